This is an optimization exercise on Yosys and OpenROAD, whose aim is small area, a short achievable clock period and few clock cycles per item, not a production implementation. RTL that was checked went through simulation tests only; none was proved equivalent to the original. Runs are listed by start time; runs that overlapped did not see each other's results, and the first one shown may already differ from the original design. The series may have gaps, and a smaller design here may also do less where the tests do not look. For runs 2 to 8, 12, 15 and 16, only the layout was checked, not whether the RTL still works. Power figures rest on the tool's default switching activity, not on a simulated workload.

## config.mk

```make
export PLATFORM = sky130hd
export DESIGN_NAME = x64ptw
export DESIGN_NICKNAME = x64ptw
export VERILOG_FILES = /design/flow/design.v
export SDC_FILE = /design/flow/constraint.sdc
export NUM_CORES = 4
export LEC_CHECK = 0
export CAP_MARGIN = 20
export CORE_AREA = 5 5 275 275
export DIE_AREA = 0 0 280 280
export PLACE_DENSITY = 0.6
export SLEW_MARGIN = 20
```

## run.sh

```bash
#!/bin/bash
# synth_recipe.tcl (not shown) runs the flow's synth.tcl, then flattens the netlist and writes it again
# the make line also repeats each setting of config.mk as NAME=value (left out here)
make -C /OpenROAD-flow-scripts/flow DESIGN_CONFIG=/design/flow/config.mk WORK_HOME=/design/flow/orfs CLKGATE_MAP_FILE= SYNTH_SCRIPT=/design/flow/synth_recipe.tcl finish
```

## constraint.sdc

```tcl
create_clock -name core_clock -period 6.0 [get_ports {clk}]
set_input_delay 1.2000 -clock core_clock [delete_from_list [all_inputs] [get_ports {clk}]]
set_output_delay 1.2000 -clock core_clock [all_outputs]
set_load 0.01 [all_outputs]
```

## design.v

```verilog
`timescale 1ns/1ps
module x64ptw_entry_decode (
    input  wire [2:0]  level,         
    input  wire [63:0] raw,
    output wire        leaf,
    output wire        present,
    output wire        writable,
    output wire        user,
    output wire        write_through,
    output wire        cache_disable,
    output wire        accessed,
    output wire        exec_disable,
    output wire        ps_valid,
    output wire        ps,
    output wire        dirty,
    output wire        global_pg,
    output wire        pat,
    output wire [4:0]  frame_shift,
    output wire [27:0] frame_ref,
    output wire [63:0] reserved,
    output wire        faulty
);
    localparam [63:0] RM = 64'h000F_FF00_0000_0000;    
    wire lvl1 = (level == 3'd1);
    wire lvl2 = (level == 3'd2);
    wire lvl3 = (level == 3'd3);
    wire lvl4 = (level == 3'd4);
    assign leaf          = lvl1 | ((lvl2 | lvl3) & raw[7]);
    assign present       = raw[0];
    assign writable      = raw[1];
    assign user          = raw[2];
    assign write_through = raw[3];
    assign cache_disable = raw[4];
    assign accessed      = raw[5];
    assign exec_disable  = raw[63];
    assign ps_valid      = !lvl1;
    assign ps            = !lvl1 & raw[7];
    assign dirty         = leaf & raw[6];
    assign global_pg     = leaf & raw[8];
    assign pat           = lvl1 ? raw[7] : (leaf ? raw[12] : 1'b0);
    assign frame_shift = (leaf & lvl3) ? 5'd30 :
                         (leaf & lvl2) ? 5'd21 : 5'd12;
    assign frame_ref = (frame_shift == 5'd30) ? {18'd0, raw[39:30]} :
                       (frame_shift == 5'd21) ? {9'd0, raw[39:21]} :
                                                raw[39:12];
    reg [63:0] mask;
    always @(*) begin
        mask = RM;
        if (lvl4)
            mask = mask | 64'h80;
        else if (leaf & lvl3)
            mask = mask | 64'h3FFF_E000;
        else if (leaf & lvl2)
            mask = mask | 64'h001F_E000;
    end
    assign reserved = raw & mask;
    assign faulty   = |reserved;
endmodule
`timescale 1ns/1ps
module x64ptw (
    input  wire        clk,
    input  wire        rst,
    input  wire        cmd_valid,
    output wire        cmd_ready,
    input  wire [63:0] cmd_root,
    input  wire [63:0] cmd_va,
    input  wire        abort_req,
    output wire        mem_req_valid,
    input  wire        mem_req_ready,
    output wire [63:0] mem_req_addr,
    input  wire        mem_rsp_valid,
    input  wire [63:0] mem_rsp_data,
    input  wire        mem_rsp_err,
    output wire        ent_valid,
    output wire [2:0]  ent_level,
    output wire [8:0]  ent_index,
    output wire [63:0] ent_table_base,
    output wire [63:0] ent_raw,
    output wire        ent_leaf,
    output wire        ent_present,
    output wire        ent_writable,
    output wire        ent_user,
    output wire        ent_write_through,
    output wire        ent_cache_disable,
    output wire        ent_accessed,
    output wire        ent_exec_disable,
    output wire        ent_ps_valid,
    output wire        ent_ps,
    output wire        ent_dirty,
    output wire        ent_global,
    output wire        ent_pat,
    output wire [4:0]  ent_frame_shift,
    output wire [27:0] ent_frame_ref,
    output wire [63:0] ent_reserved,
    output wire        ent_faulty,
    output wire        rsp_valid,
    output wire [2:0]  rsp_status,
    output wire        rsp_mapped,
    output wire [63:0] rsp_page_base,
    output wire [4:0]  rsp_page_shift,
    output wire [29:0] rsp_page_offset,
    output wire [63:0] rsp_pa,
    output wire [2:0]  rsp_count,
    output wire [63:0] rsp_info
);
    localparam [2:0] ST_OK      = 3'd0;
    localparam [2:0] ST_AWV     = 3'd1;    
    localparam [2:0] ST_HRF     = 3'd2;    
    localparam [2:0] ST_ABORTED = 3'd7;
    localparam [2:0] S_IDLE = 3'd0;
    localparam [2:0] S_REQ  = 3'd1;
    localparam [2:0] S_WAIT = 3'd2;
    localparam [2:0] S_DEC  = 3'd3;
    localparam [2:0] S_DONE = 3'd4;
    reg [2:0]  state;
    reg [63:0] va_q;
    reg [63:0] base_q;       
    reg [2:0]  level_q;
    reg [63:0] addr_q;       
    reg [63:0] raw_q;        
    reg [2:0]  count_q;      
    reg [2:0]  r_status;
    reg        r_mapped;
    reg [63:0] r_page_base;
    reg [4:0]  r_page_shift;
    reg [29:0] r_page_offset;
    reg [63:0] r_pa;
    reg [63:0] r_info;
    reg [8:0] index;
    always @(*) begin
        case (level_q)
            3'd4:    index = va_q[47:39];
            3'd3:    index = va_q[38:30];
            3'd2:    index = va_q[29:21];
            default: index = va_q[20:12];
        endcase
    end
    wire [63:0] entry_addr = base_q + {52'd0, index, 3'b000};
    wire canonical = (cmd_va[63:47] == 17'd0) || (cmd_va[63:47] == 17'h1FFFF);
    wire        d_leaf, d_present, d_ps_valid, d_ps;
    wire [4:0]  d_shift;
    wire [27:0] d_frame;
    x64ptw_entry_decode u_dec (
        .level        (level_q),
        .raw          (raw_q),
        .leaf         (d_leaf),
        .present      (d_present),
        .writable     (ent_writable),
        .user         (ent_user),
        .write_through(ent_write_through),
        .cache_disable(ent_cache_disable),
        .accessed     (ent_accessed),
        .exec_disable (ent_exec_disable),
        .ps_valid     (d_ps_valid),
        .ps           (d_ps),
        .dirty        (ent_dirty),
        .global_pg    (ent_global),
        .pat          (ent_pat),
        .frame_shift  (d_shift),
        .frame_ref    (d_frame),
        .reserved     (ent_reserved),
        .faulty       (ent_faulty)
    );
    wire [39:0] leaf_base40 = {12'd0, d_frame} << d_shift;
    wire [63:0] leaf_base   = {24'd0, leaf_base40};
    reg  [29:0] leaf_offset;
    always @(*) begin
        case (level_q)
            3'd3:    leaf_offset = va_q[29:0];
            3'd2:    leaf_offset = {9'd0, va_q[20:0]};
            default: leaf_offset = {18'd0, va_q[11:0]};
        endcase
    end
    always @(posedge clk) begin
        if (rst) begin
            state <= S_IDLE;
        end else begin
            case (state)
                S_IDLE: begin
                    if (cmd_valid) begin
                        va_q          <= cmd_va;
                        base_q        <= cmd_root;
                        level_q       <= 3'd4;
                        count_q       <= 3'd0;
                        r_mapped      <= 1'b0;
                        r_page_base   <= 64'd0;
                        r_page_shift  <= 5'd0;
                        r_page_offset <= 30'd0;
                        r_pa          <= 64'd0;
                        if (canonical) begin
                            state <= S_REQ;
                        end else begin
                            r_status <= ST_AWV;
                            r_info   <= cmd_va;
                            state    <= S_DONE;
                        end
                    end
                end
                S_REQ: begin
                    if (mem_req_ready) begin
                        addr_q <= entry_addr;
                        state  <= S_WAIT;
                    end
                end
                S_WAIT: begin
                    if (mem_rsp_valid) begin
                        if (mem_rsp_err) begin
                            r_status <= ST_HRF;
                            r_info   <= addr_q;
                            state    <= S_DONE;
                        end else begin
                            raw_q <= mem_rsp_data;
                            state <= S_DEC;
                        end
                    end
                end
                S_DEC: begin
                    count_q <= count_q + 3'd1;
                    if (!d_present) begin
                        r_status <= ST_OK;
                        r_info   <= 64'd0;
                        state    <= S_DONE;
                    end else if (d_leaf) begin
                        r_status      <= ST_OK;
                        r_info        <= 64'd0;
                        r_mapped      <= 1'b1;
                        r_page_base   <= leaf_base;
                        r_page_shift  <= d_shift;
                        r_page_offset <= leaf_offset;
                        r_pa          <= leaf_base + {34'd0, leaf_offset};
                        state         <= S_DONE;
                    end else if (abort_req) begin
                        r_status <= ST_ABORTED;
                        r_info   <= 64'd0;
                        state    <= S_DONE;
                    end else begin
                        base_q  <= {24'd0, d_frame, 12'd0};
                        level_q <= level_q - 3'd1;
                        state   <= S_REQ;
                    end
                end
                default: begin    
                    state <= S_IDLE;
                end
            endcase
        end
    end
    assign cmd_ready     = (state == S_IDLE);
    assign mem_req_valid = (state == S_REQ);
    assign mem_req_addr  = entry_addr;
    assign ent_valid       = (state == S_DEC);
    assign ent_level       = level_q;
    assign ent_index       = index;
    assign ent_table_base  = base_q;
    assign ent_raw         = raw_q;
    assign ent_leaf        = d_leaf;
    assign ent_present     = d_present;
    assign ent_ps_valid    = d_ps_valid;
    assign ent_ps          = d_ps;
    assign ent_frame_shift = d_shift;
    assign ent_frame_ref   = d_frame;
    assign rsp_valid       = (state == S_DONE);
    assign rsp_status      = r_status;
    assign rsp_mapped      = r_mapped;
    assign rsp_page_base   = r_page_base;
    assign rsp_page_shift  = r_page_shift;
    assign rsp_page_offset = r_page_offset;
    assign rsp_pa          = r_pa;
    assign rsp_count       = count_q;
    assign rsp_info        = r_info;
endmodule
```

==> results.txt, run 1 <==
Run status: complete, no violations
Clock Pin Slew Worst Setup and Hold Paths: 60 ps
Crit Path Class: reg -> out
Max Cap Violations: 0
Vias in the first global route: 16,000
Reg2reg end: r_pa[25]
Post-synth top cells: edfxtp_1 (422), nand2_1 (231), buf_4 (112), o21ai_0 (90), and2_1 (89)
Min-delay src: base_q[2]
Fmax: 0.170 GHz
Worst hold path class: reg -> reg
Number of antenna violations at the first check in global routing: 14
Leak pwr: 11.3 nW
Final RePlAce weighted congestion: 0.901
Critical Path Stages: 13
Critical path's slowest cell: clkdlybuf4s50_1
Startpoint Class: flip-flop
Crit path cell chain: ha_4, nor2b_2, a222oi_1, nand2_1, ha_2, fa_2, a211o_1, a21o_1, a211o_1, nand2_4, nor3_1, xor2_1, clkdlybuf4s50_1
Hold_buf cts: 0
Reg2reg path depth: 15
Max FO, Critical Path: 9
Synthesized area: 0.0204 mm^2
FF-to-FF Start: level_q[0]
Num CTS Buffers: 50
Number of synthesized flops with an enable pin: 422
# setup viols final: 0
First DRT Iteration DRCs: 1,490
Crit-path most repeated cell: a211o_1
Total Wirelength: 91.5 mm
Placed Instance Area: 0.0279 mm^2
Clock Path Buffers: 3
PwrDens: 244 mW/mm^2
Crit. End Element: output port
Via/cell ratio: 4.83
Area Growth Syn to Fin: 46.4%
Via count: 16,300
Core Region: 0.0726 mm^2
Synth Warn #: 2
GRT Util Overall: 22.1%
Antenna-violating nets left: 0
First-pass GRT wire length: 125 mm
CP arrival: 4670 ps
TritonCTS clock tree: done
Final period utilization: 97.8%
Avg WL per Cell: 27.2 um
Slew Limit Fails: 0
Mean Syn Cell Area: 12.2 um^2
Top-area cell type share of the netlist area: 62.1%
Fin crit period: 5870 ps
Yosys cell types: 76
Most frequent cell after synthesis: edfxtp_1
Cells after Synth: 1,676
R2r setup slk: 840 ps
I/O pin count: 752
Synth Flop Type: edfxtp_1
Hold worst-path end: addr_q[2]
VDD IR max: 0.000202 V
Fraction of final layout cells sized beyond drive strength 1: 9.00%
Fin Clk Skew: 24.8 ps
HPWL Detailed: 72.2 mm
Worst Setup SP: level_q[1]
Ys async rst share: 0%
Largest net degree at the start of global routing: 99
Post-route cell area: 0.0299 mm^2
Synth top area cells: edfxtp_1 (62%), nand2_1 (4.2%), buf_4 (4.1%)
CP top delay family: compound AO/OA/AOI/OAI gates
Largest stage delay on the critical path: 600 ps
H-tree lvl count: 2
Synth Register Bits: 425
Pre-Repair DR Iteration Count: 7
Clock root buffer: clkbuf_16
Clk sink count: 425
Post-synth top area cell: edfxtp_1
Height of the chip: 280 um
Hold slack: 493 ps
Worst-Skew Late Latency: 600 ps
Starting Density: 28.1%
Sequential area share after synthesis: 62.4%
Worst slew pin tran: 1090 ps
RSZ-0062 raised after global routing: true
Relative slew margins: 27.5%
DRC violations left: 0
Cell row count: 99
Buf+Inv Stages, Crit Path: 1
Grt ovf: 0
Total die area: 0.0784 mm^2
Final Hold Vio Count: 0
Die width: 280 um
Worst EP required: 4800 ps
Input/output buffers: 665
Nets: 2,602
Worst Hold Path Cells: 0
## final cells by class
class | instances | area, um^2
diodes | 10 | 25.0
clock inverters | 32 | 382
inverters | 26 | 97.6
well taps | 959 | 1200
flip-flops and latches | 425 | 12700
repair buffers | 720 | 7100
multi-input cells | 1137 | 7030
fillers | 6939 | 42700
clock buffers | 59 | 1310
## registers in the layout (all words and copies together), names as in the netlist
register and count:
addr_q 64, base_q 64, count_q 3, level_q 3, r_info 64, r_mapped 1, r_pa 37, r_page_base 36
r_page_offset 30, r_page_shift 5, r_status 3, raw_q 64, state 3, va_q 48
## metrics by stage
stage          worst slack [ps]  power (mW)  instances  util, %  TNS (ps)
2_1_floorplan              79.1        3.73       1777        -         0
3_3_place_gp                396        4.15       3254     38.4         0
3_5_place_dp                249        4.15       3254     38.4         0
4_1_cts                    8.12        7.36       3352     40.9         0
5_1_grt                   -16.7        7.54       3363     41.1     -38.8
6_report                    134        7.29       3368     41.2         0
## cells in the final DEF (no fill, tap or decap), drive strengths merged, types with 15 or more instances in the layout
master	instances
mux2	31
nor4	15
clkinv	21
o21ai	93
xor2	30
and3	90
inv	26
nand4	27
nor2b	15
xnor2	41
ha	41
clkbuf	59
nor2	67
edfxtp	422
clkdlybuf4s50	643
a21oi	44
and2	89
buf	56
nand3	30
conb	103
nor3	37
nand2	232
## power by group
part / leakage [nW] / switching, mW / internal (mW) / total [mW]
Combinational: 6.58 / 0.341 / 0.346 / 0.686
Clock: 0.817 / 1.29 / 1.90 / 3.19
Sequential: 3.94 / 0.0648 / 3.36 / 3.42
## logic make-up after synthesis
| family | Yosys count | synth area share (%) |
|---|---|---|
| AO/OA/AOI/OAI | 239 | 7.49 |
| XOR/XNOR | 71 | 3.05 |
| adder cells (fa/ha/maj) | 43 | 2.71 |
| buffers and inverters | 215 | 6.08 |
| flip-flops | 425 | 62.4 |
| multiplexers | 40 | 2.15 |
| other | 2 | 0.0368 |
| AND/OR/NAND/NOR | 641 | 16.1 |
## routing by layer
metal | vias to the layer above | track usage [%] | wire length, um
met5 | - | 0 | 29
met4 | 4 | 5.15 | 2230
met3 | 113 | 5.41 | 7220
met2 | 733 | 36.9 | 44400
met1 | 8090 | 29.1 | 37700
li1 | 7318 | - | -
## worst max-delay path by stage
stage,endpoint,slack (ps)
final,mem_req_addr[49],130
after global routing,mem_req_addr[23],-20
after CTS,mem_req_addr[33],8
after detailed placement,mem_req_addr[58],250
after global placement,mem_req_addr[58],400
after floorplan,r_info[0],80
## timing repair
item	4_1_cts	5_1_grt
pin swaps	3	6
cloned	0	0
resized for setup	24	25
setup endpoints to repair	53	35
setup buffers	7	6
Testbench counts, summed over its fixed seeds: cycles 42,828, walks 3,200.
==> run 2: changes to the inputs <==
==> design.v (replaced) <==
`timescale 1ns/1ps
module x64ptw_entry_decode (
    input  wire [1:0]  lv,
    input  wire [63:0] raw,
    output wire        leaf,
    output wire        big1g,         
    output wire        big2m,         
    output wire [4:0]  frame_shift,
    output wire [27:0] frame_ref,
    output wire        dirty,
    output wire        global_pg,
    output wire        pat,
    output wire [63:0] reserved,
    output wire        faulty
);
    wire l1 = (lv == 2'd0);
    wire l2 = (lv == 2'd1);
    wire l3 = (lv == 2'd2);
    wire l4 = (lv == 2'd3);
    assign big1g     = l3 & raw[7];
    assign big2m     = l2 & raw[7];
    assign leaf      = l1 | big1g | big2m;
    assign dirty     = leaf & raw[6];
    assign global_pg = leaf & raw[8];
    assign pat       = l1 ? raw[7] : ((big1g | big2m) & raw[12]);
    assign frame_shift = big1g ? 5'd30 : big2m ? 5'd21 : 5'd12;
    assign frame_ref[9:0]   = big1g ? raw[39:30] : big2m ? raw[30:21] : raw[21:12];
    assign frame_ref[18:10] = big1g ? 9'd0 : big2m ? raw[39:31] : raw[30:22];
    assign frame_ref[27:19] = (big1g | big2m) ? 9'd0 : raw[39:31];
    assign reserved[6:0]   = 7'd0;
    assign reserved[7]     = l4 & raw[7];
    assign reserved[12:8]  = 5'd0;
    assign reserved[20:13] = (big1g | big2m) ? raw[20:13] : 8'd0;
    assign reserved[29:21] = big1g ? raw[29:21] : 9'd0;
    assign reserved[39:30] = 10'd0;
    assign reserved[51:40] = raw[51:40];
    assign reserved[63:52] = 12'd0;
    assign faulty = (|raw[51:40]) | (l4 & raw[7]) |
                    ((big1g | big2m) & (|raw[20:13])) | (big1g & (|raw[29:21]));
endmodule
`timescale 1ns/1ps
module x64ptw (
    input  wire        clk,
    input  wire        rst,
    input  wire        cmd_valid,
    output wire        cmd_ready,
    input  wire [63:0] cmd_root,
    input  wire [63:0] cmd_va,
    input  wire        abort_req,
    output wire        mem_req_valid,
    input  wire        mem_req_ready,
    output wire [63:0] mem_req_addr,
    input  wire        mem_rsp_valid,
    input  wire [63:0] mem_rsp_data,
    input  wire        mem_rsp_err,
    output wire        ent_valid,
    output wire [2:0]  ent_level,
    output wire [8:0]  ent_index,
    output wire [63:0] ent_table_base,
    output wire [63:0] ent_raw,
    output wire        ent_leaf,
    output wire        ent_present,
    output wire        ent_writable,
    output wire        ent_user,
    output wire        ent_write_through,
    output wire        ent_cache_disable,
    output wire        ent_accessed,
    output wire        ent_exec_disable,
    output wire        ent_ps_valid,
    output wire        ent_ps,
    output wire        ent_dirty,
    output wire        ent_global,
    output wire        ent_pat,
    output wire [4:0]  ent_frame_shift,
    output wire [27:0] ent_frame_ref,
    output wire [63:0] ent_reserved,
    output wire        ent_faulty,
    output wire        rsp_valid,
    output wire [2:0]  rsp_status,
    output wire        rsp_mapped,
    output wire [63:0] rsp_page_base,
    output wire [4:0]  rsp_page_shift,
    output wire [29:0] rsp_page_offset,
    output wire [63:0] rsp_pa,
    output wire [2:0]  rsp_count,
    output wire [63:0] rsp_info
);
    reg        st_req;       
    reg        st_wait;      
    reg        st_done;      
    reg [1:0]  lv_q;         
    reg [63:0] va_q;
    reg [63:0] base_q;       
    wire [63:0] raw = mem_rsp_data;
    function [8:0] va_index(input [1:0] lv, input [63:0] va);
        case (lv)
            2'd3:    va_index = va[47:39];
            2'd2:    va_index = va[38:30];
            2'd1:    va_index = va[29:21];
            default: va_index = va[20:12];
        endcase
    endfunction
    wire [8:0]  index     = va_index(lv_q, va_q);
    wire [1:0]  lv_next   = lv_q - 2'd1;
    wire [8:0]  index_nxt = va_index(lv_next, va_q);
    wire [63:0] cur_addr  = base_q + {52'd0, index, 3'b000};
    wire canonical = (cmd_va[63:47] == 17'd0) || (cmd_va[63:47] == 17'h1FFFF);
    wire        d_leaf, d_big1g, d_big2m;
    wire [4:0]  d_shift;
    wire [27:0] d_frame;
    x64ptw_entry_decode u_dec (
        .lv         (lv_q),
        .raw        (raw),
        .leaf       (d_leaf),
        .big1g      (d_big1g),
        .big2m      (d_big2m),
        .frame_shift(d_shift),
        .frame_ref  (d_frame),
        .dirty      (ent_dirty),
        .global_pg  (ent_global),
        .pat        (ent_pat),
        .reserved   (ent_reserved),
        .faulty     (ent_faulty)
    );
    wire answer   = st_wait & mem_rsp_valid;
    wire stop     = mem_rsp_err | !raw[0] | d_leaf | abort_req;
    wire w_end    = answer & stop;                
    wire w_next   = answer & !stop;               
    wire idle     = !(st_req | st_wait | st_done);
    assign cmd_ready = idle | st_done | w_end;
    wire accept      = cmd_valid & cmd_ready;
    wire first_req   = accept & canonical;
    assign mem_req_valid = st_req | w_next | first_req;
    assign mem_req_addr  = w_next ? {24'd0, raw[39:12], index_nxt, 3'b000} :
                           st_req ? cur_addr :
                                    cmd_root + {52'd0, cmd_va[47:39], 3'b000};
    always @(posedge clk) begin
        if (rst) begin
            st_req  <= 1'b0;
            st_wait <= 1'b0;
            st_done <= 1'b0;
        end else if (accept) begin
            st_req  <= canonical & !mem_req_ready;
            st_wait <= canonical & mem_req_ready;
            st_done <= !canonical;
        end else if (w_next) begin
            st_req  <= !mem_req_ready;
            st_wait <= mem_req_ready;
        end else begin
            if (st_req & mem_req_ready) begin
                st_req  <= 1'b0;
                st_wait <= 1'b1;
            end
            if (w_end)
                st_wait <= 1'b0;
            st_done <= 1'b0;
        end
    end
    always @(posedge clk) begin
        if (cmd_ready) begin
            va_q   <= cmd_va;
            base_q <= cmd_root;
            lv_q   <= 2'd3;
        end else if (w_next) begin
            base_q <= {24'd0, raw[39:12], 12'd0};
            lv_q   <= lv_next;
        end
    end
    assign ent_valid         = answer & !mem_rsp_err;
    assign ent_level         = {1'b0, lv_q} + 3'd1;
    assign ent_index         = index;
    assign ent_table_base    = base_q;
    assign ent_raw           = raw;
    assign ent_leaf          = d_leaf;
    assign ent_present       = raw[0];
    assign ent_writable      = raw[1];
    assign ent_user          = raw[2];
    assign ent_write_through = raw[3];
    assign ent_cache_disable = raw[4];
    assign ent_accessed      = raw[5];
    assign ent_exec_disable  = raw[63];
    assign ent_ps_valid      = (lv_q != 2'd0);
    assign ent_ps            = (lv_q != 2'd0) & raw[7];
    assign ent_frame_shift   = d_shift;
    assign ent_frame_ref     = d_frame;
    wire mapped = st_wait & !mem_rsp_err & raw[0] & d_leaf;
    wire [29:0] offset = d_big1g ? va_q[29:0] :
                         d_big2m ? {9'd0, va_q[20:0]} : {18'd0, va_q[11:0]};
    wire [39:0] pbase  = {raw[39:30],
                          d_big1g ? 9'd0 : raw[29:21],
                          (d_big1g | d_big2m) ? 9'd0 : raw[20:12],
                          12'd0};
    assign rsp_valid       = st_done | w_end;
    assign rsp_status      = st_done ? 3'd1 :
                             mem_rsp_err ? 3'd2 :
                             (raw[0] & !d_leaf) ? 3'd7 : 3'd0;
    assign rsp_mapped      = mapped;
    assign rsp_page_base   = mapped ? {24'd0, pbase} : 64'd0;
    assign rsp_page_shift  = mapped ? d_shift : 5'd0;
    assign rsp_page_offset = mapped ? offset : 30'd0;
    assign rsp_pa          = mapped ? {24'd0, pbase | {10'd0, offset}} : 64'd0;
    assign rsp_count       = st_done ? 3'd0 : ({1'b0, ~lv_q} + {2'd0, !mem_rsp_err});
    assign rsp_info        = st_done ? va_q : mem_rsp_err ? cur_addr : 64'd0;
endmodule
--- a/config.mk
+++ b/config.mk
@@ -7,2 +7,3 @@
 export LEC_CHECK = 0
+export ABC_CLOCK_PERIOD_IN_PS = 2500
 export CAP_MARGIN = 20
@@ -11,2 +12,3 @@
 export PLACE_DENSITY = 0.6
+export SETUP_SLACK_MARGIN = 3.0
 export SLEW_MARGIN = 20
==> results.txt, run 2 <==
CP top delay family: compound AO/OA/AOI/OAI gates
Worst EP required: 4800 ps
Place WS: 237 ps
Placed Instance Area: 0.0209 mm^2
VDD IR max: 0.000201 V
Final RePlAce weighted congestion: 0.949
Cell row count: 99
Crit path cell chain: inv_6, ha_4, buf_6, a222oi_1, mux2i_4, ha_4, nand2b_4, a211o_4, o21ai_4, nand3_2, buf_12, buf_12, buf_4, nor3_4, xnor2_2, a211oi_2, buf_2
Critical path's slowest cell: a222oi_1
Post-synth top cells: nand2_1 (240), buf_4 (203), edfxtp_1 (128), o21ai_0 (85), and2_1 (80)
Fin crit period: 5490 ps
Max FO, Critical Path: 7
Cells after Synth: 1,571
Die width: 280 um
Commonest non-fill, non-tap cell in the layout: buf_4
Ys async rst share: 0%
Leak pwr: 12.6 nW
Critical Path Stages: 17
Area Growth Syn to Fin: 107%
Post-synth top area cell: edfxtp_1
Max Cap Violations: 0
Number of synthesized flops with an enable pin: 128
Final Hold Vio Count: 0
Core Region: 0.0726 mm^2
Reg2reg path depth: 22
HPWL Detailed: 74.5 mm
Buf+Inv Stages, Crit Path: 6
CP arrival: 4290 ps
Worst slew pin tran: 1170 ps
Hold_buf cts: 0
Total Wirelength: 106 mm
Starting Density: 17.9%
Clock Pin Slew Worst Setup and Hold Paths: 60 ps
GRT Util Overall: 23.0%
Worst Hold Path Cells: 2
Dpl cells: 3,047
Total die area: 0.0784 mm^2
Startpoint Class: flip-flop
Via count: 16,800
Largest stage delay on the critical path: 530 ps
Num CTS Buffers: 17
Fmax: 0.182 GHz
Clock Path Buffers: 2
Setup TNS: 0 ps
Worst-Skew Late Latency: 500 ps
PwrDens: 182 mW/mm^2
Synth top area cells: edfxtp_1 (30%), buf_4 (12%), nand2_1 (6.9%)
First DRT Iteration DRCs: 1,960
Final period utilization: 91.5%
Worst hold path class: reg -> reg
Input/output buffers: 610
Most frequent cells in the layout: buf_4 (289), nand2_1 (221), clkdlybuf4s50_1 (185), buf_6 (168), edfxtp_1 (128)
Vias in the first global route: 15,200
Final worst slack: 510 ps
Post-route cell area: 0.0269 mm^2
Number of antenna violations at the first check in global routing: 5
Top-area cell type share of the netlist area: 29.5%
Crit Path Class: reg -> out
Clk sink count: 133
Fraction of final layout cells sized beyond drive strength 1: 49.3%
Synth Register Bits: 133
Synth Flop Type: edfxtp_1
Mean Syn Cell Area: 8.28 um^2
Fin Clk Skew: 15.4 ps
H-tree lvl count: 4
Antenna-violating nets left: 0
Most frequent cell after synthesis: nand2_1
First-pass GRT wire length: 126 mm
Clock root buffer: clkbuf_16
Nets: 2,708
TritonCTS clock tree: done
Top flop regs: base_q x64, va_q x64, lv_q x2
Height of the chip: 280 um
Grt ovf: 0
Avg WL per Cell: 30.7 um
Crit. End Element: output port
Sequential area share after synthesis: 30.3%
Synthesized area: 0.0130 mm^2
Final cell count without fillers: 3,453
Run status: complete, no violations
Yosys cell types: 80
RSZ-0062 raised after global routing: true
Slew Limit Fails: 0
Hold slack: 592 ps
DRC violations left: 0
Synth Warn #: 1
Via/cell ratio: 4.86
Relative slew margins: 21.7%
I/O pin count: 752
Largest net degree at the start of global routing: 59
Pre-Repair DR Iteration Count: 10
# setup viols final: 0
==> run 2: cell types whose count changed after synthesis, moves of 19 or more <==
cell and change:
a22o_1 +38, and3_1 -41, buf_4 +91, edfxtp_1 -294
mux2_2 -28, nand3_1 +19, xor2_1 +29
==> run 2: timing repair <==
action / in CTS / in global routing
gates cloned: 2 / 38
setup buffers: 95 / 239
resized for setup: 433 / 1226
pin swaps: 74 / 132
endpoints found under the setup margin: 485 / 487
==> run 2: metal layers <==
metal | wire length (um) | vias to the layer above | track usage (%)
li1 | - | 7166 | -
met1 | 39600 | 8209 | 27.8
met2 | 50200 | 1152 | 38.6
met3 | 11600 | 243 | 7.39
met4 | 4680 | 6 | 7.86
met5 | 41 | - | 0
==> run 2: through the flow <==
stage,utilization (%),power (mW)
floorplan,-,2.08
global placement,28.7,3.12
detailed placement,28.7,3.11
CTS,31.6,4.40
global route,37.0,5.06
finish,37.0,4.89
==> run 2: final timing paths <==
kind            from                to  slack [ps]
max          lv_q[0]  mem_req_addr[63]         510
min          lv_q[1]           lv_q[1]         590
max reg2reg  lv_q[0]        base_q[10]        2230
min reg2reg  lv_q[1]           lv_q[1]         590
==> run 2: kinds of logic (layout without fill, tap and decap cells) <==
logic type               count (synthesis)  after routing  synth area share, %
buffers and inverters                  325           1152                 15.5
AO/OA/AOI/OAI                          305            305                 16.6
other                                    2             96               0.0577
adder cells (fa/ha/maj)                 28             28                 2.81
AND/OR/NAND/NOR                        644            646                 25.5
multiplexers                            21             21                 1.64
XOR/XNOR                               113            113                 7.61
flip-flops                             133            133                 30.3
==> run 2: worst reg2reg max path, cell delays in order, from the launching register on <==
cell	delay (ps)
dfxtp_4	370
buf_6	120
ha_4	180
buf_6	140
buf_4	130
buf_6	110
buf_6	100
buf_6	120
o21ai_4	230
inv_4	90
nor2_4	110
buf_8	140
clkinv_8	90
buf_6	130
nor3_4	170
buf_4	160
nor2_2	50
nor2_4	300
clkinv_8	120
buf_4	170
clkbuf_16	180
buf_16	160
and2_1	170
==> run 2: layout make-up <==
class	instances	area, um^2
Clock inverter	14	138
Timing Repair inverter	3	26.3
Clock buffer	17	425
Antenna cell	1	2.50
Sequential cell	133	3960
Fill cell	7271	45700
Tap cell	959	1200
Timing Repair Buffer	1077	10700
Multi-Input combinational cell	1208	10200
Inverter	41	228
==> run 2: power by group <==
part           internal [mW]  switching [mW]
logic                   1.16            1.28
clock network          0.604           0.510
registers               1.16           0.180
total                   2.92            1.97
==> run 3: changes to the inputs <==
--- a/design.v
+++ b/design.v
@@ -93,2 +93,5 @@
     reg [63:0] base_q;       
+    reg [63:3] nxt_q;        
+    reg        nxt_ok;       
+    reg        nxt_canon;    
     wire [63:0] raw = mem_rsp_data;
@@ -105,3 +108,4 @@
     wire [8:0]  index_nxt = va_index(lv_next, va_q);
-    wire [63:0] cur_addr  = base_q + {52'd0, index, 3'b000};
+    wire [63:0] root_addr = base_q + {52'd0, va_q[47:39], 3'b000};
+    wire [63:0] cur_addr  = (lv_q == 2'd3) ? root_addr : {base_q[63:12], index, 3'b000};
     wire canonical = (cmd_va[63:47] == 17'd0) || (cmd_va[63:47] == 17'h1FFFF);
@@ -131,7 +135,11 @@
     wire accept      = cmd_valid & cmd_ready;
-    wire first_req   = accept & canonical;
+    wire first_req   = accept & nxt_ok & nxt_canon;
     assign mem_req_valid = st_req | w_next | first_req;
-    assign mem_req_addr  = w_next ? {24'd0, raw[39:12], index_nxt, 3'b000} :
-                           st_req ? cur_addr :
-                                    cmd_root + {52'd0, cmd_va[47:39], 3'b000};
+    assign mem_req_addr  = (st_wait & !stop) ? {24'd0, raw[39:12], index_nxt, 3'b000} :
+                           st_req ? cur_addr : {nxt_q, cmd_root[2:0]};
+    always @(posedge clk) begin
+        nxt_q     <= cmd_root[63:3] + {52'd0, cmd_va[47:39]};
+        nxt_canon <= canonical;
+        nxt_ok    <= cmd_valid & !accept;
+    end
     always @(posedge clk) begin
@@ -142,4 +150,4 @@
         end else if (accept) begin
-            st_req  <= canonical & !mem_req_ready;
-            st_wait <= canonical & mem_req_ready;
+            st_req  <= canonical & !(nxt_ok & mem_req_ready);
+            st_wait <= canonical & nxt_ok & mem_req_ready;
             st_done <= !canonical;
==> flow/run.sh (new file) <==
#!/bin/bash
# Standard layout, with plain buffers (not delay cells) on the ports.
set -euo pipefail
export BUFFER_PORTS_ARGS="-buffer_cell sky130_fd_sc_hd__buf_1"
bash standard.sh > standard.log 2>&1
==> standard.sh (new file) <==
#!/bin/bash
# synth_recipe.tcl (not shown) runs the flow's synth.tcl, then flattens the netlist and writes it again
# the make line also repeats each setting of config.mk as NAME=value (left out here)
make -C /OpenROAD-flow-scripts/flow DESIGN_CONFIG=/design/flow/config.mk WORK_HOME=/design/flow/orfs CLKGATE_MAP_FILE= SYNTH_SCRIPT=/design/flow/synth_recipe.tcl "${@:-finish}"
--- a/config.mk
+++ b/config.mk
@@ -7,3 +7,2 @@
 export LEC_CHECK = 0
-export ABC_CLOCK_PERIOD_IN_PS = 2500
 export CAP_MARGIN = 20
@@ -12,3 +11,2 @@
 export PLACE_DENSITY = 0.6
-export SETUP_SLACK_MARGIN = 3.0
 export SLEW_MARGIN = 20
removed: run.sh
==> results.txt, run 3 <==
Final RePlAce weighted congestion: 0.931
Max FO, Critical Path: 12
Post-layout util: 24.0%
Worst hold path class: reg -> reg
Xor/xnor cell area share of the yosys netlist: 6.62%
Area Growth Syn to Fin: 22.0%
Max Cap Violations: 0
Fraction of final layout cells sized beyond drive strength 1: 6.39%
GRT Util Overall: 23.1%
Mean Syn Cell Area: 8.46 um^2
Grt ovf: 0
Worst-Skew Late Latency: 510 ps
Post-synth top area cell: edfxtp_1
Nets: 2,389
Commonest non-fill, non-tap cell in the layout: buf_1
Final cell count without fillers: 3,138
Relative slew margins: 22.7%
Clock Path Buffers: 2
HPWL Detailed: 76.8 mm
Slew Limit Fails: 0
Critical path's slowest cell: o31a_1
Worst slew pin tran: 1160 ps
H-tree lvl count: 4
Design Power: 3.74 mW
Synth Flop Type: edfxtp_1
I/O pin count: 752
TritonCTS clock tree: done
Largest stage delay on the critical path: 750 ps
Yosys cell types: 65
Final worst slack: 321 ps
Synth top area cells: edfxtp_1 (27%), buf_4 (11%), dfxtp_1 (9.5%)
Leak pwr: 6.58 nW
Synth Warn #: 1
Vias in the first global route: 14,400
Post-cts sizing count: 0
Area share of fa/ha/maj cells after synthesis: 2.65%
Core Region: 0.0726 mm^2
Buf+Inv Stages, Crit Path: 2
Run status: complete, no violations
Synth Register Bits: 196
Post-CTS setup buffer count: 0
Fin Clk Skew: 20.2 ps
DRC violations left: 0
Ys async rst share: 0%
Crit. End Element: output port
Max layer used: met5
Clock root buffer: clkbuf_16
Clock Pin Slew Worst Setup and Hold Paths: 80 ps
Most frequent cells in the layout: buf_1 (584), nand2_1 (210), edfxtp_1 (128), o21ai_0 (102), conb_1 (95)
Total Wirelength: 96.1 mm
Clk sink count: 196
CP top delay family: compound AO/OA/AOI/OAI gates
Top-area cell type share of the netlist area: 26.9%
Worst EP required: 4800 ps
Most frequent cell after synthesis: nand2_1
VDD IR max: 0.000175 V
Crit Path Class: reg -> out
Starting Density: 19.7%
Cell row count: 99
Via/cell ratio: 4.85
Met1 WL: 39.3 mm
Number of synthesized flops with an enable pin: 128
Fin crit period: 5680 ps
Height of the chip: 280 um
Fmax: 0.176 GHz
CP arrival: 4480 ps
Post-synth top cells: nand2_1 (213), buf_4 (204), edfxtp_1 (128), o21ai_0 (103), xnor2_1 (94)
Top flop regs: base_q x64, va_q x64, nxt_q x61
Input/output buffers: 610
Setup TNS: 0 ps
RSZ-0062 raised after global routing: false
Dpl cells: 3,101
Post-synthesis simple-gate area fraction: 23.9%
PwrDens: 215 mW/mm^2
Routed met2 length: 44.0 mm
First DRT Iteration DRCs: 1,524
First-pass GRT wire length: 125 mm
# setup viols final: 0
Cells after Synth: 1,688
Avg WL per Cell: 30.6 um
Place WS: 747 ps
Hold_buf cts: 0
Sequential area share after synthesis: 36.4%
Crit path cell chain: ha_1, and3_1, a221oi_1, o31a_1, buf_4, nor2_1, xnor2_1, o21ai_0, buf_1
Die width: 280 um
Mux cell area share after synthesis: 1.30%
Num CTS Buffers: 17
Largest net degree at the start of global routing: 65
Pre-Repair DR Iteration Count: 10
Via count: 15,200
Compound-Gate Fraction of Synth Area: 15.0%
Synthesized area: 0.0143 mm^2
Startpoint Class: flip-flop
Largest family of logic cells by synthesized area: simple AND/OR/NAND/NOR gates
Final Hold Vio Count: 0
Final period utilization: 94.7%
Total die area: 0.0784 mm^2
Number of antenna violations at the first check in global routing: 19
Antenna-violating nets left: 0
Metal3 WL: 9.05 mm
run 3: layout make-up:
type / count / area, um^2
clock buffer: 17 / 425
antenna: 5 / 12.5
clock inverter: 15 / 214
sequential: 196 / 5210
multi-input combinational: 1254 / 7470
timing repair buffer: 657 / 2770
fill: 8201 / 55200
inverter: 35 / 134
tap: 959 / 1200
run 3: stage by stage:
step | cell area (um^2) | hold WS [ps]
2_1_floorplan | 14600 | 463
3_3_place_gp | 16800 | 495
3_5_place_dp | 16800 | 491
4_1_cts | 17400 | 505
5_1_grt | 17400 | 523
6_report | 17400 | 508
run 3: logic make-up (layout without fill, tap and decap cells):
family          count (synthesis)  count (layout)
fa+ha+maj                      29              29
flops                         196             196
xor+xnor                      108             108
other cells                     2             100
mux                            18              18
simple gates                  668             668
buf+inv                       331             724
compound gates                336             336
run 3: power by group:
group          internal, mW  switching (mW)  total [mW]
sequential             1.51          0.0946        1.61
combinational         0.236           0.557       0.792
clock                 0.678           0.661        1.34
run 3: worst reg2reg max path, cell delays in order (launching register included):
cell	delay, ps
dfxtp_1	500
inv_1	100
ha_1	320
o21ai_4	180
inv_1	280
nor4b_2	950
o21a_1	310
inv_4	220
buf_4	510
buf_4	410
and2_1	250
run 3: metal layers:
layer / vias up / GRT usage (%)
met4: 10 / 8.91
met1: 7457 / 29.2
met2: 906 / 36.9
li1: 6701 / -
met3: 152 / 7.50
met5: - / 0
run 3: final timing paths:
path	slack [ps]	cells past startpoint	to	startpoint
setup reg to reg	1740	10	base_q[0]	lv_q[0]
hold reg to reg	510	2	st_wait	nxt_ok
setup / recovery	320	9	mem_req_addr[18]	va_q[43]
hold / removal	510	2	st_wait	nxt_ok
==> run 4: changes to the inputs <==
--- a/config.mk
+++ b/config.mk
@@ -8,5 +8,6 @@
 export CAP_MARGIN = 20
-export CORE_AREA = 5 5 275 275
-export DIE_AREA = 0 0 280 280
+export CORE_AREA = 5 5 195 195
+export DIE_AREA = 0 0 200 200
 export PLACE_DENSITY = 0.6
+export SETUP_SLACK_MARGIN = 1.5
 export SLEW_MARGIN = 20
==> results.txt, run 4 <==
Synth Flop Type: edfxtp_1
Post-synth top cells: nand2_1 (213), buf_4 (204), edfxtp_1 (128), o21ai_0 (103), xnor2_1 (94)
Die width: 200 um
Cell row count: 69
Yosys cell types: 65
Sequential area share after synthesis: 36.4%
Halt point of the flow: I/O pin placement
Starting Density: 40.2%
Ys async rst share: 0%
Number of synthesized flops with an enable pin: 128
Cells after Synth: 1,688
Tool error: [ERROR PPL-0024] Number of IO pins (752) exceeds maximum number of available positions (718). Increase the die perimeter from 800.00um to 1022.72um.
Top-area cell type share of the netlist area: 26.9%
Synth top area cells: edfxtp_1 (27%), buf_4 (11%), dfxtp_1 (9.5%)
Post-synth top area cell: edfxtp_1
Most frequent cell after synthesis: nand2_1
Synth Warn #: 1
Run status: aborted with a tool error
Synth Register Bits: 196
Synthesized area: 0.0143 mm^2
Height of the chip: 200 um
Mean Syn Cell Area: 8.46 um^2
[run 4: logic make-up after synthesis]
group	after synthesis	share of synthesized area, %
AO/OA/AOI/OAI	336	15.0
XOR/XNOR	108	6.62
adder cells (fa/ha/maj)	29	2.65
buffers and inverters	331	14.1
flip-flops	196	36.4
multiplexers	18	1.30
other	2	0.0526
AND/OR/NAND/NOR	668	23.9
==> run 5: changes to the inputs <==
--- a/config.mk
+++ b/config.mk
@@ -8,4 +8,4 @@
 export CAP_MARGIN = 20
-export CORE_AREA = 5 5 195 195
-export DIE_AREA = 0 0 200 200
+export CORE_AREA = 5 5 275 275
+export DIE_AREA = 0 0 280 280
 export PLACE_DENSITY = 0.6
==> results.txt, run 5 <==
Ys async rst share: 0%
Sw frac: 36.5%
First-pass GRT wire length: 128 mm
Largest net degree at the start of global routing: 70
Via count: 15,700
DRC violations left: 0
Most frequent cells in the layout: buf_1 (529), nand2_1 (207), buf_4 (140), edfxtp_1 (128), conb_1 (95)
Worst EP required: 4800 ps
Via/cell ratio: 4.89
Starting Density: 19.7%
VDD IR max: 0.000232 V
Post-synth top cells: nand2_1 (213), buf_4 (204), edfxtp_1 (128), o21ai_0 (103), xnor2_1 (94)
Total Wirelength: 99.5 mm
H-tree lvl count: 4
Fmax: 0.220 GHz
Yosys cell types: 65
Height of the chip: 280 um
Grt ovf: 0
Relative slew margins: 22.8%
Mean Syn Cell Area: 8.46 um^2
Number of antenna violations at the first check in global routing: 14
Clock Pin Slew Worst Setup and Hold Paths: 80 ps
Pint: 2.41 mW
GRT Util Overall: 23.7%
Clock root buffer: clkbuf_16
First DRT Iteration DRCs: 1,698
Number of synthesized flops with an enable pin: 128
Critical path's slowest cell: or4_4
Top-area cell type share of the netlist area: 26.9%
Fin crit period: 4550 ps
Synthesized area: 0.0143 mm^2
Core Region: 0.0726 mm^2
Most frequent cell after synthesis: nand2_1
Top flop regs: base_q x64, va_q x64, nxt_q x61
Sequential area share after synthesis: 36.4%
Input/output buffers: 610
Setup TNS: 0 ps
Startpoint Class: flip-flop
Clock share of power: 32.2%
Fraction of final layout cells sized beyond drive strength 1: 17.9%
Avg WL per Cell: 30.9 um
Pre-Repair DR Iteration Count: 10
Worst hold path class: reg -> reg
Fin Clk Skew: 22.0 ps
Synth Flop Type: edfxtp_1
Leak pwr: 7.47 nW
# setup viols final: 0
Comb power frac: 25.6%
Crit path cell chain: ha_4, a21o_4, or4_4, o211a_4, buf_12, buf_6, nand4_1, xor2_2, o21ai_1, buf_4
Slew Limit Fails: 0
Synth Warn #: 1
Crit Path Class: reg -> out
Nets: 2,472
Clock Path Buffers: 2
Hold slack: 514 ps
Commonest non-fill, non-tap cell in the layout: buf_1
Max FO, Critical Path: 7
Total die area: 0.0784 mm^2
Final RePlAce weighted congestion: 0.900
Crit. End Element: output port
Worst-Skew Late Latency: 520 ps
Die width: 280 um
CP arrival: 3350 ps
Area Growth Syn to Fin: 35.8%
TritonCTS clock tree: done
Num CTS Buffers: 17
RSZ-0062 raised after global routing: true
Cells after Synth: 1,688
Post-synth top area cell: edfxtp_1
Run status: complete, no violations
Final period utilization: 75.9%
Synth Register Bits: 196
Synth top area cells: edfxtp_1 (27%), buf_4 (11%), dfxtp_1 (9.5%)
I/O pin count: 752
Clk sink count: 196
Sequential share of power: 42.1%
Switching power total: 1.39 mW
PwrDens: 196 mW/mm^2
Cell row count: 99
Max Cap Violations: 0
Final Hold Vio Count: 0
HPWL Detailed: 77.7 mm
Vias in the first global route: 14,500
Antenna-violating nets left: 0
Largest stage delay on the critical path: 520 ps
Worst slew pin tran: 1160 ps
[run 5: area by class of cell]
class,count,area (um^2)
Clock buffer,18,429
Fill cell,7949,53200
Tap cell,959,1200
Sequential cell,196,5220
Inverter,35,149
Clock inverter,14,139
Timing Repair Buffer,739,3710
Antenna cell,3,7.51
Multi-Input combinational cell,1255,8540
[run 5: logic make-up after synthesis]
group / after synthesis / share of synthesized area, %
compound gates: 336 / 15.0
fa+ha+maj: 29 / 2.65
other cells: 2 / 0.0526
mux: 18 / 1.30
simple gates: 668 / 23.9
buf+inv: 331 / 14.1
flops: 196 / 36.4
xor+xnor: 108 / 6.62
[run 5: layer usage]
layer	GRT usage [%]	wire, um	share of wire, %	vias up
met1	28.8	39000	39	7805
met4	7.62	3390	3.4	14
met5	0	77	0.077	-
met2	38.0	45900	46	913
met3	10.1	11100	11	147
li1	-	-	-	6866
[run 5: through the flow]
stage          std cells  cell area [um^2]  total power [mW]  util [%]  setup WS, ps
2_1_floorplan       1781             14600              2.04         -          1570
3_3_place_gp        3093             16700              2.41      23.0           808
3_5_place_dp        3093             16700              2.41      23.0           691
4_1_cts             3187             18600              3.75      25.6          1350
5_1_grt             3218             19400              3.93      26.7          1350
6_report            3219             19400              3.79      26.7          1450
[run 5: path summary, 6_finish.rpt]
check,from,end,slack (ps),cells past startpoint
setup / recovery,base_q[9],rsp_info[37],1450,10
hold / removal,nxt_ok,st_wait,510,2
setup reg to reg,lv_q[0],base_q[2],2520,13
hold reg to reg,nxt_ok,st_wait,510,2
[run 5: timing repair]
item                       4_1_cts  5_1_grt
setup buffers                   60       28
setup endpoints to repair      212       89
gates resized for setup        152      149
hold buffers                     0        0
pin swaps                       26       50
gates cloned                     2        1
[run 5: worst max-delay path, delay by kind of cell, from the launching register on]
family	cells	cell delay, ps
flops	1	500
simple gates	2	640
xor+xnor	1	310
compound gates	3	670
fa+ha+maj	1	300
buf+inv	3	430
[run 5: power by group through the flow]
stage                     clock, mW  sequential [mW]  combinational [mW]
after floorplan                   0             1.59               0.451
after global placement            0             1.63               0.783
after detailed placement          0             1.63               0.783
after CTS                      1.25             1.60               0.897
after global routing           1.29             1.60                1.03
final                          1.22             1.60               0.972
==> run 6: changes to the inputs <==
--- a/design.v
+++ b/design.v
@@ -93,5 +93,2 @@
     reg [63:0] base_q;       
-    reg [63:3] nxt_q;        
-    reg        nxt_ok;       
-    reg        nxt_canon;    
     wire [63:0] raw = mem_rsp_data;
@@ -135,11 +132,7 @@
     wire accept      = cmd_valid & cmd_ready;
-    wire first_req   = accept & nxt_ok & nxt_canon;
+    wire first_req   = accept & canonical;
     assign mem_req_valid = st_req | w_next | first_req;
     assign mem_req_addr  = (st_wait & !stop) ? {24'd0, raw[39:12], index_nxt, 3'b000} :
-                           st_req ? cur_addr : {nxt_q, cmd_root[2:0]};
-    always @(posedge clk) begin
-        nxt_q     <= cmd_root[63:3] + {52'd0, cmd_va[47:39]};
-        nxt_canon <= canonical;
-        nxt_ok    <= cmd_valid & !accept;
-    end
+                           st_req ? cur_addr :
+                                    cmd_root + {52'd0, cmd_va[47:39], 3'b000};
     always @(posedge clk) begin
@@ -150,4 +143,4 @@
         end else if (accept) begin
-            st_req  <= canonical & !(nxt_ok & mem_req_ready);
-            st_wait <= canonical & nxt_ok & mem_req_ready;
+            st_req  <= canonical & !mem_req_ready;
+            st_wait <= canonical & mem_req_ready;
             st_done <= !canonical;
--- a/config.mk
+++ b/config.mk
@@ -7,2 +7,3 @@
 export LEC_CHECK = 0
+export ABC_CLOCK_PERIOD_IN_PS = 2000
 export CAP_MARGIN = 20
@@ -11,3 +12,3 @@
 export PLACE_DENSITY = 0.6
-export SETUP_SLACK_MARGIN = 1.5
+export SETUP_SLACK_MARGIN = 2.0
 export SLEW_MARGIN = 20
==> results.txt, run 6 <==
Run status: complete, no violations
PwrDens: 154 mW/mm^2
Worst EP required: 4800 ps
Area Growth Syn to Fin: 70.9%
Fin Clk Skew: 28.6 ps
Total Wirelength: 98.1 mm
TritonCTS clock tree: done
DRC violations left: 0
First-pass GRT wire length: 125 mm
Fmax: 0.207 GHz
Final period utilization: 80.4%
Crit path cell chain: buf_8, ha_4, fa_2, a21o_1, a221oi_4, buf_12, a211oi_4, buf_6, buf_6, nand2_8, buf_6, nor3_4, xor2_1, o211a_1, buf_6
Via/cell ratio: 4.75
Die width: 280 um
Largest net degree at the start of global routing: 66
HPWL Detailed: 75.8 mm
Top-area cell type share of the netlist area: 29.7%
Avg WL per Cell: 31.0 um
Max Cap Violations: 0
First DRT Iteration DRCs: 1,270
Post-synth top cells: buf_4 (204), nand2_1 (155), edfxtp_1 (128), and2_1 (83), o21ai_0 (71)
I/O pin count: 752
Number of synthesized flops with an enable pin: 128
Mean Syn Cell Area: 8.70 um^2
VDD IR max: 0.000140 V
Filler cell count: 7,640
Critical path's slowest cell: fa_2
Synthesized area: 0.0129 mm^2
Buf+Inv Stages, Crit Path: 6
Pre-Repair DR Iteration Count: 9
Via count: 15,000
Final RePlAce weighted congestion: 0.887
Worst hold path class: reg -> reg
Most frequent cells in the layout: buf_1 (377), buf_6 (180), buf_4 (150), nand2_1 (141), edfxtp_1 (128)
Yosys cell types: 80
Synth top area cells: edfxtp_1 (30%), buf_4 (12%), nand2_1 (4.5%)
Commonest non-fill, non-tap cell in the layout: buf_1
Post-layout util: 30.5%
Nets: 2,413
Clock root buffer: clkbuf_16
Slew Limit Fails: 0
Worst Setup SP: cmd_va[39]
Grt ovf: 0
# setup viols final: 0
Total die area: 0.0784 mm^2
Startpoint Class: input pin
Top flop regs: base_q x64, va_q x64, lv_q x2
Relative slew margins: 32.6%
Placed Instance Area: 0.0157 mm^2
Final Hold Vio Count: 0
FF-to-FF Start: lv_q[1]
Starting Density: 17.8%
Worst-Skew Late Latency: 490 ps
Worst slew pin tran: 1010 ps
Clk sink count: 133
CP top delay family: buffers and inverters
GRT Util Overall: 23.2%
Clock Path Buffers: 2
Post-synth top area cell: edfxtp_1
Crit Path Class: in -> out
Multi-input logic area: 0.00980 mm^2
Fraction of final layout cells sized beyond drive strength 1: 43.0%
CP arrival: 3620 ps
Num CTS Buffers: 17
Vias in the first global route: 14,100
H-tree lvl count: 4
Post-route cell area: 0.0221 mm^2
Height of the chip: 280 um
Ys async rst share: 0%
Most frequent cell after synthesis: buf_4
Synth Register Bits: 133
Max FO, Critical Path: 5
Antenna-violating nets left: 0
Core Region: 0.0726 mm^2
Min-delay src: lv_q[1]
RSZ-0062 raised after global routing: true
Largest stage delay on the critical path: 350 ps
Fin crit period: 4820 ps
Setup TNS: 0 ps
Synth Warn #: 1
Synth Flop Type: edfxtp_1
Register Area: 0.00396 mm^2
Crit. End Element: output port
Clock Pin Slew Worst Setup and Hold Paths: 60 ps
Crit-path most repeated cell: buf_6
Cells after Synth: 1,488
Cell row count: 99
Leak pwr: 8.78 nW
Sequential area share after synthesis: 30.5%
Input/output buffers: 610
Number of antenna violations at the first check in global routing: 10
-- run 6: changes by cell type in the layout (fill, tap and decap cells not counted), sizes merged, moves of 23 or more --
cell / change
buf: +116
dfxtp: -63
nand2: -57
a21oi: -38
mux2: +32
xnor2: -30
xor2: +29
nand3: -23
-- run 6: kinds of logic after synthesis --
group                    Yosys count  synth area share [%]
adder cells (fa/ha/maj)           29                  2.92
XOR/XNOR                         107                  7.24
buffers and inverters            321                  15.4
flip-flops                       133                  30.5
AND/OR/NAND/NOR                  549                  23.1
multiplexers                      53                  4.45
AO/OA/AOI/OAI                    294                  16.4
other                              2                0.0580
-- run 6: power by group --
group | internal [mW] | switching, mW
Sequential | 1.06 | 0.0805
Combinational | 0.481 | 0.669
Clock | 0.617 | 0.502
Total | 2.16 | 1.25
-- run 6: worst paths after layout --
| kind | to | slack [ps] | depth (start not counted) |
|---|---|---|---|
| setup / recovery | mem_req_addr[51] | 1180 | 15 |
| hold / removal | lv_q[1] | 540 | 1 |
| setup reg to reg | st_req | 3120 | 13 |
| hold reg to reg | lv_q[1] | 540 | 1 |
-- run 6: stage by stage --
stage	hold WS [ps]	power (mW)	setup WS, ps	std cells
6_report	542	3.41	1180	3162
5_1_grt	575	3.55	1120	3157
4_1_cts	554	3.33	1100	3081
3_5_place_dp	626	1.97	439	2912
3_3_place_gp	620	1.97	485	2912
2_1_floorplan	515	1.59	1630	1581
-- run 6: area by class of cell --
type,count,share of cell area (%)
Timing Repair Buffer,868,28.9
Multi-Input combinational cell,1127,44.3
Tap cell,959,5.43
Antenna cell,5,0.0566
Sequential cell,133,17.9
Clock inverter,13,0.662
Inverter,38,0.809
Clock buffer,19,1.96
-- run 6: metal layers --
layer | vias up | routed length, um | GRT usage (%)
li1 | 6519 | - | -
met3 | 147 | 10300 | 8.51
met5 | - | 79 | 0
met1 | 7459 | 37500 | 28.0
met2 | 885 | 47300 | 39.4
met4 | 12 | 2930 | 5.80
-- run 6: worst reg2reg max path: stages (launching register included) --
cell,delay [ps]
dfxtp_4,370
buf_6,120
buf_12,110
ha_4,170
o21ai_4,150
buf_6,180
buf_16,210
nand3_4,170
o21bai_2,210
nand2_4,100
buf_4,400
nand2_1,240
o21ai_0,90
a211oi_1,270
-- run 6: timing repair --
item / CTS / global route
gates cloned: 8 / 5
setup buffers: 129 / 70
setup endpoints to repair: 280 / 226
hold buffers: 0 / 0
pin swaps: 96 / 149
gates resized for setup: 608 / 466
==> run 7: changes to the inputs <==
==> flow/run.sh (replaced) <==
#!/bin/bash
# Standard layout with plain buffers (not delay cells) on the ports and with
# adders left to abc as plain gates (no ripple half/full adder cells).
set -euo pipefail
export BUFFER_PORTS_ARGS="-buffer_cell sky130_fd_sc_hd__buf_1"
export ADDER_MAP_FILE=
bash standard.sh > standard.log 2>&1
--- a/config.mk
+++ b/config.mk
@@ -12,3 +12,4 @@
 export PLACE_DENSITY = 0.6
-export SETUP_SLACK_MARGIN = 2.0
+export SETUP_SLACK_MARGIN = 2.2
 export SLEW_MARGIN = 20
+export TNS_END_PERCENT = 10
==> results.txt, run 7 <==
Ys async rst share: 0%
Sequential area share after synthesis: 30.7%
Fin crit period: 4730 ps
Relative slew margins: 49.1%
Cells after Synth: 1,568
Top flop regs: base_q x64, va_q x64, lv_q x2
Cell row count: 99
GRT Util Overall: 21.7%
Worst-Skew Late Latency: 490 ps
Num CTS Buffers: 17
I/O pin count: 752
RSZ-0062 raised after global routing: true
CP arrival: 3530 ps
Antenna-violating nets left: 0
Synthesized area: 0.0128 mm^2
Leak pwr: 7.01 nW
Startpoint Class: input pin
Clock Pin Slew Worst Setup and Hold Paths: 70 ps
Hold slack: 682 ps
Input/output buffers: 610
Filler cell count: 8,004
Synth Flop Type: edfxtp_1
Hold worst-path end: st_done
Avg WL per Cell: 28.5 um
Post-layout util: 26.1%
Vias in the first global route: 14,200
Clk sink count: 133
Final period utilization: 78.8%
Slew Limit Fails: 0
Die width: 280 um
Worst slew pin tran: 756 ps
Largest net degree at the start of global routing: 59
Most frequent cell after synthesis: nand2_1
FF-to-FF Start: lv_q[1]
Final RePlAce weighted congestion: 0.890
Hold_buf cts: 0
Run status: complete, no violations
First DRT Iteration DRCs: 1,248
Worst hold path class: reg -> reg
HPWL Detailed: 70.7 mm
Worst Hold Path Cells: 2
Crit Path Class: in -> out
Max FO, Critical Path: 5
Post-synth top area cell: edfxtp_1
Fmax: 0.211 GHz
Dpl cells: 2,997
TritonCTS clock tree: done
Post-synth top cells: nand2_1 (219), buf_4 (204), edfxtp_1 (128), nor2_1 (112), o21ai_0 (96)
Mean Syn Cell Area: 8.19 um^2
Min-delay src: st_done
Reg2reg end: base_q[4]
Synth top area cells: edfxtp_1 (30%), buf_4 (12%), nand2_1 (6.4%)
Clock root buffer: clkbuf_16
# setup viols final: 0
Total die area: 0.0784 mm^2
DRC violations left: 0
First-pass GRT wire length: 118 mm
Fraction of final layout cells sized beyond drive strength 1: 24.8%
PwrDens: 182 mW/mm^2
Commonest non-fill, non-tap cell in the layout: buf_1
Synth Warn #: 1
Core Region: 0.0726 mm^2
Final Hold Vio Count: 0
Reg2reg path depth: 11
Top-area cell type share of the netlist area: 29.9%
R2r setup slk: 2940 ps
Yosys cell types: 79
Synth Register Bits: 133
Nets: 2,396
Total Wirelength: 90.6 mm
Number of antenna violations at the first check in global routing: 18
Starting Density: 17.7%
Most frequent cells in the layout: buf_1 (519), nand2_1 (209), buf_4 (163), edfxtp_1 (128), nor2_1 (99)
Via/cell ratio: 4.65
Number of synthesized flops with an enable pin: 128
Final cell count without fillers: 3,175
H-tree lvl count: 4
Clock Path Buffers: 2
Fin Clk Skew: 21.6 ps
Setup TNS: 0 ps
Pre-Repair DR Iteration Count: 5
Worst EP required: 4800 ps
VDD IR max: 0.000173 V
Height of the chip: 280 um
Area Growth Syn to Fin: 47.6%
Max Cap Violations: 0
Via count: 14,800
Grt ovf: 0
Design Power: 3.46 mW
Crit. End Element: output port
-- run 7: report_power, final --
part / switching (mW) / internal [mW] / leakage [nW]
sequential: 0.0972 / 1.10 / 1.39
combinational: 0.724 / 0.414 / 5.34
clock: 0.537 / 0.589 / 0.280
-- run 7: final cells by class --
cell class | count | area [um^2] | share of cell area (%)
timing repair inverter | 1 | 5.00 | 0.0264
antenna | 6 | 15.0 | 0.0792
inverter | 40 | 170 | 0.897
clock inverter | 15 | 159 | 0.838
timing repair buffer | 801 | 4520 | 23.8
clock buffer | 17 | 425 | 2.24
tap | 959 | 1200 | 6.33
multi-input combinational | 1203 | 8510 | 44.9
sequential | 133 | 3960 | 20.9
-- run 7: metal layers --
layer	global-route usage (%)	vias up	wire [um]
met5	0	-	55
li1	-	6497	-
met4	9.24	10	3700
met2	37.5	930	44500
met3	4.41	136	7040
met1	26.4	7204	35300
-- run 7: cells by family after synthesis --
family	after synthesis	share of synthesized area, %
buf+inv	326	15.8
other cells	2	0.0585
flops	133	30.7
simple gates	644	24.9
xor+xnor	132	9.06
compound gates	301	15.3
fa+ha+maj	7	0.545
mux	23	3.62
-- run 7: what timing repair did --
| item | in CTS | in global routing |
|---|---|---|
| setup endpoints to repair | 369 | 258 |
| resized for setup | 228 | 173 |
| setup buffers | 86 | 45 |
| pin swaps | 45 | 46 |
| cloned | 9 | 0 |
-- run 7: worst max-delay path by stage --
stage | from | to | slack, ps
finish | cmd_root[6] | mem_req_addr[21] | 1270
global route | cmd_root[6] | mem_req_addr[21] | 1190
CTS | base_q[7] | mem_req_addr[13] | 1230
detailed placement | cmd_root[17] | mem_req_addr[59] | 700
global placement | cmd_root[4] | mem_req_addr[57] | 690
floorplan | cmd_root[8] | mem_req_addr[21] | 1830
-- run 7: per-stage QoR --
step / worst slack (ps) / instance area, um^2
after floorplan: 1830 / 13300
after global placement: 694 / 15500
after detailed placement: 696 / 15500
after CTS: 1230 / 18000
after global routing: 1190 / 19000
final: 1270 / 19000
-- run 7: critical path: stages --
cell and delay, ps:
buf_12 110, xnor2_4 130, or3_4 390, o21a_4 230, o21ai_4 140, buf_12 130, buf_12 130, and3_4 240
nand2_4 60, xnor2_2 120, a222oi_1 410, buf_2 230
==> run 8: changes to the inputs <==
--- a/design.v
+++ b/design.v
@@ -93,2 +93,5 @@
     reg [63:0] base_q;       
+    reg [63:3] nxt_q;        
+    reg        nxt_ok;       
+    reg        nxt_canon;    
     wire [63:0] raw = mem_rsp_data;
@@ -132,7 +135,11 @@
     wire accept      = cmd_valid & cmd_ready;
-    wire first_req   = accept & canonical;
+    wire first_req   = accept & nxt_ok & nxt_canon;
     assign mem_req_valid = st_req | w_next | first_req;
     assign mem_req_addr  = (st_wait & !stop) ? {24'd0, raw[39:12], index_nxt, 3'b000} :
-                           st_req ? cur_addr :
-                                    cmd_root + {52'd0, cmd_va[47:39], 3'b000};
+                           st_req ? cur_addr : {nxt_q, cmd_root[2:0]};
+    always @(posedge clk) begin
+        nxt_q     <= cmd_root[63:3] + {52'd0, cmd_va[47:39]};
+        nxt_canon <= canonical;
+        nxt_ok    <= cmd_valid & !accept;
+    end
     always @(posedge clk) begin
@@ -143,4 +150,4 @@
         end else if (accept) begin
-            st_req  <= canonical & !mem_req_ready;
-            st_wait <= canonical & mem_req_ready;
+            st_req  <= canonical & !(nxt_ok & mem_req_ready);
+            st_wait <= canonical & nxt_ok & mem_req_ready;
             st_done <= !canonical;
==> results.txt, run 8 <==
Design Power: 3.94 mW
Num CTS Buffers: 17
FF-to-FF Start: lv_q[0]
Hold worst-path end: st_wait
Filler cell count: 8,005
Setup TNS: 0 ps
Most frequent cell after synthesis: nand2_1
Post-route cell area: 0.0192 mm^2
Crit. End Element: output port
Via count: 15,300
Reg2reg end: base_q[9]
Total Wirelength: 96.1 mm
Top flop regs: base_q x64, va_q x64, nxt_q x61
Cell row count: 99
Clock Pin Slew Worst Setup and Hold Paths: 90 ps
Height of the chip: 280 um
DRC violations left: 0
Critical path's slowest cell: edfxtp_1
Max FO, Critical Path: 5
Area Growth Syn to Fin: 35.5%
I/O pin count: 752
Input/output buffers: 610
Place WS: 738 ps
GRT Util Overall: 23.2%
# setup viols final: 0
Final period utilization: 72.8%
Synth Register Bits: 196
CP arrival: 3170 ps
Sequential area share after synthesis: 36.7%
Synthesized area: 0.0142 mm^2
Commonest non-fill, non-tap cell in the layout: buf_1
R2r setup slk: 2990 ps
Most frequent cells in the layout: buf_1 (561), nand2_1 (205), edfxtp_1 (128), o21ai_0 (121), buf_4 (119)
Largest net degree at the start of global routing: 65
Number of synthesized flops with an enable pin: 128
Pre-Repair DR Iteration Count: 5
Post-layout util: 26.5%
Die width: 280 um
H-tree lvl count: 4
Multi-input logic area: 0.00803 mm^2
Core Region: 0.0726 mm^2
Grt ovf: 0
Final RePlAce weighted congestion: 0.888
Number of antenna violations at the first check in global routing: 8
Crit Path Class: reg -> out
Fmax: 0.229 GHz
Buf+Inv Stages, Crit Path: 1
Clock Path Buffers: 2
VDD IR max: 0.000154 V
Synth Flop Type: edfxtp_1
Worst-Skew Late Latency: 520 ps
Fin crit period: 4370 ps
Final Hold Vio Count: 0
Synth Warn #: 1
Register Area: 0.00522 mm^2
Hold_buf cts: 0
Post-synth top area cell: edfxtp_1
Total die area: 0.0784 mm^2
Ys async rst share: 0%
Vias in the first global route: 14,500
Worst hold path class: reg -> reg
First-pass GRT wire length: 126 mm
Fraction of final layout cells sized beyond drive strength 1: 17.5%
Min-delay src: nxt_ok
Cells after Synth: 1,678
Fin Clk Skew: 16.5 ps
Worst EP required: 4800 ps
Leak pwr: 7.20 nW
Antenna-violating nets left: 0
Post-synth top cells: nand2_1 (214), buf_4 (212), o21ai_0 (136), edfxtp_1 (128), nor2_1 (117)
Top-area cell type share of the netlist area: 27.1%
Crit path cell chain: xnor2_2, nor4_2, and2_1, or3_1, xor2_1, o21ai_1, a22o_1, buf_1
Dpl cells: 3,073
CP top delay family: compound AO/OA/AOI/OAI gates
RSZ-0062 raised after global routing: true
TritonCTS clock tree: done
Final cell count without fillers: 3,229
Final worst slack: 1630 ps
Avg WL per Cell: 29.8 um
Placed Instance Area: 0.0164 mm^2
Run status: complete, no violations
Startpoint Class: flip-flop
Synth top area cells: edfxtp_1 (27%), buf_4 (11%), dfxtp_1 (9.6%)
Worst Hold Path Cells: 2
Hold slack: 558 ps
Nets: 2,455
First DRT Iteration DRCs: 1,522
Reg2reg path depth: 9
Max Cap Violations: 0
Relative slew margins: 31.7%
Largest stage delay on the critical path: 540 ps
HPWL Detailed: 73.5 mm
Slew Limit Fails: 0
PwrDens: 205 mW/mm^2
Starting Density: 19.5%
Yosys cell types: 66
Via/cell ratio: 4.75
Worst slew pin tran: 1020 ps
Mean Syn Cell Area: 8.45 um^2
Clock root buffer: clkbuf_16
Clk sink count: 196
[run 8: kinds of logic (layout without fill, tap and decap cells)]
kind of cell               count (synthesis)  after routing  synth area share (%)
and+or+nand+nor                          645            646                  22.7
buffers and inverters                    338            835                  14.7
muxes                                     21             21                  3.08
adders and majority gates                  6              6                 0.459
xor gates and xnor gates                 137            137                  8.46
AOI/OAI and AO/OA                        333            333                  13.9
other                                      2             96                0.0529
DFF                                      196            196                  36.7
[run 8: how the worst max path moves through the flow]
stage	depth (start not counted)	start	end
floorplan	6	mem_rsp_data[7]	cmd_ready
global route	9	va_q[45]	mem_req_addr[56]
global placement	7	mem_rsp_data[7]	rsp_pa[27]
finish	8	va_q[43]	rsp_info[10]
detailed placement	7	mem_rsp_data[7]	rsp_pa[26]
CTS	7	va_q[42]	rsp_info[44]
[run 8: final cells by class]
cell class | count | share of cell area [%]
clock buffer | 20 | 2.38
multi-input combinational | 1238 | 41.8
clock inverter | 12 | 0.670
antenna | 1 | 0.0130
inverter | 38 | 0.866
timing repair inverter | 1 | 0.0260
tap | 959 | 6.24
timing repair buffer | 764 | 20.9
sequential | 196 | 27.2
[run 8: power by group]
part / internal (mW) / total, mW / switching [mW]
clock network: 0.582 / 1.26 / 0.674
registers: 1.55 / 1.68 / 0.130
logic: 0.341 / 1.01 / 0.669
[run 8: metal layers]
metal	track usage, %	up-vias	routed length, um
met4	5.64	8	2190
met5	0	-	52
met1	30.2	7649	40400
met3	6.62	108	8210
li1	-	6730	-
met2	38.0	846	45200
[run 8: worst register-to-register path, delay by kind of cell, from the launching register on]
family                     cells  cell delay, ps
DFF                            1             390
and+or+nand+nor                2             480
buffers and inverters          5            1130
adders and majority gates      1             360
AOI/OAI and AO/OA              1             400
[run 8: what timing repair did]
item,4_1_cts,5_1_grt
resized for setup,206,58
gates cloned,10,1
setup buffers,106,6
pin swaps,33,10
setup endpoints to repair,291,286
==> run 9: changes to the inputs <==
--- a/design.v
+++ b/design.v
@@ -108,4 +108,3 @@
     wire [8:0]  index_nxt = va_index(lv_next, va_q);
-    wire [63:0] root_addr = base_q + {52'd0, va_q[47:39], 3'b000};
-    wire [63:0] cur_addr  = (lv_q == 2'd3) ? root_addr : {base_q[63:12], index, 3'b000};
+    wire [63:0] cur_addr  = (lv_q == 2'd3) ? {nxt_q, base_q[2:0]} : {base_q[63:12], index, 3'b000};
     wire canonical = (cmd_va[63:47] == 17'd0) || (cmd_va[63:47] == 17'h1FFFF);
@@ -139,6 +138,8 @@
                            st_req ? cur_addr : {nxt_q, cmd_root[2:0]};
+    wire nxt_hold = (lv_q == 2'd3) & (st_req | (st_wait & !mem_rsp_valid));
     always @(posedge clk) begin
-        nxt_q     <= cmd_root[63:3] + {52'd0, cmd_va[47:39]};
+        if (!nxt_hold)
+            nxt_q <= cmd_root[63:3] + {52'd0, cmd_va[47:39]};
         nxt_canon <= canonical;
-        nxt_ok    <= cmd_valid & !accept;
+        nxt_ok    <= cmd_valid & !accept & !nxt_hold;
     end
--- a/config.mk
+++ b/config.mk
@@ -7,3 +7,2 @@
 export LEC_CHECK = 0
-export ABC_CLOCK_PERIOD_IN_PS = 2000
 export CAP_MARGIN = 20
@@ -12,3 +11,3 @@
 export PLACE_DENSITY = 0.6
-export SETUP_SLACK_MARGIN = 2.2
+export SETUP_SLACK_MARGIN = 2.5
 export SLEW_MARGIN = 20
==> results.txt, run 9 <==
Pre-Repair DR Iteration Count: 6
Most frequent cells in the layout: buf_1 (513), nand2_1 (255), edfxtp_1 (189), conb_1 (95), nor2_1 (75)
Synth Register Bits: 196
Core Region: 0.0726 mm^2
Post-synth top area cell: edfxtp_1
Height of the chip: 280 um
Cells after Synth: 1,584
R2r setup slk: 3200 ps
H-tree lvl count: 4
Worst slew pin tran: 1090 ps
First-pass GRT wire length: 116 mm
Final Hold Vio Count: 0
Mean Syn Cell Area: 9.12 um^2
Clock Path Buffers: 2
Max FO, Critical Path: 7
Total Wirelength: 88.6 mm
Post-synth top cells: nand2_1 (260), buf_4 (204), edfxtp_1 (189), nor2_1 (92), o21ai_0 (74)
Input/output buffers: 610
Synth top area cells: edfxtp_1 (39%), buf_4 (11%), nand2_1 (6.8%)
VDD IR max: 0.000177 V
Die width: 280 um
Run status: complete, no violations
DRC violations left: 0
Starting Density: 19.9%
Fin Clk Skew: 17.7 ps
Avg WL per Cell: 28.9 um
Top-area cell type share of the netlist area: 39.3%
Fin crit period: 3880 ps
Total die area: 0.0784 mm^2
Antenna-violating nets left: 0
First DRT Iteration DRCs: 1,754
TritonCTS clock tree: done
Post-layout util: 26.3%
Min-delay src: nxt_ok
Via count: 14,900
Fmax: 0.258 GHz
# setup viols final: 0
Setup TNS: 0 ps
PwrDens: 231 mW/mm^2
Commonest non-fill, non-tap cell in the layout: buf_1
Worst hold path class: reg -> reg
Synthesized area: 0.0144 mm^2
Hold worst-path end: st_req
Filler cell count: 7,903
Clk sink count: 196
Most frequent cell after synthesis: nand2_1
Synth Flop Type: edfxtp_1
Sequential area share after synthesis: 40.3%
Clock Pin Slew Worst Setup and Hold Paths: 90 ps
Largest net degree at the start of global routing: 53
Nets: 2,288
Ys async rst share: 0%
Cell row count: 99
Crit. End Element: output port
Reg2reg end: base_q[39]
Worst EP required: 4800 ps
Fraction of final layout cells sized beyond drive strength 1: 18.6%
Max Cap Violations: 0
Top flop regs: base_q x64, va_q x64, nxt_q x61
GRT Util Overall: 21.1%
Synth Warn #: 1
Vias in the first global route: 14,100
Num CTS Buffers: 17
Leak pwr: 6.89 nW
Worst Hold Path Cells: 2
Slew Limit Fails: 0
Final period utilization: 64.7%
HPWL Detailed: 65.1 mm
Number of synthesized flops with an enable pin: 189
Reg2reg path depth: 8
Final RePlAce weighted congestion: 0.927
Relative slew margins: 27.0%
Clock root buffer: clkbuf_16
Area Growth Syn to Fin: 32.4%
CP arrival: 2680 ps
Yosys cell types: 61
FF-to-FF Start: lv_q[0]
Crit Path Class: in -> out
Startpoint Class: input pin
I/O pin count: 752
Via/cell ratio: 4.86
RSZ-0062 raised after global routing: true
Number of antenna violations at the first check in global routing: 14
Worst-Skew Late Latency: 500 ps
Grt ovf: 0
run 9: worst max-delay path by stage:
| stage | start | to | slack (ps) | depth (start not counted) |
|---|---|---|---|---|
| after global placement | mem_rsp_data[7] | mem_req_addr[34] | 1350 | 7 |
| after global routing | mem_rsp_err | rsp_pa[28] | 2090 | 11 |
| final | mem_rsp_err | rsp_pa[28] | 2120 | 11 |
| after floorplan | mem_rsp_err | cmd_ready | 1870 | 7 |
| after detailed placement | mem_rsp_data[7] | rsp_pa[29] | 1290 | 7 |
| after CTS | mem_rsp_err | mem_req_valid | 2180 | 10 |
run 9: worst max-delay path, cell delays in order:
cell	delay (ps)
buf_6	90
buf_6	120
nor2b_4	140
buf_6	130
buf_6	100
nand3_4	90
buf_4	190
buf_12	140
nor3_2	160
or2_2	150
buf_1	150
run 9: kinds of logic after synthesis:
logic type                 Yosys count  synth area share [%]
AOI/OAI and AO/OA                  264                  11.6
xor gates and xnor gates            73                  4.43
adders and majority gates            3                 0.208
buffers and inverters              354                  15.0
DFF                                196                  40.3
muxes                              107                  9.21
other                                2                0.0520
and+or+nand+nor                    585                  19.2
run 9: timing repair:
item                       CTS  global route
cloned                      16             3
setup buffers               37            12
pin swaps                   19             9
setup endpoints to repair  344           297
hold buffers                 0             0
resized for setup          235            75
run 9: layout make-up:
| type | count | area, um^2 | share of cell area, % |
|---|---|---|---|
| multi-input cells | 1134 | 7500 | 39.2 |
| flip-flops and latches | 196 | 5830 | 30.5 |
| clock inverters | 14 | 169 | 0.883 |
| diodes | 10 | 25.0 | 0.131 |
| clock buffers | 18 | 429 | 2.24 |
| inverters | 34 | 166 | 0.870 |
| well taps | 959 | 1200 | 6.27 |
| repair inverters | 3 | 17.5 | 0.0916 |
| repair buffers | 703 | 3790 | 19.8 |
run 9: per-stage QoR:
step / instances / setup WS (ps) / area [um^2] / hold WS, ps / power (mW)
after floorplan: 1677 / 1870 / 14800 / 527 / 2.52
after global placement: 2961 / 1350 / 16600 / 563 / 3.08
after detailed placement: 2961 / 1290 / 16600 / 573 / 3.09
after CTS: 3046 / 2180 / 18700 / 574 / 4.44
after global routing: 3061 / 2090 / 19100 / 606 / 4.61
final: 3071 / 2120 / 19100 / 576 / 4.41
run 9: per-layer routing:
metal	wire [um]	GRT usage [%]	part of all wire, %	vias to the layer above
met5	61	0	0.069	-
met4	4890	10.4	5.5	8
met3	9150	6.91	10	202
met2	40200	33.0	45	1069
met1	34300	26.1	39	7295
li1	-	-	-	6361
run 9: power breakdown:
part / internal (mW) / switching [mW] / total [mW]
combinational: 0.364 / 0.772 / 1.14
clock: 0.630 / 0.640 / 1.27
sequential: 1.75 / 0.250 / 2.00
total: 2.75 / 1.66 / 4.41
Testbench counts for the RTL of run 9, summed over its fixed seeds: cycles 21,230, walks 3,200.
==> run 10: changes to the inputs <==
--- a/config.mk
+++ b/config.mk
@@ -7,2 +7,3 @@
 export LEC_CHECK = 0
+export ABC_CLOCK_PERIOD_IN_PS = 2000
 export CAP_MARGIN = 20
@@ -11,3 +12,3 @@
 export PLACE_DENSITY = 0.6
-export SETUP_SLACK_MARGIN = 2.5
+export SETUP_SLACK_MARGIN = 2.2
 export SLEW_MARGIN = 20
==> results.txt, run 10 <==
Clk sink count: 196
Cell row count: 99
Starting Density: 19.9%
Total Wirelength: 87.2 mm
Fin Clk Skew: 15.6 ps
Critical path's slowest cell: a21o_4
Die width: 280 um
Antenna-violating nets left: 0
Number of antenna violations at the first check in global routing: 15
Switching power total: 1.64 mW
Max FO, Critical Path: 8
H-tree lvl count: 4
Leak pwr: 6.60 nW
TritonCTS clock tree: done
Hold_buf cts: 0
GR Layer Usage met1: 26.0%
Synthesized area: 0.0144 mm^2
Pint: 2.72 mW
Nets: 2,271
Area Growth Syn to Fin: 27.6%
Height of the chip: 280 um
Vias in the first global route: 13,900
I/O pin count: 752
Via count: 14,700
First DRT Iteration DRCs: 1,677
Clock Pin Slew Worst Setup and Hold Paths: 90 ps
Comb power frac: 25.2%
Busiest layer in global routing: met2
Startpoint Class: input pin
Grt ovf: 0
Most frequent cell after synthesis: nand2_1
Crit path cell chain: clkbuf_16, nand2b_4, a21o_4, clkinvlp_4, nand3_4, buf_12, buf_16, nor2_1, buf_1
Fin crit period: 3860 ps
Via/cell ratio: 4.80
Crit. End Element: output port
Largest stage delay on the critical path: 250 ps
Clock share of power: 29.0%
Post-synth top cells: nand2_1 (260), buf_4 (204), edfxtp_1 (189), nor2_1 (92), o21ai_0 (74)
Cells after Synth: 1,584
First-pass GRT wire length: 115 mm
Run status: complete, no violations
Final period utilization: 64.4%
Sw frac: 37.6%
Synth Flop Type: edfxtp_1
Setup TNS: 0 ps
Core Region: 0.0726 mm^2
Avg WL per Cell: 28.5 um
Worst EP required: 4800 ps
Commonest non-fill, non-tap cell in the layout: buf_1
PwrDens: 237 mW/mm^2
Crit Path Class: in -> out
VDD IR max: 0.000175 V
Filler cell count: 7,988
DRC violations left: 0
Synth Warn #: 1
Worst-Skew Late Latency: 490 ps
Pre-Repair DR Iteration Count: 6
Num CTS Buffers: 17
M3 GR Usage: 6.93%
Total die area: 0.0784 mm^2
Post-layout util: 25.4%
Largest net degree at the start of global routing: 53
Max Cap Violations: 0
Number of synthesized flops with an enable pin: 189
Input/output buffers: 610
RSZ-0062 raised after global routing: true
Sequential share of power: 45.9%
Clock Path Buffers: 2
Place WS: 1290 ps
# setup viols final: 0
Final worst slack: 2140 ps
Worst slew pin tran: 1060 ps
Ys async rst share: 0%
HPWL Detailed: 65.1 mm
Mean Syn Cell Area: 9.12 um^2
Final RePlAce weighted congestion: 0.927
Top flop regs: base_q x64, va_q x64, nxt_q x61
Top-area cell type share of the netlist area: 39.3%
Slew Limit Fails: 0
Multi-input logic area: 0.00721 mm^2
Worst hold path class: reg -> reg
Clock root buffer: clkbuf_16
Most frequent cells in the layout: buf_1 (548), nand2_1 (255), edfxtp_1 (189), conb_1 (95), nor2_1 (86)
Post-synth top area cell: edfxtp_1
GRT Util Overall: 20.9%
Hold slack: 569 ps
Final Hold Vio Count: 0
Sequential area share after synthesis: 40.3%
R2r setup slk: 3200 ps
Synth Register Bits: 196
Synth top area cells: edfxtp_1 (39%), buf_4 (11%), nand2_1 (6.8%)
Yosys cell types: 61
Fraction of final layout cells sized beyond drive strength 1: 14.6%
Register Area: 0.00583 mm^2
Met2 Use GR: 32.9%
Relative slew margins: 29.0%
CP arrival: 2660 ps
Fmax: 0.259 GHz
-- run 10: cell counts after synthesis --
No cell type changed its count.
-- run 10: kinds of logic after synthesis --
kind of cell / count (synthesis) / synth area share (%)
other: 2 / 0.0520
flip-flops: 196 / 40.3
XOR/XNOR: 73 / 4.43
AND/OR/NAND/NOR: 585 / 19.2
multiplexers: 107 / 9.21
AO/OA/AOI/OAI: 264 / 11.6
buffers and inverters: 354 / 15.0
adder cells (fa/ha/maj): 3 / 0.208
-- run 10: path summary, 6_finish.rpt --
path,start,end,depth (start not counted)
setup / recovery,mem_rsp_data[7],rsp_page_base[38],9
hold / removal,nxt_ok,st_req,2
setup reg to reg,lv_q[0],base_q[39],8
hold reg to reg,nxt_ok,st_req,2
-- run 10: final cells by class --
cell class / instances / share of cell area (%)
Inverter: 34 / 0.883
Timing Repair Buffer: 686 / 18.3
Clock inverter: 14 / 0.917
Sequential cell: 196 / 31.6
Tap cell: 959 / 6.51
Antenna cell: 12 / 0.163
Multi-Input combinational cell: 1134 / 39.1
Timing Repair inverter: 3 / 0.109
Clock buffer: 18 / 2.33
-- run 10: layer usage --
metal | routed length [um] | vias up
met3 | 8610 | 177
li1 | - | 6332
met5 | 75 | -
met1 | 34300 | 7135
met2 | 39800 | 1009
met4 | 4380 | 10
-- run 10: critical path, delay by kind of cell --
family,cells,cell delay [ps]
AND/OR/NAND/NOR,3,410
buffers and inverters,5,790
AO/OA/AOI/OAI,1,250
-- run 10: metrics by stage --
| stage | instances | area, um^2 | power, mW |
|---|---|---|---|
| final | 3056 | 18400 | 4.37 |
| after global routing | 3044 | 18400 | 4.57 |
| after CTS | 3036 | 18200 | 4.41 |
| after detailed placement | 2961 | 16600 | 3.09 |
| after global placement | 2961 | 16600 | 3.08 |
| after floorplan | 1677 | 14800 | 2.52 |
-- run 10: power by group through the flow --
stage          Sequential [mW]  Clock [mW]  Combinational (mW)
2_1_floorplan             1.91           0               0.611
3_3_place_gp              2.03           0                1.05
3_5_place_dp              2.03           0                1.06
4_1_cts                   2.00        1.32                1.09
5_1_grt                   2.03        1.37                1.18
6_report                  2.00        1.26                1.10
-- run 10: repair_timing --
item | in CTS | in global routing
setup buffers | 28 | 7
endpoints found under the hold margin | 0 | 0
pin swaps | 12 | 5
setup endpoints to repair | 296 | 168
resized for setup | 129 | 43
cloned | 15 | 1
==> run 11: changes to the inputs <==
--- a/design.v
+++ b/design.v
@@ -91,3 +91,3 @@
     reg [1:0]  lv_q;         
-    reg [63:0] va_q;
+    reg [47:0] va_q;
     reg [63:0] base_q;       
@@ -97,3 +97,3 @@
     wire [63:0] raw = mem_rsp_data;
-    function [8:0] va_index(input [1:0] lv, input [63:0] va);
+    function [8:0] va_index(input [1:0] lv, input [47:0] va);
         case (lv)
@@ -169,4 +169,4 @@
         if (cmd_ready) begin
-            va_q   <= cmd_va;
-            base_q <= cmd_root;
+            va_q   <= cmd_va[47:0];
+            base_q <= {canonical ? cmd_root[63:48] : cmd_va[63:48], cmd_root[47:0]};
             lv_q   <= 2'd3;
@@ -211,3 +211,3 @@
     assign rsp_count       = st_done ? 3'd0 : ({1'b0, ~lv_q} + {2'd0, !mem_rsp_err});
-    assign rsp_info        = st_done ? va_q : mem_rsp_err ? cur_addr : 64'd0;
+    assign rsp_info        = st_done ? {base_q[63:48], va_q} : mem_rsp_err ? cur_addr : 64'd0;
 endmodule
--- a/config.mk
+++ b/config.mk
@@ -10,2 +10,4 @@
 export CORE_AREA = 5 5 275 275
+export CTS_BUF_LIST = sky130_fd_sc_hd__clkbuf_8 sky130_fd_sc_hd__clkbuf_16
+export CTS_CLUSTER_SIZE = 12
 export DIE_AREA = 0 0 280 280
==> results.txt, run 11 <==
Run status: complete, no violations
Final period utilization: 65.0%
Yosys cell types: 61
Xor/xnor cell area share of the yosys netlist: 4.63%
HPWL Detailed: 64.9 mm
FF-to-FF Start: lv_q[0]
Dpl cells: 2,963
Crit. End Element: output port
Starting Density: 19.0%
Final RePlAce weighted congestion: 0.869
I/O pin count: 752
Worst-Skew Late Latency: 490 ps
Clock root buffer: clkbuf_16
Total Wirelength: 84.0 mm
CP arrival: 2700 ps
Crit Path Class: in -> out
Fin crit period: 3900 ps
Worst EP required: 4800 ps
Total die area: 0.0784 mm^2
Height of the chip: 280 um
Fin Clk Skew: 15.0 ps
Synthesized area: 0.0138 mm^2
Synth top area cells: edfxtp_1 (38%), buf_4 (11%), nand2_1 (7.2%)
Nets: 2,251
Core Region: 0.0726 mm^2
Top flop regs: base_q x64, nxt_q x61, va_q x48
RSZ-0062 raised after global routing: true
Startpoint Class: input pin
VDD IR max: 0.000117 V
Pre-Repair DR Iteration Count: 5
Largest net degree at the start of global routing: 49
Slew Limit Fails: 0
Max FFs per register: 64
Most frequent cells in the layout: buf_1 (578), nand2_1 (259), edfxtp_1 (173), conb_1 (95), nor2_1 (94)
Final cell count without fillers: 3,030
Worst slew pin tran: 1020 ps
Antenna-violating nets left: 0
Clock Path Buffers: 2
Max FO, Critical Path: 9
Area share of fa/ha/maj cells after synthesis: 0.218%
Num CTS Buffers: 17
Die width: 280 um
Input/output buffers: 610
Clk sink count: 180
Post-synthesis simple-gate area fraction: 21.1%
Number of synthesized flops with an enable pin: 173
Largest family of logic cells by synthesized area: simple AND/OR/NAND/NOR gates
Via/cell ratio: 4.72
Post-synth top area cell: edfxtp_1
Max Cap Violations: 0
Fraction of final layout cells sized beyond drive strength 1: 11.8%
Cell row count: 99
Worst hold path class: reg -> reg
Final Hold Vio Count: 0
Number of antenna violations at the first check in global routing: 14
Synth Warn #: 1
First-pass GRT wire length: 110 mm
Min-delay src: nxt_ok
Mean Syn Cell Area: 8.79 um^2
TritonCTS clock tree: done
GRT Util Overall: 20.1%
Synth Register Bits: 180
Top-area cell type share of the netlist area: 37.6%
Post-synth top cells: nand2_1 (266), buf_4 (203), edfxtp_1 (173), nor2_1 (109), o21ai_0 (86)
Vias in the first global route: 13,400
Relative slew margins: 32.1%
Mux cell area share after synthesis: 7.22%
Synth Flop Type: edfxtp_1
Worst Setup SP: mem_rsp_data[0]
Leak pwr: 6.37 nW
Cells after Synth: 1,570
Compound-Gate Fraction of Synth Area: 13.3%
Grt ovf: 0
Hold_buf cts: 0
Largest Register: base_q
# setup viols final: 0
Sequential area share after synthesis: 38.7%
Via count: 14,300
Fmax: 0.256 GHz
Avg WL per Cell: 27.7 um
Area Growth Syn to Fin: 29.1%
Ys async rst share: 0%
DRC violations left: 0
Clock Pin Slew Worst Setup and Hold Paths: 70 ps
First DRT Iteration DRCs: 1,250
Most frequent cell after synthesis: nand2_1
Setup TNS: 0 ps
Commonest non-fill, non-tap cell in the layout: buf_1
H-tree lvl count: 4
PwrDens: 208 mW/mm^2
[run 11: layout make-up]
| class | instances | area [um^2] |
|---|---|---|
| clock buffer | 17 | 425 |
| timing repair buffer | 670 | 3220 |
| tap | 959 | 1200 |
| fill | 7995 | 54800 |
| antenna | 6 | 15.0 |
| multi-input combinational | 1152 | 7290 |
| timing repair inverter | 2 | 12.5 |
| sequential | 180 | 5340 |
| inverter | 29 | 131 |
| clock inverter | 15 | 174 |
[run 11: cells by family after synthesis]
family / count (synthesis)
AO/OA/AOI/OAI: 285
flip-flops: 180
AND/OR/NAND/NOR: 618
XOR/XNOR: 73
multiplexers: 77
other: 2
buffers and inverters: 332
adder cells (fa/ha/maj): 3
[run 11: what timing repair did]
item                       4_1_cts  5_1_grt
pin swaps                        5        5
gates cloned                     8        3
setup buffers                   13        5
setup endpoints to repair      258      161
resized for setup              122       67
[run 11: through the flow]
| stage | util, % | area (um^2) | power [mW] | worst slack, ps | hold WS (ps) |
|---|---|---|---|---|---|
| 2_1_floorplan | - | 14200 | 2.08 | 1930 | 544 |
| 3_3_place_gp | 22.1 | 16100 | 2.45 | 1180 | 504 |
| 3_5_place_dp | 22.1 | 16100 | 2.45 | 1130 | 507 |
| 4_1_cts | 24.0 | 17500 | 3.74 | 2080 | 567 |
| 5_1_grt | 24.5 | 17800 | 3.88 | 2040 | 608 |
| 6_report | 24.5 | 17800 | 3.71 | 2100 | 589 |
[run 11: critical path, stage by stage]
cell     delay (ps)
buf_12          110
nor2b_4         190
nor2b_4         170
and2_4          180
nand2_8          80
buf_6           180
buf_16          150
nor2_1          220
a31oi_4          50
buf_2           150
[run 11: path summary, 6_finish.rpt]
check,endpoint,slack [ps],cells after the start
setup reg to reg,base_q[22],3150,9
hold / removal,st_wait,590,2
setup / recovery,mem_req_addr[4],2100,10
hold reg to reg,st_wait,590,2
[run 11: power by group]
| part | leakage [nW] | internal [mW] | switching, mW |
|---|---|---|---|
| clock | 0.279 | 0.625 | 0.605 |
| combinational | 4.21 | 0.270 | 0.565 |
| sequential | 1.87 | 1.51 | 0.137 |
| total | 6.37 | 2.40 | 1.31 |
[run 11: layer usage]
metal	global-route usage, %	wire length, um
met1	24.2	32100
met3	6.82	8460
met5	0	66
met2	33.2	40100
met4	7.87	3280
Testbench counts for the RTL of run 11, summed over its fixed seeds: cycles 21,230, walks 3,200.
==> run 12: changes to the inputs <==
--- a/design.v
+++ b/design.v
@@ -139,5 +139,11 @@
     wire nxt_hold = (lv_q == 2'd3) & (st_req | (st_wait & !mem_rsp_valid));
+    wire [63:3] nxt_sum;
+    x64ptw_first_addr u_first (
+        .root (cmd_root[63:3]),
+        .index(cmd_va[47:39]),
+        .addr (nxt_sum)
+    );
     always @(posedge clk) begin
         if (!nxt_hold)
-            nxt_q <= cmd_root[63:3] + {52'd0, cmd_va[47:39]};
+            nxt_q <= nxt_sum;
         nxt_canon <= canonical;
@@ -213 +219,8 @@
 endmodule
+module x64ptw_first_addr (
+    input  wire [63:3] root,
+    input  wire [8:0]  index,
+    output wire [63:3] addr
+);
+    assign addr = root + {52'd0, index};
+endmodule
--- a/config.mk
+++ b/config.mk
@@ -16,2 +16,3 @@
 export SLEW_MARGIN = 20
+export SYNTH_HIERARCHICAL = 1
 export TNS_END_PERCENT = 10
==> results.txt, run 12 <==
Run status: complete, no violations
I/O pin count: 752
Post-route cell area: 0.0177 mm^2
Height of the chip: 280 um
Worst EP required: 4800 ps
Via/cell ratio: 4.70
Post-synth top cells: nand2_1 (261), buf_4 (211), edfxtp_1 (173), and2_1 (91), mux2i_1 (85)
# setup viols final: 0
Synth Register Bits: 180
Hold_buf cts: 0
Final cell count without fillers: 2,996
Top-area cell type share of the netlist area: 36.6%
Synth Flop Type: edfxtp_1
RSZ-0062 raised after global routing: true
Max FFs per register: 64
Number of antenna violations at the first check in global routing: 11
HPWL Detailed: 61.3 mm
Synth top area cells: edfxtp_1 (37%), buf_4 (11%), nand2_1 (6.9%)
Clock Path Buffers: 2
Clock share of power: 33.4%
Number of synthesized flops with an enable pin: 173
Synthesized area: 0.0142 mm^2
Die width: 280 um
Synth Warn #: 7
Total die area: 0.0784 mm^2
Switching power total: 1.11 mW
Crit-path most repeated cell: buf_12
TritonCTS clock tree: done
Startpoint Class: input pin
Slew Limit Fails: 0
Avg WL per Cell: 26.7 um
Total Wirelength: 80.1 mm
Final Hold Vio Count: 0
Post-layout util: 24.4%
Worst-Skew Late Latency: 490 ps
Yosys cell types: 77
Input/output buffers: 610
Sequential share of power: 46.4%
Pre-Repair DR Iteration Count: 6
Comb power frac: 20.3%
Crit Path Class: in -> out
Largest net degree at the start of global routing: 80
Commonest non-fill, non-tap cell in the layout: buf_1
GRT Util Overall: 19.1%
Placed Instance Area: 0.0164 mm^2
Final worst slack: 1960 ps
VDD IR max: 0.000173 V
Grt ovf: 0
PwrDens: 190 mW/mm^2
Buf+Inv Stages, Crit Path: 6
Setup TNS: 0 ps
Antenna-violating nets left: 0
CP top delay family: buffers and inverters
Sw frac: 33.1%
Crit path cell chain: buf_8, o21ai_4, inv_4, nor4b_4, buf_12, buf_12, and2_4, buf_12, nand2_1, o21ai_1, buf_2
Vias in the first global route: 12,800
Most frequent cell after synthesis: nand2_1
First-pass GRT wire length: 106 mm
Place WS: 900 ps
Fin crit period: 4040 ps
Starting Density: 19.5%
Ys async rst share: 0%
Clock Pin Slew Worst Setup and Hold Paths: 80 ps
Via count: 14,100
Largest stage delay on the critical path: 280 ps
Final RePlAce weighted congestion: 0.933
First DRT Iteration DRCs: 1,353
Dpl cells: 2,924
Relative slew margins: 18.9%
DRC violations left: 0
Post-synth top area cell: edfxtp_1
Max Cap Violations: 0
Most frequent cells in the layout: buf_1 (580), nand2_1 (246), edfxtp_1 (173), conb_1 (95), and2_1 (87)
Sequential area share after synthesis: 37.6%
Leak pwr: 6.33 nW
Pint: 2.25 mW
Largest Register: base_q
CP arrival: 2840 ps
H-tree lvl count: 4
Clock root buffer: clkbuf_16
Top flop regs: base_q x64, nxt_q x61, va_q x48
Design Power: 3.36 mW
Num CTS Buffers: 17
Critical path's slowest cell: nor4b_4
Cells after Synth: 1,532
Fin Clk Skew: 15.3 ps
Fraction of final layout cells sized beyond drive strength 1: 11.5%
Mean Syn Cell Area: 9.25 um^2
Nets: 2,220
Worst slew pin tran: 1220 ps
Area Growth Syn to Fin: 24.8%
Max FO, Critical Path: 8
Fmax: 0.248 GHz
Worst hold path class: reg -> reg
Cell row count: 99
Final period utilization: 67.3%
Crit. End Element: output port
Core Region: 0.0726 mm^2
Hold slack: 515 ps
Clk sink count: 180
==> run 12: final timing paths <==
path / startpoint / to / slack, ps / depth (start not counted)
setup / recovery: mem_rsp_data[7] / mem_req_addr[19] / 1960 / 11
hold / removal: nxt_ok / st_wait / 520 / 2
setup reg to reg: lv_q[0] / base_q[50] / 3110 / 10
hold reg to reg: nxt_ok / st_wait / 520 / 2
==> run 12: power by group through the flow <==
stage	clock network, mW	logic [mW]	registers, mW
after global placement	0	0.651	1.58
after global routing	1.20	0.729	1.56
final	1.12	0.681	1.56
after CTS	1.17	0.673	1.55
after floorplan	0	0.403	1.54
after detailed placement	0	0.654	1.58
==> run 12: routing by layer <==
layer	global-route usage, %	vias up	routed length, um
li1	-	6163	-
met1	26.6	6914	34700
met2	28.5	898	35200
met3	5.84	100	8070
met4	5.98	2	2130
met5	0	-	19
==> run 12: repair_timing <==
| item | in CTS | in global routing |
|---|---|---|
| pin swaps | 8 | 3 |
| endpoints found under the hold margin | 0 | 0 |
| resized for setup | 105 | 31 |
| setup endpoints to repair | 265 | 249 |
| setup buffers | 19 | 10 |
| gates cloned | 7 | 1 |
==> run 12: worst register-to-register path: cells and delay by family (launching register included) <==
family / cells / cell delay, ps
DFF: 1 / 450
and+or+nand+nor: 2 / 480
buffers and inverters: 5 / 1080
AOI/OAI and AO/OA: 3 / 570
==> run 12: cells by family (layout without fill, tap and decap cells) <==
family          count (synthesis)  in the layout  synth area share, %
other cells                     3             98               0.0794
flops                         180            180                 37.6
simple gates                  614            621                 22.8
compound gates                243            243                 11.4
buf+inv                       312            715                 14.4
fa+ha+maj                       4              4                0.282
mux                           103            103                 8.86
xor+xnor                       73             73                 4.51
==> run 12: area by class of cell <==
class,instances,area [um^2]
fillers,8037,54900
multi-input cells,1139,7510
flip-flops and latches,180,5350
repair buffers,668,2980
well taps,959,1200
clock buffers,17,425
clock inverters,15,119
inverters,14,96.3
repair inverters,1,11.3
diodes,3,7.51
==> run 12: Yosys stat by module (local to each module, per instance) <==
module	times used	flops+latches
x64ptw	1	180
x64ptw_entry_decode	1	0
x64ptw_first_addr	1	0
==> run 13: changes to the inputs <==
--- a/design.v
+++ b/design.v
@@ -139,11 +139,5 @@
     wire nxt_hold = (lv_q == 2'd3) & (st_req | (st_wait & !mem_rsp_valid));
-    wire [63:3] nxt_sum;
-    x64ptw_first_addr u_first (
-        .root (cmd_root[63:3]),
-        .index(cmd_va[47:39]),
-        .addr (nxt_sum)
-    );
     always @(posedge clk) begin
         if (!nxt_hold)
-            nxt_q <= nxt_sum;
+            nxt_q <= cmd_root[63:3] + {52'd0, cmd_va[47:39]};
         nxt_canon <= canonical;
@@ -219,8 +213 @@
 endmodule
-module x64ptw_first_addr (
-    input  wire [63:3] root,
-    input  wire [8:0]  index,
-    output wire [63:3] addr
-);
-    assign addr = root + {52'd0, index};
-endmodule
==> flow/run.sh (replaced) <==
#!/bin/bash
# Standard layout with plain buffers (not delay cells) on the ports, adders
# left to abc as plain gates (no ripple half/full adder cells), and pins
# allowed one track apart so that the die can be smaller.
set -euo pipefail
export BUFFER_PORTS_ARGS="-buffer_cell sky130_fd_sc_hd__buf_1"
export ADDER_MAP_FILE=
export PLACE_PINS_ARGS="-min_distance 1 -min_distance_in_tracks"
bash standard.sh > standard.log 2>&1
==> config.mk (replaced) <==
export PLATFORM = sky130hd
export DESIGN_NAME = x64ptw
export DESIGN_NICKNAME = x64ptw
export VERILOG_FILES = /design/flow/design.v
export SDC_FILE = /design/flow/constraint.sdc
export NUM_CORES = 4
export LEC_CHECK = 0
export ABC_CLOCK_PERIOD_IN_PS = 2000
export CAP_MARGIN = 20
export CORE_AREA = 5 5 195 195
export CTS_BUF_LIST = sky130_fd_sc_hd__clkbuf_8
export DIE_AREA = 0 0 200 200
export PLACE_DENSITY = 0.65
export SETUP_SLACK_MARGIN = 2.2
export SLEW_MARGIN = 20
export TNS_END_PERCENT = 10
==> results.txt, run 13 <==
Run status: complete, no violations
Synth Warn #: 1
Most frequent cells in the layout: buf_1 (585), nand2_1 (260), edfxtp_1 (173), nor2_1 (102), conb_1 (95)
Final cell count without fillers: 2,522
Input/output buffers: 610
Worst hold path class: reg -> reg
Synth Register Bits: 180
Comb power frac: 24.2%
Core Region: 0.0356 mm^2
Mean Syn Cell Area: 8.79 um^2
Leak pwr: 6.10 nW
PwrDens: 196 mW/mm^2
Xor/xnor cell area share of the yosys netlist: 4.63%
Fmax: 0.257 GHz
Post-synth top cells: nand2_1 (266), buf_4 (203), edfxtp_1 (173), nor2_1 (109), o21ai_0 (86)
Die width: 200 um
Largest net degree at the start of global routing: 73
Nets: 2,235
Clk sink count: 180
Busiest layer in global routing: met2
HPWL Detailed: 49.9 mm
Post-synth top area cell: edfxtp_1
Top flop regs: base_q x64, nxt_q x61, va_q x48
Clock Path Buffers: 2
Synthesized area: 0.0138 mm^2
Number of antenna violations at the first check in global routing: 14
Area share of fa/ha/maj cells after synthesis: 0.218%
Sequential share of power: 50.3%
Num CTS Buffers: 17
# setup viols final: 0
Top-area cell type share of the netlist area: 37.6%
Starting Density: 38.8%
Compound-Gate Fraction of Synth Area: 13.3%
Cell row count: 69
Fin crit period: 3890 ps
Largest family of logic cells by synthesized area: simple AND/OR/NAND/NOR gates
GR Layer Usage met1: 36.6%
Commonest non-fill, non-tap cell in the layout: buf_1
First-pass GRT wire length: 90.8 mm
Max FO, Critical Path: 25
Antenna-violating nets left: 0
Synth Flop Type: edfxtp_1
Worst slew pin tran: 1040 ps
First DRT Iteration DRCs: 1,426
Grt ovf: 0
Total die area: 0.0400 mm^2
M3 GR Usage: 9.01%
Yosys cell types: 61
Final Hold Vio Count: 0
Switching power total: 1.15 mW
Vias in the first global route: 13,300
Hold slack: 620 ps
Area Growth Syn to Fin: 19.8%
Pint: 2.09 mW
Mux cell area share after synthesis: 7.22%
Cells after Synth: 1,570
Post-synthesis simple-gate area fraction: 21.1%
Clock share of power: 25.5%
Avg WL per Cell: 26.3 um
H-tree lvl count: 4
Setup TNS: 0 ps
CP arrival: 2690 ps
Max Cap Violations: 0
Number of synthesized flops with an enable pin: 173
Slew Limit Fails: 0
Max FFs per register: 64
Clock root buffer: clkbuf_8
Startpoint Class: input pin
Final RePlAce weighted congestion: 0.948
I/O pin count: 752
DRC violations left: 0
Via/cell ratio: 5.68
GRT Util Overall: 31.1%
Largest Register: base_q
Ys async rst share: 0%
Total Wirelength: 66.4 mm
Most frequent cell after synthesis: nand2_1
Crit. End Element: output port
Design Power: 3.24 mW
Fin Clk Skew: 28.9 ps
Crit Path Class: in -> out
TritonCTS clock tree: done
VDD IR max: 0.000123 V
Met2 Use GR: 51.4%
Critical path's slowest cell: o21ai_0
Clock Pin Slew Worst Setup and Hold Paths: 110 ps
Sequential area share after synthesis: 38.7%
Sw frac: 35.6%
Relative slew margins: 30.4%
Worst-Skew Late Latency: 520 ps
Dpl cells: 2,456
RSZ-0062 raised after global routing: true
Crit path cell chain: clkbuf_4, buf_6, nand2_1, buf_4, o21ai_0, buf_1
Fraction of final layout cells sized beyond drive strength 1: 9.61%
Height of the chip: 200 um
Worst EP required: 4800 ps
Synth top area cells: edfxtp_1 (38%), buf_4 (11%), nand2_1 (7.2%)
Final period utilization: 64.8%
Via count: 14,300
Hold_buf cts: 0
Largest stage delay on the critical path: 430 ps
Pre-Repair DR Iteration Count: 5
run 13: changes by cell type in the layout (fill, tap and decap cells not counted), sizes merged, moves of 13 or more:
cell	change
mux2i	-26
a22o	-18
nor2	+64
buf	-18
nor2b	-17
and2	-18
nor3	+13
xor2	-27
nand3b	-16
xnor2	+27
o2111ai	+19
a21oi	+20
or2	+18
run 13: layer usage:
metal	share of wire (%)	routed length, um
met3	11	7290
met1	36	23800
met4	5.7	3770
met5	0.059	39
met2	47	31500
run 13: area by class of cell:
class                           count  area [um^2]
Antenna cell                       12         30.0
Clock buffer                       17          234
Clock inverter                     15          134
Fill cell                        3525        19000
Inverter                           29          121
Multi-Input combinational cell   1154         7130
Sequential cell                   180         5340
Tap cell                          461          577
Timing Repair Buffer              653         2950
Timing Repair inverter              1         5.00
run 13: worst max-delay path: cells and delay by family:
| kind | cells | cell delay [ps] |
|---|---|---|
| buffers and inverters | 4 | 930 |
| AO/OA/AOI/OAI | 1 | 430 |
| AND/OR/NAND/NOR | 1 | 120 |
run 13: repair_timing:
| item | in CTS | in global routing |
|---|---|---|
| gates cloned | 13 | 0 |
| pin swaps | 2 | 1 |
| setup endpoints to repair | 277 | 167 |
| setup buffers | 8 | 1 |
| gates resized for setup | 104 | 8 |
| endpoints found under the hold margin | 0 | 0 |
run 13: power groups by stage:
stage | Sequential, mW | Clock, mW | Combinational [mW]
finish | 1.63 | 0.826 | 0.786
global route | 1.64 | 0.886 | 0.835
CTS | 1.62 | 0.835 | 0.770
detailed placement | 1.65 | 0 | 0.741
global placement | 1.65 | 0 | 0.736
floorplan | 1.61 | 0 | 0.464
run 13: per-stage QoR:
stage          setup WS (ps)  cell area, um^2  util [%]
6_report                2110            16500      46.5
5_1_grt                 2050            16500      46.4
4_1_cts                 2170            16400      46.2
3_5_place_dp            1030            15300      43.2
3_3_place_gp            1090            15300      43.2
2_1_floorplan           1930            14200         -
run 13: worst paths after layout:
kind / from / endpoint / slack, ps / cells past startpoint
worst max-delay path: mem_rsp_err / rsp_info[33] / 2110 / 6
worst min-delay path: nxt_ok / st_wait / 620 / 2
worst max register to register: lv_q[0] / base_q[23] / 2960 / 9
worst min register to register: nxt_ok / st_wait / 620 / 2
run 13: cells by family (layout without fill, tap and decap cells):
group                    after synthesis  count (layout)
AO/OA/AOI/OAI                        285             285
XOR/XNOR                              73              73
buffers and inverters                332             715
flip-flops                           180             180
multiplexers                          77              77
AND/OR/NAND/NOR                      618             621
other                                  2             107
adder cells (fa/ha/maj)                3               3
Testbench counts for the RTL of run 13, summed over its fixed seeds: cycles 21,230, walks 3,200.
==> run 14: changes to the inputs <==
--- a/config.mk
+++ b/config.mk
@@ -12,3 +12,3 @@
 export DIE_AREA = 0 0 200 200
-export PLACE_DENSITY = 0.65
+export PLACE_DENSITY = 0.8
 export SETUP_SLACK_MARGIN = 2.2
==> results.txt, run 14 <==
Min-delay src: nxt_ok
HPWL Detailed: 50.2 mm
Ys async rst share: 0%
Via/cell ratio: 5.84
Fraction of final layout cells sized beyond drive strength 1: 10.6%
Antenna-violating nets left: 0
Max FFs per register: 64
Synth top area cells: edfxtp_1 (38%), buf_4 (11%), nand2_1 (7.2%)
Fin Clk Skew: 22.6 ps
Largest net degree at the start of global routing: 77
Crit-path most repeated cell: nor2b_4
Metal3 WL: 9.38 mm
Reg2reg path depth: 8
Routed met2 length: 31.4 mm
Hold_buf cts: 0
Place WS: 1210 ps
Final worst slack: 2140 ps
Post-layout util: 47.0%
Slew Limit Fails: 0
Max FO, Critical Path: 8
Avg WL per Cell: 27.0 um
Worst Hold Path Cells: 2
Clock Path Buffers: 2
Worst EP required: 4800 ps
Final RePlAce weighted congestion: 1.03
# setup viols final: 0
I/O pin count: 752
CP top delay family: simple AND/OR/NAND/NOR gates
Most frequent cell after synthesis: nand2_1
Input/output buffers: 610
Worst hold path class: reg -> reg
GRT Util Overall: 31.5%
Largest Register: base_q
Height of the chip: 200 um
Startpoint Class: input pin
Die width: 200 um
Buf+Inv Stages, Crit Path: 3
First-pass GRT wire length: 91.5 mm
CP arrival: 2660 ps
RSZ-0062 raised after global routing: true
Most frequent cells in the layout: buf_1 (579), nand2_1 (259), edfxtp_1 (173), nor2_1 (100), conb_1 (95)
Run status: complete, no violations
Largest stage delay on the critical path: 260 ps
Number of synthesized flops with an enable pin: 173
Synthesized area: 0.0138 mm^2
Met1 WL: 22.9 mm
Hold worst-path end: st_wait
Cells after Synth: 1,570
FF-to-FF Start: lv_q[0]
Synth Register Bits: 180
Setup TNS: 0 ps
Top-area cell type share of the netlist area: 37.6%
Vias in the first global route: 13,600
Filler cell count: 3,421
Pre-Repair DR Iteration Count: 6
Cell row count: 69
Final Hold Vio Count: 0
First DRT Iteration DRCs: 1,530
Clk sink count: 180
H-tree lvl count: 4
Total die area: 0.0400 mm^2
Final period utilization: 64.3%
Total Wirelength: 68.2 mm
VDD IR max: 0.000151 V
Top flop regs: base_q x64, nxt_q x61, va_q x48
Clock Pin Slew Worst Setup and Hold Paths: 110 ps
Leak pwr: 6.20 nW
Crit path cell chain: buf_6, nor2b_4, nor2b_4, and2_4, nand2_8, buf_12, nor2_1, a31oi_2, clkbuf_2
Commonest non-fill, non-tap cell in the layout: buf_1
Number of antenna violations at the first check in global routing: 17
Relative slew margins: 25.5%
Post-synth top area cell: edfxtp_1
Fin crit period: 3860 ps
DRC violations left: 0
Via count: 14,800
Worst-Skew Late Latency: 510 ps
Clock root buffer: clkbuf_8
Yosys cell types: 61
Max layer used: met5
Worst slew pin tran: 1110 ps
Fmax: 0.259 GHz
Num CTS Buffers: 17
PwrDens: 198 mW/mm^2
Mean Syn Cell Area: 8.79 um^2
Critical Path Stages: 9
Max Cap Violations: 0
Core Region: 0.0356 mm^2
Crit Path Class: in -> out
TritonCTS clock tree: done
R2r setup slk: 3130 ps
Post-synth top cells: nand2_1 (266), buf_4 (203), edfxtp_1 (173), nor2_1 (109), o21ai_0 (86)
Crit. End Element: output port
Sequential area share after synthesis: 38.7%
Area Growth Syn to Fin: 21.3%
Grt ovf: 0
Synth Warn #: 1
Synth Flop Type: edfxtp_1
Reg2reg end: base_q[22]
Nets: 2,246
Critical path's slowest cell: and2_4
Starting Density: 38.8%
[run 14: cell counts after synthesis]
Identical to the previous run, type by type.
[run 14: final cells by class]
class	count	area [um^2]	area share, %
sequential	180	5350	31.9
tap	461	577	3.45
timing repair buffer	664	3070	18.4
inverter	29	130	0.778
clock inverter	15	176	1.05
multi-input combinational	1155	7180	42.9
antenna	8	20.0	0.120
clock buffer	17	234	1.40
[run 14: worst reg2reg max path, stage by stage (launching register included)]
cell and delay (ps):
dfxtp_4 440, nand2b_1 200, a21o_4 250, buf_12 180, a21oi_2 230, nor2_4 80
inv_6 240, buf_4 760, o21ai_0 220
[run 14: how the worst max path moves through the flow]
stage / startpoint / to / slack, ps
3_5_place_dp: mem_rsp_data[7] / rsp_pa[21] / 1210
6_report: mem_rsp_data[0] / mem_req_addr[33] / 2140
3_3_place_gp: mem_rsp_data[7] / rsp_pa[21] / 1350
2_1_floorplan: mem_rsp_err / cmd_ready / 1930
5_1_grt: mem_rsp_data[0] / mem_req_addr[24] / 2110
4_1_cts: mem_rsp_data[7] / mem_req_valid / 2130
[run 14: routing by layer]
| layer | vias to the layer above | GRT usage [%] |
|---|---|---|
| li1 | 6221 | - |
| met1 | 7015 | 36.6 |
| met2 | 1248 | 50.5 |
| met3 | 273 | 11.1 |
| met4 | 16 | 18.1 |
| met5 | - | 1.67 |
[run 14: metrics by stage]
| stage | hold slack [ps] | area [um^2] | power, mW | std cells |
|---|---|---|---|---|
| after floorplan | 544 | 14200 | 2.08 | 1663 |
| after global placement | 572 | 15400 | 2.37 | 2458 |
| after detailed placement | 590 | 15400 | 2.38 | 2458 |
| after CTS | 595 | 16500 | 3.28 | 2515 |
| after global routing | 602 | 16700 | 3.43 | 2526 |
| final | 585 | 16700 | 3.32 | 2529 |
[run 14: repair_timing]
item,in CTS,in global routing
gates cloned,8,4
pin swaps,3,2
gates resized for setup,94,42
setup buffers,17,2
endpoints found under the setup margin,268,140
[run 14: power breakdown]
group          internal [mW]  total (mW)  leakage [nW]  switching [mW]
sequential              1.51        1.63          1.87           0.121
combinational          0.251       0.792          4.12           0.541
clock                  0.415       0.897         0.204           0.482
[run 14: cell families after synthesis]
logic type | synth area share, %
other cells | 0.0544
simple gates | 21.1
fa+ha+maj | 0.218
compound gates | 13.3
flops | 38.7
buf+inv | 14.8
xor+xnor | 4.63
mux | 7.22
==> run 15: changes to the inputs <==
--- a/design.v
+++ b/design.v
@@ -91,7 +91,6 @@
     reg [1:0]  lv_q;         
+    reg [11:3] lo_q;         
+    reg        cy_q;         
     reg [47:0] va_q;
     reg [63:0] base_q;       
-    reg [63:3] nxt_q;        
-    reg        nxt_ok;       
-    reg        nxt_canon;    
     wire [63:0] raw = mem_rsp_data;
@@ -108,3 +107,5 @@
     wire [8:0]  index_nxt = va_index(lv_next, va_q);
-    wire [63:0] cur_addr  = (lv_q == 2'd3) ? {nxt_q, base_q[2:0]} : {base_q[63:12], index, 3'b000};
+    wire [63:0] cur_addr  = {base_q[63:12] + {51'd0, cy_q}, lo_q, base_q[2:0]};
+    wire [9:0]  first_lo  = {1'b0, cmd_root[11:3]} + {1'b0, cmd_va[47:39]};
+    wire        first_cy  = first_lo[9];
     wire canonical = (cmd_va[63:47] == 17'd0) || (cmd_va[63:47] == 17'h1FFFF);
@@ -134,13 +135,6 @@
     wire accept      = cmd_valid & cmd_ready;
-    wire first_req   = accept & nxt_ok & nxt_canon;
+    wire first_req   = accept & canonical & !first_cy;
     assign mem_req_valid = st_req | w_next | first_req;
     assign mem_req_addr  = (st_wait & !stop) ? {24'd0, raw[39:12], index_nxt, 3'b000} :
-                           st_req ? cur_addr : {nxt_q, cmd_root[2:0]};
-    wire nxt_hold = (lv_q == 2'd3) & (st_req | (st_wait & !mem_rsp_valid));
-    always @(posedge clk) begin
-        if (!nxt_hold)
-            nxt_q <= cmd_root[63:3] + {52'd0, cmd_va[47:39]};
-        nxt_canon <= canonical;
-        nxt_ok    <= cmd_valid & !accept & !nxt_hold;
-    end
+                           st_req ? cur_addr : {cmd_root[63:12], first_lo[8:0], cmd_root[2:0]};
     always @(posedge clk) begin
@@ -151,4 +145,4 @@
         end else if (accept) begin
-            st_req  <= canonical & !(nxt_ok & mem_req_ready);
-            st_wait <= canonical & nxt_ok & mem_req_ready;
+            st_req  <= canonical & !(!first_cy & mem_req_ready);
+            st_wait <= canonical & !first_cy & mem_req_ready;
             st_done <= !canonical;
@@ -172,2 +166,4 @@
             lv_q   <= 2'd3;
+            lo_q   <= first_lo[8:0];
+            cy_q   <= first_cy;
         end else if (w_next) begin
@@ -175,2 +171,4 @@
             lv_q   <= lv_next;
+            lo_q   <= index_nxt;
+            cy_q   <= 1'b0;
         end
--- a/config.mk
+++ b/config.mk
@@ -10,5 +10,6 @@
 export CORE_AREA = 5 5 195 195
-export CTS_BUF_LIST = sky130_fd_sc_hd__clkbuf_8
+export CTS_BUF_LIST = sky130_fd_sc_hd__clkbuf_8 sky130_fd_sc_hd__clkbuf_16
+export CTS_CLUSTER_SIZE = 12
 export DIE_AREA = 0 0 200 200
-export PLACE_DENSITY = 0.8
+export PLACE_DENSITY = 0.65
 export SETUP_SLACK_MARGIN = 2.2
==> results.txt, run 15 <==
# diodes: 0
Clock Pin Slew Worst Setup and Hold Paths: 70 ps
Final worst slack: 1770 ps
Commonest non-fill, non-tap cell in the layout: buf_1
Yosys cell types: 63
# setup viols final: 0
CP arrival: 3030 ps
PwrDens: 226 mW/mm^2
Worst hold path class: reg -> reg
Vias in the first global route: 12,000
Clock root buffer: clkbuf_16
Largest net degree at the start of global routing: 77
Cell row count: 69
Compound-Gate Fraction of Synth Area: 14.8%
Starting Density: 32.4%
Input/output buffers: 610
Fin Clk Skew: 10.2 ps
Ys async rst share: 0%
Number of synthesized flops with an enable pin: 122
Run status: complete, no violations
Worst-Skew Late Latency: 440 ps
GRT Util Overall: 27.3%
Sequential area share after synthesis: 32.6%
Final Hold Vio Count: 0
Worst EP required: 4800 ps
Cells after Synth: 1,434
Area Growth Syn to Fin: 28.6%
Post-synth top area cell: edfxtp_1
Post-synthesis simple-gate area fraction: 22.8%
Relative slew margins: 39.7%
Grt ovf: 0
First DRT Iteration DRCs: 1,087
Top flop regs: base_q x64, va_q x48, lo_q x9
DRC violations left: 0
RSZ-0062 raised after global routing: true
Fin crit period: 4230 ps
Height of the chip: 200 um
Total die area: 0.0400 mm^2
Number of antenna violations at the first check in global routing: 4
Synth Warn #: 1
Post-layout util: 41.7%
Pre-Repair DR Iteration Count: 5
Most frequent cells in the layout: buf_1 (582), nand2_1 (208), o21ai_0 (133), edfxtp_1 (122), nor2_1 (117)
Clk sink count: 127
Fmax: 0.236 GHz
Final RePlAce weighted congestion: 1.07
Fraction of final layout cells sized beyond drive strength 1: 13.4%
Max FO, Critical Path: 5
Final period utilization: 70.5%
Max Cap Violations: 0
Clock Path Buffers: 2
Synth Flop Type: edfxtp_1
Total Wirelength: 59.0 mm
Largest family of logic cells by synthesized area: simple AND/OR/NAND/NOR gates
Setup TNS: 0 ps
Max FFs per register: 64
Synthesized area: 0.0115 mm^2
Place WS: 1360 ps
Via count: 12,900
HPWL Detailed: 43.8 mm
Synth top area cells: edfxtp_1 (32%), buf_4 (14%), nand2_1 (7.1%)
Startpoint Class: input pin
I/O pin count: 752
First-pass GRT wire length: 80.6 mm
R2r setup slk: 3010 ps
Crit. End Element: output port
Largest Register: base_q
Mux cell area share after synthesis: 6.13%
Hold_buf cts: 0
Most frequent cell after synthesis: nand2_1
Area share of fa/ha/maj cells after synthesis: 0.260%
Slew Limit Fails: 0
Synth Register Bits: 127
Mean Syn Cell Area: 8.05 um^2
Core Region: 0.0356 mm^2
Xor/xnor cell area share of the yosys netlist: 5.47%
Die width: 200 um
Nets: 2,141
Placed Instance Area: 0.0130 mm^2
Antenna-violating nets left: 0
Worst slew pin tran: 905 ps
Via/cell ratio: 5.33
TritonCTS clock tree: done
Top-area cell type share of the netlist area: 31.8%
H-tree lvl count: 4
Num CTS Buffers: 17
Avg WL per Cell: 24.4 um
VDD IR max: 0.000197 V
Leak pwr: 5.81 nW
Post-synth top cells: nand2_1 (218), buf_4 (216), o21ai_0 (144), nor2_1 (124), edfxtp_1 (122)
Crit Path Class: in -> out
Post-route cell area: 0.0148 mm^2
[run 15: cell types whose count changed after synthesis, moves of 18 or more]
cell       before  now
mux2i_1        59   29
edfxtp_1      173  122
xnor2_1        53   28
o21ai_0        86  144
xor2_1         20   44
a22o_1         32   14
nand2_1       266  218
a21oi_1        53   74
o2111ai_1      20    2
a31oi_1        51   11
[run 15: layer usage]
layer | share of wire (%) | global-route usage (%)
met3 | 11 | 8.07
met5 | 0.16 | 0.956
met1 | 40 | 35.3
met4 | 4.5 | 11.2
met2 | 45 | 42.7
[run 15: final timing paths]
check | startpoint | to | cells past startpoint
min | va_q[32] | lo_q[5] | 3
min reg2reg | va_q[32] | lo_q[5] | 3
max | cmd_va[41] | mem_req_addr[10] | 10
max reg2reg | st_done | base_q[31] | 6
[run 15: cell families after synthesis]
group	count (synthesis)
adder cells (fa/ha/maj)	3
multiplexers	48
flip-flops	127
other	2
AND/OR/NAND/NOR	552
buffers and inverters	331
XOR/XNOR	72
AO/OA/AOI/OAI	299
[run 15: where the power goes]
part / internal, mW / switching, mW / total (mW)
Combinational: 0.345 / 0.661 / 1.01
Clock: 0.627 / 0.458 / 1.08
Sequential: 1.11 / 0.152 / 1.27
[run 15: critical path, cell delays in order]
cell      delay (ps)
buf_6            110
o21ai_0          200
o211ai_1         170
maj3_2           390
buf_4            160
o21ai_4          160
a21oi_2           80
xnor2_1          150
o311ai_2         210
buf_2            190
[run 15: what timing repair did]
action	CTS	global route
setup buffers	54	9
pin swaps	27	16
gates resized for setup	137	38
cloned	9	1
setup endpoints to repair	241	240
[run 15: cell type report]
type,count,area [um^2]
fill,3693,20700
multi-input combinational,1072,6540
sequential,127,3770
timing repair buffer,693,3200
tap,461,577
clock buffer,17,425
clock inverter,15,175
inverter,28,126
timing repair inverter,3,17.5
[run 15: stage by stage]
step                      instances  hold slack (ps)  power, mW
final                          2416              869       3.36
after global routing           2416              899       3.49
after CTS                      2406              855       3.34
after detailed placement       2311              748       2.16
after global placement         2311              724       2.15
after floorplan                1527              722       1.82
==> run 16: changes to the inputs <==
--- a/design.v
+++ b/design.v
@@ -93,2 +93,6 @@
     reg        cy_q;         
+    reg [11:3] nxt_lo_q;     
+    reg        nxt_cy_q;     
+    reg        nxt_canon;    
+    reg        nxt_ok;       
     reg [47:0] va_q;
@@ -135,6 +139,12 @@
     wire accept      = cmd_valid & cmd_ready;
-    wire first_req   = accept & canonical & !first_cy;
+    wire first_req   = accept & nxt_ok & nxt_canon & !nxt_cy_q;
     assign mem_req_valid = st_req | w_next | first_req;
     assign mem_req_addr  = (st_wait & !stop) ? {24'd0, raw[39:12], index_nxt, 3'b000} :
-                           st_req ? cur_addr : {cmd_root[63:12], first_lo[8:0], cmd_root[2:0]};
+                           st_req ? cur_addr : {cmd_root[63:12], nxt_lo_q, cmd_root[2:0]};
+    always @(posedge clk) begin
+        nxt_lo_q  <= first_lo[8:0];
+        nxt_cy_q  <= first_cy;
+        nxt_canon <= canonical;
+        nxt_ok    <= cmd_valid & !accept;
+    end
     always @(posedge clk) begin
@@ -145,4 +155,4 @@
         end else if (accept) begin
-            st_req  <= canonical & !(!first_cy & mem_req_ready);
-            st_wait <= canonical & !first_cy & mem_req_ready;
+            st_req  <= canonical & !(nxt_ok & !nxt_cy_q & mem_req_ready);
+            st_wait <= canonical & nxt_ok & !nxt_cy_q & mem_req_ready;
             st_done <= !canonical;
==> results.txt, run 16 <==
Run status: complete, no violations
Worst Setup SP: base_q[13]
Via/cell ratio: 5.43
HPWL Detailed: 43.3 mm
Via count: 13,000
Post-synthesis simple-gate area fraction: 20.9%
Ys async rst share: 0%
FF-to-FF Start: lv_q[0]
First-pass GRT wire length: 79.3 mm
RSZ-0062 raised after global routing: true
Number of synthesized flops with an enable pin: 122
GR Layer Usage met1: 35.3%
Post-layout util: 42.8%
Largest Register: base_q
Largest family of logic cells by synthesized area: simple AND/OR/NAND/NOR gates
M3 GR Usage: 5.64%
Crit. End Element: output port
Crit path cell chain: and4_4, and4_4, nand4_4, buf_12, nor2_2, nand3_1, xor2_1, o31ai_1, buf_1
Clk sink count: 139
Fin Clk Skew: 15.7 ps
Starting Density: 33.2%
Pre-Repair DR Iteration Count: 5
Compound-Gate Fraction of Synth Area: 12.7%
Total die area: 0.0400 mm^2
Max Cap Violations: 0
Cell row count: 69
Number of antenna violations at the first check in global routing: 7
Synth Register Bits: 139
Busiest layer in global routing: met2
TritonCTS clock tree: done
Sequential area share after synthesis: 34.0%
Crit-path most repeated cell: and4_4
Synth Warn #: 1
Worst EP required: 4800 ps
Setup TNS: 0 ps
Design Power: 3.58 mW
Clock Path Buffers: 2
I/O pin count: 752
Post-synth top area cell: edfxtp_1
Max FO, Critical Path: 6
Fraction of final layout cells sized beyond drive strength 1: 15.6%
Post-route cell area: 0.0152 mm^2
Post-synth top cells: nand2_1 (216), buf_4 (207), edfxtp_1 (122), o21ai_0 (119), nor2_1 (91)
Fin crit period: 4100 ps
First DRT Iteration DRCs: 1,423
Mean Syn Cell Area: 8.36 um^2
Leak pwr: 5.88 nW
Sw frac: 38.9%
Grt ovf: 0
Max FFs per register: 64
Clock Pin Slew Worst Setup and Hold Paths: 70 ps
Synth top area cells: edfxtp_1 (31%), buf_4 (13%), nand2_1 (6.9%)
Commonest non-fill, non-tap cell in the layout: buf_1
Switching power total: 1.39 mW
Top-area cell type share of the netlist area: 31.1%
Clock share of power: 30.2%
DRC violations left: 0
Top flop regs: base_q x64, va_q x48
Most frequent cell after synthesis: nand2_1
Slew Limit Fails: 0
Critical path's slowest cell: edfxtp_1
Startpoint Class: flip-flop
Met2 Use GR: 42.3%
# setup viols final: 0
Vias in the first global route: 11,700
Synth Flop Type: edfxtp_1
Fmax: 0.244 GHz
Min-delay src: nxt_cy_q
Final RePlAce weighted congestion: 0.984
Largest net degree at the start of global routing: 75
Comb power frac: 30.0%
Height of the chip: 200 um
Input/output buffers: 610
H-tree lvl count: 4
Die width: 200 um
Nets: 2,121
Relative slew margins: 39.0%
Most frequent cells in the layout: buf_1 (573), nand2_1 (196), edfxtp_1 (122), conb_1 (95), o21ai_0 (93)
Final period utilization: 68.4%
Largest stage delay on the critical path: 370 ps
Core Region: 0.0356 mm^2
Worst hold path class: reg -> reg
Sequential share of power: 39.8%
Total Wirelength: 58.9 mm
Worst slew pin tran: 912 ps
Xor/xnor cell area share of the yosys netlist: 5.27%
Final Hold Vio Count: 0
Num CTS Buffers: 17
Avg WL per Cell: 24.5 um
Antenna-violating nets left: 0
Synthesized area: 0.0118 mm^2
Clock root buffer: clkbuf_16
Area Growth Syn to Fin: 29.2%
Pint: 2.19 mW
VDD IR max: 0.000204 V
Cells after Synth: 1,411
Placed Instance Area: 0.0133 mm^2
PwrDens: 235 mW/mm^2
Mux cell area share after synthesis: 9.29%
Area share of fa/ha/maj cells after synthesis: 0.424%
Worst-Skew Late Latency: 450 ps
CP arrival: 2900 ps
Yosys cell types: 61
GRT Util Overall: 27.0%
Crit Path Class: reg -> out
-- run 16: cell count changes in the layout (fill, tap and decap cells not counted), moves of 10 or more --
| cell | previous run | this run |
|---|---|---|
| o21ai_0 | 133 | 93 |
| mux2_2 | 1 | 32 |
| nor2_1 | 117 | 86 |
| buf_2 | 16 | 30 |
| dfxtp_1 | 0 | 13 |
| o21ai_1 | 5 | 18 |
| nand2_1 | 208 | 196 |
| xnor2_1 | 26 | 38 |
| nand3_1 | 30 | 20 |
-- run 16: area by class of cell --
cell class              instances  area (um^2)
fillers                      3616        20300
multi-input cells            1028         6530
flip-flops and latches        139         4020
repair buffers                697         3310
well taps                     461          577
clock buffers                  17          425
inverters                      36          174
clock inverters                15          161
repair inverters                3         23.8
diodes                          4         10.0
-- run 16: cells by family (layout without fill, tap and decap cells) --
group           count (synthesis)  count (layout)
other cells                     2              99
mux                            83              83
simple gates                  511             511
xor+xnor                       71              71
compound gates                263             263
fa+ha+maj                       5               5
flops                         139             139
buf+inv                       337             768
-- run 16: power by group through the flow --
stage / sequential (mW) / clock [mW] / combinational [mW]
2_1_floorplan: 1.37 / 0 / 0.627
3_3_place_gp: 1.44 / 0 / 0.950
3_5_place_dp: 1.45 / 0 / 0.956
4_1_cts: 1.42 / 1.10 / 1.03
5_1_grt: 1.44 / 1.14 / 1.14
6_report: 1.43 / 1.08 / 1.08
-- run 16: routing by layer --
layer  routed length [um]  up-vias  part of all wire, %
met1                22500     6182                   38
met3                 6460      212                   11
li1                     -     5639                    -
met4                 3560        4                  6.0
met2                26400      984                   45
met5                   31        -                0.053
-- run 16: worst paths after layout --
check / to / slack (ps) / cells past startpoint
max: rsp_info[43] / 1900 / 9
min reg2reg: st_wait / 630 / 4
max reg2reg: lo_q[8] / 3140 / 10
min: st_wait / 630 / 4
-- run 16: critical path, delay by kind of cell, from the launching register on --
kind / cells / cell delay (ps)
simple gates: 5 / 1140
compound gates: 1 / 330
flops: 1 / 370
buf+inv: 2 / 430
xor+xnor: 1 / 200
-- run 16: what timing repair did --
| action | 4_1_cts | 5_1_grt |
|---|---|---|
| cloned | 10 | 2 |
| setup buffers | 40 | 21 |
| pin swaps | 24 | 14 |
| gates resized for setup | 146 | 69 |
| hold buffers | 0 | 0 |
| setup endpoints to repair | 269 | 223 |
-- run 16: through the flow --
step           hold slack, ps  cells  worst slack, ps
2_1_floorplan             563   1504             2140
3_3_place_gp              608   2291             1120
3_5_place_dp              607   2291             1110
4_1_cts                   621   2373             1860
5_1_grt                   682   2397             1770
6_report                  630   2400             1900
==> run 17: changes to the inputs <==
--- a/design.v
+++ b/design.v
@@ -111,3 +111,16 @@
     wire [8:0]  index_nxt = va_index(lv_next, va_q);
-    wire [63:0] cur_addr  = {base_q[63:12] + {51'd0, cy_q}, lo_q, base_q[2:0]};
+    function [51:0] prefix_and(input [51:0] b);
+        integer k, i;
+        begin
+            prefix_and = b;
+            for (k = 0; k < 6; k = k + 1)
+                for (i = 0; i < 52; i = i + 1)
+                    if (i[k])
+                        prefix_and[i] = prefix_and[i] &
+                                        prefix_and[(i & ~((2 << k) - 1)) | ((1 << k) - 1)];
+        end
+    endfunction
+    wire [51:0] base_ones = prefix_and(base_q[63:12]);
+    wire [63:0] cur_addr  = {base_q[63:12] ^ ({base_ones[50:0], 1'b1} & {52{cy_q}}),
+                             lo_q, base_q[2:0]};
     wire [9:0]  first_lo  = {1'b0, cmd_root[11:3]} + {1'b0, cmd_va[47:39]};
--- a/config.mk
+++ b/config.mk
@@ -9,7 +9,7 @@
 export CAP_MARGIN = 20
-export CORE_AREA = 5 5 195 195
+export CORE_AREA = 5 5 175 175
 export CTS_BUF_LIST = sky130_fd_sc_hd__clkbuf_8 sky130_fd_sc_hd__clkbuf_16
 export CTS_CLUSTER_SIZE = 12
-export DIE_AREA = 0 0 200 200
-export PLACE_DENSITY = 0.65
+export DIE_AREA = 0 0 180 180
+export PLACE_DENSITY = 0.7
 export SETUP_SLACK_MARGIN = 2.2
==> results.txt, run 17 <==
TritonCTS clock tree: done
Synth Warn #: 1
Synth Flop Type: edfxtp_1
Max Cap Violations: 0
Top-area cell type share of the netlist area: 30.4%
Total die area: 0.0324 mm^2
Critical path's slowest cell: or4_4
Largest net degree at the start of global routing: 75
Setup TNS: 0 ps
Yosys cell types: 68
Clk sink count: 139
Synth Register Bits: 139
R2r setup slk: 3320 ps
Startpoint Class: flip-flop
Input/output buffers: 610
Largest Register: base_q
Starting Density: 42.1%
Worst EP required: 4800 ps
Crit Path Class: reg -> out
HPWL Detailed: 42.6 mm
Fraction of final layout cells sized beyond drive strength 1: 12.9%
Slew Limit Fails: 0
Worst-Skew Late Latency: 430 ps
Routed met2 length: 25.8 mm
First-pass GRT wire length: 82.4 mm
Cells after Synth: 1,528
Final Hold Vio Count: 0
Commonest non-fill, non-tap cell in the layout: buf_1
Post-synth top area cell: edfxtp_1
Top flop regs: base_q x64, va_q x48
Final period utilization: 66.2%
DRC violations left: 0
Most frequent cell after synthesis: nand2_1
Final RePlAce weighted congestion: 1.05
Sequential area share after synthesis: 33.2%
Mean Syn Cell Area: 7.89 um^2
CP top delay family: simple AND/OR/NAND/NOR gates
I/O pin count: 752
VDD IR max: 0.000169 V
Max FO, Critical Path: 6
Clock root buffer: clkbuf_16
Crit. End Element: output port
Area Growth Syn to Fin: 27.3%
Die width: 180 um
Leak pwr: 6.17 nW
# setup viols final: 0
Ys async rst share: 0%
Run status: complete, no violations
Total Wirelength: 58.2 mm
Fin crit period: 3970 ps
Synth top area cells: edfxtp_1 (30%), buf_4 (13%), nand2_1 (7.4%)
Most frequent cells in the layout: buf_1 (574), nand2_1 (233), edfxtp_1 (122), nor2_1 (112), o21ai_0 (108)
Number of synthesized flops with an enable pin: 122
Fin Clk Skew: 15.3 ps
Synthesized area: 0.0121 mm^2
Dpl cells: 2,317
Avg WL per Cell: 23.9 um
Fmax: 0.252 GHz
Max layer used: met5
Number of antenna violations at the first check in global routing: 7
Height of the chip: 180 um
Num CTS Buffers: 17
Nets: 2,230
Clock Pin Slew Worst Setup and Hold Paths: 70 ps
RSZ-0062 raised after global routing: true
Via/cell ratio: 5.67
Clock Path Buffers: 2
Vias in the first global route: 13,000
Grt ovf: 0
Design Power: 3.21 mW
Relative slew margins: 25.2%
CP arrival: 2770 ps
Core Region: 0.0286 mm^2
Filler cell count: 2,806
Post-synth top cells: nand2_1 (237), buf_4 (208), edfxtp_1 (122), o21ai_0 (120), nor2_1 (114)
GRT Util Overall: 32.8%
Met1 WL: 22.2 mm
Cell row count: 62
Final cell count without fillers: 2,432
Antenna-violating nets left: 0
PwrDens: 209 mW/mm^2
Worst slew pin tran: 1120 ps
Metal3 WL: 6.47 mm
Pre-Repair DR Iteration Count: 7
Hold_buf cts: 0
H-tree lvl count: 4
Max FFs per register: 64
Via count: 13,800
First DRT Iteration DRCs: 1,670
Worst hold path class: reg -> reg
Crit path cell chain: and4_4, nand4_4, or4_4, clkbuf_16, nor2_4, nand2_2, o311ai_2, buf_2
Largest stage delay on the critical path: 630 ps
Buf+Inv Stages, Crit Path: 2
Hold slack: 652 ps
-- run 17: what timing repair did --
| item | in CTS | in global routing |
|---|---|---|
| pin swaps | 11 | 11 |
| gates cloned | 7 | 4 |
| setup buffers | 39 | 29 |
| endpoints found under the setup margin | 271 | 232 |
| gates resized for setup | 126 | 46 |
-- run 17: cell families after synthesis --
family / Yosys count / share of synthesized area [%]
AOI/OAI and AO/OA: 335 / 16.6
xor gates and xnor gates: 68 / 4.94
adders and majority gates: 3 / 0.249
buffers and inverters: 354 / 17.8
DFF: 139 / 33.2
muxes: 35 / 3.20
other: 2 / 0.0623
and+or+nand+nor: 592 / 23.9
-- run 17: worst register-to-register path, delay by kind of cell, from the launching register on --
kind	cells	cell delay, ps
flip-flops	1	750
buffers and inverters	2	740
AND/OR/NAND/NOR	2	480
AO/OA/AOI/OAI	2	450
-- run 17: area by class of cell --
class	count	area [um^2]	share of cell area, %
inverter	39	178	1.16
sequential	139	4020	26.2
antenna	4	10.0	0.0653
tap	384	480	3.13
clock buffer	17	425	2.77
timing repair buffer	703	3410	22.2
multi-input combinational	1129	6610	43.1
timing repair inverter	2	12.5	0.0816
clock inverter	15	186	1.22
-- run 17: final timing paths --
kind | from | end | cells after the start
setup / recovery | base_q[20] | rsp_info[54] | 8
hold / removal | nxt_cy_q | st_req | 2
setup reg to reg | st_wait | lo_q[4] | 6
hold reg to reg | nxt_cy_q | st_req | 2
-- run 17: through the flow --
stage | cell area, um^2 | setup WS (ps) | util (%)
after floorplan | 12400 | 2170 | -
after global placement | 13300 | 1140 | 46.5
after detailed placement | 13300 | 1060 | 46.5
after CTS | 14800 | 2060 | 51.7
after global routing | 15300 | 1960 | 53.6
final | 15300 | 2030 | 53.6
-- run 17: where the power goes --
part           switching, mW  total (mW)  internal [mW]
combinational          0.543       0.825          0.283
clock                  0.451        1.11          0.662
sequential             0.110        1.27           1.16
total                   1.10        3.21           2.11
-- run 17: per-layer routing --
metal / GRT usage [%] / up-vias
li1: - / 6014
met1: 40.5 / 6456
met2: 50.6 / 1073
met3: 9.92 / 251
met5: 0 / -
met4: 19.7 / 6
Testbench counts for the RTL of run 17, summed over its fixed seeds: cycles 21,377, walks 3,200.
==> run 18: changes to the inputs <==
--- a/config.mk
+++ b/config.mk
@@ -9,9 +9,9 @@
 export CAP_MARGIN = 20
-export CORE_AREA = 5 5 175 175
+export CORE_AREA = 5 5 195 195
 export CTS_BUF_LIST = sky130_fd_sc_hd__clkbuf_8 sky130_fd_sc_hd__clkbuf_16
 export CTS_CLUSTER_SIZE = 12
-export DIE_AREA = 0 0 180 180
-export PLACE_DENSITY = 0.7
+export DIE_AREA = 0 0 200 200
+export PLACE_DENSITY = 0.65
 export SETUP_SLACK_MARGIN = 2.2
 export SLEW_MARGIN = 20
-export TNS_END_PERCENT = 10
+export TNS_END_PERCENT = 25
==> results.txt, run 18 <==
Run status: complete, no violations
Num CTS Buffers: 17
Max FFs per register: 64
Sw frac: 36.0%
Fin crit period: 3990 ps
Relative slew margins: 38.2%
Max FO, Critical Path: 25
First DRT Iteration DRCs: 1,208
Largest stage delay on the critical path: 250 ps
FF-to-FF Start: st_done
Fin Clk Skew: 22.2 ps
Cells after Synth: 1,528
Worst-Skew Late Latency: 430 ps
R2r setup slk: 2930 ps
DRC violations left: 0
Top-area cell type share of the netlist area: 30.4%
Number of synthesized flops with an enable pin: 122
Dpl cells: 2,394
Synth top area cells: edfxtp_1 (30%), buf_4 (13%), nand2_1 (7.4%)
Critical path's slowest cell: buf_6
RSZ-0062 raised after global routing: true
Starting Density: 33.9%
Setup TNS: 0 ps
Crit Path Class: in -> out
Final period utilization: 66.5%
Placed Instance Area: 0.0134 mm^2
Max Cap Violations: 0
Synth Flop Type: edfxtp_1
Die width: 200 um
Startpoint Class: input pin
CP arrival: 2790 ps
Synth Register Bits: 139
Clock Path Buffers: 2
Sequential share of power: 40.2%
Most frequent cell after synthesis: nand2_1
Avg WL per Cell: 25.0 um
H-tree lvl count: 4
Pre-Repair DR Iteration Count: 5
Core Region: 0.0356 mm^2
Post-route cell area: 0.0155 mm^2
Mean Syn Cell Area: 7.89 um^2
Worst Setup SP: mem_rsp_data[0]
Top flop regs: base_q x64, va_q x48
Hold slack: 610 ps
Hold_buf cts: 0
Clk sink count: 139
Slew Limit Fails: 0
Yosys cell types: 68
Largest net degree at the start of global routing: 75
Post-synth top cells: nand2_1 (237), buf_4 (208), edfxtp_1 (122), o21ai_0 (120), nor2_1 (114)
Pint: 2.03 mW
Most frequent cells in the layout: buf_1 (558), nand2_1 (232), edfxtp_1 (122), o21ai_0 (112), nor2_1 (111)
Switching power total: 1.14 mW
Crit-path most repeated cell: nor2b_4
Largest Register: base_q
Fraction of final layout cells sized beyond drive strength 1: 14.4%
Design Power: 3.17 mW
Area Growth Syn to Fin: 28.3%
Final RePlAce weighted congestion: 0.979
Fmax: 0.251 GHz
Number of antenna violations at the first check in global routing: 14
Post-synth top area cell: edfxtp_1
Leak pwr: 6.29 nW
Worst EP required: 4800 ps
Crit. End Element: output port
Commonest non-fill, non-tap cell in the layout: buf_1
Sequential area share after synthesis: 33.2%
Final Hold Vio Count: 0
Nets: 2,245
Via/cell ratio: 5.42
Worst Hold Path Cells: 2
Reg2reg path depth: 7
VDD IR max: 0.000158 V
Final cell count without fillers: 2,533
TritonCTS clock tree: done
Clock share of power: 32.8%
Comb power frac: 27.0%
Grt ovf: 0
Crit path cell chain: buf_2, nor2b_4, nor2b_4, nand3_2, buf_6, and3_1, a21oi_1, o21ai_0, buf_1
PwrDens: 205 mW/mm^2
Min-delay src: lv_q[1]
Total die area: 0.0400 mm^2
Input/output buffers: 610
Synth Warn #: 1
# setup viols final: 0
Ys async rst share: 0%
Vias in the first global route: 12,500
I/O pin count: 752
Antenna-violating nets left: 0
GRT Util Overall: 28.3%
Cell row count: 69
Clock root buffer: clkbuf_16
Via count: 13,700
Total Wirelength: 63.3 mm
Height of the chip: 200 um
HPWL Detailed: 46.8 mm
Worst hold path class: reg -> reg
Worst slew pin tran: 927 ps
Clock Pin Slew Worst Setup and Hold Paths: 60 ps
Synthesized area: 0.0121 mm^2
First-pass GRT wire length: 83.9 mm
==> run 18: cell counts after synthesis <==
Identical to the previous run, type by type.
==> run 18: path summary, 6_finish.rpt <==
check / to
worst max-delay path: mem_req_addr[34]
worst min-delay path: lv_q[1]
worst max register to register: lo_q[9]
worst min register to register: lv_q[1]
==> run 18: routing by layer <==
metal	share of wire (%)	global-route usage [%]	vias to the layer above	wire length (um)
li1	-	-	6044	-
met1	39	35.5	6548	24600
met2	45	44.8	945	28400
met3	11	7.62	194	6690
met4	5.8	14.7	6	3660
met5	0.082	0	-	52
==> run 18: worst max-delay path, delay by kind of cell <==
kind,cells,cell delay [ps]
AND/OR/NAND/NOR,4,810
AO/OA/AOI/OAI,2,220
buffers and inverters,3,560
==> run 18: repair_timing <==
item                                    CTS  global route
endpoints found under the setup margin  272           218
cloned                                    6             2
setup buffers                            39            47
pin swaps                                14            17
resized for setup                       113            88
==> run 18: cell type report <==
cell class                 instances  area (um^2)
sequential                       139         4020
timing repair buffer             717         3420
clock inverter                    15          128
timing repair inverter             2         15.0
antenna                           13         32.5
inverter                          39          169
clock buffer                      17          425
fill                            3729        20100
multi-input combinational       1130         6670
tap                              461          577
==> run 18: power by group through the flow <==
| stage | Clock [mW] | Combinational, mW | Sequential (mW) |
|---|---|---|---|
| 6_report | 1.04 | 0.855 | 1.28 |
| 5_1_grt | 1.10 | 0.906 | 1.28 |
| 4_1_cts | 1.05 | 0.767 | 1.28 |
| 3_5_place_dp | 0 | 0.728 | 1.30 |
| 3_3_place_gp | 0 | 0.725 | 1.30 |
| 2_1_floorplan | 0 | 0.492 | 1.26 |
==> run 18: metrics by stage <==
stage	setup slack [ps]	utilization, %
floorplan	2170	-
global placement	1030	37.7
detailed placement	922	37.8
CTS	2000	41.6
global route	1940	43.4
finish	2010	43.5
==> run 18: logic make-up after synthesis <==
kind of cell,synth area share (%)
flip-flops,33.2
buffers and inverters,17.8
other,0.0623
AND/OR/NAND/NOR,23.9
AO/OA/AOI/OAI,16.6
adder cells (fa/ha/maj),0.249
XOR/XNOR,4.94
multiplexers,3.20
==> run 19: changes to the inputs <==
--- a/config.mk
+++ b/config.mk
@@ -16,2 +16,2 @@
 export SLEW_MARGIN = 20
-export TNS_END_PERCENT = 25
+export TNS_END_PERCENT = 10
==> results.txt, run 19 <==
Sequential area share after synthesis: 33.2%
Most frequent cell after synthesis: nand2_1
Synthesized area: 0.0121 mm^2
Synth top area cells: edfxtp_1 (30%), buf_4 (13%), nand2_1 (7.4%)
VDD IR max: 0.000157 V
Total die area: 0.0400 mm^2
Via count: 13,700
Reg2reg end: lo_q[10]
Final period utilization: 66.5%
Setup TNS: 0 ps
Fin crit period: 3990 ps
Worst hold path class: reg -> reg
Worst Hold Path Cells: 2
Max FFs per register: 64
Vias in the first global route: 12,500
Die width: 200 um
CP arrival: 2790 ps
Total Wirelength: 63.0 mm
Fmax: 0.251 GHz
Relative slew margins: 40.8%
Synth Warn #: 1
R2r setup slk: 2960 ps
Cells after Synth: 1,528
Crit. End Element: output port
TritonCTS clock tree: done
First-pass GRT wire length: 83.8 mm
# setup viols final: 0
Hold worst-path end: lv_q[1]
H-tree lvl count: 4
Max Cap Violations: 0
HPWL Detailed: 46.8 mm
Top flop regs: base_q x64, va_q x48
GRT Util Overall: 28.3%
Leak pwr: 6.22 nW
Post-synth top area cell: edfxtp_1
Starting Density: 33.9%
Yosys cell types: 68
Worst-Skew Late Latency: 430 ps
Area Growth Syn to Fin: 27.4%
Commonest non-fill, non-tap cell in the layout: buf_1
Top-area cell type share of the netlist area: 30.4%
Clk sink count: 139
Filler cell count: 3,731
Mean Syn Cell Area: 7.89 um^2
Worst EP required: 4800 ps
Largest Register: base_q
Most frequent cells in the layout: buf_1 (572), nand2_1 (232), edfxtp_1 (122), o21ai_0 (113), nor2_1 (111)
Register Area: 0.00402 mm^2
Core Region: 0.0356 mm^2
Worst slew pin tran: 889 ps
Ys async rst share: 0%
I/O pin count: 752
Pre-Repair DR Iteration Count: 6
Multi-input logic area: 0.00663 mm^2
Grt ovf: 0
Avg WL per Cell: 24.9 um
Clock Pin Slew Worst Setup and Hold Paths: 60 ps
Largest net degree at the start of global routing: 75
Number of synthesized flops with an enable pin: 122
Fraction of final layout cells sized beyond drive strength 1: 13.4%
Min-delay src: lv_q[1]
Slew Limit Fails: 0
Crit Path Class: reg -> out
Height of the chip: 200 um
Via/cell ratio: 5.42
DRC violations left: 0
Run status: complete, no violations
Clock Path Buffers: 2
Final Hold Vio Count: 0
FF-to-FF Start: st_done
Num CTS Buffers: 17
Synth Flop Type: edfxtp_1
Post-synth top cells: nand2_1 (237), buf_4 (208), edfxtp_1 (122), o21ai_0 (120), nor2_1 (114)
First DRT Iteration DRCs: 1,313
Number of antenna violations at the first check in global routing: 14
Fin Clk Skew: 21.2 ps
Max FO, Critical Path: 12
Nets: 2,244
Input/output buffers: 610
Post-layout util: 43.2%
Reg2reg path depth: 7
Final RePlAce weighted congestion: 0.979
Antenna-violating nets left: 0
Synth Register Bits: 139
Clock root buffer: clkbuf_16
PwrDens: 206 mW/mm^2
Cell row count: 69
RSZ-0062 raised after global routing: true
Hold slack: 608 ps
Startpoint Class: flip-flop
-- run 19: cell counts after synthesis --
Identical to the previous run, type by type.
-- run 19: cells by family after synthesis --
logic type	after synthesis	share of synthesized area, %
flops	139	33.2
other cells	2	0.0623
compound gates	335	16.6
buf+inv	354	17.8
fa+ha+maj	3	0.249
xor+xnor	68	4.94
mux	35	3.20
simple gates	592	23.9
-- run 19: through the flow --
step	worst slack, ps	area [um^2]	power (mW)	std cells
after floorplan	2170	12400	1.75	1621
after global placement	1030	13400	2.03	2394
after detailed placement	922	13400	2.03	2394
after CTS	2000	14800	3.10	2470
after global routing	1940	15300	3.28	2530
final	2010	15400	3.16	2531
-- run 19: final cells by class --
| cell class | count | share of cell area, % |
|---|---|---|
| antenna | 12 | 0.196 |
| timing repair inverter | 2 | 0.0815 |
| timing repair buffer | 716 | 21.9 |
| inverter | 39 | 1.10 |
| clock buffer | 17 | 2.77 |
| multi-input combinational | 1130 | 43.2 |
| sequential | 139 | 26.2 |
| clock inverter | 15 | 0.831 |
| tap | 461 | 3.76 |
-- run 19: metal layers --
metal  wire length, um  vias to the layer above  part of all wire (%)  global-route usage, %
li1                  -                     6053                     -                      -
met1             24100                     6540                    38                   35.5
met2             28400                      954                    45                   44.8
met3              7050                      173                    11                   7.72
met4              3390                        6                   5.4                   14.3
met5                52                        -                 0.083                      0
-- run 19: critical path, stage by stage, from the launching register on --
cell and delay, ps:
edfxtp_1 460, and3_4 230, nand4_1 100, or4_4 630, buf_12 190, or3_1 360, a31oi_2 200, buf_2 170
-- run 19: worst max path at each step --
stage | to | startpoint | slack, ps | cells past startpoint
finish | mem_req_addr[50] | base_q[31] | 2010 | 7
global route | rsp_info[56] | base_q[31] | 1940 | 8
detailed placement | rsp_pa[21] | mem_rsp_data[7] | 920 | 7
CTS | rsp_info[46] | base_q[20] | 2000 | 8
floorplan | mem_req_addr[14] | mem_rsp_data[0] | 2170 | 7
global placement | rsp_pa[21] | mem_rsp_data[7] | 1030 | 7
-- run 19: where the power goes --
part / internal, mW / switching [mW] / total, mW
Combinational: 0.293 / 0.555 / 0.848
Sequential: 1.16 / 0.114 / 1.27
Clock: 0.572 / 0.465 / 1.04
Total: 2.03 / 1.13 / 3.16
-- run 19: timing repair --
item | 4_1_cts | 5_1_grt
setup buffers | 38 | 47
resized for setup | 108 | 61
pin swaps | 14 | 13
hold buffers | 0 | 0
cloned | 6 | 2
endpoints found under the setup margin | 272 | 220
==> run 20: changes to the inputs <==
==> flow/run.sh (replaced) <==
#!/bin/bash
# Standard layout with plain buffers (not delay cells) on the ports, adders
# left to abc as plain gates (no ripple half/full adder cells), pins allowed
# one track apart so that the die can be smaller, and the slow 4-input OR
# cells added to the platform's don't-use list for synthesis and repair.
set -euo pipefail
export BUFFER_PORTS_ARGS="-buffer_cell sky130_fd_sc_hd__buf_1"
export ADDER_MAP_FILE=
export PLACE_PINS_ARGS="-min_distance 1 -min_distance_in_tracks"
DU="sky130_fd_sc_hd__probe_p_8 sky130_fd_sc_hd__probec_p_8 sky130_fd_sc_hd__lpflow_bleeder_1 sky130_fd_sc_hd__lpflow_clkbufkapwr_1 sky130_fd_sc_hd__lpflow_clkbufkapwr_16 sky130_fd_sc_hd__lpflow_clkbufkapwr_2 sky130_fd_sc_hd__lpflow_clkbufkapwr_4 sky130_fd_sc_hd__lpflow_clkbufkapwr_8 sky130_fd_sc_hd__lpflow_clkinvkapwr_1 sky130_fd_sc_hd__lpflow_clkinvkapwr_16 sky130_fd_sc_hd__lpflow_clkinvkapwr_2 sky130_fd_sc_hd__lpflow_clkinvkapwr_4 sky130_fd_sc_hd__lpflow_clkinvkapwr_8 sky130_fd_sc_hd__lpflow_decapkapwr_12 sky130_fd_sc_hd__lpflow_decapkapwr_3 sky130_fd_sc_hd__lpflow_decapkapwr_4 sky130_fd_sc_hd__lpflow_decapkapwr_6 sky130_fd_sc_hd__lpflow_decapkapwr_8 sky130_fd_sc_hd__lpflow_inputiso0n_1 sky130_fd_sc_hd__lpflow_inputiso0p_1 sky130_fd_sc_hd__lpflow_inputiso1n_1 sky130_fd_sc_hd__lpflow_inputiso1p_1 sky130_fd_sc_hd__lpflow_inputisolatch_1 sky130_fd_sc_hd__lpflow_isobufsrc_1 sky130_fd_sc_hd__lpflow_isobufsrc_16 sky130_fd_sc_hd__lpflow_isobufsrc_2 sky130_fd_sc_hd__lpflow_isobufsrc_4 sky130_fd_sc_hd__lpflow_isobufsrc_8 sky130_fd_sc_hd__lpflow_isobufsrckapwr_16 sky130_fd_sc_hd__lpflow_lsbuf_lh_hl_isowell_tap_1 sky130_fd_sc_hd__lpflow_lsbuf_lh_hl_isowell_tap_2 sky130_fd_sc_hd__lpflow_lsbuf_lh_hl_isowell_tap_4 sky130_fd_sc_hd__lpflow_lsbuf_lh_isowell_4 sky130_fd_sc_hd__lpflow_lsbuf_lh_isowell_tap_1 sky130_fd_sc_hd__lpflow_lsbuf_lh_isowell_tap_2 sky130_fd_sc_hd__lpflow_lsbuf_lh_isowell_tap_4"
DU="$DU sky130_fd_sc_hd__or4_1 sky130_fd_sc_hd__or4_2 sky130_fd_sc_hd__or4_4"
DU="$DU sky130_fd_sc_hd__or4b_1 sky130_fd_sc_hd__or4b_2 sky130_fd_sc_hd__or4b_4"
DU="$DU sky130_fd_sc_hd__or4bb_1 sky130_fd_sc_hd__or4bb_2 sky130_fd_sc_hd__or4bb_4"
# standard.sh with the longer list on make's command line
sed "s|CLKGATE_MAP_FILE= |CLKGATE_MAP_FILE= 'DONT_USE_CELLS=$DU' |" standard.sh > standard_du.sh
grep -q "DONT_USE_CELLS=" standard_du.sh
bash standard_du.sh > standard.log 2>&1
==> results.txt, run 20 <==
Run status: complete, no violations
Commonest non-fill, non-tap cell in the layout: buf_1
Starting Density: 34.3%
HPWL Detailed: 45.5 mm
Final Hold Vio Count: 0
Cells after Synth: 1,533
Synth Flop Type: edfxtp_1
Input/output buffers: 610
Post-route cell area: 0.0160 mm^2
Fin Clk Skew: 15.0 ps
Post-synth top area cell: edfxtp_1
Crit. End Element: output port
I/O pin count: 752
GRT Util Overall: 29.1%
Worst-Skew Late Latency: 440 ps
Leak pwr: 6.58 nW
DRC violations left: 0
Area Growth Syn to Fin: 30.9%
Design Power: 3.12 mW
Final worst slack: 2040 ps
Antenna-violating nets left: 0
Total die area: 0.0400 mm^2
Crit Path Class: in -> out
Crit path cell chain: clkbuf_16, nand2b_4, a21o_4, inv_4, nand3_4, buf_12, buf_4, buf_4, a21oi_1, clkbuf_2
Crit-path most repeated cell: buf_4
R2r setup slk: 3090 ps
Via count: 14,000
Synthesized area: 0.0122 mm^2
Reg2reg end: base_q[33]
Most frequent cells in the layout: buf_1 (514), nand2_1 (228), edfxtp_1 (122), nor2_1 (110), o21ai_0 (101)
# setup viols final: 0
Vias in the first global route: 12,500
Final RePlAce weighted congestion: 0.967
VDD IR max: 0.000141 V
Synth top area cells: edfxtp_1 (30%), buf_4 (13%), nand2_1 (7.2%)
First DRT Iteration DRCs: 1,228
Top-area cell type share of the netlist area: 30.0%
Slew Limit Fails: 0
Fraction of final layout cells sized beyond drive strength 1: 18.0%
Largest stage delay on the critical path: 280 ps
Sequential area share after synthesis: 32.8%
Buf+Inv Stages, Crit Path: 6
CP top delay family: buffers and inverters
H-tree lvl count: 4
Most frequent cell after synthesis: nand2_1
Synth Warn #: 1
Filler cell count: 3,584
First-pass GRT wire length: 85.4 mm
Place WS: 1330 ps
Ys async rst share: 0%
Worst slew pin tran: 966 ps
Clock Path Buffers: 2
Max Cap Violations: 0
Via/cell ratio: 5.54
CP arrival: 2760 ps
Critical path's slowest cell: a21o_4
Top flop regs: base_q x64, va_q x48
Clock Pin Slew Worst Setup and Hold Paths: 60 ps
Worst Hold Path Cells: 5
Number of antenna violations at the first check in global routing: 7
Placed Instance Area: 0.0136 mm^2
TritonCTS clock tree: done
Hold_buf cts: 0
Clk sink count: 139
Hold worst-path end: st_wait
Relative slew margins: 35.6%
Final period utilization: 66.1%
Worst hold path class: reg -> reg
Startpoint Class: input pin
Max FO, Critical Path: 7
Height of the chip: 200 um
Reg2reg path depth: 4
PwrDens: 195 mW/mm^2
Nets: 2,242
Total Wirelength: 64.4 mm
Synth Register Bits: 139
Min-delay src: nxt_cy_q
Largest net degree at the start of global routing: 84
Max FFs per register: 64
RSZ-0062 raised after global routing: true
Core Region: 0.0356 mm^2
Pre-Repair DR Iteration Count: 6
Post-layout util: 44.9%
Worst EP required: 4800 ps
Number of synthesized flops with an enable pin: 122
Num CTS Buffers: 17
Fmax: 0.252 GHz
Die width: 200 um
FF-to-FF Start: st_done
Mean Syn Cell Area: 7.97 um^2
Post-synth top cells: nand2_1 (234), buf_4 (209), edfxtp_1 (122), nor2_1 (122), o21ai_0 (120)
Largest Register: base_q
Grt ovf: 0
Fin crit period: 3960 ps
Setup TNS: 0 ps
Avg WL per Cell: 25.6 um
Yosys cell types: 72
Cell row count: 69
Clock root buffer: clkbuf_16
==> run 20: changes by cell type after synthesis, sizes merged, moves of 4 or more <==
cell | before | now
buf | 229 | 239
clkbuf | 86 | 76
nor2 | 115 | 122
and4 | 4 | 8
xnor2 | 45 | 41
==> run 20: worst min-delay path, stage by stage, from the launching register on <==
cell	delay [ps]
dfxtp_1	320
nor2b_1	80
nand2_1	70
nor2_1	40
nand3_1	70
a21oi_1	60
==> run 20: where the power goes <==
group	internal [mW]	switching, mW
sequential	1.16	0.120
clock	0.560	0.464
combinational	0.269	0.542
total	1.99	1.13
==> run 20: cell families after synthesis <==
group                      synth area share [%]
buffers and inverters                      17.6
adders and majority gates                 0.246
other                                    0.0615
and+or+nand+nor                            24.7
muxes                                      3.32
AOI/OAI and AO/OA                          16.6
DFF                                        32.8
xor gates and xnor gates                   4.73
==> run 20: timing repair <==
action | CTS | global route
resized for setup | 173 | 133
endpoints found under the hold margin | 0 | 0
setup buffers | 50 | 19
pin swaps | 13 | 4
cloned | 17 | 2
endpoints found under the setup margin | 271 | 247
==> run 20: per-stage QoR <==
step | hold slack [ps] | instances
2_1_floorplan | 595 | 1626
3_3_place_gp | 644 | 2397
3_5_place_dp | 655 | 2397
4_1_cts | 658 | 2496
5_1_grt | 696 | 2520
6_report | 667 | 2521
==> run 20: how the worst max path moves through the flow <==
stage	from	end	slack (ps)	cells past startpoint
after floorplan	mem_rsp_data[7]	rsp_page_base[33]	2240	8
after global placement	mem_rsp_data[0]	mem_req_addr[17]	1310	6
after detailed placement	mem_rsp_data[7]	rsp_page_base[20]	1330	9
after CTS	cy_q	rsp_info[54]	2070	9
after global routing	mem_rsp_data[7]	rsp_pa[17]	2000	10
final	mem_rsp_data[7]	rsp_pa[17]	2040	10
==> run 20: final cells by class <==
type / count / area [um^2] / share of cell area, %
Timing Repair inverter: 3 / 21.3 / 0.133
Timing Repair Buffer: 701 / 3660 / 22.9
Sequential cell: 139 / 4020 / 25.1
Multi-Input combinational cell: 1143 / 6970 / 43.6
Tap cell: 461 / 577 / 3.61
Inverter: 38 / 170 / 1.06
Clock inverter: 13 / 106 / 0.665
Clock buffer: 19 / 453 / 2.83
Antenna cell: 4 / 10.0 / 0.0626
==> run 20: metal layers <==
metal  global-route usage [%]  vias to the layer above  part of all wire [%]
li1                         -                     6091                     -
met1                     35.8                     6597                    37
met2                     48.8                     1054                    46
met3                     7.94                      211                    12
met4                     10.9                        6                   4.9
met5                     2.03                        -                  0.23
==> run 21: changes to the inputs <==
==> flow/run.sh (replaced) <==
#!/bin/bash
# Standard layout with plain buffers (not delay cells) on the ports, adders
# left to abc as plain gates (no ripple half/full adder cells), and pins
# allowed one track apart so that the die can be smaller.
set -euo pipefail
export BUFFER_PORTS_ARGS="-buffer_cell sky130_fd_sc_hd__buf_1"
export ADDER_MAP_FILE=
export PLACE_PINS_ARGS="-min_distance 1 -min_distance_in_tracks"
bash standard.sh > standard.log 2>&1
--- a/config.mk
+++ b/config.mk
@@ -14,3 +14,3 @@
 export PLACE_DENSITY = 0.65
-export SETUP_SLACK_MARGIN = 2.2
+export SETUP_SLACK_MARGIN = 1.6
 export SLEW_MARGIN = 20
==> results.txt, run 21 <==
Run status: complete, no violations
VDD IR max: 0.000157 V
Number of antenna violations at the first check in global routing: 14
Largest stage delay on the critical path: 650 ps
RSZ-0062 raised after global routing: true
Cell row count: 69
Clk sink count: 139
Fraction of final layout cells sized beyond drive strength 1: 6.28%
Yosys cell types: 68
First-pass GRT wire length: 80.1 mm
Relative slew margins: 36.3%
Fin Clk Skew: 6.20 ps
Hold slack: 631 ps
Total Wirelength: 60.0 mm
Via/cell ratio: 5.44
Largest net degree at the start of global routing: 79
Cells after Synth: 1,528
First DRT Iteration DRCs: 1,173
Pre-Repair DR Iteration Count: 5
Number of synthesized flops with an enable pin: 122
Fin crit period: 4350 ps
Via count: 13,300
Crit path cell chain: buf_1, buf_4, nand2b_2, o21ai_0, buf_1
Grt ovf: 0
Final Hold Vio Count: 0
Leak pwr: 5.48 nW
PwrDens: 218 mW/mm^2
Synth top area cells: edfxtp_1 (30%), buf_4 (13%), nand2_1 (7.4%)
Commonest non-fill, non-tap cell in the layout: buf_1
# setup viols final: 0
Filler cell count: 3,780
Sequential area share after synthesis: 33.2%
Mean Syn Cell Area: 7.89 um^2
CP arrival: 3150 ps
GRT Util Overall: 27.0%
Largest Register: base_q
Post-synth top cells: nand2_1 (237), buf_4 (208), edfxtp_1 (122), o21ai_0 (120), nor2_1 (114)
Height of the chip: 200 um
Post-synth top area cell: edfxtp_1
Ys async rst share: 0%
Synth Warn #: 1
Starting Density: 33.9%
Vias in the first global route: 12,300
Avg WL per Cell: 24.6 um
Hold_buf cts: 0
Antenna-violating nets left: 0
Max FO, Critical Path: 38
Crit. End Element: output port
Die width: 200 um
Crit-path most repeated cell: buf_1
Final RePlAce weighted congestion: 0.940
Total die area: 0.0400 mm^2
Input/output buffers: 610
Worst-Skew Late Latency: 430 ps
Top-area cell type share of the netlist area: 30.4%
Crit Path Class: in -> out
Max FFs per register: 64
Synth Register Bits: 139
Clock root buffer: clkbuf_16
Top flop regs: base_q x64, va_q x48
I/O pin count: 752
Final period utilization: 72.5%
Clock Pin Slew Worst Setup and Hold Paths: 60 ps
Worst hold path class: reg -> reg
Worst slew pin tran: 956 ps
Max Cap Violations: 0
Area Growth Syn to Fin: 17.9%
Setup TNS: 0 ps
Num CTS Buffers: 17
Fmax: 0.230 GHz
H-tree lvl count: 4
Nets: 2,161
Synth Flop Type: edfxtp_1
HPWL Detailed: 46.1 mm
Clock Path Buffers: 2
Critical path's slowest cell: o21ai_0
Worst EP required: 4800 ps
Synthesized area: 0.0121 mm^2
Most frequent cells in the layout: buf_1 (609), nand2_1 (234), edfxtp_1 (122), o21ai_0 (120), nor2_1 (113)
TritonCTS clock tree: done
Core Region: 0.0356 mm^2
Startpoint Class: input pin
Most frequent cell after synthesis: nand2_1
DRC violations left: 0
Slew Limit Fails: 0
## run 21: changes by cell type after synthesis, sizes merged, moves of 3 or more
cell    previous run  this run
a221o              9         6
nor3              37        34
nor2             122       115
and4               8         4
clkbuf            76        86
nand3             36        33
buf              239       229
xnor2             41        45
nand2            234       237
## run 21: cells by family after synthesis
group           count (synthesis)  share of synthesized area, %
mux                            35                          3.20
other cells                     2                        0.0623
fa+ha+maj                       3                         0.249
flops                         139                          33.2
buf+inv                       354                          17.8
compound gates                335                          16.6
simple gates                  592                          23.9
xor+xnor                       68                          4.94
## run 21: worst max-delay path: cells and delay by family
kind	cells	cell delay (ps)
buf+inv	3	680
compound gates	1	650
simple gates	1	570
## run 21: cell type report
cell class | count | area [um^2] | area share [%]
antenna | 7 | 17.5 | 0.123
clock buffer | 21 | 480 | 3.38
clock inverter | 11 | 97.6 | 0.687
inverter | 39 | 158 | 1.11
multi-input combinational | 1130 | 6370 | 44.9
sequential | 139 | 4010 | 28.3
tap | 461 | 577 | 4.06
timing repair buffer | 634 | 2480 | 17.5
timing repair inverter | 1 | 7.51 | 0.0529
## run 21: path summary, 6_finish.rpt
path	from	endpoint	slack, ps	depth (start not counted)
hold reg to reg	nxt_cy_q	st_req	630	2
setup / recovery	mem_rsp_err	rsp_info[19]	1650	5
hold / removal	nxt_cy_q	st_req	630	2
setup reg to reg	lv_q[1]	lo_q[6]	2960	7
## run 21: report_power, final
group / internal (mW) / switching, mW / leakage (nW)
sequential: 1.16 / 0.120 / 1.43
combinational: 0.240 / 0.522 / 3.76
clock: 0.588 / 0.471 / 0.284
total: 1.99 / 1.11 / 5.48
## run 21: layer usage
| layer | track usage (%) | vias to the layer above | part of all wire [%] |
|---|---|---|---|
| li1 | - | 5868 | - |
| met1 | 32.6 | 6346 | 37 |
| met2 | 42.9 | 872 | 46 |
| met3 | 8.83 | 179 | 11 |
| met4 | 14.2 | 14 | 5.5 |
| met5 | 0 | - | 0.15 |
## run 21: metrics by stage
step,area (um^2),instances,power [mW],utilization (%),setup WS [ps]
after floorplan,12400,1621,1.75,-,1670
after global placement,13400,2395,2.03,37.8,1260
after detailed placement,13400,2396,2.03,37.8,1180
after CTS,14000,2428,3.10,39.4,1400
after global routing,14200,2442,3.23,39.9,1520
final,14200,2443,3.10,39.9,1650
## run 21: what timing repair did
item / CTS / global route
resized for setup: 2 / 25
endpoints found under the setup margin: 122 / 146
pin swaps: 0 / 1
setup buffers: 0 / 5
cloned: 0 / 3
==> run 22: changes to the inputs <==
--- a/config.mk
+++ b/config.mk
@@ -14,3 +14,3 @@
 export PLACE_DENSITY = 0.65
-export SETUP_SLACK_MARGIN = 1.6
+export SETUP_SLACK_MARGIN = 1.9
 export SLEW_MARGIN = 20
==> results.txt, run 22 <==
Clock Pin Slew Worst Setup and Hold Paths: 60 ps
Post-synth top cells: nand2_1 (237), buf_4 (208), edfxtp_1 (122), o21ai_0 (120), nor2_1 (114)
Num CTS Buffers: 17
Final period utilization: 68.3%
Synthesized area: 0.0121 mm^2
Reg2reg end: lo_q[10]
Nets: 2,193
GR Layer Usage met1: 35.5%
Largest stage delay on the critical path: 420 ps
Met2 Use GR: 42.7%
Crit Path Class: in -> out
Place WS: 1250 ps
Most frequent cells in the layout: buf_1 (606), nand2_1 (234), edfxtp_1 (122), o21ai_0 (120), nor2_1 (112)
Avg WL per Cell: 24.8 um
Final worst slack: 1900 ps
Worst hold path class: reg -> reg
Fraction of final layout cells sized beyond drive strength 1: 8.27%
VDD IR max: 0.000132 V
HPWL Detailed: 46.4 mm
Cell row count: 69
Cells after Synth: 1,528
Max FO, Critical Path: 36
Post-layout util: 41.4%
Commonest non-fill, non-tap cell in the layout: buf_1
Setup TNS: 0 ps
Ys async rst share: 0%
Synth Register Bits: 139
Final Hold Vio Count: 0
Top flop regs: base_q x64, va_q x48
Yosys cell types: 68
Die width: 200 um
Starting Density: 33.9%
Relative slew margins: 42.3%
I/O pin count: 752
Input/output buffers: 610
RSZ-0062 raised after global routing: true
TritonCTS clock tree: done
FF-to-FF Start: st_wait
Sequential area share after synthesis: 33.2%
Run status: complete, no violations
Number of synthesized flops with an enable pin: 122
Max Cap Violations: 0
Fin Clk Skew: 11.2 ps
Busiest layer in global routing: met2
Hold_buf cts: 0
CP arrival: 2900 ps
Synth top area cells: edfxtp_1 (30%), buf_4 (13%), nand2_1 (7.4%)
Clock root buffer: clkbuf_16
Largest net degree at the start of global routing: 90
Filler cell count: 3,714
Slew Limit Fails: 0
First-pass GRT wire length: 81.5 mm
Worst-Skew Late Latency: 430 ps
Reg2reg path depth: 9
Synth Flop Type: edfxtp_1
Leak pwr: 5.70 nW
Total die area: 0.0400 mm^2
Clock Path Buffers: 2
Post-route cell area: 0.0147 mm^2
R2r setup slk: 2620 ps
Via count: 13,500
DRC violations left: 0
Fmax: 0.244 GHz
Post-synth top area cell: edfxtp_1
Worst slew pin tran: 865 ps
Crit. End Element: output port
Largest Register: base_q
Critical path's slowest cell: a221o_1
Max FFs per register: 64
Most frequent cell after synthesis: nand2_1
# setup viols final: 0
Vias in the first global route: 12,000
Worst Setup SP: mem_rsp_data[7]
Final RePlAce weighted congestion: 0.997
H-tree lvl count: 4
Top-area cell type share of the netlist area: 30.4%
GRT Util Overall: 27.6%
Clk sink count: 139
Number of antenna violations at the first check in global routing: 17
Pre-Repair DR Iteration Count: 6
Crit path cell chain: clkbuf_2, buf_4, nand2_2, clkinv_2, a221o_1, buf_1
Total Wirelength: 61.5 mm
Worst EP required: 4800 ps
Via/cell ratio: 5.44
Synth Warn #: 1
Placed Instance Area: 0.0134 mm^2
Area Growth Syn to Fin: 22.1%
Antenna-violating nets left: 0
M3 GR Usage: 7.47%
Mean Syn Cell Area: 7.89 um^2
Grt ovf: 0
Startpoint Class: input pin
First DRT Iteration DRCs: 1,343
Crit path to: ent_faulty
Core Region: 0.0356 mm^2
Height of the chip: 200 um
Fin crit period: 4100 ps
PwrDens: 214 mW/mm^2
run 22: where the power goes:
group	switching, mW	total (mW)	internal, mW	leakage (nW)
registers	0.123	1.28	1.16	1.43
clock network	0.481	1.09	0.605	0.277
logic	0.529	0.783	0.254	3.99
run 22: stage by stage:
stage               hold WS [ps]  std cells  total power, mW
floorplan                    583       1621             1.75
global placement             620       2396             2.03
detailed placement           623       2396             2.03
CTS                          635       2441             3.12
global route                 696       2478             3.26
finish                       634       2480             3.15
run 22: worst min-delay path by stage:
| stage | cells after the start | from | slack [ps] | to |
|---|---|---|---|---|
| global placement | 5 | nxt_cy_q | 620 | st_wait |
| global route | 5 | nxt_cy_q | 700 | st_wait |
| finish | 5 | nxt_cy_q | 630 | st_wait |
| floorplan | 2 | nxt_cy_q | 580 | st_req |
| CTS | 5 | nxt_cy_q | 630 | st_wait |
| detailed placement | 5 | nxt_cy_q | 620 | st_wait |
run 22: routing by layer:
layer  share of wire, %  up-vias  routed length, um
met4                5.4       14               3320
met1                 39     6370              23800
met3                 12      197               7090
met2                 44      968              27100
met5               0.21        -                132
li1                   -     5949                  -
run 22: cells by family after synthesis:
logic type,count (synthesis),synth area share (%)
other cells,2,0.0623
mux,35,3.20
compound gates,335,16.6
simple gates,592,23.9
fa+ha+maj,3,0.249
buf+inv,354,17.8
flops,139,33.2
xor+xnor,68,4.94
run 22: worst max-delay path: cells and delay by family:
family                 cells  cell delay (ps)
AOI/OAI and AO/OA          1              420
buffers and inverters      4              930
and+or+nand+nor            1              320
run 22: area by class of cell:
| class | instances | area [um^2] | share of cell area [%] |
|---|---|---|---|
| diodes | 12 | 30.0 | 0.204 |
| clock buffers | 19 | 453 | 3.08 |
| repair buffers | 665 | 2860 | 19.5 |
| well taps | 461 | 577 | 3.92 |
| clock inverters | 13 | 135 | 0.919 |
| multi-input cells | 1130 | 6440 | 43.8 |
| inverters | 39 | 185 | 1.26 |
| flip-flops and latches | 139 | 4020 | 27.3 |
| repair inverters | 2 | 15.0 | 0.102 |
run 22: timing repair:
action | in CTS | in global routing
cloned | 4 | 2
pin swaps | 0 | 6
gates resized for setup | 35 | 26
endpoints found under the setup margin | 228 | 152
setup buffers | 9 | 25
==> run 23: changes to the inputs <==
--- a/design.v
+++ b/design.v
@@ -97,2 +97,4 @@
     reg        nxt_ok;       
+    reg        nxt_c4_q;     
+    reg        nxt_c52_q;    
     reg [47:0] va_q;
@@ -152,6 +154,10 @@
     wire accept      = cmd_valid & cmd_ready;
-    wire first_req   = accept & nxt_ok & nxt_canon & !nxt_cy_q;
+    wire first_ok    = nxt_ok & nxt_canon & (!nxt_cy_q | nxt_c4_q | nxt_c52_q);
+    wire first_req   = accept & first_ok;
+    wire [3:0]  root_inc4 = cmd_root[15:12] + 4'd1;
+    wire [63:12] first_hi = {cmd_root[63:16] & {48{!(nxt_cy_q & nxt_c52_q)}},
+                             nxt_cy_q ? root_inc4 : cmd_root[15:12]};
     assign mem_req_valid = st_req | w_next | first_req;
     assign mem_req_addr  = (st_wait & !stop) ? {24'd0, raw[39:12], index_nxt, 3'b000} :
-                           st_req ? cur_addr : {cmd_root[63:12], nxt_lo_q, cmd_root[2:0]};
+                           st_req ? cur_addr : {first_hi, nxt_lo_q, cmd_root[2:0]};
     always @(posedge clk) begin
@@ -161,2 +167,4 @@
         nxt_ok    <= cmd_valid & !accept;
+        nxt_c4_q  <= (cmd_root[15:12] != 4'hF);
+        nxt_c52_q <= &cmd_root[63:12];
     end
@@ -168,4 +176,4 @@
         end else if (accept) begin
-            st_req  <= canonical & !(nxt_ok & !nxt_cy_q & mem_req_ready);
-            st_wait <= canonical & nxt_ok & !nxt_cy_q & mem_req_ready;
+            st_req  <= canonical & !(first_ok & mem_req_ready);
+            st_wait <= canonical & first_ok & mem_req_ready;
             st_done <= !canonical;
==> results.txt, run 23 <==
Number of synthesized flops with an enable pin: 122
Fin Clk Skew: 9.84 ps
Via count: 13,400
DRC violations left: 0
Synth Register Bits: 141
Via/cell ratio: 5.43
Fraction of final layout cells sized beyond drive strength 1: 9.97%
Comb power frac: 31.0%
Pint: 2.24 mW
# setup viols final: 0
Height of the chip: 200 um
Hold_buf cts: 0
Run status: complete, no violations
Final RePlAce weighted congestion: 1.06
Avg WL per Cell: 25.0 um
Area Growth Syn to Fin: 23.1%
Placed Instance Area: 0.0136 mm^2
Synth Flop Type: edfxtp_1
Crit Path Class: in -> out
Max FO, Critical Path: 15
PwrDens: 242 mW/mm^2
Most frequent cell after synthesis: nand2_1
Max FFs per register: 64
Core Region: 0.0356 mm^2
Input/output buffers: 610
Register Area: 0.00405 mm^2
Synthesized area: 0.0122 mm^2
First-pass GRT wire length: 83.9 mm
Most frequent cells in the layout: buf_1 (608), nand2_1 (244), edfxtp_1 (122), o21ai_0 (115), nor2_1 (114)
Post-layout util: 42.3%
RSZ-0062 raised after global routing: true
Largest net degree at the start of global routing: 75
Min-delay src: lv_q[1]
Antenna-violating nets left: 0
Pre-Repair DR Iteration Count: 29
Cell row count: 69
Setup TNS: 0 ps
Fin crit period: 4180 ps
FF-to-FF Start: st_done
Relative slew margins: 27.3%
Max Cap Violations: 0
Number of antenna violations at the first check in global routing: 8
Yosys cell types: 67
Leak pwr: 5.81 nW
Nets: 2,193
Filler cell count: 3,732
Sw frac: 38.5%
Post-route cell area: 0.0150 mm^2
Post-synth top area cell: edfxtp_1
Clock Path Buffers: 2
Worst hold path class: reg -> reg
CP arrival: 2980 ps
H-tree lvl count: 4
Post-synth top cells: nand2_1 (248), buf_4 (209), edfxtp_1 (122), nor2_1 (121), o21ai_0 (119)
Largest Register: base_q
Final Hold Vio Count: 0
Total die area: 0.0400 mm^2
Worst EP required: 4800 ps
I/O pin count: 752
Synth top area cells: edfxtp_1 (30%), buf_4 (13%), nand2_1 (7.6%)
Top-area cell type share of the netlist area: 30.0%
VDD IR max: 0.000148 V
Worst slew pin tran: 1090 ps
Die width: 200 um
Ys async rst share: 0%
Worst Setup SP: mem_rsp_data[7]
Synth Warn #: 1
TritonCTS clock tree: done
Crit. End Element: output port
Num CTS Buffers: 17
Multi-input logic area: 0.00666 mm^2
Fmax: 0.239 GHz
Clk sink count: 141
Clock Pin Slew Worst Setup and Hold Paths: 70 ps
Commonest non-fill, non-tap cell in the layout: buf_1
Sequential share of power: 38.7%
Clock root buffer: clkbuf_16
Top flop regs: base_q x64, va_q x48
Total Wirelength: 61.9 mm
Sequential area share after synthesis: 33.1%
Switching power total: 1.40 mW
Cells after Synth: 1,507
Grt ovf: 0
Worst-Skew Late Latency: 430 ps
First DRT Iteration DRCs: 1,319
Clock share of power: 30.3%
Vias in the first global route: 12,400
Mean Syn Cell Area: 8.10 um^2
Starting Density: 34.3%
HPWL Detailed: 47.4 mm
Slew Limit Fails: 0
GRT Util Overall: 28.4%
Final period utilization: 69.7%
Startpoint Class: input pin
run 23: area by class of cell:
cell class | count | share of cell area, %
well taps | 461 | 3.84
diodes | 5 | 0.0832
clock buffers | 20 | 3.25
repair inverters | 1 | 0.0499
multi-input cells | 1107 | 44.3
inverters | 46 | 1.22
clock inverters | 12 | 0.699
repair buffers | 680 | 19.6
flip-flops and latches | 141 | 26.9
run 23: logic make-up (layout without fill, tap and decap cells):
group | after synthesis | after routing | synth area share (%)
AOI/OAI and AO/OA | 251 | 251 | 12.1
xor gates and xnor gates | 76 | 76 | 5.45
adders and majority gates | 2 | 2 | 0.164
buffers and inverters | 354 | 759 | 17.5
DFF | 141 | 141 | 33.1
muxes | 65 | 65 | 7.25
other | 2 | 100 | 0.0615
and+or+nand+nor | 616 | 618 | 24.4
run 23: power by group through the flow:
stage	clock [mW]	combinational (mW)	sequential, mW
detailed placement	0	1.03	1.44
global placement	0	1.03	1.44
finish	1.11	1.13	1.41
global route	1.16	1.21	1.42
floorplan	0	0.665	1.39
CTS	1.12	1.07	1.41
run 23: stage by stage:
stage                     std cells  worst slack (ps)  hold WS (ps)  total power, mW
after floorplan                1600              1910           692             2.05
after global placement         2380              1290           556             2.46
after detailed placement       2380              1210           590             2.47
after CTS                      2429              1730           599             3.60
after global routing           2472              1760           677             3.80
final                          2473              1820           607             3.64
run 23: worst paths after layout:
check	endpoint	slack (ps)	cells past startpoint
setup / recovery	mem_req_addr[24]	1820	11
setup reg to reg	lo_q[11]	3060	8
hold reg to reg	lv_q[1]	610	2
hold / removal	lv_q[1]	610	2
run 23: routing by layer:
layer | track usage [%] | share of wire (%) | routed length (um)
met1 | 36.7 | 38 | 23700
met2 | 44.5 | 46 | 28200
met3 | 7.00 | 10 | 6480
met4 | 13.8 | 5.6 | 3470
met5 | 0 | 0.044 | 27
run 23: critical path, cell delays in order:
cell and delay [ps]:
buf_2 150, nor2b_1 120, nor2_1 60, nor2_2 170
inv_2 80, nor3_4 300, nand2_4 100, buf_4 180
clkbuf_16 190, mux2_2 280, buf_1 150
run 23: repair_timing:
action,CTS,global route
setup endpoints to repair,209,146
resized for setup,42,31
setup buffers,15,36
pin swaps,4,12
gates cloned,2,3
Testbench counts for the RTL of run 23, summed over its fixed seeds: cycles 20,914, walks 3,200.

[port drivers added, routing unchanged]
Ports are ideal in the flow. The routed layouts listed here were re-timed in OpenROAD. Step 1, drivers: a clkbuf_16 drives clk and a buf_2 each remaining input, both assumed. Step 2 moves the port delays by t, midway between the first and last clock arrival at a register: inputs arrive t later, outputs are due t later. That takes back most of the time a late clock gives input paths. a / b / c = ideal / step 1 / step 2; a / b = the first two.
run	shift t [ns]	setup slack, ns	worst setup path at the end	clock arrival spread, ns	cell pins on the clock port's net
run 1	0.641	0.134 / 0.080 / 0.722	register to output	0.028 / 0.029	1
run 2	0.546	0.510 / 0.455 / 0.686	input to output	0.020 / 0.020	1
run 3	0.558	0.321 / 0.265 / 0.680	input to output	0.020 / 0.021	1
run 5	0.557	1.445 / 1.392 / 1.566	input to output	0.028 / 0.028	1
run 6	0.534	1.177 / 1.122 / 1.122	input to output	0.031 / 0.031	1
run 7	0.526	1.271 / 1.222 / 1.222	input to output	0.025 / 0.025	1
run 8	0.558	1.631 / 1.577 / 1.416	input to register	0.027 / 0.026	1
run 9	0.542	2.117 / 2.053 / 1.792	input to register	0.018 / 0.017	1
run 10	0.537	2.136 / 2.059 / 1.814	input to register	0.016 / 0.016	1
run 11	0.530	2.099 / 1.946 / 1.580	input to register	0.016 / 0.016	1
run 12	0.535	1.961 / 1.919 / 1.846	input to register	0.022 / 0.022	1
run 13	0.548	2.112 / 2.065 / 2.065	input to output	0.030 / 0.030	1
run 14	0.547	2.143 / 2.096 / 2.096	input to output	0.023 / 0.022	1
run 15	0.481	1.770 / 1.734 / 1.734	input to output	0.015 / 0.015	1
run 16	0.495	1.896 / 1.844 / 1.866	input to output	0.018 / 0.019	1
run 17	0.471	2.028 / 1.981 / 1.942	input to register	0.016 / 0.016	1
run 18	0.466	2.010 / 1.966 / 1.918	input to register	0.023 / 0.024	1
run 19	0.462	2.010 / 1.963 / 1.946	input to register	0.022 / 0.023	1
run 20	0.478	2.037 / 1.955 / 1.955	input to output	0.015 / 0.015	1
run 21	0.472	1.651 / 1.565 / 1.565	input to output	0.008 / 0.008	1
run 22	0.469	1.903 / 1.808 / 1.808	input to output	0.011 / 0.011	1
run 23	0.475	1.817 / 1.793 / 1.793	input to output	0.013 / 0.013	1
After both steps setup and hold are still met in every run listed. The setup slack of run 11, which loses most, moves by -0.153 ns with the drivers and by -0.519 ns with both steps.
